What follows belongs to an exercise in optimizing a design on an open flow for a short achievable clock period and few clock cycles per item; a production flow would make more cautious choices.
At most, simulation tests tie the RTL to the original design; equivalence was not proved.
Runs are listed by start time; runs that overlapped did not see each other's results, and the first one shown may already differ from the original design.
Not every run is shown, and edits may drop behaviour that the tests do not exercise.
For runs 3 and 4, only the layout was checked, not whether the RTL still works.
Power and IR drop assume default switching activity.

<file path="design.v">
module rle_enc (
    input  wire        clk,
    input  wire        rst,          
    input  wire        start,        
    input  wire        clear,        
    input  wire [15:0] in_count,     
    input  wire [20:0] cfg,          
    input  wire [15:0] out_cap,      
    output wire [15:0] mem_addr,     
    input  wire [31:0] mem_rdata,    
    output reg         out_valid,
    output reg  [7:0]  out_byte,
    output wire        busy,
    output wire        done,
    output wire        error,
    output reg  [3:0]  cause,
    output reg  [31:0] info,
    output reg  [15:0] out_len,      
    output reg  [18:0] out_bits,     
    output reg  [15:0] idx           
);
    localparam [3:0] S_IDLE  = 4'd0,  S_HNUM  = 4'd1,  S_HWS   = 4'd2,
                     S_HRS0  = 4'd3,  S_HRS1  = 4'd4,  S_HRS2  = 4'd5,
                     S_HRS3  = 4'd6,  S_COUNT = 4'd7,  S_SELECT = 4'd8,
                     S_FLAG  = 4'd9,  S_SEL   = 4'd10, S_LEN   = 4'd11,
                     S_VAL   = 4'd12, S_PAD   = 4'd13, S_DONE  = 4'd14,
                     S_ERROR = 4'd15;
    localparam [3:0] C_OUT_CAPACITY   = 4'd3,
                     C_VALUE_TOO_WIDE = 4'd4;
    reg [3:0]  state;
    reg [15:0] n;
    reg [4:0]  ws_m1;
    reg [3:0]  rs0_m1, rs1_m1, rs2_m1, rs3_m1;
    reg [15:0] cap;
    reg [31:0] run_val;
    reg [16:0] run_len;      
    reg [16:0] rem;
    reg        chunking;
    reg        g_flag;
    reg [1:0]  g_sel;
    reg [15:0] g_fld;
    reg [7:0]  acc;
    reg [2:0]  cnt;
    reg [5:0]  bcnt;         
    reg [15:0] addr_q;
    reg        addr_q_ok;
    assign mem_addr = idx;
    assign busy     = (state != S_IDLE) && (state != S_DONE) && (state != S_ERROR);
    assign done     = (state == S_DONE);
    assign error    = (state == S_ERROR);
    reg [3:0] rs_g_m1;
    always @(*) begin
        case (g_sel)
            2'd0:    rs_g_m1 = rs0_m1;
            2'd1:    rs_g_m1 = rs1_m1;
            2'd2:    rs_g_m1 = rs2_m1;
            default: rs_g_m1 = rs3_m1;
        endcase
    end
    reg [5:0]  width;
    reg [31:0] fval;
    always @(*) begin
        case (state)
            S_HNUM: begin width = 6'd32; fval = {16'd0, n};          end
            S_HWS:  begin width = 6'd5;  fval = {27'd0, ws_m1};      end
            S_HRS0: begin width = 6'd4;  fval = {28'd0, rs0_m1};     end
            S_HRS1: begin width = 6'd4;  fval = {28'd0, rs1_m1};     end
            S_HRS2: begin width = 6'd4;  fval = {28'd0, rs2_m1};     end
            S_HRS3: begin width = 6'd4;  fval = {28'd0, rs3_m1};     end
            S_FLAG: begin width = 6'd1;  fval = {31'd0, g_flag};     end
            S_SEL:  begin width = 6'd2;  fval = {30'd0, g_sel};      end
            S_LEN:  begin width = {2'b00, rs_g_m1} + 6'd1; fval = {16'd0, g_fld}; end
            default: begin width = {1'b0, ws_m1} + 6'd1; fval = run_val; end
        endcase
    end
    wire writing  = (state >= S_HNUM && state <= S_HRS3) ||
                    (state >= S_FLAG && state <= S_VAL);
    wire [20:0] wr_end   = {2'b00, out_len, 3'b000} + {18'd0, cnt} + {15'd0, width};
    wire        over_cap = writing && (bcnt == 6'd0) && (wr_end > {2'b00, cap, 3'b000});
    wire [5:0]  bit_idx  = width - 6'd1 - bcnt;
    wire        cur_bit  = fval[bit_idx[4:0]];
    wire        last_bit = (bcnt + 6'd1 == width);
    wire [7:0]  acc_next = {acc[6:0], cur_bit};
    wire [16:0] lim0 = 17'd1 << ({1'b0, rs0_m1} + 5'd1);
    wire [16:0] lim1 = 17'd1 << ({1'b0, rs1_m1} + 5'd1);
    wire [16:0] lim2 = 17'd1 << ({1'b0, rs2_m1} + 5'd1);
    wire [16:0] lim3 = 17'd1 << ({1'b0, rs3_m1} + 5'd1);
    wire        elem_ok  = addr_q_ok && (addr_q == idx);
    wire [32:0] w_lim    = 33'd1 << ({1'b0, ws_m1} + 6'd1);
    wire        too_wide = {1'b0, mem_rdata} >= w_lim;
    always @(posedge clk) begin
        addr_q    <= mem_addr;
        addr_q_ok <= !rst;
        out_valid <= 1'b0;
        if (rst) begin
            state    <= S_IDLE;
            n        <= 16'd0;
            ws_m1    <= 5'd0;
            rs0_m1   <= 4'd0;
            rs1_m1   <= 4'd0;
            rs2_m1   <= 4'd0;
            rs3_m1   <= 4'd0;
            cap      <= 16'd0;
            run_val  <= 32'd0;
            run_len  <= 17'd0;
            rem      <= 17'd0;
            chunking <= 1'b0;
            g_flag   <= 1'b0;
            g_sel    <= 2'd0;
            g_fld    <= 16'd0;
            acc      <= 8'd0;
            cnt      <= 3'd0;
            bcnt     <= 6'd0;
            cause    <= 4'd0;
            info     <= 32'd0;
            out_len  <= 16'd0;
            out_bits <= 19'd0;
            idx      <= 16'd0;
            out_byte <= 8'd0;
        end else if (clear) begin
            state <= S_IDLE;
            cause <= 4'd0;
            info  <= 32'd0;
        end else if (start && !busy) begin
            state    <= S_HNUM;
            n        <= in_count;
            ws_m1    <= cfg[4:0];
            rs0_m1   <= cfg[8:5];
            rs1_m1   <= cfg[12:9];
            rs2_m1   <= cfg[16:13];
            rs3_m1   <= cfg[20:17];
            cap      <= out_cap;
            run_val  <= 32'd0;
            run_len  <= 17'd0;
            rem      <= 17'd0;
            chunking <= 1'b0;
            g_flag   <= 1'b0;
            g_sel    <= 2'd0;
            g_fld    <= 16'd0;
            acc      <= 8'd0;
            cnt      <= 3'd0;
            bcnt     <= 6'd0;
            cause    <= 4'd0;
            info     <= 32'd0;
            out_len  <= 16'd0;
            out_bits <= 19'd0;
            idx      <= 16'd0;
        end else if (over_cap) begin
            state <= S_ERROR;
            cause <= C_OUT_CAPACITY;
            info  <= {26'd0, width};
        end else if (writing) begin
            out_bits <= out_bits + 19'd1;
            if (cnt == 3'd7) begin
                out_valid <= 1'b1;
                out_byte  <= acc_next;
                out_len   <= out_len + 16'd1;
                acc       <= 8'd0;
                cnt       <= 3'd0;
            end else begin
                acc <= acc_next;
                cnt <= cnt + 3'd1;
            end
            if (!last_bit) begin
                bcnt <= bcnt + 6'd1;
            end else begin
                bcnt <= 6'd0;
                case (state)
                    S_HNUM: state <= S_HWS;
                    S_HWS:  state <= S_HRS0;
                    S_HRS0: state <= S_HRS1;
                    S_HRS1: state <= S_HRS2;
                    S_HRS2: state <= S_HRS3;
                    S_HRS3: state <= S_COUNT;
                    S_FLAG: state <= S_SEL;
                    S_SEL:  state <= S_LEN;
                    S_LEN:  state <= S_VAL;
                    S_VAL: begin
                        if (rem == 17'd0) begin
                            run_len  <= 17'd0;
                            chunking <= 1'b0;
                            state    <= S_COUNT;
                        end else begin
                            state <= S_SELECT;
                        end
                    end
                    default: ;
                endcase
            end
        end else begin
            case (state)
                S_COUNT: begin
                    if (run_len == 17'd0) begin
                        if (idx == n) begin
                            state <= S_PAD;
                        end else if (elem_ok) begin
                            if (too_wide) begin
                                state <= S_ERROR;
                                cause <= C_VALUE_TOO_WIDE;
                                info  <= {16'd0, idx};
                            end else begin
                                run_val <= mem_rdata;
                                run_len <= 17'd1;
                                idx     <= idx + 16'd1;
                            end
                        end
                    end else if (idx != n && !elem_ok) begin
                    end else if (idx != n && mem_rdata == run_val) begin
                        run_len <= run_len + 17'd1;
                        idx     <= idx + 16'd1;
                    end else begin
                        rem      <= run_len;
                        chunking <= 1'b0;
                        state    <= S_SELECT;
                    end
                end
                S_SELECT: begin
                    state <= S_FLAG;
                    if (!chunking && rem == 17'd1) begin
                        g_flag <= 1'b0; g_sel <= 2'd0; g_fld <= 16'd0;
                        rem    <= 17'd0;
                    end else if (!chunking && rem <= lim0) begin
                        g_flag <= 1'b1; g_sel <= 2'd0; g_fld <= rem[15:0] - 16'd1;
                        rem    <= 17'd0;
                    end else if (!chunking && rem <= lim1) begin
                        g_flag <= 1'b1; g_sel <= 2'd1; g_fld <= rem[15:0] - 16'd1;
                        rem    <= 17'd0;
                    end else if (!chunking && rem <= lim2) begin
                        g_flag <= 1'b1; g_sel <= 2'd2; g_fld <= rem[15:0] - 16'd1;
                        rem    <= 17'd0;
                    end else begin
                        chunking <= 1'b1;
                        g_flag   <= 1'b1;
                        g_sel    <= 2'd3;
                        if (rem > lim3) begin
                            g_fld <= lim3[15:0] - 16'd1;
                            rem   <= rem - lim3;
                        end else begin
                            g_fld <= rem[15:0] - 16'd1;
                            rem   <= 17'd0;
                        end
                    end
                end
                S_PAD: begin
                    if (cnt != 3'd0) begin
                        out_valid <= 1'b1;
                        out_byte  <= acc << (4'd8 - {1'b0, cnt});
                        out_len   <= out_len + 16'd1;
                        acc       <= 8'd0;
                        cnt       <= 3'd0;
                    end
                    state <= S_DONE;
                end
                default: ;
            endcase
        end
    end
endmodule
</file>
<file path="run.sh">
#!/bin/bash
# synth_recipe.tcl (not shown) runs the flow's synth.tcl, then flattens the netlist and writes it again
# the make line also repeats each setting of config.mk as NAME=value (left out here)
make -C /OpenROAD-flow-scripts/flow DESIGN_CONFIG=/design/flow/config.mk WORK_HOME=/design/flow/orfs CLKGATE_MAP_FILE= SYNTH_SCRIPT=/design/flow/synth_recipe.tcl finish
</file>
<file path="config.mk">
export PLATFORM = sky130hd
export DESIGN_NAME = rle_enc
export DESIGN_NICKNAME = rle_enc
export VERILOG_FILES = /design/flow/design.v
export SDC_FILE = /design/flow/constraint.sdc
export NUM_CORES = 4
export LEC_CHECK = 0
export CAP_MARGIN = 20
export CORE_MARGIN = 2
export CORE_UTILIZATION = 40
export PLACE_DENSITY = 0.6
export SLEW_MARGIN = 20
</file>
<file path="constraint.sdc">
create_clock -name core_clock -period 10.0 [get_ports {clk}]
set_input_delay 2.0000 -clock core_clock [delete_from_list [all_inputs] [get_ports {clk}]]
set_output_delay 2.0000 -clock core_clock [all_outputs]
set_load 0.01 [all_outputs]
</file>
==> reports/results.tsv, run 1 <==
metric	value	unit
outcome	no timing/DRC/antenna violations	
Post-CTS Setup Repair Bufs	0	
H-tree levels	1	
clock sinks	255	
synth top area cells	dfxtp_1 28%, ha_1 10%, nand2_1 6.5%	
Hold Fails Final Rpt	0	
Slew Limit Headroom	0.3115	
Worst Path Arrival	8.10	ns
Routed WL	59.95	mm
async set-reset flop share out of synthesis	0	
Highest Clock Rate	131.7	MHz
FF+latch count, synth	255	
vias post-DR	17260	
routed len/inst	19.87	um
hpwl dp	44.62	mm
via/cell ratio	5.721	
Synthesis Warnings	1	
RSZ-0062 raised after global routing	false	
sw frac	0.3666	
worst hold slack	0.4565	ns
startpoint type of the worst setup path	flop	
clock group share of total power	0.339	
CP Data Required Time	10.51	ns
DR DRC count	0	
Post-synth top flop	dfxtp_1	
first-pass GRT wire length	92.79	mm
post-route cell area	0.02142	sq mm
R2R Path Start	state[3]	
post-synth top area cell	dfxtp_1	
critical path capture point type	flop	
fin crit share	0.7593	
PortBufs	186	
Yosys top cell area share	0.2804	
drt pass-1 iters	6	
clock buffer count from CTS	31	
die area	0.04724	sq mm
R2R setup slack	2.41	ns
Worst Setup SP	state[3]	
remaining antenna violation count	0	
CTS max path bufs	3	
Final Critical Period	7.593	ns
max capacitance violation total	0	
CTS Hold Bufs	0	
Max Slew Vio Count	0	
synthesized area	0.01821	sq mm
DP Cell Count	2960	
WHS Path Cells	2	
hold path start	cap[13]	
GR Overflow Total	0	
Total Nets Final	2637	
Top-Level Pins	204	
Logic pwr share	0.349	
CTS root buffer	clkbuf_16	
Pleak	8.241	nW
setup TNS	0	ns
worst-margin pin slew	1.017	ns
share of layout cells above drive strength 1	0.05296	
Rows	78	
cell with the most instances after synthesis	nand2_1	
core area	0.04519	sq mm
Worst VDD drop	0.1539	mV
Die Y-Extent	217.4	um
CP Class	reg -> reg	
placed inst area	0.02028	sq mm
n_diodes	0	
Pwr per Cell Area	174.3	mW/mm^2
Starting DRT DRC Count	1221	
Area Growth Syn to Fin	17.65	%
P_sw	1.369	mW
hold-critical path endpoint	cap[13]	
worst reg2reg path depth	24	
Initial Utilization	0.4029	
Post-CTS Resized	0	
Finished Layout Cells	3017	
fin worst setup slack	2.407	ns
Layout Utilization	0.4741	
Die X	217.4	um
clk slew on worst S/H paths	0.06	ns
post-synth cell types	93	
gpl congestion	0.8883	
Power, Total	3.733	mW
sequential share of the synthesized area	0.2804	
Global Route Usage Sum	0.2459	
mean post-synth cell area	7.940	sq um
Cells after Synth	2293	
vias in the first global route	16440	
worst reg2reg endpoint	out_byte[3]	
Clk Latency, worst-skew pair	0.60	ns
Clock Skew	0.02703	ns
pin count of the biggest net entering global routing	87	
Post-synth EDFFs	0	
Sequential Power Share	0.312	
most instantiated cells after synthesis	316 x nand2_1, 255 x dfxtp_1, 208 x nor2_1	
antenna violations before repair	1	
Hold Path Class	reg -> reg	
Final setup viols	0	
internal power	2.364	mW
TritonCTS clock tree	done	
Post-Place Setup Slack	2.568	ns
crit-path max FO	27	
==> cell type report <==
type	instances	area [sq um]
sequential	255	5105
tap	600	750.7
clock buffer	41	863.3
clock inverter	16	277.8
timing repair buffer	207	2017
multi-input combinational	1840	12190
inverter	58	217.7
fill	4506	23770
==> power groups by stage <==
stage / clock network, mW / registers [mW] / logic, mW
after CTS: 1.28 / 1.16 / 1.29
after detailed placement: 0 / 1.18 / 1.28
after global placement: 0 / 1.18 / 1.27
after global routing: 1.33 / 1.17 / 1.43
after floorplan: 0 / 1.14 / 0.927
final: 1.27 / 1.17 / 1.30
==> critical path, stage by stage, from the launching register on <==
cell      delay, ns
dfxtp_1        0.95
clkinv_1       0.51
a22oi_1        0.27
a21oi_1        0.10
a21oi_1        0.39
ha_1           0.28
inv_1          0.06
fa_1           0.40
inv_1          0.07
a21o_1         0.11
a21oi_1        0.09
o21bai_1       0.13
a21oi_1        0.19
or3_1          0.47
xnor2_1        0.20
ha_1           0.27
a211o_1        0.26
o211ai_1       0.10
a21oi_1        0.10
o311a_1        0.47
nor4_4         0.71
nand2_1        0.40
nor2_2         0.63
nor2_1         0.09
a211oi_1       0.24
==> layout by cell type, fill, tap and decap left out, types with 11 or more instances in the layout <==
cell,n
and3_1,36
xnor2_1,72
nor3_1,30
xor2_1,89
and2_1,48
conb_1,19
o31ai_1,12
ha_1,152
or3_1,26
a21o_1,26
nand3_1,82
a211oi_1,24
o21ai_1,15
a221oi_1,14
mux2i_1,63
nand2_1,316
a21oi_1,167
mux4_2,15
o211ai_1,12
clkbuf_16,31
nand2b_1,28
buf_4,22
nor4_1,32
nor2b_1,35
a31oi_1,11
nand4_1,39
o21ai_0,87
inv_1,54
nor2_1,207
clkdlybuf4s50_1,185
a22oi_1,22
dfxtp_1,255
==> cells by family (layout without fill, tap and decap cells) <==
logic type / count (synthesis) / count (layout) / synth area share
AO/OA/AOI/OAI: 495 / 495 / 0.1754
other: 2 / 19 / 0.0004125
buffers and inverters: 215 / 322 / 0.05552
adder cells (fa/ha/maj): 156 / 156 / 0.1084
AND/OR/NAND/NOR: 928 / 928 / 0.2468
multiplexers: 80 / 80 / 0.05442
XOR/XNOR: 162 / 162 / 0.07868
flip-flops: 255 / 255 / 0.2804
==> worst max-delay path by stage <==
| stage | slack (ns) | depth (start not counted) | endpoint |
|---|---|---|---|
| floorplan | 4.17 | 25 | run_len[11] |
| global placement | 2.78 | 22 | out_byte[1] |
| detailed placement | 2.57 | 22 | out_byte[2] |
| CTS | 2.56 | 22 | out_byte[3] |
| global route | 1.81 | 24 | out_byte[3] |
| finish | 2.41 | 24 | out_byte[3] |
==> registers in the layout, indices dropped and copies added, names as in the netlist, 3 cells and up <==
name,count
run_val,32
out_bits,19
rem,17
run_len,17
addr_q,16
cap,16
g_fld,16
idx,16
info,16
n,16
out_len,16
acc,8
out_byte,8
bcnt,6
ws_m1,5
rs0_m1,4
rs1_m1,4
rs2_m1,4
rs3_m1,4
state,4
cnt,3
==> per-layer routing <==
metal / wire, um / global-route usage / vias up
met1: 26220 / 0.3239 / 8275
met3: 3773 / 0.03969 / 103
li1: - / - / 8312
met2: 28040 / 0.4095 / 568
met5: 13 / 0 / -
met4: 1907 / 0.08014 / 2
Testbench counts, summed over its fixed seeds: cycles 942,309, elements 287,431.
==> run 2: changes to the inputs <==
==> design.v (replaced) <==
module rle_enc (
    input  wire        clk,
    input  wire        rst,          
    input  wire        start,        
    input  wire        clear,        
    input  wire [15:0] in_count,     
    input  wire [20:0] cfg,          
    input  wire [15:0] out_cap,      
    output wire [15:0] mem_addr,     
    input  wire [31:0] mem_rdata,    
    output reg         out_valid,
    output reg  [7:0]  out_byte,
    output wire        busy,
    output wire        done,
    output wire        error,
    output reg  [3:0]  cause,
    output reg  [31:0] info,
    output wire [15:0] out_len,      
    output reg  [18:0] out_bits,     
    output reg  [15:0] idx           
);
    localparam [3:0] C_OUT_CAPACITY   = 4'd3,
                     C_VALUE_TOO_WIDE = 4'd4;
    reg busy_r, done_r, error_r;
    reg st1;                         
    assign busy  = busy_r;
    assign done  = done_r;
    assign error = error_r;
    wire start_acc = start && !clear && !rst && !busy_r;
    wire finish;
    wire fin_ok;
    reg [15:0] n_r, cap_r;
    reg [4:0]  ws_r;
    reg [3:0]  r0_r, r1_r, r2_r, r3_r;
    always @(posedge clk) begin
        if (start_acc) begin
            n_r   <= in_count;
            cap_r <= out_cap;
            ws_r  <= cfg[4:0];
            r0_r  <= cfg[8:5];
            r1_r  <= cfg[12:9];
            r2_r  <= cfg[16:13];
            r3_r  <= cfg[20:17];
        end
    end
    always @(posedge clk) begin
        if (rst || clear) begin
            busy_r  <= 1'b0;
            done_r  <= 1'b0;
            error_r <= 1'b0;
            st1     <= 1'b0;
        end else if (start_acc) begin
            busy_r  <= 1'b1;
            done_r  <= 1'b0;
            error_r <= 1'b0;
            st1     <= 1'b1;
        end else begin
            st1 <= 1'b0;
            if (finish) begin
                busy_r  <= 1'b0;
                done_r  <= fin_ok;
                error_r <= !fin_ok;
            end
        end
    end
    reg [5:0]  k_w;                  
    reg [31:0] k_twm;                
    reg [50:0] k_vm;                 
    reg [15:0] k_m0, k_m1, k_m2, k_m3;   
    reg [4:0]  k_r3;                 
    reg [4:0]  k_c3_0, k_c3_1, k_c3_2, k_c3_3;   
    reg [5:0]  k_c4_0, k_c4_1, k_c4_2, k_c4_3;   
    reg [4:0]  k_rs0, k_rs1, k_rs2;              
    reg [5:0]  k_fs0, k_fs1, k_fs2, k_fs3;       
    reg [50:0] k_full;               
    wire [5:0] w6  = {1'b0, ws_r} + 6'd1;
    wire [4:0] rr0 = {1'b0, r0_r} + 5'd1;
    wire [4:0] rr1 = {1'b0, r1_r} + 5'd1;
    wire [4:0] rr2 = {1'b0, r2_r} + 5'd1;
    wire [4:0] rr3 = {1'b0, r3_r} + 5'd1;
    wire [32:0] wlim33 = (33'd1 << w6) - 33'd1;
    wire [16:0] m0 = (17'd1 << rr0) - 17'd1;
    wire [16:0] m1 = (17'd1 << rr1) - 17'd1;
    wire [16:0] m2 = (17'd1 << rr2) - 17'd1;
    wire [16:0] m3 = (17'd1 << rr3) - 17'd1;
    always @(posedge clk) begin
        k_w    <= w6;
        k_twm  <= ~wlim33[31:0];
        k_vm   <= {19'd0, wlim33[31:0]};
        k_m0   <= m0[15:0];
        k_m1   <= m1[15:0];
        k_m2   <= m2[15:0];
        k_m3   <= m3[15:0];
        k_r3   <= rr3;
        k_rs0  <= rr0;
        k_rs1  <= rr1;
        k_rs2  <= rr2;
        k_c3_0 <= rr0 + 5'd3;
        k_c3_1 <= rr1 + 5'd3;
        k_c3_2 <= rr2 + 5'd3;
        k_c3_3 <= rr3 + 5'd3;
        k_c4_0 <= {1'b0, rr0} + w6 + 6'd3;
        k_c4_1 <= {1'b0, rr1} + w6 + 6'd3;
        k_c4_2 <= {1'b0, rr2} + w6 + 6'd3;
        k_c4_3 <= {1'b0, rr3} + w6 + 6'd3;
        k_fs0  <= {1'b0, rr0} + w6;
        k_fs1  <= {1'b0, rr1} + w6;
        k_fs2  <= {1'b0, rr2} + w6;
        k_fs3  <= {1'b0, rr3} + w6;
        k_full <= ({35'd0, m3[15:0]} << w6) | (51'd7 << ({1'b0, rr3} + w6));
    end
    localparam FD = 16;              
    reg  [4:0]  fcnt;
    reg  [15:0] raddr, iss_left;
    reg         fe_run;
    reg         v1, l1;
    reg  [31:0] e1;
    reg         ev1, el1;
    reg         first;
    reg  [31:0] prev;
    reg  [31:0] e2;
    reg         ev2, el2, sn2, tw2;
    assign mem_addr = raddr;
    wire iss = fe_run && (iss_left != 16'd0) && (fcnt < 5'd8);
    always @(posedge clk) begin
        if (rst || clear) begin
            fe_run <= 1'b0;
            v1     <= 1'b0;
            ev1    <= 1'b0;
            ev2    <= 1'b0;
        end else if (st1) begin
            raddr    <= 16'd0;
            iss_left <= n_r;
            fe_run   <= 1'b1;
            v1       <= 1'b0;
            ev1      <= 1'b0;
            ev2      <= 1'b0;
            first    <= 1'b1;
        end else begin
            v1 <= iss;
            l1 <= (iss_left == 16'd1);
            if (iss) begin
                raddr    <= raddr + 16'd1;
                iss_left <= iss_left - 16'd1;
            end
            e1  <= mem_rdata;
            ev1 <= v1;
            el1 <= l1;
            ev2 <= ev1;
            if (ev1) begin
                e2    <= e1;
                el2   <= el1;
                sn2   <= first || (e1 != prev);
                tw2   <= |(e1 & k_twm);
                prev  <= e1;
                first <= 1'b0;
            end
        end
    end
    reg         cur_v, cur_tw, flush;
    reg  [31:0] cur_val;
    reg  [15:0] cur_lm1, cur_st, eidx;
    reg         e4v, e4tw, e4fin, e4emp;
    reg  [31:0] e4val;
    reg  [15:0] e4lm1, e4st, e4end;
    always @(posedge clk) begin
        e4v <= 1'b0;
        if (st1) begin
            cur_v <= 1'b0;
            eidx  <= 16'd0;
            flush <= (n_r == 16'd0);
        end else if (flush) begin
            e4v   <= 1'b1;
            e4val <= cur_val;
            e4lm1 <= cur_lm1;
            e4st  <= cur_st;
            e4end <= n_r;
            e4tw  <= cur_tw;
            e4fin <= 1'b1;
            e4emp <= !cur_v;
            flush <= 1'b0;
        end else if (ev2) begin
            if (sn2) begin
                if (cur_v) begin
                    e4v   <= 1'b1;
                    e4val <= cur_val;
                    e4lm1 <= cur_lm1;
                    e4st  <= cur_st;
                    e4end <= eidx;
                    e4tw  <= cur_tw;
                    e4fin <= 1'b0;
                    e4emp <= 1'b0;
                end
                cur_v   <= 1'b1;
                cur_val <= e2;
                cur_lm1 <= 16'd0;
                cur_st  <= eidx;
                cur_tw  <= tw2;
            end else begin
                cur_lm1 <= cur_lm1 + 16'd1;
            end
            eidx <= eidx + 16'd1;
            if (el2) flush <= 1'b1;
        end
    end
    wire        g_flag = |e4lm1;
    wire        le0    = ~|(e4lm1 & ~k_m0);
    wire        le1    = ~|(e4lm1 & ~k_m1);
    wire        le2    = ~|(e4lm1 & ~k_m2);
    wire [1:0]  g_s    = (!g_flag || le0) ? 2'd0 : le1 ? 2'd1 : le2 ? 2'd2 : 2'd3;
    wire        g_chk  = (g_s == 2'd3);
    wire [15:0] g_nfull = e4lm1 >> k_r3;
    reg         e5v, e5tw, e5fin, e5emp, e5hf, e5flag;
    reg  [1:0]  e5s;
    reg  [31:0] e5val;
    reg  [15:0] e5fld, e5st, e5end, e5nfm1;
    always @(posedge clk) begin
        e5v <= e4v && !st1;
        if (e4v) begin
            e5tw   <= e4tw;
            e5fin  <= e4fin;
            e5emp  <= e4emp;
            e5val  <= e4val;
            e5st   <= e4st;
            e5end  <= e4end;
            e5flag <= g_flag;
            e5s    <= g_s;
            e5fld  <= g_chk ? (e4lm1 & k_m3) : e4lm1;
            e5hf   <= g_chk && (g_nfull != 16'd0);
            e5nfm1 <= g_nfull - 16'd1;
        end
    end
    reg  [5:0]  f5_fs;
    reg  [4:0]  f5_c3, f5_w3;
    reg  [5:0]  f5_c4;
    always @(*) begin
        case (e5s)
            2'd0:    begin f5_fs = k_fs0; f5_c3 = k_c3_0; f5_c4 = k_c4_0; f5_w3 = k_rs0; end
            2'd1:    begin f5_fs = k_fs1; f5_c3 = k_c3_1; f5_c4 = k_c4_1; f5_w3 = k_rs1; end
            2'd2:    begin f5_fs = k_fs2; f5_c3 = k_c3_2; f5_c4 = k_c4_2; f5_w3 = k_rs2; end
            default: begin f5_fs = k_fs3; f5_c3 = k_c3_3; f5_c4 = k_c4_3; f5_w3 = k_r3;  end
        endcase
    end
    wire [50:0] f5_comp = {19'd0, e5val} | ({35'd0, e5fld} << k_w) |
                          ({48'd0, e5flag, e5s} << f5_fs);
    localparam FW = 51 + 5 + 6 + 5 + 1 + 16 + 16 + 1 + 1 + 1 + 16;
    reg  [FW-1:0] fifo [0:FD-1];
    reg  [3:0]    wptr, rptr;
    wire          push = e5v && !st1;
    wire          pop;
    always @(posedge clk) begin
        if (push)
            fifo[wptr] <= {f5_comp, f5_c3, f5_c4, f5_w3, e5tw, e5st, e5end,
                           e5fin, e5emp, e5hf, e5nfm1};
    end
    always @(posedge clk) begin
        if (st1) begin
            wptr <= 4'd0;
            rptr <= 4'd0;
            fcnt <= 5'd0;
        end else begin
            if (push) wptr <= wptr + 4'd1;
            if (pop)  rptr <= rptr + 4'd1;
            fcnt <= fcnt + {4'd0, push} - {4'd0, pop};
        end
    end
    wire [FW-1:0] hd = fifo[rptr];
    wire [50:0] h_comp = hd[FW-1 -: 51];
    wire [4:0]  h_c3   = hd[FW-52 -: 5];
    wire [5:0]  h_c4   = hd[FW-57 -: 6];
    wire [4:0]  h_w3   = hd[FW-63 -: 5];
    wire        h_tw   = hd[FW-68];
    wire [15:0] h_st   = hd[FW-69 -: 16];
    wire [15:0] h_end  = hd[FW-85 -: 16];
    wire        h_fin  = hd[18];
    wire        h_emp  = hd[17];
    wire        h_hf   = hd[16];
    wire [15:0] h_nfm1 = hd[15:0];
    reg         gi_v, gi_tw, gi_fin;
    reg  [50:0] gi_comp;
    reg  [5:0]  gi_c1, gi_c2, gi_c3, gi_c4;
    reg  [5:0]  gi_w1, gi_w2, gi_w3, gi_w4;
    reg  [15:0] gi_idx;
    reg  [1:0]  hdr;
    reg         chk;
    reg  [15:0] ccnt;
    wire        a_take;
    wire        g_rdy = !gi_v || a_take;
    wire        fne   = (fcnt != 5'd0);
    wire        g_pop = g_rdy && (hdr == 2'd2) && fne &&
                        (h_emp || h_tw || !h_hf || (chk && ccnt == 16'd0));
    assign pop = g_pop;
    always @(posedge clk) begin
        if (st1) begin
            hdr  <= 2'd0;
            chk  <= 1'b0;
            gi_v <= 1'b0;
        end else if (g_rdy) begin
            gi_v   <= 1'b0;
            gi_tw  <= 1'b0;
            gi_fin <= 1'b0;
            gi_w1  <= 6'd1;
            gi_w2  <= 6'd2;
            gi_w4  <= k_w;
            gi_c1  <= 6'd1;
            gi_c2  <= 6'd3;
            if (hdr == 2'd0) begin
                gi_v    <= 1'b1;
                gi_comp <= {14'd0, 16'd0, n_r, ws_r};
                gi_c1   <= 6'd32;
                gi_c2   <= 6'd37;
                gi_c3   <= 6'd37;
                gi_c4   <= 6'd37;
                gi_w1   <= 6'd32;
                gi_w2   <= 6'd5;
                gi_w3   <= 6'd0;
                gi_w4   <= 6'd0;
                gi_idx  <= 16'd0;
                hdr     <= 2'd1;
            end else if (hdr == 2'd1) begin
                gi_v    <= 1'b1;
                gi_comp <= {35'd0, r0_r, r1_r, r2_r, r3_r};
                gi_c1   <= 6'd4;
                gi_c2   <= 6'd8;
                gi_c3   <= 6'd12;
                gi_c4   <= 6'd16;
                gi_w1   <= 6'd4;
                gi_w2   <= 6'd4;
                gi_w3   <= 6'd4;
                gi_w4   <= 6'd4;
                gi_idx  <= 16'd0;
                hdr     <= 2'd2;
            end else if (fne) begin
                gi_v   <= 1'b1;
                gi_idx <= h_end;
                if (h_emp) begin
                    gi_comp <= 51'd0;
                    gi_fin  <= 1'b1;
                    gi_c1   <= 6'd0;
                    gi_c2   <= 6'd0;
                    gi_c3   <= 6'd0;
                    gi_c4   <= 6'd0;
                end else if (h_tw) begin
                    gi_tw  <= 1'b1;
                    gi_idx <= h_st;
                end else if (h_hf && !chk) begin
                    chk     <= 1'b1;
                    ccnt    <= h_nfm1;
                    gi_comp <= (h_comp & k_vm) | k_full;
                    gi_c3   <= {1'b0, k_c3_3};
                    gi_c4   <= k_c4_3;
                    gi_w3   <= {1'b0, k_r3};
                end else if (h_hf && ccnt != 16'd0) begin
                    ccnt    <= ccnt - 16'd1;
                    gi_comp <= (h_comp & k_vm) | k_full;
                    gi_c3   <= {1'b0, k_c3_3};
                    gi_c4   <= k_c4_3;
                    gi_w3   <= {1'b0, k_r3};
                end else begin
                    chk     <= 1'b0;
                    gi_comp <= h_comp;
                    gi_c3   <= {1'b0, h_c3};
                    gi_c4   <= h_c4;
                    gi_w3   <= {1'b0, h_w3};
                    gi_fin  <= h_fin;
                end
            end
        end
    end
    reg  [18:0] ab, aroom;
    reg  [19:0] wlim;                
    reg         aterm;
    reg         bv, bterm, bsucc;
    reg  [50:0] bcomp;
    reg  [6:0]  brot;
    reg  [18:0] bbw, bbits;
    reg  [3:0]  bcause;
    reg  [15:0] binfo, bidx;
    wire a_space = ({1'b0, ab} <= wlim);
    assign a_take = gi_v && a_space && !aterm && busy_r && !st1;
    wire rs = (aroom[18:6] == 13'd0);
    wire lt1 = rs && (aroom[5:0] < gi_c1);
    wire lt2 = rs && (aroom[5:0] < gi_c2);
    wire lt3 = rs && (aroom[5:0] < gi_c3);
    wire lt4 = rs && (aroom[5:0] < gi_c4);
    wire [18:0] ab_c1 = ab + {13'd0, gi_c1};
    wire [18:0] ab_c2 = ab + {13'd0, gi_c2};
    wire [18:0] ab_c3 = ab + {13'd0, gi_c3};
    wire [18:0] ab_c4 = ab + {13'd0, gi_c4};
    always @(posedge clk) begin
        bv    <= 1'b0;
        bterm <= 1'b0;
        if (st1) begin
            ab    <= 19'd0;
            aroom <= {cap_r, 3'b000};
            aterm <= 1'b0;
        end else if (a_take) begin
            if (gi_tw) begin
                aterm  <= 1'b1;
                bterm  <= 1'b1;
                bsucc  <= 1'b0;
                bcause <= C_VALUE_TOO_WIDE;
                binfo  <= gi_idx;
                bidx   <= gi_idx;
                bbits  <= ab;
                bbw    <= ab;
            end else begin
                bv    <= 1'b1;
                bcomp <= gi_comp;
                brot  <= 7'd0 - ab_c4[6:0];
                bidx  <= gi_idx;
                if (lt4) begin
                    aterm  <= 1'b1;
                    bterm  <= 1'b1;
                    bsucc  <= 1'b0;
                    bcause <= C_OUT_CAPACITY;
                    binfo  <= lt1 ? {10'd0, gi_w1} : lt2 ? {10'd0, gi_w2} :
                              lt3 ? {10'd0, gi_w3} : {10'd0, gi_w4};
                    bbits  <= lt1 ? ab : lt2 ? ab_c1 : lt3 ? ab_c2 : ab_c3;
                    bbw    <= lt1 ? ab : lt2 ? ab_c1 : lt3 ? ab_c2 : ab_c3;
                end else begin
                    ab     <= ab_c4;
                    aroom  <= aroom - {13'd0, gi_c4};
                    bbw    <= ab_c4;
                    bbits  <= ab_c4;
                    bcause <= 4'd0;
                    binfo  <= 16'd0;
                    bsucc  <= 1'b1;
                    if (gi_fin) begin
                        aterm <= 1'b1;
                        bterm <= 1'b1;
                        bidx  <= n_r;
                    end
                end
            end
        end
    end
    reg  [127:0] rrot;
    reg          rv, rterm, rsucc;
    reg  [18:0]  rbw, rbits;
    reg  [15:0]  rtgt;
    reg  [3:0]   rcause;
    reg  [15:0]  rinfo, ridx;
    wire [127:0] rot0 = {77'd0, bcomp};
    wire [127:0] rot1 = brot[0] ? {rot0[126:0], rot0[127]}    : rot0;
    wire [127:0] rot2 = brot[1] ? {rot1[125:0], rot1[127:126]} : rot1;
    wire [127:0] rot3 = brot[2] ? {rot2[123:0], rot2[127:124]} : rot2;
    wire [127:0] rot4 = brot[3] ? {rot3[119:0], rot3[127:120]} : rot3;
    wire [127:0] rot5 = brot[4] ? {rot4[111:0], rot4[127:112]} : rot4;
    wire [127:0] rot6 = brot[5] ? {rot5[95:0],  rot5[127:96]}  : rot5;
    wire [127:0] rot7 = brot[6] ? {rot6[63:0],  rot6[127:64]}  : rot6;
    always @(posedge clk) begin
        rv    <= bv && !st1;
        rterm <= bterm && !st1;
        rrot  <= bv ? rot7 : 128'd0;
        if (bv || bterm) rbw <= bbw;
        if (bterm) begin
            rsucc  <= bsucc;
            rbits  <= bbits;
            rtgt   <= bsucc ? ((bbits + 19'd7) >> 3) : (bbits >> 3);
            rcause <= bcause;
            rinfo  <= binfo;
            ridx   <= bidx;
        end
    end
    reg  [127:0] ring;
    reg  [15:0]  lim;                
    reg          termr, tsucc;
    reg  [18:0]  tbits;
    reg  [3:0]   tcause;
    reg  [15:0]  tinfo, tidx;
    reg  [15:0]  rd, rd1;
    wire         eact = busy_r && !st1;
    wire         emit = eact && (rd < lim);
    wire [3:0]   slot = ~rd[3:0];
    reg  [127:0] clrm;
    reg  [7:0]   ebyte;
    integer j;
    always @(*) begin
        clrm  = 128'd0;
        ebyte = 8'd0;
        for (j = 0; j < 16; j = j + 1) begin
            if (slot == j[3:0]) begin
                clrm[8*j +: 8] = {8{emit}};
                ebyte = ring[8*j +: 8];
            end
        end
    end
    assign finish = eact && termr && (emit ? (rd1 == lim) : (rd == lim));
    assign fin_ok = tsucc;
    assign out_len = rd;
    always @(posedge clk) begin
        if (st1) begin
            ring  <= 128'd0;
            lim   <= 16'd0;
            termr <= 1'b0;
            rd    <= 16'd0;
            rd1   <= 16'd1;
        end else begin
            ring <= (ring & ~clrm) | rrot;
            if (rterm) begin
                termr  <= 1'b1;
                lim    <= rtgt;
                tsucc  <= rsucc;
                tbits  <= rbits;
                tcause <= rcause;
                tinfo  <= rinfo;
                tidx   <= ridx;
            end else if (rv) begin
                lim <= rbw[18:3];
            end
            if (emit) begin
                rd  <= rd + 16'd1;
                rd1 <= rd1 + 16'd1;
            end
            if (finish) termr <= 1'b0;
        end
        wlim <= {1'b0, rd, 3'b000} + 20'd77;
    end
    always @(posedge clk) begin
        if (rst || clear) begin
            out_valid <= 1'b0;
        end else begin
            out_valid <= emit;
        end
        if (emit) out_byte <= ebyte;
        if (finish) begin
            cause    <= tcause;
            info     <= {16'd0, tinfo};
            out_bits <= tbits;
            idx      <= tidx;
        end
    end
endmodule
==> reports/results.tsv, run 2 <==
metric	value	unit	change
outcome	no timing/DRC/antenna violations		
CP Class	reg -> reg		
Die Y-Extent	591.6	um	+170%
Yosys top cell area share	0.5987		+0.3183
async set-reset flop share out of synthesis	0		unchanged
routed len/inst	29.15	um	+47%
CTS Hold Bufs	0		unchanged
clock sinks	3422		+1200%
worst-margin pin slew	1.160	ns	+0.1434 ns
hold path start	gi_comp[16]		
fin crit share	0.5307		-0.2286
max capacitance violation total	0		unchanged
Post-CTS Setup Repair Bufs	0		unchanged
most common cell after layout, fill and taps aside	edfxtp_1		
vias post-DR	79190		+360%
clock group share of total power	0.380		+0.041
startpoint type of the worst setup path	flop		
Sequential Power Share	0.471		+0.159
setup TNS	0	ns	unchanged
Worst Setup SP	r3_r[2]		
multi-input combinational cell area	0.03968	sq mm	+230%
CTS max path bufs	4		+1
post-route cell area	0.1570	sq mm	+630%
crit-path max FO	20		-26%
Highest Clock Rate	188.4	MHz	+43%
drt pass-1 iters	6		unchanged
CTS root buffer	clkbuf_16		
R2R Path Start	r3_r[2]		
FILL cells	29560		+560%
placed inst area	0.1455	sq mm	+620%
Initial Utilization	0.4023		-0.0006534
fin worst setup slack	4.693	ns	+2.286 ns
met1 Use GR	0.3205		-0.003436
Max Slew Vio Count	0		unchanged
antenna violations before repair	21		+20
GR Overflow Total	0		unchanged
Top Registers	fifo (1904), ring (128), rrot (128)		
Routed WL	398.7	mm	+570%
Final setup viols	0		unchanged
worst-path cell chain	ha_1 > and3b_1 > a31o_2 > nand2_1 > ha_1 > or3b_2 > a32o_1 > a21oi_1 > o22ai_1 > mux2_2 > a211oi_1 > o221ai_1		
Clk Latency, worst-skew pair	0.97	ns	+0.37 ns
GR Layer Usage met3	0.02960		-0.01009
worst reg2reg path depth	12		-50%
gr busiest metal	met2		
TritonCTS clock tree	done		
pin count of the biggest net entering global routing	111		+28%
Post-Place Setup Slack	4.649	ns	+2.081 ns
FF/Latch Area	0.09609	sq mm	+1800%
Starting DRT DRC Count	9039		+640%
remaining antenna violation count	0		unchanged
post-synth top area cell	edfxtp_1		
Total Nets Final	9083		+240%
P_sw	8.909	mW	+550%
Worst Path Arrival	6.08	ns	-2.02 ns
die area	0.3499	sq mm	+640%
first-pass GRT wire length	568.2	mm	+510%
Hold Path Class	reg -> reg		
Synthesis Warnings	1		unchanged
vias in the first global route	77620		+370%
most instantiated cells after synthesis	2753 x edfxtp_1, 676 x mux4_2, 669 x dfxtp_1		
Hold Fails Final Rpt	0		unchanged
CP Data Required Time	10.77	ns	+0.26 ns
WHS Path Cells	0		-2
Post-synth EDFFs	2753		+2753
most frequent cells in the layout	2753 x edfxtp_1, 676 x mux4_2, 661 x dfxtp_1		
sequential share of the synthesized area	0.6957		+0.4153
Clock Skew	0.07959	ns	+0.05255 ns
sw frac	0.2600		-0.1066
Die X	591.6	um	+170%
Post-CTS Resized	0		unchanged
H-tree levels	5		+4
Critical Path Max Stage Delay	0.83	ns	-0.12 ns
Top-Level Pins	204		unchanged
synthesized area	0.1381	sq mm	+660%
via/cell ratio	5.790		+1.2%
gpl congestion	0.9448		+6.4%
synth top area cells	edfxtp_1 60%, mux4_2 11%, dfxtp_1 9.7%		
clk slew on worst S/H paths	0.06	ns	about the same
Global Route Usage Sum	0.2241		-0.02182
hpwl dp	252.7	mm	+470%
mean post-synth cell area	16.16	sq um	+100%
Post-synth top flop	edfxtp_1		
cell with the most instances after synthesis	edfxtp_1		
internal power	25.35	mW	+970%
Top reg by flops	fifo		
slowest stage cell, crit path	edfxtp_1		
DR DRC count	0		unchanged
FF+latch count, synth	3422		+1200%
post-synth cell types	98		+5.4%
critical path capture point type	flop		
Area Growth Syn to Fin	13.67	%	
clock buffer count from CTS	347		+1000%
RSZ-0062 raised after global routing	false		
PortBufs	186		unchanged
Logic pwr share	0.149		-0.200
share of layout cells above drive strength 1	0.1744		+0.1214
Worst VDD drop	0.1960	mV	+27%
most frequent CP cell	ha_1		
Pleak	51.51	nW	+530%
core area	0.3433	sq mm	+660%
Final Critical Period	5.307	ns	-2.286 ns
max reg flops	1904		+5900%
Rows	215		+180%
Pwr per Cell Area	218.3	mW/mm^2	+25%
Slew Limit Headroom	0.2266		-0.08491
Cells after Synth	8546		+270%
met2 usage	0.3587		-0.05082
==> run 2: changes by cell type in the layout (fill, tap and decap cells not counted), sizes merged, moves of 104 or more <==
cell    previous run  this run
clkbuf            41       446
nand2            316       491
edfxtp             0      2753
mux2i             63       190
mux2               2       106
o21ai            106       269
buf               22       169
a21oi            168       390
clkinv            11       148
mux4              15       676
nor2             209       623
o22ai              9       156
dfxtp            255       669
inv               56       223
==> run 2: worst max-delay path, delay by kind of cell (launching register included) <==
kind	cells	cell delay (ns)
flops	1	0.83
fa+ha+maj	2	0.97
simple gates	3	1.00
mux	1	0.40
compound gates	6	1.98
==> run 2: worst paths after layout <==
kind,end,slack [ns]
max,k_full[32],4.69
min,bcomp[16],0.37
max reg2reg,k_full[32],4.69
min reg2reg,bcomp[16],0.37
==> run 2: power by group through the flow <==
stage | combinational, mW | clock (mW) | sequential (mW)
floorplan | 3.66 | 0 | 16.2
global placement | 5.08 | 0 | 16.4
detailed placement | 5.12 | 0 | 16.4
CTS | 5.14 | 13.2 | 16.1
global route | 5.46 | 13.8 | 16.2
finish | 5.11 | 13.0 | 16.1
==> run 2: layout make-up <==
type                            count  share of cell area
Sequential cell                  3422              0.6121
Clock inverter                    194             0.01220
Inverter                          216            0.005165
Timing Repair Buffer              355             0.02073
Tap cell                         4557             0.03632
Multi-Input combinational cell   4475              0.2528
Antenna cell                       12           0.0001913
Clock buffer                      446             0.06043
==> run 2: metal layers <==
layer	vias up	routed length, um
met2	3336	187400
met4	4	12030
met5	-	27
li1	33800	-
met1	41470	171100
met3	579	28170
==> run 2: kinds of logic (layout without fill, tap and decap cells) <==
family / count (synthesis) / count (layout) / share of synthesized area
multiplexers: 972 / 972 / 0.1329
other: 1 / 29 / 0.00002716
adder cells (fa/ha/maj): 177 / 177 / 0.01647
AO/OA/AOI/OAI: 1308 / 1308 / 0.06016
buffers and inverters: 665 / 1211 / 0.01919
XOR/XNOR: 306 / 306 / 0.01946
AND/OR/NAND/NOR: 1695 / 1695 / 0.05609
flip-flops: 3422 / 3422 / 0.6957
==> run 2: per-stage QoR <==
| step | power (mW) | hold WS (ns) | util | std cells |
|---|---|---|---|---|
| finish | 34.26 | 0.3706 | 0.4573 | 13680 |
| global route | 35.38 | 0.3961 | 0.4572 | 13670 |
| CTS | 34.47 | 0.3643 | 0.4571 | 13660 |
| detailed placement | 21.55 | 0.4045 | 0.4239 | 13020 |
| global placement | 21.51 | 0.4004 | 0.4237 | 13020 |
| floorplan | 19.83 | 0.4003 | - | 8562 |
Testbench counts for the RTL of run 2, summed over its fixed seeds: cycles 291,121, elements 287,431.
==> run 3: changes to the inputs <==
==> design.v (replaced) <==
module rle_enc (
    input  wire        clk,
    input  wire        rst,          
    input  wire        start,        
    input  wire        clear,        
    input  wire [15:0] in_count,     
    input  wire [20:0] cfg,          
    input  wire [15:0] out_cap,      
    output wire [15:0] mem_addr,     
    input  wire [31:0] mem_rdata,    
    output reg         out_valid,
    output reg  [7:0]  out_byte,
    output wire        busy,
    output wire        done,
    output wire        error,
    output reg  [3:0]  cause,
    output reg  [31:0] info,
    output wire [15:0] out_len,      
    output reg  [18:0] out_bits,     
    output reg  [15:0] idx           
);
    localparam [3:0] C_OUT_CAPACITY   = 4'd3,
                     C_VALUE_TOO_WIDE = 4'd4;
    reg busy_r, done_r, error_r;
    reg st1;                         
    assign busy  = busy_r;
    assign done  = done_r;
    assign error = error_r;
    wire start_acc = start && !clear && !rst && !busy_r;
    wire finish;
    reg  tsucc;
    reg [15:0] n_r, cap_r;
    reg [4:0]  ws_r;
    reg [3:0]  r0_r, r1_r, r2_r, r3_r;
    always @(posedge clk) begin
        if (start_acc) begin
            n_r   <= in_count;
            cap_r <= out_cap;
            ws_r  <= cfg[4:0];
            r0_r  <= cfg[8:5];
            r1_r  <= cfg[12:9];
            r2_r  <= cfg[16:13];
            r3_r  <= cfg[20:17];
        end
    end
    always @(posedge clk) begin
        if (rst || clear) begin
            busy_r  <= 1'b0;
            done_r  <= 1'b0;
            error_r <= 1'b0;
            st1     <= 1'b0;
        end else if (start_acc) begin
            busy_r  <= 1'b1;
            done_r  <= 1'b0;
            error_r <= 1'b0;
            st1     <= 1'b1;
        end else begin
            st1 <= 1'b0;
            if (finish) begin
                busy_r  <= 1'b0;
                done_r  <= tsucc;
                error_r <= !tsucc;
            end
        end
    end
    reg [5:0]  k_w;                  
    reg [31:0] k_vm;                 
    reg [15:0] k_m0, k_m1, k_m2, k_m3;   
    reg [4:0]  k_r3;                 
    reg [5:0]  k_c3_0, k_c3_1, k_c3_2, k_c3_3;   
    reg [5:0]  k_c4_0, k_c4_1, k_c4_2, k_c4_3;   
    reg [5:0]  k_fs0, k_fs1, k_fs2, k_fs3;       
    reg [50:0] k_full;               
    wire [5:0] w6  = {1'b0, ws_r} + 6'd1;
    wire [4:0] rr0 = {1'b0, r0_r} + 5'd1;
    wire [4:0] rr1 = {1'b0, r1_r} + 5'd1;
    wire [4:0] rr2 = {1'b0, r2_r} + 5'd1;
    wire [4:0] rr3 = {1'b0, r3_r} + 5'd1;
    wire [32:0] wlim33 = (33'd1 << w6) - 33'd1;
    wire [16:0] m0 = (17'd1 << rr0) - 17'd1;
    wire [16:0] m1 = (17'd1 << rr1) - 17'd1;
    wire [16:0] m2 = (17'd1 << rr2) - 17'd1;
    wire [16:0] m3 = (17'd1 << rr3) - 17'd1;
    always @(posedge clk) begin
        k_w    <= w6;
        k_vm   <= wlim33[31:0];
        k_m0   <= m0[15:0];
        k_m1   <= m1[15:0];
        k_m2   <= m2[15:0];
        k_m3   <= m3[15:0];
        k_r3   <= rr3;
        k_c3_0 <= {1'b0, rr0} + 6'd3;
        k_c3_1 <= {1'b0, rr1} + 6'd3;
        k_c3_2 <= {1'b0, rr2} + 6'd3;
        k_c3_3 <= {1'b0, rr3} + 6'd3;
        k_c4_0 <= {1'b0, rr0} + w6 + 6'd3;
        k_c4_1 <= {1'b0, rr1} + w6 + 6'd3;
        k_c4_2 <= {1'b0, rr2} + w6 + 6'd3;
        k_c4_3 <= {1'b0, rr3} + w6 + 6'd3;
        k_fs0  <= {1'b0, rr0} + w6;
        k_fs1  <= {1'b0, rr1} + w6;
        k_fs2  <= {1'b0, rr2} + w6;
        k_fs3  <= {1'b0, rr3} + w6;
        k_full <= ({35'd0, m3[15:0]} << w6) | (51'd7 << ({1'b0, rr3} + w6));
    end
    localparam FD = 8;               
    reg  [3:0]  fcnt;
    reg  [15:0] raddr, iss_left;
    reg         fe_run;
    reg         v1, l1;
    reg  [31:0] e1;
    reg         ev1, el1;
    reg         first;
    reg  [31:0] e2;                  
    reg         ev2, el2, sn2, tw2;
    assign mem_addr = raddr;
    wire iss = fe_run && (iss_left != 16'd0) && (fcnt < 4'd3);
    always @(posedge clk) begin
        if (rst || clear) begin
            fe_run <= 1'b0;
            v1     <= 1'b0;
            ev1    <= 1'b0;
            ev2    <= 1'b0;
        end else if (st1) begin
            raddr    <= 16'd0;
            iss_left <= n_r;
            fe_run   <= 1'b1;
            v1       <= 1'b0;
            ev1      <= 1'b0;
            ev2      <= 1'b0;
            first    <= 1'b1;
        end else begin
            v1 <= iss;
            l1 <= (iss_left == 16'd1);
            if (iss) begin
                raddr    <= raddr + 16'd1;
                iss_left <= iss_left - 16'd1;
            end
            e1  <= mem_rdata;
            ev1 <= v1;
            el1 <= l1;
            ev2 <= ev1;
            if (ev1) begin
                e2    <= e1;
                el2   <= el1;
                sn2   <= first || (e1 != e2);
                tw2   <= |(e1 & ~k_vm);
                first <= 1'b0;
            end
        end
    end
    reg         cur_v, cur_tw, flush;
    reg  [31:0] cur_val;
    reg  [15:0] cur_lm1, eidx;
    wire        g_flag = |cur_lm1;
    wire        le0    = ~|(cur_lm1 & ~k_m0);
    wire        le1    = ~|(cur_lm1 & ~k_m1);
    wire        le2    = ~|(cur_lm1 & ~k_m2);
    wire [1:0]  g_s    = (!g_flag || le0) ? 2'd0 : le1 ? 2'd1 : le2 ? 2'd2 : 2'd3;
    wire        g_chk  = g_flag && !le0 && !le1 && !le2;
    wire [15:0] g_nfull = cur_lm1 >> k_r3;
    reg         e5v, e5tw, e5fin, e5emp, e5hf, e5flag;
    reg  [1:0]  e5s;
    reg  [31:0] e5val;
    reg  [15:0] e5fld, e5end, e5nfm1;
    wire        ev_out = flush || (ev2 && sn2 && cur_v);
    always @(posedge clk) begin
        e5v <= 1'b0;
        if (st1) begin
            cur_v <= 1'b0;
            eidx  <= 16'd0;
            flush <= (n_r == 16'd0);
        end else begin
            if (ev_out) begin
                e5v    <= 1'b1;
                e5tw   <= cur_tw;
                e5fin  <= flush;
                e5emp  <= !cur_v;
                e5val  <= cur_val;
                e5end  <= flush ? n_r : eidx;
                e5flag <= g_flag;
                e5s    <= g_s;
                e5fld  <= g_chk ? (cur_lm1 & k_m3) : cur_lm1;
                e5hf   <= g_chk && (g_nfull != 16'd0);
                e5nfm1 <= g_nfull - 16'd1;
            end
            if (flush) begin
                flush <= 1'b0;
            end else if (ev2) begin
                if (sn2) begin
                    cur_v   <= 1'b1;
                    cur_val <= e2;
                    cur_lm1 <= 16'd0;
                    cur_tw  <= tw2;
                end else begin
                    cur_lm1 <= cur_lm1 + 16'd1;
                end
                eidx <= eidx + 16'd1;
                if (el2) flush <= 1'b1;
            end
        end
    end
    reg  [5:0]  f5_fs;
    always @(*) begin
        case (e5s)
            2'd0:    f5_fs = k_fs0;
            2'd1:    f5_fs = k_fs1;
            2'd2:    f5_fs = k_fs2;
            default: f5_fs = k_fs3;
        endcase
    end
    wire [50:0] f5_comp = {19'd0, e5val} | ({35'd0, e5fld} << k_w) |
                          ({48'd0, e5flag, e5s} << f5_fs);
    localparam FW = 51 + 2 + 1 + 16 + 1 + 1 + 1 + 16;
    reg  [FW-1:0] fq [0:FD-1];
    wire          push = e5v && !st1;
    wire          pop;
    wire [FW-1:0] fin_w = {f5_comp, e5s, e5tw, e5end, e5fin, e5emp, e5hf, e5nfm1};
    integer q;
    always @(posedge clk) begin
        for (q = 0; q < FD; q = q + 1) begin
            if (pop) begin
                if (push && fcnt == q + 1)
                    fq[q] <= fin_w;
                else if (q < FD - 1)
                    fq[q] <= fq[q + 1];
            end else if (push && fcnt == q) begin
                fq[q] <= fin_w;
            end
        end
        if (st1)
            fcnt <= 4'd0;
        else
            fcnt <= fcnt + {3'd0, push} - {3'd0, pop};
    end
    wire [FW-1:0] hd = fq[0];
    wire [50:0] h_comp = hd[FW-1 -: 51];
    wire [1:0]  h_s    = hd[37:36];
    wire        h_tw   = hd[35];
    wire [15:0] h_end  = hd[34:19];
    wire        h_fin  = hd[18];
    wire        h_emp  = hd[17];
    wire        h_hf   = hd[16];
    wire [15:0] h_nfm1 = hd[15:0];
    reg         gi_v, gi_tw, gi_fin;
    reg  [50:0] gi_comp;
    reg  [5:0]  gi_c1, gi_c2, gi_c3, gi_c4;
    reg  [5:0]  gi_w1, gi_w2, gi_w3, gi_w4;
    reg  [7:0]  gi_lim;              
    reg  [15:0] gi_idx;
    reg  [15:0] last_end;            
    reg  [1:0]  hdr;
    reg         chk, ccz;
    reg  [15:0] ccnt;
    wire        a_take;
    wire        g_rdy = !gi_v || a_take;
    wire        fne   = (fcnt != 4'd0);
    wire        g_pop = g_rdy && (hdr == 2'd2) && fne &&
                        (h_emp || h_tw || !h_hf || (chk && ccz));
    assign pop = g_pop;
    reg  [5:0]  h_c3, h_c4;
    always @(*) begin
        case (h_s)
            2'd0:    begin h_c3 = k_c3_0; h_c4 = k_c4_0; end
            2'd1:    begin h_c3 = k_c3_1; h_c4 = k_c4_1; end
            2'd2:    begin h_c3 = k_c3_2; h_c4 = k_c4_2; end
            default: begin h_c3 = k_c3_3; h_c4 = k_c4_3; end
        endcase
    end
    always @(posedge clk) begin
        if (st1) begin
            hdr      <= 2'd0;
            chk      <= 1'b0;
            gi_v     <= 1'b0;
            last_end <= 16'd0;
        end else if (g_rdy) begin
            gi_v   <= 1'b0;
            gi_tw  <= 1'b0;
            gi_fin <= 1'b0;
            gi_w1  <= 6'd1;
            gi_w2  <= 6'd2;
            gi_w4  <= k_w;
            gi_c1  <= 6'd1;
            gi_c2  <= 6'd3;
            if (hdr == 2'd0) begin
                gi_v    <= 1'b1;
                gi_comp <= {14'd0, 16'd0, n_r, ws_r};
                gi_c1   <= 6'd32;
                gi_c2   <= 6'd37;
                gi_c3   <= 6'd37;
                gi_c4   <= 6'd37;
                gi_lim  <= 8'd91;
                gi_w1   <= 6'd32;
                gi_w2   <= 6'd5;
                gi_w3   <= 6'd0;
                gi_w4   <= 6'd0;
                gi_idx  <= 16'd0;
                hdr     <= 2'd1;
            end else if (hdr == 2'd1) begin
                gi_v    <= 1'b1;
                gi_comp <= {35'd0, r0_r, r1_r, r2_r, r3_r};
                gi_c1   <= 6'd4;
                gi_c2   <= 6'd8;
                gi_c3   <= 6'd12;
                gi_c4   <= 6'd16;
                gi_lim  <= 8'd112;
                gi_w1   <= 6'd4;
                gi_w2   <= 6'd4;
                gi_w3   <= 6'd4;
                gi_w4   <= 6'd4;
                gi_idx  <= 16'd0;
                hdr     <= 2'd2;
            end else if (fne) begin
                gi_v   <= 1'b1;
                gi_idx <= h_end;
                if (h_emp) begin
                    gi_comp <= 51'd0;
                    gi_fin  <= 1'b1;
                    gi_c1   <= 6'd0;
                    gi_c2   <= 6'd0;
                    gi_c3   <= 6'd0;
                    gi_c4   <= 6'd0;
                    gi_lim  <= 8'd128;
                end else if (h_tw) begin
                    gi_tw  <= 1'b1;
                    gi_idx <= last_end;
                    gi_lim <= 8'd128;
                end else if (h_hf && !chk) begin
                    chk     <= 1'b1;
                    ccnt    <= h_nfm1;
                    ccz     <= (h_nfm1 == 16'd0);
                    gi_comp <= (h_comp & {19'd0, k_vm}) | k_full;
                    gi_c3   <= k_c3_3;
                    gi_c4   <= k_c4_3;
                    gi_lim  <= 8'd128 - {2'd0, k_c4_3};
                    gi_w3   <= {1'b0, k_r3};
                end else if (h_hf && !ccz) begin
                    ccnt    <= ccnt - 16'd1;
                    ccz     <= (ccnt == 16'd1);
                    gi_comp <= (h_comp & {19'd0, k_vm}) | k_full;
                    gi_c3   <= k_c3_3;
                    gi_c4   <= k_c4_3;
                    gi_lim  <= 8'd128 - {2'd0, k_c4_3};
                    gi_w3   <= {1'b0, k_r3};
                end else begin
                    chk      <= 1'b0;
                    gi_comp  <= h_comp;
                    gi_c3    <= h_c3;
                    gi_c4    <= h_c4;
                    gi_lim   <= 8'd128 - {2'd0, h_c4};
                    gi_w3    <= h_c3 - 6'd3;
                    gi_fin   <= h_fin;
                    last_end <= h_end;
                end
            end
        end
    end
    reg  [18:0] ab, aroom;
    reg  [7:0]  occ;
    reg         aterm;
    reg         bv, bterm, bsucc;
    reg  [50:0] bcomp;
    reg  [6:0]  brot;
    reg  [3:0]  bnb;                 
    reg  [18:0] bbits;
    reg  [3:0]  bcause;
    reg  [15:0] binfo, bidx;
    assign a_take = gi_v && (occ <= gi_lim) && !aterm && busy_r && !st1;
    wire rs = (aroom[18:6] == 13'd0);
    wire lt1 = rs && (aroom[5:0] < gi_c1);
    wire lt2 = rs && (aroom[5:0] < gi_c2);
    wire lt3 = rs && (aroom[5:0] < gi_c3);
    wire lt4 = rs && (aroom[5:0] < gi_c4);
    wire [18:0] ab_c1 = ab + {13'd0, gi_c1};
    wire [18:0] ab_c2 = ab + {13'd0, gi_c2};
    wire [18:0] ab_c3 = ab + {13'd0, gi_c3};
    wire [18:0] ab_c4 = ab + {13'd0, gi_c4};
    wire [6:0]  lo_c1 = {4'd0, ab[2:0]} + {1'b0, gi_c1};
    wire [6:0]  lo_c2 = {4'd0, ab[2:0]} + {1'b0, gi_c2};
    wire [6:0]  lo_c3 = {4'd0, ab[2:0]} + {1'b0, gi_c3};
    wire [6:0]  lo_c4 = {4'd0, ab[2:0]} + {1'b0, gi_c4};
    always @(posedge clk) begin
        bv    <= 1'b0;
        bterm <= 1'b0;
        bnb   <= 4'd0;
        if (st1) begin
            ab    <= 19'd0;
            aroom <= {cap_r, 3'b000};
            aterm <= 1'b0;
            occ   <= 8'd0;
        end else begin
            occ <= occ + ((a_take && !gi_tw) ? {2'd0, gi_c4} : 8'd0)
                       - (out_valid ? 8'd8 : 8'd0);
            if (a_take) begin
                if (gi_tw) begin
                    aterm  <= 1'b1;
                    bterm  <= 1'b1;
                    bsucc  <= 1'b0;
                    bcause <= C_VALUE_TOO_WIDE;
                    binfo  <= gi_idx;
                    bidx   <= gi_idx;
                    bbits  <= ab;
                end else begin
                    bv    <= 1'b1;
                    bcomp <= gi_comp;
                    brot  <= 7'd0 - ab_c4[6:0];
                    bidx  <= gi_idx;
                    if (lt4) begin
                        aterm  <= 1'b1;
                        bterm  <= 1'b1;
                        bsucc  <= 1'b0;
                        bcause <= C_OUT_CAPACITY;
                        binfo  <= lt1 ? {10'd0, gi_w1} : lt2 ? {10'd0, gi_w2} :
                                  lt3 ? {10'd0, gi_w3} : {10'd0, gi_w4};
                        bbits  <= lt1 ? ab : lt2 ? ab_c1 : lt3 ? ab_c2 : ab_c3;
                        bnb    <= lt1 ? 4'd0 : lt2 ? lo_c1[6:3] :
                                  lt3 ? lo_c2[6:3] : lo_c3[6:3];
                    end else begin
                        ab     <= ab_c4;
                        aroom  <= aroom - {13'd0, gi_c4};
                        bbits  <= ab_c4;
                        bcause <= 4'd0;
                        binfo  <= 16'd0;
                        bsucc  <= 1'b1;
                        bnb    <= lo_c4[6:3];
                        if (gi_fin) begin
                            aterm <= 1'b1;
                            bterm <= 1'b1;
                            bidx  <= n_r;
                            bnb   <= lo_c4[6:3] + {3'd0, (lo_c4[2:0] != 3'd0)};
                        end
                    end
                end
            end
        end
    end
    reg  [57:0]  c1rot;
    reg  [3:0]   c1byte;
    reg          c1v, c1term, c1succ;
    reg  [3:0]   c1nb;
    reg  [18:0]  c1bits;
    reg  [3:0]   c1cause;
    reg  [15:0]  c1info, c1idx;
    wire [57:0] br0 = {7'd0, bcomp};
    wire [57:0] br1 = brot[0] ? {br0[56:0], 1'b0} : br0;
    wire [57:0] br2 = brot[1] ? {br1[55:0], 2'b0} : br1;
    wire [57:0] br3 = brot[2] ? {br2[53:0], 4'b0} : br2;
    always @(posedge clk) begin
        c1v    <= bv && !st1;
        c1term <= bterm && !st1;
        c1nb   <= st1 ? 4'd0 : bnb;
        c1rot  <= br3;
        c1byte <= brot[6:3];
        if (bterm) begin
            c1succ  <= bsucc;
            c1bits  <= bbits;
            c1cause <= bcause;
            c1info  <= binfo;
            c1idx   <= bidx;
        end
    end
    reg  [127:0] rrot;
    reg          rterm, rsucc;
    reg  [3:0]   rnb;
    reg  [18:0]  rbits;
    reg  [3:0]   rcause;
    reg  [15:0]  rinfo, ridx;
    wire [127:0] cw  = {70'd0, c1rot};
    wire [127:0] cr1 = c1byte[0] ? {cw[119:0],  cw[127:120]}  : cw;
    wire [127:0] cr2 = c1byte[1] ? {cr1[111:0], cr1[127:112]} : cr1;
    wire [127:0] cr3 = c1byte[2] ? {cr2[95:0],  cr2[127:96]}  : cr2;
    wire [127:0] cr4 = c1byte[3] ? {cr3[63:0],  cr3[127:64]}  : cr3;
    always @(posedge clk) begin
        rterm <= c1term && !st1;
        rnb   <= st1 ? 4'd0 : c1nb;
        rrot  <= (c1v && !st1) ? cr4 : 128'd0;
        if (c1term) begin
            rsucc  <= c1succ;
            rbits  <= c1bits;
            rcause <= c1cause;
            rinfo  <= c1info;
            ridx   <= c1idx;
        end
    end
    reg  [127:0] ring;
    reg  [5:0]   avail;              
    reg          termr;
    reg  [18:0]  tbits;
    reg  [3:0]   tcause;
    reg  [15:0]  tinfo, tidx;
    reg  [15:0]  rd;
    wire         eact = busy_r && !st1;
    wire         emit = eact && (avail != 6'd0);
    wire [3:0]   slot = ~rd[3:0];
    reg  [127:0] clrm;
    reg  [7:0]   ebyte;
    integer j;
    always @(*) begin
        clrm  = 128'd0;
        ebyte = 8'd0;
        for (j = 0; j < 16; j = j + 1) begin
            if (slot == j[3:0]) begin
                clrm[8*j +: 8] = {8{emit}};
                ebyte = ring[8*j +: 8];
            end
        end
    end
    assign finish = eact && termr && (avail[5:1] == 5'd0);
    assign out_len = rd;
    always @(posedge clk) begin
        if (st1) begin
            ring  <= 128'd0;
            avail <= 6'd0;
            termr <= 1'b0;
            rd    <= 16'd0;
        end else begin
            ring  <= (ring & ~clrm) | rrot;
            avail <= avail + {2'd0, rnb} - {5'd0, emit};
            if (rterm) begin
                termr  <= 1'b1;
                tsucc  <= rsucc;
                tbits  <= rbits;
                tcause <= rcause;
                tinfo  <= rinfo;
                tidx   <= ridx;
            end
            if (emit) rd <= rd + 16'd1;
            if (finish) termr <= 1'b0;
        end
    end
    always @(posedge clk) begin
        if (rst || clear) begin
            out_valid <= 1'b0;
        end else begin
            out_valid <= emit;
        end
        if (emit) out_byte <= ebyte;
        if (finish) begin
            cause    <= tcause;
            info     <= {16'd0, tinfo};
            out_bits <= tbits;
            idx      <= tidx;
        end
    end
endmodule
--- a/config.mk
+++ b/config.mk
@@ -5,8 +5,10 @@
 export SDC_FILE = /design/flow/constraint.sdc
 export NUM_CORES = 4
 export LEC_CHECK = 0
+export ABC_CLOCK_PERIOD_IN_PS = 3000
 export CAP_MARGIN = 20
 export CORE_MARGIN = 2
 export CORE_UTILIZATION = 40
 export PLACE_DENSITY = 0.6
+export SETUP_SLACK_MARGIN = 5
 export SLEW_MARGIN = 20
==> reports/results.tsv, run 3 <==
metric	value	unit	change
clock sinks	2146		-37%
GR Overflow Total	0		unchanged
cell with the most instances after synthesis	nor2_1		
pin count of the biggest net entering global routing	86		-23%
Initial Utilization	0.4027		+0.0004482
fin crit share	0.4758		-0.05490
gr busiest metal	met2		
Hold Path Class	reg -> reg		
antenna violations before repair	16		-24%
GR Layer Usage met3	0.03776		+0.008163
most common cell after layout, fill and taps aside	nor2_1		
async set-reset flop share out of synthesis	0		unchanged
vias post-DR	68040		-14%
core area	0.2303	sq mm	-33%
routed len/inst	23.88	um	-18%
most instantiated cells after synthesis	1234 x nor2_1, 1202 x dfxtp_1, 944 x edfxtp_1		
met1 Use GR	0.3259		+0.005481
die area	0.2358	sq mm	-33%
Top Registers	fq (712), ring (128), rrot (128)		
H-tree levels	4		-1
CP Class	reg -> reg		
setup TNS	0	ns	unchanged
CTS max path bufs	3		-1
Pleak	38.11	nW	-26%
mean post-synth cell area	10.60	sq um	-34%
Clk Latency, worst-skew pair	0.89	ns	-0.08 ns
Cells after Synth	8755		+2.4%
Starting DRT DRC Count	6858		-24%
Post-synth EDFFs	944		-66%
drt pass-1 iters	6		unchanged
first-pass GRT wire length	422.8	mm	-26%
Power, Total	24.68	mW	-28%
post-synth cell types	116		+18%
clk slew on worst S/H paths	0.07	ns	about the same
R2R setup slack	5.24	ns	+0.55 ns
share of layout cells above drive strength 1	0.1102		-0.06415
Top-Level Pins	204		unchanged
TritonCTS clock tree	done		
clock buffer count from CTS	217		-37%
Final Critical Period	4.758	ns	-0.5490 ns
critical path capture point type	flop		
synthesized area	0.09277	sq mm	-33%
CP Data Required Time	10.50	ns	-0.27 ns
CTS Hold Bufs	0		unchanged
via/cell ratio	5.706		-1.5%
Yosys top cell area share	0.3056		-0.2931
Post-synth top flop	dfxtp_1		
vias in the first global route	64440		-17%
Hold Fails Final Rpt	0		unchanged
startpoint type of the worst setup path	flop		
sequential share of the synthesized area	0.5650		-0.1307
gpl congestion	0.9572		+1.3%
max reg flops	712		-63%
post-synth top area cell	edfxtp_1		
Synthesis Warnings	2		+1
Clock Skew	0.05215	ns	-0.02743 ns
Die Y-Extent	485.6	um	-18%
synth top area cells	edfxtp_1 31%, dfxtp_1 26%, nor2_1 5.0%		
CTS root buffer	clkbuf_16		
Routed WL	284.7	mm	-29%
hpwl dp	202.4	mm	-20%
max capacitance violation total	0		unchanged
Top reg by flops	fq		
Area Growth Syn to Fin	13.30	%	
Worst VDD drop	0.1641	mV	-16%
Total Nets Final	8972		-1.2%
Rows	176		-18%
Global Route Usage Sum	0.2354		+0.01128
Final setup viols	0		unchanged
FF+latch count, synth	2146		-37%
RSZ-0062 raised after global routing	false		
Layout Utilization	0.4563		-0.001016
Die X	485.6	um	-18%
Slew Limit Headroom	0.1544		-0.07215
PortBufs	186		unchanged
worst-margin pin slew	1.264	ns	+0.1043 ns
outcome	no timing/DRC/antenna violations		
DR DRC count	0		unchanged
crit-path max FO	73		+270%
Pwr per Cell Area	234.8	mW/mm^2	+7.6%
FILL cells	21060		-29%
met2 usage	0.3660		+0.007328
Highest Clock Rate	210.2	MHz	+12%
Max Slew Vio Count	0		unchanged
most frequent cells in the layout	1230 x nor2_1, 1197 x dfxtp_1, 944 x edfxtp_1		
remaining antenna violation count	0		unchanged
Worst Path Arrival	5.26	ns	-0.82 ns
[run 3: cell types whose count changed after synthesis, moves of 173 or more]
| cell | change |
|---|---|
| mux4_2 | -594 |
| nor2_1 | +613 |
| nand2_1 | +221 |
| dfxtp_1 | +533 |
| edfxtp_1 | -1809 |
| o22ai_1 | +326 |
| mux2_2 | +173 |
[run 3: worst paths after layout]
kind / start / end / cells past startpoint
worst max-delay path: st1 / fq[7][41] / 8
worst min-delay path: brot[3] / c1byte[0] / 0
worst max register to register: st1 / fq[7][41] / 8
worst min register to register: brot[3] / c1byte[0] / 0
[run 3: cell type report]
type | count | area [sq um] | share of cell area
Antenna cell | 5 | 12.51 | 0.0001190
Clock buffer | 294 | 6110 | 0.05813
Clock inverter | 118 | 1610 | 0.01532
Inverter | 260 | 983.4 | 0.009357
Multi-Input combinational cell | 5766 | 37320 | 0.3551
Sequential cell | 2146 | 52420 | 0.4987
Tap cell | 3026 | 3786 | 0.03602
Timing Repair Buffer | 309 | 2861 | 0.02723
[run 3: kinds of logic after synthesis]
family,after synthesis,synth area share
XOR/XNOR,255,0.02428
other,1,0.00004042
AO/OA/AOI/OAI,2154,0.1465
flip-flops,2146,0.5650
AND/OR/NAND/NOR,2491,0.1147
multiplexers,666,0.08679
buffers and inverters,859,0.03727
adder cells (fa/ha/maj),183,0.02549
[run 3: through the flow]
step	instances	setup WS, ns	hold slack, ns	area [sq um]
floorplan	8771	5.134	0.3233	92860
finish	11920	5.242	0.3557	105100
detailed placement	11500	4.754	0.3349	97170
global placement	11500	4.836	0.3329	97160
CTS	11910	5.011	0.3567	104900
global route	11920	5.002	0.3547	105100
[run 3: worst max-delay path: stages (launching register included)]
cell and delay (ns):
dfxtp_4 0.83, inv_1 0.42, nand2_1 0.47, a211oi_1 0.20, o221ai_4 0.10, buf_6 0.41, buf_6 0.51, a31o_4 0.61
buf_6 0.58
[run 3: per-layer routing]
| layer | wire [um] | vias up |
|---|---|---|
| met4 | 12930 | 10 |
| li1 | - | 31450 |
| met1 | 124800 | 33420 |
| met3 | 19400 | 557 |
| met5 | 108 | - |
| met2 | 127500 | 2606 |
[run 3: power breakdown]
part	internal, mW	switching, mW
clock	4.97	3.64
combinational	1.83	2.70
sequential	10.7	0.800
total	17.5	7.14
[run 3: timing repair]
| action | in CTS | in global routing |
|---|---|---|
| setup buffers | 0 | 5 |
| endpoints found under the setup margin | 161 | 250 |
| pin swaps | 0 | 1 |
| resized for setup | 6 | 10 |
==> run 4: changes to the inputs <==
--- a/design.v
+++ b/design.v
@@ -108,25 +108,21 @@
     reg  [15:0] raddr, iss_left;
     reg         fe_run;
     reg         v1, l1;
-    reg  [31:0] e1;
-    reg         ev1, el1;
     reg         first;
     reg  [31:0] e2;                  
     reg         ev2, el2, sn2, tw2;
     assign mem_addr = raddr;
-    wire iss = fe_run && (iss_left != 16'd0) && (fcnt < 4'd3);
+    wire iss = fe_run && (iss_left != 16'd0) && (fcnt < 4'd4);
     always @(posedge clk) begin
         if (rst || clear) begin
             fe_run <= 1'b0;
             v1     <= 1'b0;
-            ev1    <= 1'b0;
             ev2    <= 1'b0;
         end else if (st1) begin
             raddr    <= 16'd0;
             iss_left <= n_r;
             fe_run   <= 1'b1;
             v1       <= 1'b0;
-            ev1      <= 1'b0;
             ev2      <= 1'b0;
             first    <= 1'b1;
         end else begin
@@ -136,15 +132,12 @@
                 raddr    <= raddr + 16'd1;
                 iss_left <= iss_left - 16'd1;
             end
-            e1  <= mem_rdata;
-            ev1 <= v1;
-            el1 <= l1;
-            ev2 <= ev1;
-            if (ev1) begin
-                e2    <= e1;
-                el2   <= el1;
-                sn2   <= first || (e1 != e2);
-                tw2   <= |(e1 & ~k_vm);
+            ev2 <= v1;
+            if (v1) begin
+                e2    <= mem_rdata;
+                el2   <= l1;
+                sn2   <= first || (mem_rdata != e2);
+                tw2   <= |(mem_rdata & ~k_vm);
                 first <= 1'b0;
             end
         end
@@ -213,27 +206,23 @@
                           ({48'd0, e5flag, e5s} << f5_fs);
     localparam FW = 51 + 2 + 1 + 16 + 1 + 1 + 1 + 16;
     reg  [FW-1:0] fq [0:FD-1];
+    reg  [2:0]    wptr, rptr;
     wire          push = e5v && !st1;
     wire          pop;
     wire [FW-1:0] fin_w = {f5_comp, e5s, e5tw, e5end, e5fin, e5emp, e5hf, e5nfm1};
-    integer q;
     always @(posedge clk) begin
-        for (q = 0; q < FD; q = q + 1) begin
-            if (pop) begin
-                if (push && fcnt == q + 1)
-                    fq[q] <= fin_w;
-                else if (q < FD - 1)
-                    fq[q] <= fq[q + 1];
-            end else if (push && fcnt == q) begin
-                fq[q] <= fin_w;
-            end
-        end
-        if (st1)
+        if (push) fq[wptr] <= fin_w;
+        if (st1) begin
             fcnt <= 4'd0;
-        else
+            wptr <= 3'd0;
+            rptr <= 3'd0;
+        end else begin
             fcnt <= fcnt + {3'd0, push} - {3'd0, pop};
+            if (push) wptr <= wptr + 3'd1;
+            if (pop)  rptr <= rptr + 3'd1;
+        end
     end
-    wire [FW-1:0] hd = fq[0];
+    wire [FW-1:0] hd = fq[rptr];
     wire [50:0] h_comp = hd[FW-1 -: 51];
     wire [1:0]  h_s    = hd[37:36];
     wire        h_tw   = hd[35];
@@ -357,7 +346,10 @@
     end
     reg  [18:0] ab, aroom;
     reg  [7:0]  occ;
-    reg         aterm;
+    reg         a_ok;
+    reg         aterm, afail;
+    reg  [5:0]  f_c1, f_c2, f_c3, f_w1, f_w2, f_w3, f_w4;
+    reg  [15:0] f_idx;
     reg         bv, bterm, bsucc;
     reg  [50:0] bcomp;
     reg  [6:0]  brot;
@@ -365,72 +357,84 @@
     reg  [18:0] bbits;
     reg  [3:0]  bcause;
     reg  [15:0] binfo, bidx;
-    assign a_take = gi_v && (occ <= gi_lim) && !aterm && busy_r && !st1;
-    wire rs = (aroom[18:6] == 13'd0);
-    wire lt1 = rs && (aroom[5:0] < gi_c1);
-    wire lt2 = rs && (aroom[5:0] < gi_c2);
-    wire lt3 = rs && (aroom[5:0] < gi_c3);
-    wire lt4 = rs && (aroom[5:0] < gi_c4);
-    wire [18:0] ab_c1 = ab + {13'd0, gi_c1};
-    wire [18:0] ab_c2 = ab + {13'd0, gi_c2};
-    wire [18:0] ab_c3 = ab + {13'd0, gi_c3};
+    assign a_take = gi_v && a_ok && !aterm && busy_r && !st1;
+    wire        rs    = (aroom[18:6] == 13'd0);
+    wire        lt4   = rs && (aroom[5:0] < gi_c4);
     wire [18:0] ab_c4 = ab + {13'd0, gi_c4};
-    wire [6:0]  lo_c1 = {4'd0, ab[2:0]} + {1'b0, gi_c1};
-    wire [6:0]  lo_c2 = {4'd0, ab[2:0]} + {1'b0, gi_c2};
-    wire [6:0]  lo_c3 = {4'd0, ab[2:0]} + {1'b0, gi_c3};
     wire [6:0]  lo_c4 = {4'd0, ab[2:0]} + {1'b0, gi_c4};
+    wire [7:0]  occ_n = occ - (out_valid ? 8'd8 : 8'd0);
+    wire [7:0]  occ_t = occ_n + {2'd0, gi_c4};
+    wire        flt1  = rs && (aroom[5:0] < f_c1);
+    wire        flt2  = rs && (aroom[5:0] < f_c2);
+    wire        flt3  = rs && (aroom[5:0] < f_c3);
+    wire [18:0] f_len = flt1 ? 19'd0 : flt2 ? {13'd0, f_c1} :
+                        flt3 ? {13'd0, f_c2} : {13'd0, f_c3};
+    wire [6:0]  f_lo  = {4'd0, ab[2:0]} + f_len[6:0];
     always @(posedge clk) begin
         bv    <= 1'b0;
         bterm <= 1'b0;
         bnb   <= 4'd0;
+        afail <= 1'b0;
         if (st1) begin
             ab    <= 19'd0;
             aroom <= {cap_r, 3'b000};
             aterm <= 1'b0;
             occ   <= 8'd0;
+            a_ok  <= 1'b1;
         end else begin
-            occ <= occ + ((a_take && !gi_tw) ? {2'd0, gi_c4} : 8'd0)
-                       - (out_valid ? 8'd8 : 8'd0);
+            if (a_take && !gi_tw && !lt4) begin
+                occ  <= occ_t;
+                a_ok <= (occ_t <= 8'd77);
+            end else begin
+                occ  <= occ_n;
+                a_ok <= (occ_n <= 8'd77);
+            end
             if (a_take) begin
+                bcomp <= gi_comp;
+                brot  <= 7'd0 - ab_c4[6:0];
+                bidx  <= gi_idx;
+                f_c1  <= gi_c1;
+                f_c2  <= gi_c2;
+                f_c3  <= gi_c3;
+                f_w1  <= gi_w1;
+                f_w2  <= gi_w2;
+                f_w3  <= gi_w3;
+                f_w4  <= gi_w4;
+                f_idx <= gi_idx;
                 if (gi_tw) begin
                     aterm  <= 1'b1;
                     bterm  <= 1'b1;
                     bsucc  <= 1'b0;
                     bcause <= C_VALUE_TOO_WIDE;
                     binfo  <= gi_idx;
-                    bidx   <= gi_idx;
                     bbits  <= ab;
+                end else if (lt4) begin
+                    aterm <= 1'b1;
+                    afail <= 1'b1;
                 end else begin
-                    bv    <= 1'b1;
-                    bcomp <= gi_comp;
-                    brot  <= 7'd0 - ab_c4[6:0];
-                    bidx  <= gi_idx;
-                    if (lt4) begin
-                        aterm  <= 1'b1;
-                        bterm  <= 1'b1;
-                        bsucc  <= 1'b0;
-                        bcause <= C_OUT_CAPACITY;
-                        binfo  <= lt1 ? {10'd0, gi_w1} : lt2 ? {10'd0, gi_w2} :
-                                  lt3 ? {10'd0, gi_w3} : {10'd0, gi_w4};
-                        bbits  <= lt1 ? ab : lt2 ? ab_c1 : lt3 ? ab_c2 : ab_c3;
-                        bnb    <= lt1 ? 4'd0 : lt2 ? lo_c1[6:3] :
-                                  lt3 ? lo_c2[6:3] : lo_c3[6:3];
-                    end else begin
-                        ab     <= ab_c4;
-                        aroom  <= aroom - {13'd0, gi_c4};
-                        bbits  <= ab_c4;
-                        bcause <= 4'd0;
-                        binfo  <= 16'd0;
-                        bsucc  <= 1'b1;
-                        bnb    <= lo_c4[6:3];
-                        if (gi_fin) begin
-                            aterm <= 1'b1;
-                            bterm <= 1'b1;
-                            bidx  <= n_r;
-                            bnb   <= lo_c4[6:3] + {3'd0, (lo_c4[2:0] != 3'd0)};
-                        end
+                    bv     <= 1'b1;
+                    ab     <= ab_c4;
+                    aroom  <= aroom - {13'd0, gi_c4};
+                    bbits  <= ab_c4;
+                    bcause <= 4'd0;
+                    binfo  <= 16'd0;
+                    bsucc  <= 1'b1;
+                    bnb    <= lo_c4[6:3];
+                    if (gi_fin) begin
+                        aterm <= 1'b1;
+                        bterm <= 1'b1;
+                        bidx  <= n_r;
+                        bnb   <= lo_c4[6:3] + {3'd0, (lo_c4[2:0] != 3'd0)};
                     end
                 end
+            end else if (afail) begin
+                bv     <= 1'b1;
+                bterm  <= 1'b1;
+                bsucc  <= 1'b0;
+                bcause <= C_OUT_CAPACITY;
+                binfo  <= {10'd0, flt1 ? f_w1 : flt2 ? f_w2 : flt3 ? f_w3 : f_w4};
+                bbits  <= ab + f_len;
+                bnb    <= f_lo[6:3];
             end
         end
     end
==> flow/run.sh (new file) <==
#!/bin/bash
set -euo pipefail
MARGIN=$(cat flow/margin.txt)
bash standard.sh SETUP_SLACK_MARGIN="$MARGIN" finish > make_finish.log 2>&1
==> flow/margin.txt (new file) <==
6.5
==> standard.sh (new file) <==
#!/bin/bash
# synth_recipe.tcl (not shown) runs the flow's synth.tcl, then flattens the netlist and writes it again
# the make line also repeats each setting of config.mk as NAME=value (left out here)
make -C /OpenROAD-flow-scripts/flow DESIGN_CONFIG=/design/flow/config.mk WORK_HOME=/design/flow/orfs CLKGATE_MAP_FILE= SYNTH_SCRIPT=/design/flow/synth_recipe.tcl "${@:-finish}"
--- a/config.mk
+++ b/config.mk
@@ -8,7 +8,6 @@
 export ABC_CLOCK_PERIOD_IN_PS = 3000
 export CAP_MARGIN = 20
 export CORE_MARGIN = 2
-export CORE_UTILIZATION = 40
-export PLACE_DENSITY = 0.6
-export SETUP_SLACK_MARGIN = 5
+export CORE_UTILIZATION = 50
+export PLACE_DENSITY = 0.65
 export SLEW_MARGIN = 20
removed: run.sh
==> reports/results.tsv, run 4 <==
metric	value	unit	change
startpoint type of the worst setup path	flop		
FF/Latch Area	0.05751	sq mm	+9.7%
Top reg by flops	fq		
setup TNS	0	ns	unchanged
Area Growth Syn to Fin	15.18	%	
Post-synth EDFFs	1461		+55%
CP Class	reg -> reg		
DR DRC count	0		unchanged
multi-input combinational cell area	0.03111	sq mm	-17%
core area	0.1784	sq mm	-23%
synth top area cells	edfxtp_1 49%, dfxtp_1 15%, mux4_2 6.0%		
worst hold slack	0.3284	ns	-0.02729 ns
remaining antenna violation count	0		unchanged
GR Overflow Total	0		unchanged
H-tree levels	4		unchanged
Die X	427.8	um	-12%
Highest Clock Rate	241.7	MHz	+15%
RSZ-0062 raised after global routing	true		
vias in the first global route	55770		-13%
CTS max path bufs	3		unchanged
most instantiated cells after synthesis	1461 x edfxtp_1, 716 x nor2_1, 678 x dfxtp_1		
Initial Utilization	0.5034		+0.1006
max capacitance violation total	0		unchanged
cell with the most instances after synthesis	edfxtp_1		
hpwl dp	175.3	mm	-13%
Power, Total	22.92	mW	-7.1%
Rows	155		-12%
synthesized area	0.08981	sq mm	-3.2%
Synthesis Warnings	1		-1
share of layout cells above drive strength 1	0.1803		+0.07013
most common cell after layout, fill and taps aside	edfxtp_1		
Starting DRT DRC Count	6313		-7.9%
post-synth cell types	107		-7.8%
antenna violations before repair	17		+1
Yosys top cell area share	0.4885		+0.1829
vias post-DR	57910		-15%
CTS root buffer	clkbuf_16		
most frequent cells in the layout	1461 x edfxtp_1, 698 x nor2_1, 649 x dfxtp_1		
critical path capture point type	flop		
gpl congestion	0.9646		+0.77%
crit-path max FO	6		-92%
clock sinks	2139		-0.33%
pin count of the biggest net entering global routing	172		+100%
Clock Skew	0.07085	ns	+0.01870 ns
Top Registers	fq (712), ring (128), rrot (128)		
Final setup viols	0		unchanged
PortBufs	186		unchanged
drt pass-1 iters	5		-1
Final Critical Period	4.137	ns	-0.6215 ns
Cells after Synth	6763		-23%
FILL cells	14150		-33%
Post-Place Setup Slack	4.928	ns	+0.1736 ns
TritonCTS clock tree	done		
worst-path cell chain	or4_4 > nor4b_4 > nand3b_1 > a2111o_2 > nor2_1 > a21oi_1 > or2_4 > buf_4 > fa_2 > nor2b_4 > o21a_1 > o21a_1 > o21ai_2 > nand2_2 > nand3_4 > nor2_4 > xor2_1		
fin worst setup slack	5.863	ns	+0.6215 ns
max reg flops	712		unchanged
async set-reset flop share out of synthesis	0		unchanged
worst-margin pin slew	1.234	ns	-0.03008 ns
Worst Path Arrival	4.73	ns	-0.53 ns
post-synth top area cell	edfxtp_1		
FF+latch count, synth	2139		-0.33%
Top-Level Pins	204		unchanged
Critical Path Max Stage Delay	0.56	ns	-0.27 ns
Total Nets Final	7307		-19%
routed len/inst	26.91	um	+13%
Slew Limit Headroom	0.1771		+0.02267
clock buffer count from CTS	210		-3.2%
Hold Fails Final Rpt	0		unchanged
Post-synth top flop	edfxtp_1		
Routed WL	258.5	mm	-9.2%
fin crit share	0.4137		-0.06215
first-pass GRT wire length	375.3	mm	-11%
clk slew on worst S/H paths	0.06	ns	about the same
Global Route Usage Sum	0.2762		+0.04084
Layout Utilization	0.5798		+0.1235
mean post-synth cell area	13.28	sq um	+25%
via/cell ratio	6.029		+5.7%
Pleak	36.00	nW	-5.6%
Clk Latency, worst-skew pair	0.86	ns	-0.03 ns
Max Slew Vio Count	0		unchanged
CP Data Required Time	10.59	ns	+0.09 ns
Hold Path Class	reg -> reg		
Worst VDD drop	0.1549	mV	-5.5%
sequential share of the synthesized area	0.6396		+0.07467
outcome	no timing/DRC/antenna violations		
slowest stage cell, crit path	or4_4		
CTS Hold Bufs	0		unchanged
Pwr per Cell Area	221.6	mW/mm^2	-5.6%
most frequent CP cell	o21a_1		
Die Y-Extent	427.8	um	-12%
die area	0.1830	sq mm	-22%
run 4: stage by stage:
stage	std cells	area, sq um
after global placement	9061	94320
final	9605	103400
after floorplan	6780	90200
after detailed placement	9061	94320
after global routing	9604	103400
after CTS	9548	102500
run 4: path summary, 6_finish.rpt:
path              slack [ns]  cells past startpoint   endpoint       from
hold reg to reg         0.33                      0  c1byte[1]    brot[4]
hold / removal          0.33                      0  c1byte[1]    brot[4]
setup reg to reg        5.86                     17  bbits[14]  aroom[12]
setup / recovery        5.86                     17  bbits[14]  aroom[12]
run 4: layout make-up:
class                      count  area share
antenna                        2  0.00004838
clock buffer                 295     0.05784
clock inverter               104     0.01121
inverter                     238    0.009132
multi-input combinational   4042      0.3008
sequential                  2139      0.5560
tap                         2355     0.02849
timing repair buffer         428     0.03642
timing repair inverter         2   0.0001210
run 4: power by group:
part	internal (mW)	leakage, nW	switching, mW	total, mW
combinational	1.73	14.1	2.76	4.50
clock	4.62	3.47	3.43	8.04
sequential	10.0	18.4	0.360	10.4
total	16.4	36.0	6.55	22.9
run 4: per-layer routing:
layer / part of all wire / global-route usage / vias to the layer above
li1: - / - / 25880
met1: 0.42 / 0.3877 / 28830
met2: 0.45 / 0.4253 / 2660
met3: 0.084 / 0.05079 / 529
met4: 0.045 / 0.1143 / 12
met5: 0.00033 / 0 / -
run 4: worst max-delay path: cells and delay by family (launching register included):
kind,cells,cell delay (ns)
adders and majority gates,1,0.38
xor gates and xnor gates,1,0.07
and+or+nand+nor,9,1.94
AOI/OAI and AO/OA,5,0.94
DFF,1,0.41
buffers and inverters,1,0.14
run 4: cells by family (layout without fill, tap and decap cells):
| logic type | after synthesis | after routing | synth area share |
|---|---|---|---|
| XOR/XNOR | 278 | 278 | 0.02736 |
| buffers and inverters | 600 | 1067 | 0.02704 |
| adder cells (fa/ha/maj) | 159 | 159 | 0.02293 |
| other | 1 | 20 | 0.00004175 |
| AO/OA/AOI/OAI | 1222 | 1223 | 0.08826 |
| multiplexers | 635 | 635 | 0.1070 |
| flip-flops | 2139 | 2139 | 0.6396 |
| AND/OR/NAND/NOR | 1729 | 1729 | 0.08777 |
run 4: what timing repair did:
| item | in CTS | in global routing |
|---|---|---|
| resized for setup | 507 | 108 |
| gates cloned | 4 | 5 |
| pin swaps | 24 | 39 |
| setup buffers | 84 | 50 |
| setup endpoints to repair | 1045 | 538 |
==> run 5: changes to the inputs <==
--- a/design.v
+++ b/design.v
@@ -22,11 +22,12 @@
     localparam [3:0] C_OUT_CAPACITY   = 4'd3,
                      C_VALUE_TOO_WIDE = 4'd4;
     reg busy_r, done_r, error_r;
+    reg run_r;                       
     reg st1;                         
     assign busy  = busy_r;
     assign done  = done_r;
     assign error = error_r;
-    wire start_acc = start && !clear && !rst && !busy_r;
+    wire start_acc = start && !clear && !rst && !run_r;
     wire finish;
     reg  tsucc;
     reg [15:0] n_r, cap_r;
@@ -43,25 +44,13 @@
             r3_r  <= cfg[20:17];
         end
     end
+    wire ctl_ok = !rst && !clear;
     always @(posedge clk) begin
-        if (rst || clear) begin
-            busy_r  <= 1'b0;
-            done_r  <= 1'b0;
-            error_r <= 1'b0;
-            st1     <= 1'b0;
-        end else if (start_acc) begin
-            busy_r  <= 1'b1;
-            done_r  <= 1'b0;
-            error_r <= 1'b0;
-            st1     <= 1'b1;
-        end else begin
-            st1 <= 1'b0;
-            if (finish) begin
-                busy_r  <= 1'b0;
-                done_r  <= tsucc;
-                error_r <= !tsucc;
-            end
-        end
+        st1     <= start_acc;
+        busy_r  <= ctl_ok && (start_acc || (busy_r && !finish));
+        run_r   <= ctl_ok && (start_acc || (run_r && !finish));
+        done_r  <= ctl_ok && !start_acc && (done_r || (finish && tsucc));
+        error_r <= ctl_ok && !start_acc && (error_r || (finish && !tsucc));
     end
     reg [5:0]  k_w;                  
     reg [31:0] k_vm;                 
@@ -71,23 +60,22 @@
     reg [5:0]  k_c4_0, k_c4_1, k_c4_2, k_c4_3;   
     reg [5:0]  k_fs0, k_fs1, k_fs2, k_fs3;       
     reg [50:0] k_full;               
-    wire [5:0] w6  = {1'b0, ws_r} + 6'd1;
-    wire [4:0] rr0 = {1'b0, r0_r} + 5'd1;
-    wire [4:0] rr1 = {1'b0, r1_r} + 5'd1;
-    wire [4:0] rr2 = {1'b0, r2_r} + 5'd1;
-    wire [4:0] rr3 = {1'b0, r3_r} + 5'd1;
-    wire [32:0] wlim33 = (33'd1 << w6) - 33'd1;
-    wire [16:0] m0 = (17'd1 << rr0) - 17'd1;
-    wire [16:0] m1 = (17'd1 << rr1) - 17'd1;
-    wire [16:0] m2 = (17'd1 << rr2) - 17'd1;
-    wire [16:0] m3 = (17'd1 << rr3) - 17'd1;
-    always @(posedge clk) begin
+    reg [5:0]  w6;
+    reg [4:0]  rr0, rr1, rr2, rr3;
+    reg [15:0] m3;
+    always @(posedge clk) begin
+        w6     <= {1'b0, ws_r} + 6'd1;
+        rr0    <= {1'b0, r0_r} + 5'd1;
+        rr1    <= {1'b0, r1_r} + 5'd1;
+        rr2    <= {1'b0, r2_r} + 5'd1;
+        rr3    <= {1'b0, r3_r} + 5'd1;
         k_w    <= w6;
-        k_vm   <= wlim33[31:0];
-        k_m0   <= m0[15:0];
-        k_m1   <= m1[15:0];
-        k_m2   <= m2[15:0];
-        k_m3   <= m3[15:0];
+        k_vm   <= ~(32'hFFFFFFFF << ({1'b0, ws_r} + 6'd1));
+        k_m0   <= ~(16'hFFFF << rr0);
+        k_m1   <= ~(16'hFFFF << rr1);
+        k_m2   <= ~(16'hFFFF << rr2);
+        k_m3   <= ~(16'hFFFF << rr3);
+        m3     <= ~(16'hFFFF << rr3);
         k_r3   <= rr3;
         k_c3_0 <= {1'b0, rr0} + 6'd3;
         k_c3_1 <= {1'b0, rr1} + 6'd3;
@@ -101,7 +89,7 @@
         k_fs1  <= {1'b0, rr1} + w6;
         k_fs2  <= {1'b0, rr2} + w6;
         k_fs3  <= {1'b0, rr3} + w6;
-        k_full <= ({35'd0, m3[15:0]} << w6) | (51'd7 << ({1'b0, rr3} + w6));
+        k_full <= ({35'd0, m3} << k_w) | (51'd7 << k_fs3);
     end
     localparam FD = 8;               
     reg  [3:0]  fcnt;
@@ -112,15 +100,17 @@
     reg  [31:0] e2;                  
     reg         ev2, el2, sn2, tw2;
     assign mem_addr = raddr;
+    always @(posedge clk) begin
+        raddr <= start_acc ? 16'd0 : raddr + {15'd0, iss};
+    end
     wire iss = fe_run && (iss_left != 16'd0) && (fcnt < 4'd4);
     always @(posedge clk) begin
         if (rst || clear) begin
             fe_run <= 1'b0;
             v1     <= 1'b0;
             ev2    <= 1'b0;
-        end else if (st1) begin
-            raddr    <= 16'd0;
-            iss_left <= n_r;
+        end else if (start_acc) begin
+            iss_left <= in_count;
             fe_run   <= 1'b1;
             v1       <= 1'b0;
             ev2      <= 1'b0;
@@ -129,7 +119,6 @@
             v1 <= iss;
             l1 <= (iss_left == 16'd1);
             if (iss) begin
-                raddr    <= raddr + 16'd1;
                 iss_left <= iss_left - 16'd1;
             end
             ev2 <= v1;
@@ -159,10 +148,10 @@
     wire        ev_out = flush || (ev2 && sn2 && cur_v);
     always @(posedge clk) begin
         e5v <= 1'b0;
-        if (st1) begin
+        if (start_acc) begin
             cur_v <= 1'b0;
             eidx  <= 16'd0;
-            flush <= (n_r == 16'd0);
+            flush <= (in_count == 16'd0);
         end else begin
             if (ev_out) begin
                 e5v    <= 1'b1;
@@ -212,7 +201,7 @@
     wire [FW-1:0] fin_w = {f5_comp, e5s, e5tw, e5end, e5fin, e5emp, e5hf, e5nfm1};
     always @(posedge clk) begin
         if (push) fq[wptr] <= fin_w;
-        if (st1) begin
+        if (start_acc) begin
             fcnt <= 4'd0;
             wptr <= 3'd0;
             rptr <= 3'd0;
@@ -357,24 +346,26 @@
     reg  [18:0] bbits;
     reg  [3:0]  bcause;
     reg  [15:0] binfo, bidx;
-    assign a_take = gi_v && a_ok && !aterm && busy_r && !st1;
+    assign a_take = gi_v && a_ok && !aterm && run_r && !st1;
     wire        rs    = (aroom[18:6] == 13'd0);
     wire        lt4   = rs && (aroom[5:0] < gi_c4);
     wire [18:0] ab_c4 = ab + {13'd0, gi_c4};
     wire [6:0]  lo_c4 = {4'd0, ab[2:0]} + {1'b0, gi_c4};
-    wire [7:0]  occ_n = occ - (out_valid ? 8'd8 : 8'd0);
+    reg         ov_i;                
+    wire [7:0]  occ_n = occ - (ov_i ? 8'd8 : 8'd0);
     wire [7:0]  occ_t = occ_n + {2'd0, gi_c4};
     wire        flt1  = rs && (aroom[5:0] < f_c1);
     wire        flt2  = rs && (aroom[5:0] < f_c2);
     wire        flt3  = rs && (aroom[5:0] < f_c3);
-    wire [18:0] f_len = flt1 ? 19'd0 : flt2 ? {13'd0, f_c1} :
-                        flt3 ? {13'd0, f_c2} : {13'd0, f_c3};
-    wire [6:0]  f_lo  = {4'd0, ab[2:0]} + f_len[6:0];
+    reg         afail2;
+    reg  [5:0]  f_len;
+    wire [6:0]  f_lo  = {4'd0, ab[2:0]} + {1'b0, f_len};
     always @(posedge clk) begin
         bv    <= 1'b0;
         bterm <= 1'b0;
         bnb   <= 4'd0;
         afail <= 1'b0;
+        afail2 <= 1'b0;
         if (st1) begin
             ab    <= 19'd0;
             aroom <= {cap_r, 3'b000};
@@ -428,12 +419,15 @@
                     end
                 end
             end else if (afail) begin
+                afail2 <= 1'b1;
+                binfo  <= {10'd0, flt1 ? f_w1 : flt2 ? f_w2 : flt3 ? f_w3 : f_w4};
+                f_len  <= flt1 ? 6'd0 : flt2 ? f_c1 : flt3 ? f_c2 : f_c3;
+            end else if (afail2) begin
                 bv     <= 1'b1;
                 bterm  <= 1'b1;
                 bsucc  <= 1'b0;
                 bcause <= C_OUT_CAPACITY;
-                binfo  <= {10'd0, flt1 ? f_w1 : flt2 ? f_w2 : flt3 ? f_w3 : f_w4};
-                bbits  <= ab + f_len;
+                bbits  <= ab + {13'd0, f_len};
                 bnb    <= f_lo[6:3];
             end
         end
@@ -463,29 +457,12 @@
             c1idx   <= bidx;
         end
     end
-    reg  [127:0] rrot;
-    reg          rterm, rsucc;
-    reg  [3:0]   rnb;
-    reg  [18:0]  rbits;
-    reg  [3:0]   rcause;
-    reg  [15:0]  rinfo, ridx;
     wire [127:0] cw  = {70'd0, c1rot};
     wire [127:0] cr1 = c1byte[0] ? {cw[119:0],  cw[127:120]}  : cw;
     wire [127:0] cr2 = c1byte[1] ? {cr1[111:0], cr1[127:112]} : cr1;
     wire [127:0] cr3 = c1byte[2] ? {cr2[95:0],  cr2[127:96]}  : cr2;
     wire [127:0] cr4 = c1byte[3] ? {cr3[63:0],  cr3[127:64]}  : cr3;
-    always @(posedge clk) begin
-        rterm <= c1term && !st1;
-        rnb   <= st1 ? 4'd0 : c1nb;
-        rrot  <= (c1v && !st1) ? cr4 : 128'd0;
-        if (c1term) begin
-            rsucc  <= c1succ;
-            rbits  <= c1bits;
-            rcause <= c1cause;
-            rinfo  <= c1info;
-            ridx   <= c1idx;
-        end
-    end
+    wire [127:0] rrot = c1v ? cr4 : 128'd0;
     reg  [127:0] ring;
     reg  [5:0]   avail;              
     reg          termr;
@@ -493,9 +470,10 @@
     reg  [3:0]   tcause;
     reg  [15:0]  tinfo, tidx;
     reg  [15:0]  rd;
-    wire         eact = busy_r && !st1;
+    wire         eact = run_r && !st1;
     wire         emit = eact && (avail != 6'd0);
-    wire [3:0]   slot = ~rd[3:0];
+    reg  [3:0]   sp;                 
+    wire [3:0]   slot = ~sp;
     reg  [127:0] clrm;
     reg  [7:0]   ebyte;
     integer j;
@@ -516,34 +494,35 @@
             ring  <= 128'd0;
             avail <= 6'd0;
             termr <= 1'b0;
-            rd    <= 16'd0;
         end else begin
             ring  <= (ring & ~clrm) | rrot;
-            avail <= avail + {2'd0, rnb} - {5'd0, emit};
-            if (rterm) begin
+            avail <= avail + {2'd0, c1nb} - {5'd0, emit};
+            if (c1term) begin
                 termr  <= 1'b1;
-                tsucc  <= rsucc;
-                tbits  <= rbits;
-                tcause <= rcause;
-                tinfo  <= rinfo;
-                tidx   <= ridx;
+                tsucc  <= c1succ;
+                tbits  <= c1bits;
+                tcause <= c1cause;
+                tinfo  <= c1info;
+                tidx   <= c1idx;
             end
-            if (emit) rd <= rd + 16'd1;
             if (finish) termr <= 1'b0;
         end
     end
     always @(posedge clk) begin
+        rd <= st1 ? 16'd0 : rd + {15'd0, emit};
+        sp <= st1 ? 4'd0 : sp + {3'd0, emit};
+        ov_i <= emit;
+    end
+    always @(posedge clk) begin
         if (rst || clear) begin
             out_valid <= 1'b0;
         end else begin
             out_valid <= emit;
         end
-        if (emit) out_byte <= ebyte;
-        if (finish) begin
-            cause    <= tcause;
-            info     <= {16'd0, tinfo};
-            out_bits <= tbits;
-            idx      <= tidx;
-        end
+        out_byte <= ebyte;
+        cause    <= tcause;
+        info     <= {16'd0, tinfo};
+        out_bits <= tbits;
+        idx      <= tidx;
     end
 endmodule
==> flow/margin.txt (replaced) <==
7.5
--- a/config.mk
+++ b/config.mk
@@ -8,6 +8,6 @@
 export ABC_CLOCK_PERIOD_IN_PS = 3000
 export CAP_MARGIN = 20
 export CORE_MARGIN = 2
-export CORE_UTILIZATION = 50
-export PLACE_DENSITY = 0.65
+export CORE_UTILIZATION = 55
+export PLACE_DENSITY = 0.7
 export SLEW_MARGIN = 20
==> reports/results.tsv, run 5 <==
metric	value	unit	change
outcome	no timing/DRC/antenna violations		
WP buf/inv	1		unchanged
sequential share of the synthesized area	0.6412		+0.001537
Rows	142		-8.4%
Worst Path Arrival	1.31	ns	-3.42 ns
Power, Total	23.72	mW	+3.5%
post-synth cell types	88		-18%
R2R setup slack	7.05	ns	+1.19 ns
Area Growth Syn to Fin	27.17	%	
Max Slew Vio Count	0		unchanged
Pwr per Cell Area	224.6	mW/mm^2	+1.4%
Routed WL	270.9	mm	+4.8%
top routing layer in use	met5		
most instantiated cells after synthesis	1336 x edfxtp_1, 656 x dfxtp_1, 487 x nor2_1		
Top reg by flops	fq		
Met2 Routed Length	125.1	mm	+7.1%
slowest stage cell, crit path	dfxtp_2		
clock buffer count from CTS	196		-6.7%
max capacitance violation total	0		unchanged
CTS max path bufs	3		unchanged
Die Y-Extent	392.6	um	-8.2%
clk slew on worst S/H paths	0.06	ns	about the same
synth top area cells	edfxtp_1 48%, dfxtp_1 16%, mux4_2 6.7%		
H-tree levels	4		unchanged
cell count along the critical path	1		-16
antenna violations before repair	15		-2
mean post-synth cell area	13.71	sq um	+3.3%
post-route cell area	0.1056	sq mm	+2.1%
Worst VDD drop	0.2142	mV	+38%
Highest Clock Rate	301.7	MHz	+25%
die area	0.1541	sq mm	-16%
Final setup viols	0		unchanged
synthesized area	0.08305	sq mm	-7.5%
kind of cell adding the most delay to the critical path	flip-flops		
met3 WL	28.05	mm	+29%
routed len/inst	30.23	um	+12%
Hold Path Class	reg -> reg		
cell with the most instances after synthesis	edfxtp_1		
first-pass GRT wire length	370.0	mm	-1.4%
Final Critical Period	3.315	ns	-0.8219 ns
Top-Level Pins	204		unchanged
PortBufs	186		unchanged
Slew Limit Headroom	0.3297		+0.1527
hpwl dp	157.3	mm	-10%
gpl congestion	0.9761		+1.2%
share of layout cells above drive strength 1	0.3247		+0.1444
async set-reset flop share out of synthesis	0		unchanged
placed inst area	0.08711	sq mm	-7.6%
CTS root buffer	clkbuf_16		
startpoint type of the worst setup path	flop		
Worst Setup SP	raddr[12]		
worst-path cell chain	buf_6		
Global Route Usage Sum	0.3317		+0.05550
Post-synth top flop	edfxtp_1		
RSZ-0062 raised after global routing	true		
FF+latch count, synth	1992		-6.9%
Critical Path Max Stage Delay	0.37	ns	-0.19 ns
worst reg2reg path depth	12		-5
CP Class	reg -> out		
met1 wire length	101.7	mm	-5.9%
clock sinks	1992		-6.9%
pin count of the biggest net entering global routing	102		-41%
Die X	392.6	um	-8.2%
Clock Skew	0.06055	ns	-0.01030 ns
Hold Fails Final Rpt	0		unchanged
Synthesis Warnings	1		unchanged
remaining antenna violation count	0		unchanged
post-synth top area cell	edfxtp_1		
setup TNS	0	ns	unchanged
Yosys top cell area share	0.4830		-0.005455
Initial Utilization	0.5539		+0.05050
fin crit share	0.3315		-0.08219
most frequent cells in the layout	1336 x edfxtp_1, 560 x dfxtp_1, 428 x nor2_1		
via/cell ratio	6.381		+5.8%
critical path capture point type	primary output		
crit path to	mem_addr[12]		
DR DRC count	0		unchanged
most common cell after layout, fill and taps aside	edfxtp_1		
GR Overflow Total	0		unchanged
Top Registers	fq (712), ring (128), c1rot (58)		
crit-path max FO	3		-3
Pleak	37.89	nW	+5.2%
CP Data Required Time	8.00	ns	-2.59 ns
max reg flops	712		unchanged
worst reg2reg endpoint	gi_w3[4]		
worst-margin pin slew	0.9977	ns	-0.2367 ns
TritonCTS clock tree	done		
Post-synth EDFFs	1336		-8.6%
core area	0.1500	sq mm	-16%
vias in the first global route	54080		-3.0%
Cells after Synth	6057		-10%
Clk Latency, worst-skew pair	0.85	ns	about the same
Starting DRT DRC Count	7008		+11%
Total Nets Final	6991		-4.3%
vias post-DR	57190		-1.2%
drt pass-1 iters	8		+3
run 5: final cells by class:
type | count | area, sq um
timing repair inverter | 3 | 36.28
antenna | 3 | 7.507
sequential | 1992 | 53410
clock inverter | 120 | 1282
clock buffer | 251 | 5421
multi-input combinational | 3548 | 32100
fill | 9430 | 44330
tap | 2016 | 2522
timing repair buffer | 821 | 9975
inverter | 209 | 867.1
run 5: how the worst min path moves through the flow:
stage              start            to  slack, ns  depth (start not counted)
6_report        tbits[0]   out_bits[0]       0.34                          0
5_1_grt         tinfo[0]       info[0]       0.34                          0
4_1_cts          tidx[6]        idx[6]       0.34                          0
3_5_place_dp     brot[4]     c1byte[1]       0.33                          0
3_3_place_gp   tbits[11]  out_bits[11]       0.32                          0
2_1_floorplan    brot[3]     c1byte[0]       0.32                          0
run 5: per-stage QoR:
stage | cells | hold slack (ns) | util | worst slack, ns
4_1_cts | 8764 | 0.3411 | 0.6727 | 6.651
5_1_grt | 8960 | 0.3439 | 0.7043 | 6.652
2_1_floorplan | 6073 | 0.3233 | - | 5.753
3_5_place_dp | 8021 | 0.3268 | 0.5809 | 5.091
3_3_place_gp | 8021 | 0.3233 | 0.5809 | 5.142
6_report | 8963 | 0.3374 | 0.7044 | 6.685
run 5: per-layer routing:
metal | GRT usage | vias to the layer above
li1 | - | 24240
met1 | 0.4520 | 28670
met2 | 0.5158 | 3498
met3 | 0.06406 | 768
met4 | 0.1577 | 12
met5 | 0 | -
run 5: kinds of logic after synthesis:
group | share of synthesized area
DFF | 0.6412
adders and majority gates | 0.02064
muxes | 0.1269
xor gates and xnor gates | 0.02573
and+or+nand+nor | 0.07490
buffers and inverters | 0.02704
AOI/OAI and AO/OA | 0.08354
other | 0.00004515
run 5: report_power, final:
group | internal [mW] | switching, mW | total [mW]
Combinational | 2.96 | 3.44 | 6.40
Clock | 4.25 | 3.32 | 7.56
Sequential | 9.35 | 0.412 | 9.76
run 5: timing repair:
| item | in CTS | in global routing |
|---|---|---|
| cloned | 57 | 36 |
| hold endpoints to repair | 0 | 0 |
| pin swaps | 152 | 199 |
| setup buffers | 315 | 160 |
| setup endpoints to repair | 1984 | 1422 |
| hold buffers | 0 | 0 |
| gates resized for setup | 1334 | 609 |
Testbench counts for the RTL of run 5, summed over its fixed seeds: cycles 290,411, elements 287,431.
==> run 6: changes to the inputs <==
--- a/config.mk
+++ b/config.mk
@@ -9,5 +9,7 @@
 export CAP_MARGIN = 20
 export CORE_MARGIN = 2
 export CORE_UTILIZATION = 55
+export CTS_CLUSTER_DIAMETER = 100
+export CTS_CLUSTER_SIZE = 25
 export PLACE_DENSITY = 0.7
 export SLEW_MARGIN = 20
==> reports/results.tsv, run 6 <==
metric	value	unit	change
outcome	no timing/DRC/antenna violations		
H-tree levels	3		-1
Yosys top cell area share	0.4830		unchanged
cell with the most instances after synthesis	edfxtp_1		
Pleak	36.26	nW	-4.3%
hold-critical path endpoint	out_bits[7]		
hpwl dp	157.3	mm	unchanged
fin crit share	0.3279		-0.003580
PortBufs	186		unchanged
Clk Latency, worst-skew pair	0.80	ns	-0.05 ns
GR Overflow Total	0		unchanged
vias in the first global route	52970		-2.0%
Layout Utilization	0.6847		-0.01962
pin count of the biggest net entering global routing	102		unchanged
Hold Path Class	reg -> reg		
Final Critical Period	3.279	ns	-0.03580 ns
Final setup viols	0		unchanged
Starting DRT DRC Count	6790		-3.1%
gpl congestion	0.9761		unchanged
die area	0.1541	sq mm	unchanged
Worst VDD drop	0.1895	mV	-12%
post-synth cell types	88		unchanged
most instantiated cells after synthesis	1336 x edfxtp_1, 656 x dfxtp_1, 487 x nor2_1		
Worst Setup SP	raddr[15]		
Post-Place Setup Slack	5.091	ns	unchanged
worst reg2reg path depth	14		+2
synth top area cells	edfxtp_1 48%, dfxtp_1 16%, mux4_2 6.7%		
sequential share of the synthesized area	0.6412		unchanged
Rows	142		unchanged
Post-synth EDFFs	1336		unchanged
critical path capture point type	primary output		
CP Class	reg -> out		
cell count along the critical path	1		unchanged
Top reg by flops	fq		
most common cell after layout, fill and taps aside	edfxtp_1		
first-pass GRT wire length	366.2	mm	-1.0%
Highest Clock Rate	305.0	MHz	+1.1%
DP Cell Count	8021		unchanged
synthesized area	0.08305	sq mm	unchanged
most frequent cells in the layout	1336 x edfxtp_1, 561 x dfxtp_1, 385 x nor2_1		
antenna violations before repair	19		+4
CP Data Required Time	8.00	ns	about the same
Power, Total	20.68	mW	-13%
clk slew on worst S/H paths	0.11	ns	+0.05 ns
Worst Path Arrival	1.28	ns	-0.03 ns
slowest stage cell, crit path	dfxtp_2		
Hold Fails Final Rpt	0		unchanged
Cells after Synth	6057		unchanged
FILL cells	9861		+4.6%
TritonCTS clock tree	done		
R2R setup slack	7.02	ns	-0.03 ns
CTS root buffer	clkbuf_16		
multi-input combinational cell area	0.03241	sq mm	+0.98%
drt pass-1 iters	8		unchanged
worst-path cell chain	buf_6		
worst reg2reg endpoint	fcnt[2]		
core area	0.1500	sq mm	unchanged
Synthesis Warnings	1		unchanged
routed len/inst	29.90	um	-1.1%
Top-Level Pins	204		unchanged
mean post-synth cell area	13.71	sq um	unchanged
WP buf/inv	1		unchanged
Initial Utilization	0.5539		unchanged
vias post-DR	56190		-1.8%
RSZ-0062 raised after global routing	true		
CTS Hold Bufs	0		unchanged
WHS Path Cells	0		unchanged
Pwr per Cell Area	201.4	mW/mm^2	-10%
Die Y-Extent	392.6	um	unchanged
hold path start	tbits[7]		
fin worst setup slack	6.721	ns	+0.03580 ns
Top Registers	fq (712), ring (128), c1rot (58)		
Clock Skew	0.05568	ns	-0.004866 ns
via/cell ratio	6.385		about the same
Routed WL	263.1	mm	-2.9%
post-route cell area	0.1027	sq mm	-2.8%
share of layout cells above drive strength 1	0.3163		-0.008470
Post-synth top flop	edfxtp_1		
CTS max path bufs	3		unchanged
Global Route Usage Sum	0.3286		-0.003051
crit-path max FO	3		unchanged
kind of cell adding the most delay to the critical path	flip-flops		
max capacitance violation total	0		unchanged
FF/Latch Area	0.05341	sq mm	about the same
Die X	392.6	um	unchanged
Max Slew Vio Count	0		unchanged
post-synth top area cell	edfxtp_1		
clock buffer count from CTS	90		-54%
Finished Layout Cells	8800		-1.8%
worst hold slack	0.3454	ns	+0.007928 ns
DR DRC count	0		unchanged
FF+latch count, synth	1992		unchanged
remaining antenna violation count	0		unchanged
Total Nets Final	6924		-0.96%
Critical Path Max Stage Delay	0.37	ns	about the same
async set-reset flop share out of synthesis	0		unchanged
placed inst area	0.08711	sq mm	unchanged
Slew Limit Headroom	0.2918		-0.03798
max reg flops	712		unchanged
startpoint type of the worst setup path	flop		
Area Growth Syn to Fin	23.63	%	
setup TNS	0	ns	unchanged
clock sinks	1992		unchanged
worst-margin pin slew	1.053	ns	+0.05494 ns
==> run 6: cell counts after synthesis <==
Identical to the previous run, type by type.
==> run 6: cell type report <==
type,instances,area share
flip-flops and latches,1992,0.5201
multi-input cells,3548,0.3157
repair buffers,859,0.1043
clock buffers,157,0.02459
well taps,2016,0.02457
inverters,209,0.008420
clock inverters,10,0.001803
repair inverters,4,0.0004265
diodes,5,0.0001219
==> run 6: metal layers <==
layer	share of wire	up-vias	GRT usage
li1	-	24010	-
met1	0.38	28260	0.4535
met2	0.46	3199	0.5083
met3	0.10	715	0.05795
met4	0.061	16	0.1581
met5	0.00044	-	0
==> run 6: kinds of logic after synthesis <==
| kind of cell | count (synthesis) | synth area share |
|---|---|---|
| flip-flops | 1992 | 0.6412 |
| AND/OR/NAND/NOR | 1366 | 0.07490 |
| AO/OA/AOI/OAI | 1069 | 0.08354 |
| multiplexers | 710 | 0.1269 |
| buffers and inverters | 544 | 0.02704 |
| XOR/XNOR | 244 | 0.02573 |
| adder cells (fa/ha/maj) | 131 | 0.02064 |
| other | 1 | 0.00004515 |
==> run 6: what timing repair did <==
item	4_1_cts	5_1_grt
gates cloned	81	16
resized for setup	1487	628
setup buffers	359	151
pin swaps	182	229
endpoints found under the setup margin	1996	1581
==> run 6: worst max-delay path by stage <==
stage | slack (ns) | endpoint
final | 6.72 | mem_addr[15]
after global routing | 6.69 | error
after CTS | 6.71 | error
after detailed placement | 5.09 | iss_left[2]
after global placement | 5.14 | iss_left[2]
after floorplan | 5.75 | e5emp
==> run 6: where the power goes <==
part,internal [mW],switching [mW]
combinational,3.10,3.48
clock,1.77,2.60
sequential,9.34,0.407
total,14.2,6.48
==> run 7: changes to the inputs <==
--- a/design.v
+++ b/design.v
@@ -133,19 +133,21 @@
     end
     reg         cur_v, cur_tw, flush;
     reg  [31:0] cur_val;
-    reg  [15:0] cur_lm1, eidx;
-    wire        g_flag = |cur_lm1;
-    wire        le0    = ~|(cur_lm1 & ~k_m0);
-    wire        le1    = ~|(cur_lm1 & ~k_m1);
-    wire        le2    = ~|(cur_lm1 & ~k_m2);
+    reg  [15:0] cur_lm1, cur_len, eidx;
+    wire        fin_now = ev2 && el2 && !sn2 && !flush;
+    wire [15:0] g_lm1  = fin_now ? cur_len : cur_lm1;
+    wire        g_flag = |g_lm1;
+    wire        le0    = ~|(g_lm1 & ~k_m0);
+    wire        le1    = ~|(g_lm1 & ~k_m1);
+    wire        le2    = ~|(g_lm1 & ~k_m2);
     wire [1:0]  g_s    = (!g_flag || le0) ? 2'd0 : le1 ? 2'd1 : le2 ? 2'd2 : 2'd3;
     wire        g_chk  = g_flag && !le0 && !le1 && !le2;
-    wire [15:0] g_nfull = cur_lm1 >> k_r3;
-    reg         e5v, e5tw, e5fin, e5emp, e5hf, e5flag;
+    reg         e5v, e5tw, e5fin, e5emp, e5flag;
     reg  [1:0]  e5s;
     reg  [31:0] e5val;
-    reg  [15:0] e5fld, e5end, e5nfm1;
-    wire        ev_out = flush || (ev2 && sn2 && cur_v);
+    reg  [15:0] e5fld, e5end, e5lm1;
+    reg         e5chk;
+    wire        ev_out = flush || fin_now || (ev2 && sn2 && cur_v);
     always @(posedge clk) begin
         e5v <= 1'b0;
         if (start_acc) begin
@@ -156,15 +158,15 @@
             if (ev_out) begin
                 e5v    <= 1'b1;
                 e5tw   <= cur_tw;
-                e5fin  <= flush;
+                e5fin  <= flush || fin_now;
                 e5emp  <= !cur_v;
                 e5val  <= cur_val;
-                e5end  <= flush ? n_r : eidx;
+                e5end  <= (flush || fin_now) ? n_r : eidx;
                 e5flag <= g_flag;
                 e5s    <= g_s;
-                e5fld  <= g_chk ? (cur_lm1 & k_m3) : cur_lm1;
-                e5hf   <= g_chk && (g_nfull != 16'd0);
-                e5nfm1 <= g_nfull - 16'd1;
+                e5fld  <= g_chk ? (g_lm1 & k_m3) : g_lm1;
+                e5chk  <= g_chk;
+                e5lm1  <= g_lm1;
             end
             if (flush) begin
                 flush <= 1'b0;
@@ -173,12 +175,14 @@
                     cur_v   <= 1'b1;
                     cur_val <= e2;
                     cur_lm1 <= 16'd0;
+                    cur_len <= 16'd1;
                     cur_tw  <= tw2;
                 end else begin
                     cur_lm1 <= cur_lm1 + 16'd1;
+                    cur_len <= cur_len + 16'd1;
                 end
                 eidx <= eidx + 16'd1;
-                if (el2) flush <= 1'b1;
+                if (el2 && sn2) flush <= 1'b1;
             end
         end
     end
@@ -191,6 +195,9 @@
             default: f5_fs = k_fs3;
         endcase
     end
+    wire [15:0] f5_nfull = e5lm1 >> k_r3;
+    wire        e5hf     = e5chk && (f5_nfull != 16'd0);
+    wire [15:0] e5nfm1   = f5_nfull - 16'd1;
     wire [50:0] f5_comp = {19'd0, e5val} | ({35'd0, e5fld} << k_w) |
                           ({48'd0, e5flag, e5s} << f5_fs);
     localparam FW = 51 + 2 + 1 + 16 + 1 + 1 + 1 + 16;
@@ -340,8 +347,8 @@
     reg  [5:0]  f_c1, f_c2, f_c3, f_w1, f_w2, f_w3, f_w4;
     reg  [15:0] f_idx;
     reg         bv, bterm, bsucc;
-    reg  [50:0] bcomp;
-    reg  [6:0]  brot;
+    reg  [57:0] bcomp;               
+    reg  [3:0]  brot;                
     reg  [3:0]  bnb;                 
     reg  [18:0] bbits;
     reg  [3:0]  bcause;
@@ -351,6 +358,11 @@
     wire        lt4   = rs && (aroom[5:0] < gi_c4);
     wire [18:0] ab_c4 = ab + {13'd0, gi_c4};
     wire [6:0]  lo_c4 = {4'd0, ab[2:0]} + {1'b0, gi_c4};
+    wire [6:0]  rot_a = 7'd0 - ab_c4[6:0];
+    wire [57:0] sh0   = {7'd0, gi_comp};
+    wire [57:0] sh1   = rot_a[0] ? {sh0[56:0], 1'b0} : sh0;
+    wire [57:0] sh2   = rot_a[1] ? {sh1[55:0], 2'b0} : sh1;
+    wire [57:0] sh3   = rot_a[2] ? {sh2[53:0], 4'b0} : sh2;
     reg         ov_i;                
     wire [7:0]  occ_n = occ - (ov_i ? 8'd8 : 8'd0);
     wire [7:0]  occ_t = occ_n + {2'd0, gi_c4};
@@ -381,8 +393,8 @@
                 a_ok <= (occ_n <= 8'd77);
             end
             if (a_take) begin
-                bcomp <= gi_comp;
-                brot  <= 7'd0 - ab_c4[6:0];
+                bcomp <= sh3;
+                brot  <= rot_a[6:3];
                 bidx  <= gi_idx;
                 f_c1  <= gi_c1;
                 f_c2  <= gi_c2;
@@ -432,31 +444,16 @@
             end
         end
     end
-    reg  [57:0]  c1rot;
-    reg  [3:0]   c1byte;
-    reg          c1v, c1term, c1succ;
-    reg  [3:0]   c1nb;
-    reg  [18:0]  c1bits;
-    reg  [3:0]   c1cause;
-    reg  [15:0]  c1info, c1idx;
-    wire [57:0] br0 = {7'd0, bcomp};
-    wire [57:0] br1 = brot[0] ? {br0[56:0], 1'b0} : br0;
-    wire [57:0] br2 = brot[1] ? {br1[55:0], 2'b0} : br1;
-    wire [57:0] br3 = brot[2] ? {br2[53:0], 4'b0} : br2;
-    always @(posedge clk) begin
-        c1v    <= bv && !st1;
-        c1term <= bterm && !st1;
-        c1nb   <= st1 ? 4'd0 : bnb;
-        c1rot  <= br3;
-        c1byte <= brot[6:3];
-        if (bterm) begin
-            c1succ  <= bsucc;
-            c1bits  <= bbits;
-            c1cause <= bcause;
-            c1info  <= binfo;
-            c1idx   <= bidx;
-        end
-    end
+    wire [57:0]  c1rot   = bcomp;
+    wire [3:0]   c1byte  = brot;
+    wire         c1v     = bv;
+    wire         c1term  = bterm;
+    wire         c1succ  = bsucc;
+    wire [3:0]   c1nb    = bnb;
+    wire [18:0]  c1bits  = bbits;
+    wire [3:0]   c1cause = bcause;
+    wire [15:0]  c1info  = binfo;
+    wire [15:0]  c1idx   = bidx;
     wire [127:0] cw  = {70'd0, c1rot};
     wire [127:0] cr1 = c1byte[0] ? {cw[119:0],  cw[127:120]}  : cw;
     wire [127:0] cr2 = c1byte[1] ? {cr1[111:0], cr1[127:112]} : cr1;
==> reports/results.tsv, run 7 <==
metric	value	unit	change
vias post-DR	56150		-0.075%
Max Slew Vio Count	0		unchanged
Hold Fails Final Rpt	0		unchanged
routed len/inst	29.40	um	-1.7%
hpwl dp	156.3	mm	-0.62%
mean post-synth cell area	13.24	sq um	-3.4%
Area Growth Syn to Fin	23.41	%	
PortBufs	186		unchanged
Final setup viols	0		unchanged
clock buffer count from CTS	87		-3.3%
post-synth top area cell	edfxtp_1		
Top-Level Pins	204		unchanged
CP Class	reg -> reg		
worst hold slack	0.3394	ns	-0.006004 ns
Clk Latency, worst-skew pair	0.77	ns	-0.03 ns
Synthesis Warnings	1		unchanged
CTS Hold Bufs	0		unchanged
Top reg by flops	fq		
H-tree levels	3		unchanged
Rows	141		-0.70%
cell with the most instances after synthesis	edfxtp_1		
TritonCTS clock tree	done		
DR DRC count	0		unchanged
vias in the first global route	52930		-0.072%
startpoint type of the worst setup path	flop		
max capacitance violation total	0		unchanged
Final Critical Period	3.315	ns	+0.03607 ns
Routed WL	257.4	mm	-2.1%
first-pass GRT wire length	361.4	mm	-1.3%
most frequent cells in the layout	1302 x edfxtp_1, 488 x dfxtp_1, 439 x nor2_1		
post-synth cell types	88		unchanged
CP Data Required Time	10.48	ns	+2.48 ns
Total Nets Final	6975		+0.74%
Worst Path Arrival	3.79	ns	+2.51 ns
Layout Utilization	0.6811		-0.003586
synth top area cells	edfxtp_1 48%, dfxtp_1 14%, mux4_2 6.6%		
CTS root buffer	clkbuf_16		
CTS max path bufs	3		unchanged
antenna violations before repair	8		-11
RSZ-0062 raised after global routing	true		
remaining antenna violation count	0		unchanged
clk slew on worst S/H paths	0.11	ns	about the same
via/cell ratio	6.413		+0.43%
Top Registers	fq (712), ring (128), bcomp (58)		
share of layout cells above drive strength 1	0.3147		-0.001592
worst-margin pin slew	1.053	ns	+0.0002733 ns
outcome	no timing/DRC/antenna violations		
Die Y-Extent	388.5	um	-1.0%
FF+latch count, synth	1890		-5.1%
GR Overflow Total	0		unchanged
fin crit share	0.3315		+0.003607
Worst VDD drop	0.2101	mV	+11%
synthesized area	0.08131	sq mm	-2.1%
crit-path max FO	8		+5
Clock Skew	0.04000	ns	-0.01568 ns
Starting DRT DRC Count	7407		+9.1%
Global Route Usage Sum	0.3257		-0.002995
core area	0.1473	sq mm	-1.8%
async set-reset flop share out of synthesis	0		unchanged
Die X	388.5	um	-1.0%
most instantiated cells after synthesis	1302 x edfxtp_1, 588 x dfxtp_1, 539 x nor2_1		
pin count of the biggest net entering global routing	87		-15%
most common cell after layout, fill and taps aside	edfxtp_1		
Post-synth top flop	edfxtp_1		
critical path capture point type	flop		
n_diodes	0		-5
setup TNS	0	ns	unchanged
Power, Total	22.09	mW	+6.8%
drt pass-1 iters	8		unchanged
max reg flops	712		unchanged
clock sinks	1890		-5.1%
Cells after Synth	6139		+1.4%
Post-synth EDFFs	1302		-2.5%
sequential share of the synthesized area	0.6256		-0.01553
Pleak	35.66	nW	-1.7%
Yosys top cell area share	0.4809		-0.002180
Slew Limit Headroom	0.2922		+0.0004460
Highest Clock Rate	301.6	MHz	-1.1%
Pwr per Cell Area	220.1	mW/mm^2	+9.3%
Hold Path Class	reg -> reg		
die area	0.1509	sq mm	-2.1%
Initial Utilization	0.5519		-0.001917
gpl congestion	0.9781		+0.20%
[run 7: area by class of cell]
cell class | count | area, sq um
Sequential cell | 1890 | 51050
Fill cell | 9798 | 46970
Multi-Input combinational cell | 3721 | 33420
Timing Repair Buffer | 826 | 9853
Clock buffer | 150 | 2470
Tap cell | 1930 | 2415
Inverter | 225 | 928.4
Clock inverter | 11 | 178.9
Timing Repair inverter | 3 | 25.02
[run 7: cells by family after synthesis]
family | after synthesis | synth area share
AO/OA/AOI/OAI | 1113 | 0.08798
XOR/XNOR | 254 | 0.02736
adder cells (fa/ha/maj) | 132 | 0.02124
buffers and inverters | 565 | 0.02847
flip-flops | 1890 | 0.6256
multiplexers | 698 | 0.1269
other | 1 | 0.00004612
AND/OR/NAND/NOR | 1486 | 0.08239
[run 7: metrics by stage]
| stage | cells | setup slack [ns] | area [sq um] |
|---|---|---|---|
| floorplan | 6155 | 5.594 | 82570 |
| global placement | 8011 | 4.815 | 85790 |
| detailed placement | 8012 | 4.770 | 85810 |
| CTS | 8592 | 6.689 | 96700 |
| global route | 8756 | 6.644 | 100300 |
| finish | 8756 | 6.685 | 100300 |
[run 7: power by group]
part	internal (mW)	total (mW)	leakage, nW	switching [mW]
registers	9.03	9.46	16.8	0.436
logic	4.08	8.40	17.6	4.32
clock network	1.75	4.22	1.26	2.47
total	14.9	22.1	35.7	7.22
[run 7: final timing paths]
check           start         to  slack (ns)  cells past startpoint
max          gi_c4[0]  bcomp[28]        6.68                      9
min          tidx[10]    idx[10]        0.34                      0
max reg2reg  gi_c4[0]  bcomp[28]        6.68                      9
min reg2reg  tidx[10]    idx[10]        0.34                      0
[run 7: timing repair]
action,CTS,global route
cloned,67,16
gates resized for setup,1489,528
pin swaps,189,213
endpoints found under the setup margin,2349,1382
setup buffers,352,147
[run 7: worst max-delay path: stages, from the launching register on]
cell and delay, ns:
edfxtp_1 0.55, buf_12 0.20, ha_4 0.15, fa_2 0.56, inv_2 0.06, ha_4 0.37, buf_12 0.16, buf_16 0.15
mux2_4 0.33, mux4_2 0.51
[run 7: routing by layer]
layer,vias to the layer above,part of all wire,global-route usage
li1,24180,-,-
met1,28190,0.39,0.4522
met2,3162,0.46,0.5131
met3,614,0.10,0.06059
met4,2,0.049,0.1244
met5,-,0.000047,0
Testbench counts for the RTL of run 7, summed over its fixed seeds: cycles 289,953, elements 287,431.
==> run 8: changes to the inputs <==
--- a/config.mk
+++ b/config.mk
@@ -8,8 +8,8 @@
 export ABC_CLOCK_PERIOD_IN_PS = 3000
 export CAP_MARGIN = 20
 export CORE_MARGIN = 2
-export CORE_UTILIZATION = 55
+export CORE_UTILIZATION = 65
 export CTS_CLUSTER_DIAMETER = 100
 export CTS_CLUSTER_SIZE = 25
-export PLACE_DENSITY = 0.7
+export PLACE_DENSITY = 0.75
 export SLEW_MARGIN = 20
==> reports/results.tsv, run 8 <==
metric	value	unit	change
first-pass GRT wire length	358.4	mm	-0.82%
clock sinks	1890		unchanged
hpwl dp	151.1	mm	-3.4%
fin crit share	0.3308		-0.0007560
Post-synth top flop	edfxtp_1		
Post-synth EDFFs	1302		unchanged
gr busiest metal	met2		
most frequent cells in the layout	1302 x edfxtp_1, 497 x dfxtp_1, 462 x nor2_1		
gpl congestion	0.9918		+1.4%
mean post-synth cell area	13.24	sq um	unchanged
RSZ-0062 raised after global routing	true		
Pwr per Cell Area	220.4	mW/mm^2	+0.12%
via/cell ratio	6.846		+6.8%
Power, Total	22.09	mW	about the same
clk slew on worst S/H paths	0.11	ns	about the same
Worst Path Arrival	3.90	ns	+0.11 ns
TritonCTS clock tree	done		
async set-reset flop share out of synthesis	0		unchanged
GR Layer Usage met3	0.07725		+0.01667
Top reg by flops	fq		
post-synthesis simple-gate area fraction	0.08239		unchanged
max reg flops	712		unchanged
WHS Path Cells	0		unchanged
worst reg2reg path depth	13		+4
most common cell after layout, fill and taps aside	edfxtp_1		
Worst VDD drop	0.2315	mV	+10%
most instantiated cells after synthesis	1302 x edfxtp_1, 588 x dfxtp_1, 539 x nor2_1		
GR Overflow Total	0		unchanged
Die X	357.7	um	-7.9%
Slew Limit Headroom	0.2277		-0.06448
Final setup viols	0		unchanged
share of layout cells above drive strength 1	0.3087		-0.005933
Area Growth Syn to Fin	23.27	%	
antenna violations before repair	7		-1
cell with the most instances after synthesis	edfxtp_1		
Post-Place Setup Slack	4.796	ns	+0.02578 ns
Initial Utilization	0.6559		+0.1040
Rows	129		-8.5%
placed inst area	0.08543	sq mm	-0.45%
Top-Level Pins	204		unchanged
main combinational cell family by area after synthesis	multiplexers		
core area	0.1240	sq mm	-16%
post-synthesis compound-gate area fraction	0.08798		unchanged
CTS root buffer	clkbuf_16		
drt pass-1 iters	8		unchanged
remaining antenna violation count	0		unchanged
startpoint type of the worst setup path	flop		
routed len/inst	31.62	um	+7.5%
mux contribution to synthesized area	0.1269		unchanged
Top Registers	fq (712), ring (128), bcomp (58)		
Pleak	35.85	nW	+0.53%
clock buffer count from CTS	86		-1.1%
max capacitance violation total	0		unchanged
Die Y-Extent	357.7	um	-7.9%
vias post-DR	58220		+3.7%
Max Slew Vio Count	0		unchanged
H-tree levels	3		unchanged
Total Nets Final	7010		+0.50%
outcome	no timing/DRC/antenna violations		
Hold Path Class	reg -> reg		
post-synthesis adder-cell area fraction	0.02124		unchanged
Starting DRT DRC Count	8423		+14%
Global Route Usage Sum	0.3849		+0.05929
worst-margin pin slew	1.126	ns	+0.07327 ns
pin count of the biggest net entering global routing	106		+22%
CP Data Required Time	10.60	ns	+0.12 ns
FF+latch count, synth	1890		unchanged
vias in the first global route	53490		+1.1%
CTS max path bufs	3		unchanged
critical path capture point type	flop		
Highest Clock Rate	302.3	MHz	+0.23%
fin worst setup slack	6.692	ns	+0.007560 ns
PortBufs	186		unchanged
post-route cell area	0.1002	sq mm	-0.11%
met2 usage	0.6009		+0.08777
crit-path max FO	7		-1
sequential share of the synthesized area	0.6256		unchanged
DR DRC count	0		unchanged
FILL cells	6472		-34%
Clock Skew	0.05065	ns	+0.01065 ns
Clk Latency, worst-skew pair	0.78	ns	about the same
Final Critical Period	3.308	ns	-0.007560 ns
post-synth top area cell	edfxtp_1		
Cells after Synth	6139		unchanged
Hold Fails Final Rpt	0		unchanged
Synthesis Warnings	1		unchanged
CTS Hold Bufs	0		unchanged
met1 Use GR	0.5278		+0.07563
setup TNS	0	ns	unchanged
CP Class	reg -> reg		
Yosys top cell area share	0.4809		unchanged
die area	0.1279	sq mm	-15%
synthesized area	0.08131	sq mm	unchanged
post-synthesis xor/xnor area fraction	0.02736		unchanged
Routed WL	268.9	mm	+4.5%
post-synth cell types	88		unchanged
synth top area cells	edfxtp_1 48%, dfxtp_1 14%, mux4_2 6.6%		
run 8: area by class of cell:
class / count / area (sq um) / share of cell area
Clock inverter: 7 / 127.6 / 0.001273
Timing Repair inverter: 5 / 90.09 / 0.0008988
Antenna cell: 7 / 17.52 / 0.0001748
Sequential cell: 1890 / 51030 / 0.5091
Inverter: 225 / 924.6 / 0.009225
Tap cell: 1637 / 2048 / 0.02044
Clock buffer: 152 / 2464 / 0.02458
Timing Repair Buffer: 858 / 10340 / 0.1031
Multi-Input combinational cell: 3723 / 33190 / 0.3311
run 8: final timing paths:
check / end / slack, ns / start
setup / recovery: bcomp[7] / 6.69 / gi_c4[0]
hold / removal: info[15] / 0.34 / tinfo[15]
setup reg to reg: bcomp[7] / 6.69 / gi_c4[0]
hold reg to reg: info[15] / 0.34 / tinfo[15]
run 8: repair_timing:
| item | 4_1_cts | 5_1_grt |
|---|---|---|
| setup buffers | 308 | 217 |
| gates resized for setup | 1395 | 554 |
| gates cloned | 66 | 30 |
| setup endpoints to repair | 2382 | 1573 |
| pin swaps | 174 | 200 |
run 8: power by group:
group	total (mW)	switching [mW]	internal, mW	leakage, nW
clock network	4.21	2.50	1.72	1.23
registers	9.48	0.447	9.03	16.8
logic	8.40	4.39	4.01	17.9
total	22.1	7.33	14.8	35.8
run 8: critical path, cell delays in order, from the launching register on:
cell	delay, ns
edfxtp_1	0.54
buf_6	0.18
buf_6	0.11
ha_4	0.16
fa_2	0.57
inv_2	0.07
ha_4	0.29
buf_12	0.14
buf_16	0.14
buf_6	0.12
buf_12	0.13
mux2i_4	0.19
a211oi_1	0.33
o21bai_1	0.17
run 8: metal layers:
layer,up-vias,part of all wire
li1,24230,-
met1,28630,0.35
met2,4425,0.45
met3,934,0.13
met4,4,0.069
met5,-,0.000086
run 8: cell families (layout without fill, tap and decap cells):
family | Yosys count | after routing
flops | 1890 | 1890
simple gates | 1486 | 1506
compound gates | 1113 | 1116
mux | 698 | 698
buf+inv | 565 | 1247
xor+xnor | 254 | 254
fa+ha+maj | 132 | 132
other cells | 1 | 24
run 8: stage by stage:
step	util	hold WS (ns)	std cells
2_1_floorplan	-	0.3233	6155
3_3_place_gp	0.6891	0.3243	7717
3_5_place_dp	0.6891	0.3269	7717
4_1_cts	0.7701	0.3465	8250
5_1_grt	0.8084	0.3549	8498
6_report	0.8086	0.3449	8504
==> run 9: changes to the inputs <==
--- a/design.v
+++ b/design.v
@@ -60,6 +60,15 @@
     reg [5:0]  k_c4_0, k_c4_1, k_c4_2, k_c4_3;   
     reg [5:0]  k_fs0, k_fs1, k_fs2, k_fs3;       
     reg [50:0] k_full;               
+    reg [2:0]  k_sh0, k_sh1, k_sh2, k_sh3;       
+    reg [3:0]  k_nb0, k_nb1, k_nb2, k_nb3;       
+    reg [6:0]  k_wsh0, k_wsh1, k_wsh2, k_wsh3;   
+    reg [6:0]  k_fsh0, k_fsh1, k_fsh2, k_fsh3;   
+    reg [57:0] k_vmp, k_fullp;                   
+    wire [6:0] nc4_0 = 7'd0 - {1'b0, k_c4_0};
+    wire [6:0] nc4_1 = 7'd0 - {1'b0, k_c4_1};
+    wire [6:0] nc4_2 = 7'd0 - {1'b0, k_c4_2};
+    wire [6:0] nc4_3 = 7'd0 - {1'b0, k_c4_3};
     reg [5:0]  w6;
     reg [4:0]  rr0, rr1, rr2, rr3;
     reg [15:0] m3;
@@ -90,6 +99,24 @@
         k_fs2  <= {1'b0, rr2} + w6;
         k_fs3  <= {1'b0, rr3} + w6;
         k_full <= ({35'd0, m3} << k_w) | (51'd7 << k_fs3);
+        k_sh0  <= 3'd0 - k_c4_0[2:0];
+        k_sh1  <= 3'd0 - k_c4_1[2:0];
+        k_sh2  <= 3'd0 - k_c4_2[2:0];
+        k_sh3  <= 3'd0 - k_c4_3[2:0];
+        k_nb0  <= nc4_0[6:3];
+        k_nb1  <= nc4_1[6:3];
+        k_nb2  <= nc4_2[6:3];
+        k_nb3  <= nc4_3[6:3];
+        k_wsh0 <= k_w + {3'd0, 3'd0 - k_c4_0[2:0]};
+        k_wsh1 <= k_w + {3'd0, 3'd0 - k_c4_1[2:0]};
+        k_wsh2 <= k_w + {3'd0, 3'd0 - k_c4_2[2:0]};
+        k_wsh3 <= k_w + {3'd0, 3'd0 - k_c4_3[2:0]};
+        k_fsh0 <= k_fs0 + {3'd0, 3'd0 - k_c4_0[2:0]};
+        k_fsh1 <= k_fs1 + {3'd0, 3'd0 - k_c4_1[2:0]};
+        k_fsh2 <= k_fs2 + {3'd0, 3'd0 - k_c4_2[2:0]};
+        k_fsh3 <= k_fs3 + {3'd0, 3'd0 - k_c4_3[2:0]};
+        k_vmp   <= {26'd0, k_vm} << k_sh3;
+        k_fullp <= {7'd0, k_full} << k_sh3;
     end
     localparam FD = 8;               
     reg  [3:0]  fcnt;
@@ -186,21 +213,31 @@
             end
         end
     end
-    reg  [5:0]  f5_fs;
+    reg  [2:0]  f5_sh;
+    reg  [6:0]  f5_wsh, f5_fsh;
+    reg  [2:0]  g_sh;
+    reg  [6:0]  g_wsh, g_fsh;
     always @(*) begin
-        case (e5s)
-            2'd0:    f5_fs = k_fs0;
-            2'd1:    f5_fs = k_fs1;
-            2'd2:    f5_fs = k_fs2;
-            default: f5_fs = k_fs3;
+        case (g_s)
+            2'd0:    begin g_sh = k_sh0; g_wsh = k_wsh0; g_fsh = k_fsh0; end
+            2'd1:    begin g_sh = k_sh1; g_wsh = k_wsh1; g_fsh = k_fsh1; end
+            2'd2:    begin g_sh = k_sh2; g_wsh = k_wsh2; g_fsh = k_fsh2; end
+            default: begin g_sh = k_sh3; g_wsh = k_wsh3; g_fsh = k_fsh3; end
         endcase
     end
+    always @(posedge clk) begin
+        if (ev_out) begin
+            f5_sh  <= g_sh;
+            f5_wsh <= g_wsh;
+            f5_fsh <= g_fsh;
+        end
+    end
     wire [15:0] f5_nfull = e5lm1 >> k_r3;
     wire        e5hf     = e5chk && (f5_nfull != 16'd0);
     wire [15:0] e5nfm1   = f5_nfull - 16'd1;
-    wire [50:0] f5_comp = {19'd0, e5val} | ({35'd0, e5fld} << k_w) |
-                          ({48'd0, e5flag, e5s} << f5_fs);
-    localparam FW = 51 + 2 + 1 + 16 + 1 + 1 + 1 + 16;
+    wire [57:0] f5_comp = ({26'd0, e5val} << f5_sh) | ({42'd0, e5fld} << f5_wsh) |
+                          ({55'd0, e5flag, e5s} << f5_fsh);
+    localparam FW = 58 + 2 + 1 + 16 + 1 + 1 + 1 + 16;
     reg  [FW-1:0] fq [0:FD-1];
     reg  [2:0]    wptr, rptr;
     wire          push = e5v && !st1;
@@ -219,7 +256,7 @@
         end
     end
     wire [FW-1:0] hd = fq[rptr];
-    wire [50:0] h_comp = hd[FW-1 -: 51];
+    wire [57:0] h_comp = hd[FW-1 -: 58];
     wire [1:0]  h_s    = hd[37:36];
     wire        h_tw   = hd[35];
     wire [15:0] h_end  = hd[34:19];
@@ -228,7 +265,8 @@
     wire        h_hf   = hd[16];
     wire [15:0] h_nfm1 = hd[15:0];
     reg         gi_v, gi_tw, gi_fin;
-    reg  [50:0] gi_comp;
+    reg  [57:0] gi_comp;             
+    reg  [3:0]  gi_nb;               
     reg  [5:0]  gi_c1, gi_c2, gi_c3, gi_c4;
     reg  [5:0]  gi_w1, gi_w2, gi_w3, gi_w4;
     reg  [7:0]  gi_lim;              
@@ -244,6 +282,7 @@
                         (h_emp || h_tw || !h_hf || (chk && ccz));
     assign pop = g_pop;
     reg  [5:0]  h_c3, h_c4;
+    reg  [3:0]  h_nb;
     always @(*) begin
         case (h_s)
             2'd0:    begin h_c3 = k_c3_0; h_c4 = k_c4_0; end
@@ -251,6 +290,12 @@
             2'd2:    begin h_c3 = k_c3_2; h_c4 = k_c4_2; end
             default: begin h_c3 = k_c3_3; h_c4 = k_c4_3; end
         endcase
+        case (h_s)
+            2'd0:    h_nb = k_nb0;
+            2'd1:    h_nb = k_nb1;
+            2'd2:    h_nb = k_nb2;
+            default: h_nb = k_nb3;
+        endcase
     end
     always @(posedge clk) begin
         if (st1) begin
@@ -269,7 +314,8 @@
             gi_c2  <= 6'd3;
             if (hdr == 2'd0) begin
                 gi_v    <= 1'b1;
-                gi_comp <= {14'd0, 16'd0, n_r, ws_r};
+                gi_comp <= {18'd0, 16'd0, n_r, ws_r, 3'd0};    
+                gi_nb   <= 4'd11;
                 gi_c1   <= 6'd32;
                 gi_c2   <= 6'd37;
                 gi_c3   <= 6'd37;
@@ -283,7 +329,8 @@
                 hdr     <= 2'd1;
             end else if (hdr == 2'd1) begin
                 gi_v    <= 1'b1;
-                gi_comp <= {35'd0, r0_r, r1_r, r2_r, r3_r};
+                gi_comp <= {42'd0, r0_r, r1_r, r2_r, r3_r};    
+                gi_nb   <= 4'd14;
                 gi_c1   <= 6'd4;
                 gi_c2   <= 6'd8;
                 gi_c3   <= 6'd12;
@@ -299,7 +346,8 @@
                 gi_v   <= 1'b1;
                 gi_idx <= h_end;
                 if (h_emp) begin
-                    gi_comp <= 51'd0;
+                    gi_comp <= 58'd0;
+                    gi_nb   <= 4'd0;
                     gi_fin  <= 1'b1;
                     gi_c1   <= 6'd0;
                     gi_c2   <= 6'd0;
@@ -314,7 +362,8 @@
                     chk     <= 1'b1;
                     ccnt    <= h_nfm1;
                     ccz     <= (h_nfm1 == 16'd0);
-                    gi_comp <= (h_comp & {19'd0, k_vm}) | k_full;
+                    gi_comp <= (h_comp & k_vmp) | k_fullp;
+                    gi_nb   <= k_nb3;
                     gi_c3   <= k_c3_3;
                     gi_c4   <= k_c4_3;
                     gi_lim  <= 8'd128 - {2'd0, k_c4_3};
@@ -322,7 +371,8 @@
                 end else if (h_hf && !ccz) begin
                     ccnt    <= ccnt - 16'd1;
                     ccz     <= (ccnt == 16'd1);
-                    gi_comp <= (h_comp & {19'd0, k_vm}) | k_full;
+                    gi_comp <= (h_comp & k_vmp) | k_fullp;
+                    gi_nb   <= k_nb3;
                     gi_c3   <= k_c3_3;
                     gi_c4   <= k_c4_3;
                     gi_lim  <= 8'd128 - {2'd0, k_c4_3};
@@ -330,6 +380,7 @@
                 end else begin
                     chk      <= 1'b0;
                     gi_comp  <= h_comp;
+                    gi_nb    <= h_nb;
                     gi_c3    <= h_c3;
                     gi_c4    <= h_c4;
                     gi_lim   <= 8'd128 - {2'd0, h_c4};
@@ -347,22 +398,24 @@
     reg  [5:0]  f_c1, f_c2, f_c3, f_w1, f_w2, f_w3, f_w4;
     reg  [15:0] f_idx;
     reg         bv, bterm, bsucc;
-    reg  [57:0] bcomp;               
+    reg  [64:0] bcomp;               
+    reg  [6:0]  nab;                 
     reg  [3:0]  brot;                
     reg  [3:0]  bnb;                 
     reg  [18:0] bbits;
     reg  [3:0]  bcause;
     reg  [15:0] binfo, bidx;
-    assign a_take = gi_v && a_ok && !aterm && run_r && !st1;
-    wire        rs    = (aroom[18:6] == 13'd0);
-    wire        lt4   = rs && (aroom[5:0] < gi_c4);
+    reg         rb, sv, sv2, lt4_r;
+    reg         rs;                  
+    assign a_take = gi_v && a_ok && !aterm && run_r && !st1 && (rb || sv2);
+    wire        lt4c  = rs && (aroom[5:0] < gi_c4);
+    wire        lt4   = !rb && lt4_r;
     wire [18:0] ab_c4 = ab + {13'd0, gi_c4};
     wire [6:0]  lo_c4 = {4'd0, ab[2:0]} + {1'b0, gi_c4};
-    wire [6:0]  rot_a = 7'd0 - ab_c4[6:0];
-    wire [57:0] sh0   = {7'd0, gi_comp};
-    wire [57:0] sh1   = rot_a[0] ? {sh0[56:0], 1'b0} : sh0;
-    wire [57:0] sh2   = rot_a[1] ? {sh1[55:0], 2'b0} : sh1;
-    wire [57:0] sh3   = rot_a[2] ? {sh2[53:0], 4'b0} : sh2;
+    wire [64:0] sh0   = {7'd0, gi_comp};
+    wire [64:0] sh1   = nab[0] ? {sh0[63:0], 1'b0} : sh0;
+    wire [64:0] sh2   = nab[1] ? {sh1[62:0], 2'b0} : sh1;
+    wire [64:0] sh3   = nab[2] ? {sh2[60:0], 4'b0} : sh2;
     reg         ov_i;                
     wire [7:0]  occ_n = occ - (ov_i ? 8'd8 : 8'd0);
     wire [7:0]  occ_t = occ_n + {2'd0, gi_c4};
@@ -378,8 +431,14 @@
         bnb   <= 4'd0;
         afail <= 1'b0;
         afail2 <= 1'b0;
+        rb    <= !st1 && (aroom >= 19'd102);
+        sv    <= !st1 && !rb && gi_v && !a_take;
+        sv2   <= !st1 && sv && gi_v && !a_take;
+        rs    <= (aroom[18:6] == 13'd0);
+        lt4_r <= lt4c;
         if (st1) begin
             ab    <= 19'd0;
+            nab   <= 7'd0;
             aroom <= {cap_r, 3'b000};
             aterm <= 1'b0;
             occ   <= 8'd0;
@@ -394,7 +453,7 @@
             end
             if (a_take) begin
                 bcomp <= sh3;
-                brot  <= rot_a[6:3];
+                brot  <= nab[6:3] + gi_nb;
                 bidx  <= gi_idx;
                 f_c1  <= gi_c1;
                 f_c2  <= gi_c2;
@@ -417,6 +476,7 @@
                 end else begin
                     bv     <= 1'b1;
                     ab     <= ab_c4;
+                    nab    <= 7'd0 - ab_c4[6:0];
                     aroom  <= aroom - {13'd0, gi_c4};
                     bbits  <= ab_c4;
                     bcause <= 4'd0;
@@ -444,7 +504,7 @@
             end
         end
     end
-    wire [57:0]  c1rot   = bcomp;
+    wire [64:0]  c1rot   = bcomp;
     wire [3:0]   c1byte  = brot;
     wire         c1v     = bv;
     wire         c1term  = bterm;
@@ -454,7 +514,7 @@
     wire [3:0]   c1cause = bcause;
     wire [15:0]  c1info  = binfo;
     wire [15:0]  c1idx   = bidx;
-    wire [127:0] cw  = {70'd0, c1rot};
+    wire [127:0] cw  = {63'd0, c1rot};
     wire [127:0] cr1 = c1byte[0] ? {cw[119:0],  cw[127:120]}  : cw;
     wire [127:0] cr2 = c1byte[1] ? {cr1[111:0], cr1[127:112]} : cr1;
     wire [127:0] cr3 = c1byte[2] ? {cr2[95:0],  cr2[127:96]}  : cr2;
--- a/config.mk
+++ b/config.mk
@@ -8,8 +8,8 @@
 export ABC_CLOCK_PERIOD_IN_PS = 3000
 export CAP_MARGIN = 20
 export CORE_MARGIN = 2
-export CORE_UTILIZATION = 65
+export CORE_UTILIZATION = 55
 export CTS_CLUSTER_DIAMETER = 100
 export CTS_CLUSTER_SIZE = 25
-export PLACE_DENSITY = 0.75
+export PLACE_DENSITY = 0.7
 export SLEW_MARGIN = 20
==> reports/results.tsv, run 9 <==
metric	value	unit	change
WP buf/inv	1		-6
sequential share of the synthesized area	0.6027		-0.02294
Die Y-Extent	420.3	um	+18%
Slew Limit Headroom	0.3079		+0.08018
sw frac	0.3204		-0.01145
max reg flops	768		+7.9%
Final Critical Period	3.366	ns	+0.05863 ns
max capacitance violation total	0		unchanged
H-tree levels	3		unchanged
Final setup viols	0		unchanged
vias in the first global route	62900		+18%
most common cell after layout, fill and taps aside	edfxtp_1		
Top reg by flops	fq		
kind of cell adding the most delay to the critical path	flip-flops		
critical path capture point type	primary output		
post-synth cell types	90		+2.3%
die area	0.1766	sq mm	+38%
hold path start	tinfo[14]		
Worst Path Arrival	1.37	ns	-2.53 ns
WHS Path Cells	0		unchanged
fin crit share	0.3366		+0.005863
worst reg2reg path depth	13		unchanged
setup TNS	0	ns	unchanged
synth top area cells	edfxtp_1 44%, dfxtp_1 16%, mux4_2 7.1%		
share of layout cells above drive strength 1	0.2774		-0.03133
CP Data Required Time	8.00	ns	-2.60 ns
cell with the most instances after synthesis	edfxtp_1		
pin count of the biggest net entering global routing	89		-16%
GR Overflow Total	0		unchanged
Max Slew Vio Count	0		unchanged
Layout Utilization	0.6659		-0.1427
CP Class	reg -> out		
RSZ-0062 raised after global routing	true		
startpoint type of the worst setup path	flop		
clock buffer count from CTS	99		+15%
Initial Utilization	0.5544		-0.1015
Routed WL	311.7	mm	+16%
Logic pwr share	0.304		-0.076
Yosys top cell area share	0.4389		-0.04199
antenna violations before repair	12		+5
worst hold slack	0.3468	ns	+0.001916 ns
hpwl dp	191.9	mm	+27%
remaining antenna violation count	0		unchanged
mean post-synth cell area	12.88	sq um	-2.8%
post-route cell area	0.1145	sq mm	+14%
post-synth top area cell	edfxtp_1		
most instantiated cells after synthesis	1393 x edfxtp_1, 780 x dfxtp_1, 616 x nor2_1		
placed inst area	0.09955	sq mm	+17%
clk slew on worst S/H paths	0.10	ns	about the same
Post-synth top flop	edfxtp_1		
Die X	420.3	um	+18%
CTS root buffer	clkbuf_16		
Cells after Synth	7402		+21%
routed len/inst	30.30	um	-4.2%
Area Growth Syn to Fin	20.12	%	
Pleak	40.49	nW	+13%
first-pass GRT wire length	430.7	mm	+20%
FF+latch count, synth	2173		+15%
FILL cells	11850		+83%
worst reg2reg endpoint	f5_fsh[2]		
Worst VDD drop	0.1701	mV	-27%
Finished Layout Cells	10290		+21%
TritonCTS clock tree	done		
outcome	no timing/DRC/antenna violations		
vias post-DR	67200		+15%
core area	0.1719	sq mm	+39%
Synthesis Warnings	1		unchanged
DR DRC count	0		unchanged
Highest Clock Rate	297.1	MHz	-1.7%
clock sinks	2173		+15%
gpl congestion	1.042		+5.1%
P_sw	7.274	mW	-0.77%
Top Registers	fq (768), ring (128), bcomp (65)		
Clk Latency, worst-skew pair	0.81	ns	+0.03 ns
DP Cell Count	9569		+24%
via/cell ratio	6.532		-4.6%
Hold Fails Final Rpt	0		unchanged
drt pass-1 iters	10		+2
clock group share of total power	0.213		+0.022
slowest stage cell, crit path	dfxtp_4		
Post-synth EDFFs	1393		+7.0%
worst-path cell chain	buf_6		
crit-path max FO	2		-5
Total Nets Final	8145		+16%
Starting DRT DRC Count	9699		+15%
Critical Path Max Stage Delay	0.44	ns	-0.13 ns
R2R setup slack	6.74	ns	+0.05 ns
synthesized area	0.09531	sq mm	+17%
Rows	152		+18%
Top-Level Pins	204		unchanged
CTS Hold Bufs	0		unchanged
R2R Path Start	sn2		
Global Route Usage Sum	0.3350		-0.04991
most frequent cells in the layout	1393 x edfxtp_1, 691 x dfxtp_1, 551 x nor2_1		
CTS max path bufs	3		unchanged
Pwr per Cell Area	198.3	mW/mm^2	-10%
async set-reset flop share out of synthesis	0		unchanged
Sequential Power Share	0.483		+0.054
Clock Skew	0.04994	ns	-0.0007097 ns
PortBufs	186		unchanged
worst-margin pin slew	1.033	ns	-0.09367 ns
hold-critical path endpoint	info[14]		
internal power	15.43	mW	+4.5%
Hold Path Class	reg -> reg		
[run 9: changes by cell type in the layout (fill, tap and decap cells not counted), moves of 56 or more]
cell,change
buf_4,-56
dfxtp_1,+194
edfxtp_1,+91
mux2_2,+141
mux2_4,-60
mux4_2,+59
nand2_1,+146
nor2_1,+89
o21ai_0,+73
[run 9: final cells by class]
| class | count | area (sq um) | area share |
|---|---|---|---|
| well taps | 2310 | 2890 | 0.02525 |
| diodes | 7 | 17.52 | 0.0001530 |
| clock inverters | 13 | 145.1 | 0.001268 |
| clock buffers | 174 | 2833 | 0.02474 |
| repair buffers | 773 | 9762 | 0.08527 |
| flip-flops and latches | 2173 | 57600 | 0.5032 |
| repair inverters | 4 | 32.53 | 0.0002842 |
| inverters | 262 | 1062 | 0.009279 |
| multi-input cells | 4571 | 40140 | 0.3506 |
[run 9: cell families (layout without fill, tap and decap cells)]
| logic type | after synthesis | count (layout) | synth area share |
|---|---|---|---|
| and+or+nand+nor | 1831 | 1846 | 0.08795 |
| other | 1 | 24 | 0.00003934 |
| adders and majority gates | 172 | 172 | 0.02408 |
| xor gates and xnor gates | 303 | 303 | 0.02784 |
| muxes | 888 | 889 | 0.1369 |
| DFF | 2173 | 2173 | 0.6027 |
| AOI/OAI and AO/OA | 1339 | 1344 | 0.09066 |
| buffers and inverters | 695 | 1226 | 0.02985 |
[run 9: through the flow]
stage / worst slack, ns / power (mW)
after floorplan: 5.595 / 14.38
after CTS: 6.601 / 21.78
after detailed placement: 4.814 / 15.99
final: 6.634 / 22.70
after global placement: 4.921 / 15.89
after global routing: 6.608 / 23.39
[run 9: repair_timing]
| action | in CTS | in global routing |
|---|---|---|
| gates resized for setup | 1401 | 563 |
| pin swaps | 131 | 206 |
| endpoints found under the setup margin | 2068 | 1571 |
| setup buffers | 275 | 139 |
| gates cloned | 79 | 31 |
[run 9: worst reg2reg max path, stage by stage, from the launching register on]
cell and delay (ns):
edfxtp_1 0.45, buf_12 0.17, nor4bb_4 0.29, buf_6 0.17
buf_12 0.15, mux2i_4 0.28, o22a_1 0.19, o221ai_2 0.08
or4_4 0.59, buf_12 0.19, nand3_4 0.14, buf_12 0.17
o22ai_2 0.08, a21oi_1 0.16
[run 9: how the worst max path moves through the flow]
| stage | start | endpoint | slack, ns | depth (start not counted) |
|---|---|---|---|---|
| final | raddr[0] | mem_addr[0] | 6.63 | 1 |
| after global routing | raddr[0] | mem_addr[0] | 6.61 | 1 |
| after CTS | raddr[0] | mem_addr[0] | 6.60 | 1 |
| after detailed placement | clear | e5val[12] | 4.81 | 6 |
| after global placement | clear | e5val[14] | 4.92 | 6 |
| after floorplan | start | e5chk | 5.60 | 6 |
[run 9: layer usage]
layer,share of wire,up-vias,global-route usage
li1,-,28580,-
met1,0.37,33360,0.4503
met4,0.067,4,0.1763
met5,0.000055,-,0
met3,0.12,852,0.07566
met2,0.44,4406,0.5105
[run 9: power by group through the flow]
stage               logic, mW  clock network, mW  registers [mW]
floorplan                3.62                  0            10.8
global placement         4.75                  0            11.1
detailed placement       4.83                  0            11.2
CTS                      6.03               4.84            10.9
global route             7.22               5.17            11.0
finish                   6.91               4.83            11.0
Testbench counts for the RTL of run 9, summed over its fixed seeds: cycles 289,953, elements 287,431.
==> run 10: changes to the inputs <==
==> config.mk (replaced) <==
export PLATFORM = sky130hd
export DESIGN_NAME = rle_enc
export DESIGN_NICKNAME = rle_enc
export VERILOG_FILES = /design/flow/design.v
export SDC_FILE = /design/flow/constraint.sdc
export NUM_CORES = 4
export LEC_CHECK = 0
export ABC_CLOCK_PERIOD_IN_PS = 2500
export CAP_MARGIN = 20
export CORE_MARGIN = 2
export CORE_UTILIZATION = 65
export CTS_CLUSTER_DIAMETER = 100
export CTS_CLUSTER_SIZE = 25
export PLACE_DENSITY = 0.75
export SLEW_MARGIN = 20
==> reports/results.tsv, run 10 <==
metric	value	unit	change
CP Data Required Time	10.67	ns	+2.67 ns
GR Overflow Total	0		unchanged
Slew Limit Headroom	0.2185		-0.08944
max reg flops	768		unchanged
fin crit share	0.3330		-0.003609
Initial Utilization	0.6548		+0.1004
Hold Fails Final Rpt	0		unchanged
share of layout cells above drive strength 1	0.2945		+0.01709
via/cell ratio	6.995		+7.1%
worst reg2reg endpoint	fcnt[2]		
Rows	140		-7.9%
Hold Path Class	reg -> reg		
Max Slew Vio Count	0		unchanged
CTS root buffer	clkbuf_16		
Top reg by flops	fq		
Clock Skew	0.07254	ns	+0.02260 ns
core area	0.1456	sq mm	-15%
FILL cells	8007		-32%
Final Critical Period	3.330	ns	-0.03609 ns
CTS max path bufs	3		unchanged
Yosys top cell area share	0.4389		unchanged
most common cell after layout, fill and taps aside	edfxtp_1		
R2R setup slack	6.67	ns	-0.07 ns
Top Registers	fq (768), ring (128), bcomp (65)		
Global Route Usage Sum	0.4151		+0.08007
crit-path max FO	8		+6
most instantiated cells after synthesis	1393 x edfxtp_1, 780 x dfxtp_1, 616 x nor2_1		
worst-path cell chain	buf_4 > buf_12 > buf_16 > mux4_2 > mux2i_4 > a21o_4 > nor2_4 > nor4b_4 > ha_4 > inv_4 > ha_4 > inv_2 > fa_2 > xor2_1 > nor2_1		
Post-synth EDFFs	1393		unchanged
TritonCTS clock tree	done		
Layout Utilization	0.7900		+0.1241
startpoint type of the worst setup path	flop		
pin count of the biggest net entering global routing	91		+2.2%
Highest Clock Rate	300.3	MHz	+1.1%
antenna violations before repair	15		+3
post-synth cell types	90		unchanged
mean post-synth cell area	12.88	sq um	unchanged
Die X	386.9	um	-7.9%
clock sinks	2173		unchanged
Synthesis Warnings	1		unchanged
Clk Latency, worst-skew pair	0.82	ns	about the same
hpwl dp	198.6	mm	+3.5%
drt pass-1 iters	9		-1
routed len/inst	33.68	um	+11%
PortBufs	186		unchanged
Cells after Synth	7402		unchanged
worst-margin pin slew	1.140	ns	+0.1072 ns
FF+latch count, synth	2173		unchanged
async set-reset flop share out of synthesis	0		unchanged
Pleak	40.88	nW	+0.97%
Pwr per Cell Area	198.8	mW/mm^2	+0.27%
RSZ-0062 raised after global routing	true		
clock buffer count from CTS	97		-2.0%
vias in the first global route	64590		+2.7%
remaining antenna violation count	0		unchanged
Routed WL	335.9	mm	+7.7%
CP Class	reg -> reg		
Starting DRT DRC Count	11950		+23%
Die Y-Extent	386.9	um	-7.9%
crit path to	fcnt[2]		
Post-synth top flop	edfxtp_1		
Top-Level Pins	204		unchanged
DR DRC count	0		unchanged
most frequent cells in the layout	1393 x edfxtp_1, 685 x dfxtp_1, 530 x nand2_1		
most frequent CP cell	ha_4		
first-pass GRT wire length	451.2	mm	+4.8%
Area Growth Syn to Fin	20.65	%	
slowest stage cell, crit path	nor4b_4		
max capacitance violation total	0		unchanged
vias post-DR	69750		+3.8%
cell with the most instances after synthesis	edfxtp_1		
clk slew on worst S/H paths	0.12	ns	+0.02 ns
H-tree levels	3		unchanged
gpl congestion	1.013		-2.9%
Critical Path Max Stage Delay	0.42	ns	-0.02 ns
Final setup viols	0		unchanged
synthesized area	0.09531	sq mm	unchanged
Total Nets Final	8221		+0.93%
synth top area cells	edfxtp_1 44%, dfxtp_1 16%, mux4_2 7.1%		
post-synth top area cell	edfxtp_1		
die area	0.1497	sq mm	-15%
critical path capture point type	flop		
sequential share of the synthesized area	0.6027		unchanged
Worst VDD drop	0.1889	mV	+11%
setup TNS	0	ns	unchanged
Worst Path Arrival	4.00	ns	+2.63 ns
worst reg2reg path depth	15		+2
outcome	no timing/DRC/antenna violations		
## run 10: worst min path at each step
stage | cells past startpoint | startpoint | endpoint | slack [ns]
floorplan | 0 | tcause[1] | cause[1] | 0.32
global placement | 0 | tinfo[9] | info[9] | 0.32
detailed placement | 0 | tbits[18] | out_bits[18] | 0.33
CTS | 0 | tinfo[13] | info[13] | 0.35
global route | 0 | tbits[18] | out_bits[18] | 0.36
finish | 0 | tinfo[15] | info[15] | 0.34
## run 10: layer usage
layer | global-route usage | part of all wire | up-vias
li1 | - | - | 28700
met1 | 0.5524 | 0.34 | 34090
met2 | 0.6253 | 0.44 | 5704
met3 | 0.09965 | 0.13 | 1248
met4 | 0.2478 | 0.084 | 12
met5 | 0 | 0.00087 | -
## run 10: worst max-delay path, delay by kind of cell (launching register included)
family | cells | cell delay (ns)
fa+ha+maj | 3 | 0.76
simple gates | 3 | 0.55
mux | 2 | 0.54
buf+inv | 5 | 0.51
flops | 1 | 0.37
xor+xnor | 1 | 0.26
compound gates | 1 | 0.20
## run 10: cell families (layout without fill, tap and decap cells)
kind of cell,after synthesis,count (layout),synth area share
flops,2173,2173,0.6027
simple gates,1831,1845,0.08795
compound gates,1339,1343,0.09066
mux,888,889,0.1369
buf+inv,695,1302,0.02985
xor+xnor,303,303,0.02784
fa+ha+maj,172,172,0.02408
other cells,1,27,0.00003934
## run 10: area by class of cell
class | count | area (sq um) | share of cell area
antenna | 10 | 25.02 | 0.0002176
clock buffer | 170 | 2723 | 0.02368
clock inverter | 13 | 275.3 | 0.002394
inverter | 262 | 1066 | 0.009270
multi-input combinational | 4569 | 40410 | 0.3514
sequential | 2173 | 57590 | 0.5008
tap | 1917 | 2399 | 0.02086
timing repair buffer | 853 | 10480 | 0.09109
timing repair inverter | 4 | 30.03 | 0.0002611
## run 10: metrics by stage
stage	worst slack, ns	total power [mW]	hold slack, ns	cells	instance area (sq um)
after floorplan	5.595	14.38	0.3233	7418	96020
after global placement	4.638	15.85	0.3246	9184	99100
after detailed placement	4.560	15.96	0.3278	9184	99100
after CTS	6.705	21.81	0.3456	9789	110800
after global routing	6.668	23.38	0.3556	9961	115000
final	6.670	22.87	0.3379	9971	115000
## run 10: report_power, final
| part | internal (mW) | switching, mW | total [mW] |
|---|---|---|---|
| Combinational | 3.10 | 3.97 | 7.07 |
| Clock | 1.98 | 2.88 | 4.86 |
| Sequential | 10.3 | 0.609 | 10.9 |
| Total | 15.4 | 7.46 | 22.9 |
## run 10: timing repair
item | 4_1_cts | 5_1_grt
cloned | 78 | 23
hold endpoints to repair | 0 | 0
pin swaps | 171 | 250
resized for setup | 1495 | 613
setup buffers | 344 | 149
hold buffers | 0 | 0
endpoints found under the setup margin | 2215 | 1770

static timing again, ports no longer ideal:
How much do the figures lean on ideal ports? The routed layouts below were timed once more, with nothing changed but the port constraints.
Step 1: set_driving_cell puts a clkbuf_16 on clk and a buf_2 on each other input, an assumption about the parent block.
Step 2 adds t to the input delays and takes it off the output delays; t is the mean of the earliest and latest rising clock arrival at the registers after step 1. Input paths then give back, and output paths get back, about the clock's delay inside the block.
Three values: ideal, step 1, step 2; two values: the first two.
run | t (ns) | setup slack, ns | pins driven straight from the clock port
run 1 | 0.647 | 2.407 / 2.407 / 2.407 | 1
run 2 | 1.032 | 4.693 / 4.693 / 4.693 | 1
run 3 | 0.952 | 5.242 / 5.242 / 5.242 | 1
run 4 | 0.912 | 5.863 / 5.863 / 5.757 | 1
run 5 | 0.920 | 6.685 / 6.590 / 6.345 | 1
run 6 | 0.850 | 6.721 / 6.643 / 6.301 | 1
run 7 | 0.830 | 6.685 / 6.648 / 6.469 | 1
run 8 | 0.836 | 6.692 / 6.676 / 6.386 | 1
run 9 | 0.871 | 6.634 / 6.544 / 6.305 | 1
run 10 | 0.867 | 6.670 / 6.663 / 6.029 | 1
After both steps setup and hold are still met in every run listed. For run 10, which loses most, drivers alone change the setup slack by -0.007 ns; drivers and shift together by -0.641 ns.
